What follows belongs to an exercise in optimizing a design on an open flow for small area, a short achievable clock period and few clock cycles; a production flow would make more cautious choices. RTL that was checked went through simulation tests only; none was proved equivalent to the original. Order is by start time. A run may have started before the one above it ended, and the first run may already hold edits. Some runs may be left out. An edit can pass the tests and still lose a function that they never use. For run 7, only the layout was checked, not whether the RTL still works. Power is estimated from default activity; no workload was simulated.

File: design/flow/config.mk
export PLATFORM = sky130hd
export DESIGN_NAME = signifl
export DESIGN_NICKNAME = signifl
export VERILOG_FILES = /design/flow/design.v
export SDC_FILE = /design/flow/constraint.sdc
export NUM_CORES = 4
export LEC_CHECK = 0
export CAP_MARGIN = 20
export CELL_PAD_IN_SITES_DETAIL_PLACEMENT = 2
export CELL_PAD_IN_SITES_GLOBAL_PLACEMENT = 2
export CORE_MARGIN = 2
export CORE_UTILIZATION = 25
export PLACE_DENSITY = 0.35
export SLEW_MARGIN = 20
File: design/flow/constraint.sdc
create_clock -name core_clock -period 25.0 [get_ports {clk}]
set_input_delay 5.0000 -clock core_clock [delete_from_list [all_inputs] [get_ports {clk}]]
set_output_delay 5.0000 -clock core_clock [all_outputs]
set_load 0.01 [all_outputs]
File: design/flow/design.v
module signifl (
    input             clk,
    input             rst,
    input             start,
    input      [1:0]  op,
    input      [63:0] a,
    input      [63:0] b,
    output            ready,
    output reg        done,
    output reg [2:0]  status,
    output reg [63:0] r0,
    output reg [63:0] r1,
    output reg [63:0] r2
);
    localparam [2:0] ST_IDLE = 3'd0, ST_EVAL = 3'd1, ST_MUL = 3'd2,
                     ST_SHR  = 3'd3, ST_DIV  = 3'd4, ST_FIN = 3'd5;
    localparam [2:0] S_OK = 3'd0, S_INV_UNC = 3'd1, S_INV_MAG = 3'd2,
                     S_ZERO_NF = 3'd3, S_RANGE = 3'd4, S_UNREP = 3'd5,
                     S_ILLEGAL = 3'd7;
    localparam BW = 807;    
    localparam RW = 713;    
    function [5:0] bitlen52(input [51:0] v);
        integer i;
        begin
            bitlen52 = 6'd0;
            for (i = 0; i < 52; i = i + 1)
                if (v[i]) bitlen52 = i + 1;
        end
    endfunction
    function [5:0] ctz53(input [52:0] v);
        integer i;
        begin
            ctz53 = 6'd53;
            for (i = 52; i >= 0; i = i - 1)
                if (v[i]) ctz53 = i;
        end
    endfunction
    function signed [11:0] ilog2(input [10:0] e, input [51:0] f);
        begin
            if (e != 11'd0) ilog2 = $signed({1'b0, e}) - 12'sd1023;
            else            ilog2 = $signed({6'd0, bitlen52(f)}) - 12'sd1075;
        end
    endfunction
    function [63:0] pow2(input signed [11:0] k);
        reg [11:0] ek;
        reg [11:0] sh;
        begin
            if (k >= -12'sd1022) begin
                ek   = k + 12'sd1023;
                pow2 = {1'b0, ek[10:0], 52'd0};
            end else begin
                sh   = k + 12'sd1074;
                pow2 = {12'd0, 52'd1 << sh[5:0]};
            end
        end
    endfunction
    reg  [2:0]  state;
    reg  [1:0]  op_q;
    reg  [63:0] a_q, b_q;
    assign ready = (state == ST_IDLE);
    wire        sa = a_q[63];
    wire [10:0] ea = a_q[62:52];
    wire [51:0] fa = a_q[51:0];
    wire        sb = b_q[63];
    wire [10:0] eb = b_q[62:52];
    wire [51:0] fb = b_q[51:0];
    wire a_zero = (ea == 11'd0) && (fa == 52'd0);
    wire a_fin  = (ea != 11'h7FF);
    wire b_zero = (eb == 11'd0) && (fb == 52'd0);
    wire b_fin  = (eb != 11'h7FF);
    wire [52:0]        ma  = {ea != 11'd0, fa};                        
    wire signed [11:0] qa  = (ea != 11'd0) ? $signed({1'b0, ea}) - 12'sd1075 : -12'sd1074;
    wire signed [11:0] la  = ilog2(ea, fa);
    wire signed [11:0] eps_e = ilog2(eb, fb);
    wire               a_maxf = (a_q[62:0] == 63'h7FEFFFFFFFFFFFFF);
    wire signed [12:0] d_enc  = la - eps_e;
    wire signed [11:0] enc_p  = eps_e - 12'sd1 - qa;                   
    wire [52:0]        enc_keep = ~((53'd1 << (enc_p[5:0] + 6'd1)) - 53'd1);
    wire [52:0]        enc_frac = (ma & enc_keep) | (53'd1 << enc_p[5:0]);
    wire [63:0]        enc_half = pow2(eps_e - 12'sd1);
    reg [2:0]  enc_status;
    reg [63:0] enc_y;
    always @* begin
        enc_y = 64'd0;
        if (!b_fin || b_zero || sb)                              enc_status = S_INV_UNC;
        else if (!a_fin)                                         enc_status = S_INV_MAG;
        else if (a_maxf && eps_e <= 12'sd971)                    enc_status = S_RANGE;
        else if (eps_e == -12'sd1074 || (!a_zero && d_enc >= 13'sd52)) enc_status = S_UNREP;
        else begin
            enc_status = S_OK;
            if (a_zero)              enc_y = enc_half;
            else if (d_enc < 13'sd0) enc_y = {sa, enc_half[62:0]};
            else                     enc_y = {sa, ea, enc_frac[51:0]};
        end
    end
    wire [5:0]         t_a   = ctz53(ma);
    wire signed [11:0] ja    = qa + $signed({6'd0, t_a});               
    wire [52:0]        m_odd = ma >> t_a;
    wire [52:0]        low_ones = (53'd1 << t_a) - 53'd1;
    wire               dec_ovf = (ea == 11'd2046) && ((ma | low_ones) == {53{1'b1}});
    wire [63:0]        dec_delta = pow2(ja + 12'sd1);
    wire [62:0]        step    = 63'd1 << t_a;
    wire [63:0]        outer   = {sa, a_q[62:0] + step};
    wire [63:0]        inner   = (m_odd == 53'd1) ? 64'd0 : {sa, a_q[62:0] - step};
    reg [2:0]  dec_status;
    always @* begin
        if (!a_fin || a_zero) dec_status = S_ZERO_NF;
        else if (dec_ovf)     dec_status = S_RANGE;
        else                  dec_status = S_OK;
    end
    wire signed [31:0] g_prod = ja * 32'sd78913;
    wire signed [31:0] g_full = g_prod >>> 18;                         
    wire signed [11:0] g_a    = g_full[11:0];
    reg [2:0] drnd_status;
    always @* begin
        if (!a_fin || a_zero)                       drnd_status = S_ZERO_NF;
        else if (a_q[62:0] == 63'h7FE0000000000000) drnd_status = S_RANGE;
        else if (b_q != dec_delta)                  drnd_status = S_INV_UNC;
        else                                        drnd_status = S_OK;
    end
    reg  [BW-1:0]       big;       
    reg  [RW-1:0]       rem;       
    reg  [57:0]         quo;       
    reg  [52:0]         xs;        
    reg  [10:0]         cnt;       
    reg  [10:0]         cnt2;      
    reg                 neg;
    reg                 jneg;
    reg  signed [11:0]  g_q;
    wire [BW-1:0] big_x5 = big + (big << 2);
    wire [RW:0]   rr     = {rem, xs[52]};
    wire          ge     = (rr >= {1'b0, big[RW-1:0]});
    wire [RW:0]   rr_sub = rr - {1'b0, big[RW-1:0]};
    wire [57:0] q_fin = jneg ? big[57:0] : quo;
    wire [58:0] q_inc = {1'b0, q_fin} + 59'd1;
    wire [63:0] nmag  = {6'd0, q_inc[58:1]};
    wire [63:0] n_out = neg ? (64'd0 - nmag) : nmag;
    always @(posedge clk) begin
        if (rst) begin
            state <= ST_IDLE;
            done  <= 1'b0;
        end else begin
            done <= 1'b0;
            case (state)
                ST_IDLE: begin
                    if (start) begin
                        op_q  <= op;
                        a_q   <= a;
                        b_q   <= b;
                        state <= ST_EVAL;
                    end
                end
                ST_EVAL: begin
                    state <= ST_IDLE;
                    done  <= 1'b1;
                    r0 <= 64'd0;
                    r1 <= 64'd0;
                    r2 <= 64'd0;
                    case (op_q)
                        2'b00: begin
                            status <= enc_status;
                            r0     <= enc_y;
                        end
                        2'b01: begin
                            status <= dec_status;
                            if (dec_status == S_OK) begin
                                r0 <= dec_delta;
                                r1 <= sa ? outer : inner;
                                r2 <= sa ? inner : outer;
                            end
                        end
                        2'b10: begin
                            status <= drnd_status;
                            if (drnd_status == S_OK) begin
                                done  <= 1'b0;
                                state <= ST_MUL;
                                neg   <= sa;
                                jneg  <= ja[11];
                                g_q   <= g_a;
                                xs    <= m_odd;
                                rem   <= {RW{1'b0}};
                                quo   <= 58'd0;
                                if (ja[11]) begin
                                    big  <= {{(BW-54){1'b0}}, m_odd, 1'b0};
                                    cnt  <= -g_a[10:0];                         
                                    cnt2 <= g_a[10:0] - ja[10:0];               
                                end else begin
                                    big  <= {{(BW-1){1'b0}}, 1'b1};
                                    cnt  <= g_a[10:0];                          
                                    cnt2 <= 11'd54 + ja[10:0] - g_a[10:0];      
                                end
                            end
                        end
                        default: status <= S_ILLEGAL;
                    endcase
                end
                ST_MUL: begin
                    if (cnt != 11'd0) begin
                        big <= big_x5;
                        cnt <= cnt - 11'd1;
                    end else begin
                        cnt   <= cnt2;
                        state <= jneg ? ST_SHR : ST_DIV;
                    end
                end
                ST_SHR: begin
                    if (cnt != 11'd0) begin
                        big <= big >> 1;
                        cnt <= cnt - 11'd1;
                    end else begin
                        state <= ST_FIN;
                    end
                end
                ST_DIV: begin
                    if (cnt != 11'd0) begin
                        if (ge) begin
                            rem <= rr_sub[RW-1:0];
                            quo <= {quo[56:0], 1'b1};
                        end else begin
                            rem <= rr[RW-1:0];
                            quo <= {quo[56:0], 1'b0};
                        end
                        xs  <= {xs[51:0], 1'b0};
                        cnt <= cnt - 11'd1;
                    end else begin
                        state <= ST_FIN;
                    end
                end
                ST_FIN: begin
                    state  <= ST_IDLE;
                    done   <= 1'b1;
                    status <= S_OK;
                    r0     <= n_out;
                    r1     <= {{52{g_q[11]}}, g_q};
                    r2     <= 64'd0;
                end
                default: state <= ST_IDLE;
            endcase
        end
    end
endmodule
File: design/flow/run.sh
#!/bin/bash
# synth_recipe.tcl (not shown) runs the flow's synth.tcl, then flattens the netlist and writes it again
# the make line also repeats each setting of config.mk as NAME=value (left out here)
make -C /OpenROAD-flow-scripts/flow DESIGN_CONFIG=/design/flow/config.mk WORK_HOME=/design/flow/orfs CLKGATE_MAP_FILE= SYNTH_SCRIPT=/design/flow/synth_recipe.tcl finish
==> results of run 1 <==
## per-layer routing
metal | wire [microns] | vias up
met5 | 95 | -
met4 | 53830 | 14
met3 | 41300 | 1304
met2 | 648500 | 4021
met1 | 641200 | 123400
li1 | - | 111700
## layout make-up
cell class              count  area share
repair buffers            814     0.02807
well taps               12180     0.05961
clock buffers             376     0.03340
clock inverters           195    0.008360
flip-flops and latches   1996      0.2343
diodes                     25   0.0002447
inverters                1774     0.02610
multi-input cells       25680      0.6099
## worst min-delay path by stage
stage          cells after the start  slack, ps              start              end
4_1_cts                            2        530    xs[1]$_DFFE_PP_  xs[2]$_DFFE_PP_
6_report                           2        520    xs[5]$_DFFE_PP_  xs[6]$_DFFE_PP_
3_5_place_dp                       2        510    xs[3]$_DFFE_PP_  xs[4]$_DFFE_PP_
2_1_floorplan                      0        450  a_q[63]$_DFFE_PP_    neg$_DFFE_PP_
3_3_place_gp                       2        490    xs[3]$_DFFE_PP_  xs[4]$_DFFE_PP_
5_1_grt                            2        560    xs[1]$_DFFE_PP_  xs[2]$_DFFE_PP_
## through the flow
| stage | total power, mW | std cells | setup slack [ps] | cell area [sq um] |
|---|---|---|---|---|
| 2_1_floorplan | 6.897 | 31100 | -2632 | 229000 |
| 3_3_place_gp | 8.668 | 42440 | 10290 | 244700 |
| 3_5_place_dp | 8.645 | 42440 | 10210 | 244800 |
| 4_1_cts | 13.66 | 43010 | 10160 | 255500 |
| 5_1_grt | 14.15 | 43030 | 8898 | 255600 |
| 6_report | 13.46 | 43040 | 10230 | 255600 |
## flip-flops by register name (all words and copies together), names as in the netlist, 3 cells and up
name	cells
xs	53
quo	58
cnt2	11
state	3
r1	64
status	3
a_q	64
cnt	11
r2	64
rem	713
big	807
g_q	12
b_q	64
r0	64
## layout by cell type, fill, tap and decap left out, drive strengths merged, types with 42 or more instances in the layout
master         count
a21oi           4624
edfxtp          1992
clkbuf           376
o21a             240
and3             159
o211ai            88
a221oi           100
nor3             592
a21o             784
o31ai            185
mux2i            138
or4               52
buf              485
fa                42
and4              54
or3              162
clkdlybuf4s50    329
a31oi            206
ha              1800
and2              80
nand2b           182
nor4             240
o22ai            331
nand4           1032
a211oi           452
inv             1784
nand2           3904
clkinv           124
o21bai           745
o221ai            64
nor2b            141
a21boi           162
xor2             623
xnor2           1262
nor2            3492
or2              165
o21ai           2537
nand3            425
## power groups by stage
stage | sequential [mW] | combinational [mW] | clock, mW
final | 3.98 | 4.60 | 4.88
after global routing | 3.99 | 5.05 | 5.11
after CTS | 3.98 | 4.63 | 5.05
after detailed placement | 4.05 | 4.60 | 0
after global placement | 4.05 | 4.62 | 0
after floorplan | 4.04 | 2.86 | 0
## cells by family (layout without fill, tap and decap cells)
| group | Yosys count | after routing | share of synthesized area |
|---|---|---|---|
| other | 2 | 41 | 0.00003285 |
| buffers and inverters | 3419 | 3159 | 0.05982 |
| and+or+nand+nor | 10780 | 10780 | 0.2105 |
| muxes | 147 | 147 | 0.006485 |
| xor gates and xnor gates | 1885 | 1885 | 0.07224 |
| adders and majority gates | 1844 | 1844 | 0.1023 |
| DFF | 1996 | 1996 | 0.2620 |
| AOI/OAI and AO/OA | 11010 | 11010 | 0.2867 |
## worst max-delay path: cells and delay by family, from the launching register on
kind | cells | cell delay [ps]
compound gates | 24 | 5180
fa+ha+maj | 10 | 3960
buf+inv | 9 | 1970
simple gates | 9 | 1950
xor+xnor | 3 | 690
flops | 1 | 680
==> results.toml, run 1 <==
[critical_path]
critPathCaptureType = "flip-flop"
r2r_end = "cnt2[10]$_DFFE_PP_"
crit_end = "cnt2[10]$_DFFE_PP_"
reg2reg_from = "a_q[59]$_DFFE_PP_"
crit_path_start_kind = "flip-flop"
slowest_delay_ps = 680
cp-startpoint = "a_q[59]$_DFFE_PP_"
slowest_stage = "edfxtp_1"
worstPathRequired_ps = 25760
path_max_fanout = 30
crit_type = "flip-flop to flip-flop"
crit_top_cell = "a21oi_1"
r2r_cells = 55
rrSetupSlack_ps = 10230
worstPathArrival_ps = 15520

[clocking]
post_cts_buffers = 0
cts_resized = 0
numCtsBuffers = 332
cts.sinks = 1996
clk_pin_slew_ps = 60
cts_buffer_depth = 5
htree_num_levels = 5
holdBufCountCts = 0
cts-root-buf = "clkbuf_16"
cts_tree = "done"
insertion_delay_ps = 1070

[die]
num_io_pins = 330
die_area_sq_mm = 0.9222
die_w_microns = 960.3
core_sq_mm = 0.9126
die_y_microns = 960.3
rows = 351
start_util = 0.2505

[yosys]
synth_cells = 31080
syn_area_sq_mm = 0.2286
ys_types = 121
synth-edff-count = 1992
synth_common_cells = "a21oi_1 (4621), nand2_1 (3903), nor2_1 (3488), o21ai_0 (2489), edfxtp_1 (1992)"
synth.avg_cell_area_sq_um = 7.356
synthArstFlopShare = 0
synth_flop_cell = "edfxtp_1"
synth_top_cell_by_area = "edfxtp_1"
synth-seq-cells = 1996
yosysMostFrequentCell = "a21oi_1"
synth.top_cell.area_share = 0.2616
yosys_warnings = 1
synth_area_leaders = "edfxtp_1 (26%), a21oi_1 (10%), ha_1 (9.9%)"
yosysSeqAreaShare = 0.2620

[timing]
maxSlewHeadroom = 0.1330
rsz0062_at_grt = "no"
hold_viol = 0
finalCritPeriodShare = 0.5906
period_needed_ps = 14770
max_freq_ghz = 0.06773
worstMarginPinSlew_ps = 1301
setup_viol = 0
clock_skew_ps = 81.82
maxSlewViolCount = 0
finalSetupTns_ps = 0
whs_ps = 524.3

[placement]
numPortBuffers = 329
dp.final_hpwl_microns = 1153000
place_congestion = 0.9413

[routing]
via_per_inst = 5.588
via_count = 240500
route.detailed.drc = 0
ant_nets = 0
drtIter0Drc = 15740
first_pass_iters = 7
totalWireLength_microns = 1385000
wire_per_inst_microns = 32.18

[grt]
use_met2 = 0.4864
antenna_found_initial = 91
grt_overflow = 0
busiest_layer = "met2"
grt_start_max_net_pins = 166
gr-usage-met1 = 0.3884
grt_pass1_wl_microns = 1955000
met3_usage = 0.02282
grt_pass1_vias = 255300
grt_usage = 0.2880

[pwr]
p_int_mw = 8.198
p_sw_mw = 5.266
pwr-share-clk = 0.363
worst_ir_drop_vdd_mv = 0.09058
p_leak_nw = 95.46
seqPwrFrac = 0.296
powerDensity_mw_per_mm2 = 52.67
p_sw_frac = 0.3911
p_comb_frac = 0.342

[cells_and_area]
regArea_sq_mm = 0.05990
area_growth_pct = 11.80
nets = 32580
drive_gt1_frac = 0.04683
multi_input_area_sq_mm = 0.1559
fill_cells = 106700
fin_util = 0.2801

[hold_path]
hp-class = "flip-flop to flip-flop"

[status]
outcome = "timing/DRC/antenna clean"

[run]
maxCapViolations = 0
Testbench counts, summed over its fixed seeds: cycles 49,230.
==> run 2: changes to the inputs <==
==> design/flow/design.v (replaced) <==
module signifl (
    input             clk,
    input             rst,
    input             start,
    input      [1:0]  op,
    input      [63:0] a,
    input      [63:0] b,
    output            ready,
    output reg        done,
    output reg [2:0]  status,
    output reg [63:0] r0,
    output reg [63:0] r1,
    output reg [63:0] r2
);
    localparam [2:0] S_OK = 3'd0, S_INV_UNC = 3'd1, S_INV_MAG = 3'd2,
                     S_ZERO_NF = 3'd3, S_RANGE = 3'd4, S_UNREP = 3'd5,
                     S_ILLEGAL = 3'd7;
    localparam [3:0] E_IDLE = 4'd0, E_MUL = 4'd1, E_FIN1 = 4'd2, E_FIN2 = 4'd3,
                     E_X5A = 4'd4, E_X5B = 4'd5, E_X5C = 4'd6,
                     E_DIVA = 4'd7, E_DIVB = 4'd8;
    localparam W  = 126;    
    localparam AW = 186;    
    function [52:0] upfill(input [52:0] v);
        reg [52:0] s;
        begin
            s = v;
            s = s | (s << 1);
            s = s | (s << 2);
            s = s | (s << 4);
            s = s | (s << 8);
            s = s | (s << 16);
            s = s | (s << 32);
            upfill = s;
        end
    endfunction
    function [51:0] downfill(input [51:0] v);
        reg [51:0] s;
        begin
            s = v;
            s = s | (s >> 1);
            s = s | (s >> 2);
            s = s | (s >> 4);
            s = s | (s >> 8);
            s = s | (s >> 16);
            s = s | (s >> 32);
            downfill = s;
        end
    endfunction
    function [5:0] enc53(input [52:0] oh);
        integer i;
        begin
            enc53 = 6'd0;
            for (i = 0; i < 53; i = i + 1)
                enc53 = enc53 | (oh[i] ? i[5:0] : 6'd0);
        end
    endfunction
    function [52:0] dec53(input [5:0] p);
        integer i;
        begin
            for (i = 0; i < 53; i = i + 1)
                dec53[i] = (p == i);
        end
    endfunction
    function [125:0] prom(input [5:0] idx);
        prom =
            ({126{idx == 6'd0}} & 126'h20000000000000000000000000000000) |
            ({126{idx == 6'd1}} & 126'h33333333333333333333333333333334) |
            ({126{idx == 6'd2}} & 126'h28f5c28f5c28f5c28f5c28f5c28f5c29) |
            ({126{idx == 6'd3}} & 126'h20c49ba5e353f7ced916872b020c49bb) |
            ({126{idx == 6'd4}} & 126'h346dc5d63886594af4f0d844d013a92b) |
            ({126{idx == 6'd5}} & 126'h29f16b11c6d1e108c3f3e0370cdc8755) |
            ({126{idx == 6'd6}} & 126'h218def416bdb1a6d698fe69270b06c44) |
            ({126{idx == 6'd7}} & 126'h35afe535795e90af0f4ca41d811a46d4) |
            ({126{idx == 6'd8}} & 126'h2af31dc4611873bf3f70834acdae9f10) |
            ({126{idx == 6'd9}} & 126'h225c17d04dad2965cc5a02a23e254c0d) |
            ({126{idx == 6'd10}} & 126'h36f9bfb3af7b756fad5cd10396a21347) |
            ({126{idx == 6'd11}} & 126'h2bfaffc2f2c92abfbde3da69454e75d3) |
            ({126{idx == 6'd12}} & 126'h3a352944000000000000000000000000) |
            ({126{idx == 6'd13}} & 126'h246139ca800000000000000000000000) |
            ({126{idx == 6'd14}} & 126'h2d79883d200000000000000000000000) |
            ({126{idx == 6'd15}} & 126'h38d7ea4c680000000000000000000000) |
            ({126{idx == 6'd16}} & 126'h2386f26fc10000000000000000000000) |
            ({126{idx == 6'd17}} & 126'h2c68af0bb14000000000000000000000) |
            ({126{idx == 6'd18}} & 126'h3782dace9d9000000000000000000000) |
            ({126{idx == 6'd19}} & 126'h22b1c8c1227a00000000000000000000) |
            ({126{idx == 6'd20}} & 126'h2b5e3af16b1880000000000000000000) |
            ({126{idx == 6'd21}} & 126'h3635c9adc5dea0000000000000000000) |
            ({126{idx == 6'd22}} & 126'h21e19e0c9bab24000000000000000000) |
            ({126{idx == 6'd23}} & 126'h2a5a058fc295ed000000000000000000) |
            ({126{idx == 6'd24}} & 126'h34f086f3b33b68400000000000000000) |
            ({126{idx == 6'd25}} & 126'h21165458500521280000000000000000) |
            ({126{idx == 6'd26}} & 126'h295be96e640669720000000000000000) |
            ({126{idx == 6'd38}} & 126'h295be96e640669720000000000000000) |
            ({126{idx == 6'd39}} & 126'h21165458500521280000000000000000) |
            ({126{idx == 6'd40}} & 126'h34f086f3b33b68400000000000000000) |
            ({126{idx == 6'd41}} & 126'h2a5a058fc295ed000000000000000000) |
            ({126{idx == 6'd42}} & 126'h21e19e0c9bab24000000000000000000) |
            ({126{idx == 6'd43}} & 126'h3635c9adc5dea0000000000000000000) |
            ({126{idx == 6'd44}} & 126'h2b5e3af16b1880000000000000000000) |
            ({126{idx == 6'd45}} & 126'h22b1c8c1227a00000000000000000000) |
            ({126{idx == 6'd46}} & 126'h3782dace9d9000000000000000000000) |
            ({126{idx == 6'd47}} & 126'h2c68af0bb14000000000000000000000) |
            ({126{idx == 6'd48}} & 126'h2386f26fc10000000000000000000000) |
            ({126{idx == 6'd49}} & 126'h38d7ea4c680000000000000000000000) |
            ({126{idx == 6'd50}} & 126'h2d79883d200000000000000000000000) |
            ({126{idx == 6'd51}} & 126'h246139ca800000000000000000000000) |
            ({126{idx == 6'd52}} & 126'h3a352944000000000000000000000000) |
            ({126{idx == 6'd53}} & 126'h2e90edd0000000000000000000000000) |
            ({126{idx == 6'd54}} & 126'h2540be40000000000000000000000000) |
            ({126{idx == 6'd55}} & 126'h3b9aca00000000000000000000000000) |
            ({126{idx == 6'd56}} & 126'h2faf0800000000000000000000000000) |
            ({126{idx == 6'd57}} & 126'h2625a000000000000000000000000000) |
            ({126{idx == 6'd58}} & 126'h3d090000000000000000000000000000) |
            ({126{idx == 6'd59}} & 126'h30d40000000000000000000000000000) |
            ({126{idx == 6'd60}} & 126'h27100000000000000000000000000000) |
            ({126{idx == 6'd61}} & 126'h3e800000000000000000000000000000) |
            ({126{idx == 6'd62}} & 126'h32000000000000000000000000000000) |
            ({126{idx == 6'd63}} & 126'h28000000000000000000000000000000);
    endfunction
    function [7:0] pcon(input [5:0] idx);
        pcon =
            ({8{idx == 6'd0}} & 8'd125) |
            ({8{idx == 6'd1}} & 8'd128) |
            ({8{idx == 6'd2}} & 8'd130) |
            ({8{idx == 6'd3}} & 8'd132) |
            ({8{idx == 6'd4}} & 8'd135) |
            ({8{idx == 6'd5}} & 8'd137) |
            ({8{idx == 6'd6}} & 8'd139) |
            ({8{idx == 6'd7}} & 8'd142) |
            ({8{idx == 6'd8}} & 8'd144) |
            ({8{idx == 6'd9}} & 8'd146) |
            ({8{idx == 6'd10}} & 8'd149) |
            ({8{idx == 6'd11}} & 8'd151) |
            ({8{idx == 6'd12}} & 8'd98) |
            ({8{idx == 6'd13}} & 8'd95) |
            ({8{idx == 6'd14}} & 8'd93) |
            ({8{idx == 6'd15}} & 8'd91) |
            ({8{idx == 6'd16}} & 8'd88) |
            ({8{idx == 6'd17}} & 8'd86) |
            ({8{idx == 6'd18}} & 8'd84) |
            ({8{idx == 6'd19}} & 8'd81) |
            ({8{idx == 6'd20}} & 8'd79) |
            ({8{idx == 6'd21}} & 8'd77) |
            ({8{idx == 6'd22}} & 8'd74) |
            ({8{idx == 6'd23}} & 8'd72) |
            ({8{idx == 6'd24}} & 8'd70) |
            ({8{idx == 6'd25}} & 8'd67) |
            ({8{idx == 6'd26}} & 8'd65) |
            ({8{idx == 6'd38}} & 8'd65) |
            ({8{idx == 6'd39}} & 8'd67) |
            ({8{idx == 6'd40}} & 8'd70) |
            ({8{idx == 6'd41}} & 8'd72) |
            ({8{idx == 6'd42}} & 8'd74) |
            ({8{idx == 6'd43}} & 8'd77) |
            ({8{idx == 6'd44}} & 8'd79) |
            ({8{idx == 6'd45}} & 8'd81) |
            ({8{idx == 6'd46}} & 8'd84) |
            ({8{idx == 6'd47}} & 8'd86) |
            ({8{idx == 6'd48}} & 8'd88) |
            ({8{idx == 6'd49}} & 8'd91) |
            ({8{idx == 6'd50}} & 8'd93) |
            ({8{idx == 6'd51}} & 8'd95) |
            ({8{idx == 6'd52}} & 8'd98) |
            ({8{idx == 6'd53}} & 8'd100) |
            ({8{idx == 6'd54}} & 8'd102) |
            ({8{idx == 6'd55}} & 8'd105) |
            ({8{idx == 6'd56}} & 8'd107) |
            ({8{idx == 6'd57}} & 8'd109) |
            ({8{idx == 6'd58}} & 8'd112) |
            ({8{idx == 6'd59}} & 8'd114) |
            ({8{idx == 6'd60}} & 8'd116) |
            ({8{idx == 6'd61}} & 8'd119) |
            ({8{idx == 6'd62}} & 8'd121) |
            ({8{idx == 6'd63}} & 8'd123);
    endfunction
    reg         rdy;
    reg         v_q;
    reg  [1:0]  op_q;
    reg  [63:0] a_q, b_q;
    assign ready = rdy;
    always @(posedge clk) begin
        op_q <= op;
        a_q  <= a;
        b_q  <= b;
        if (rst) v_q <= 1'b0;
        else     v_q <= start & rdy;
    end
    wire        sa = a_q[63];
    wire [10:0] ea = a_q[62:52];
    wire [51:0] fa = a_q[51:0];
    wire        sb = b_q[63];
    wire [10:0] eb = b_q[62:52];
    wire [51:0] fb = b_q[51:0];
    wire a_den  = (ea == 11'd0);
    wire b_den  = (eb == 11'd0);
    wire a_zero = a_den && (fa == 52'd0);
    wire a_fin  = (ea != 11'h7FF);
    wire b_zero = b_den && (fb == 52'd0);
    wire b_fin  = (eb != 11'h7FF);
    wire [52:0] ma   = {!a_den, fa};                                    
    wire [10:0] ea1  = a_den ? 11'd1 : ea;                              
    wire [51:0] fa_dn = downfill(fa);
    wire [51:0] fb_dn = downfill(fb);
    wire [51:0] fb_oh = fb_dn & ~(fb_dn >> 1);
    wire [5:0]  fa_hi = enc53({1'b0, fa_dn & ~(fa_dn >> 1)});
    wire [5:0]  fb_hi = enc53({1'b0, fb_oh});
    wire signed [12:0] la_b = a_den ? $signed({7'd0, fa_hi}) - 13'sd51 : $signed({2'b0, ea});
    wire signed [12:0] lb_b = b_den ? $signed({7'd0, fb_hi}) - 13'sd51 : $signed({2'b0, eb});
    wire               a_maxf = (a_q[62:0] == 63'h7FEFFFFFFFFFFFFF);
    wire signed [12:0] d_enc  = la_b - lb_b;                           
    wire               eps_le971 = (lb_b <= 13'sd1994);                
    wire               eps_min   = b_den && (fb_hi == 6'd0);           
    wire [2:0]  enc_pre = (!b_fin || b_zero || sb) ? S_INV_UNC :
                          !a_fin ? S_INV_MAG :
                          (a_maxf && eps_le971) ? S_RANGE :
                          eps_min ? S_UNREP : S_OK;
    wire [52:0] m_up   = upfill(ma);                                    
    wire [52:0] step53 = m_up & ~(m_up << 1);                           
    wire [5:0]  t_a    = enc53(step53);
    wire        m_one  = ((ma & ~step53) == 53'd0);                     
    wire        dec_ovf = (ea == 11'd2046) && ((ma | ~m_up) == {53{1'b1}});
    wire [2:0]  dec_st = (!a_fin || a_zero) ? S_ZERO_NF : (dec_ovf ? S_RANGE : S_OK);
    wire [27:0] ge_p   = {17'd0, ea1} * 28'd78913;
    reg  [21:0] gt_p;
    integer gi;
    always @* begin
        gt_p = 22'd0;
        for (gi = 0; gi < 53; gi = gi + 1)
            gt_p = gt_p | (step53[gi] ? gi * 78913 : 22'd0);
    end
    wire [27:0] ge_c   = ge_p - 28'd84831475;
    wire [2:0]  drnd_pre = (!a_fin || a_zero) ? S_ZERO_NF :
                           (a_q[62:0] == 63'h7FE0000000000000) ? S_RANGE : S_OK;
    wire        b_np   = !sb && !b_den && (fb == 52'd0);                
    wire        b_sp   = !sb && b_den && (fb != 52'd0) && (fb == fb_oh);  
    reg         v1;
    reg  [1:0]  op1;
    reg  [63:0] a1;
    reg  [2:0]  enc_pre1, dec_st1, drnd_pre1;
    reg  [12:0] d_enc1;
    reg  [5:0]  lb6, fb_hi1, t_a1;
    reg  [10:0] eb1;
    reg         b_den1, m_one1, b_np1, b_sp1, a_zero1;
    reg  [27:0] ge1;
    reg  [21:0] gt1;
    always @(posedge clk) begin
        if (rst) v1 <= 1'b0;
        else     v1 <= v_q;
        op1       <= op_q;
        a1        <= a_q;
        enc_pre1  <= enc_pre;
        d_enc1    <= d_enc;
        lb6       <= lb_b[5:0];
        a_zero1   <= a_zero;
        eb1       <= eb;
        fb_hi1    <= fb_hi;
        b_den1    <= b_den;
        t_a1      <= t_a;
        m_one1    <= m_one;
        dec_st1   <= dec_st;
        ge1       <= ge_c;
        gt1       <= gt_p;
        drnd_pre1 <= drnd_pre;
        b_np1     <= b_np;
        b_sp1     <= b_sp;
    end
    wire        sa1  = a1[63];
    wire [10:0] ea1r = a1[62:52];
    wire [52:0] ma1  = {ea1r != 11'd0, a1[51:0]};
    wire [10:0] ea11 = (ea1r == 11'd0) ? 11'd1 : ea1r;
    wire [11:0] sd1  = {1'b0, ea11} + {6'd0, t_a1};                     
    wire [27:0] g_sum = ge1 + {6'd0, gt1};
    wire [2:0]  enc_st1 = (enc_pre1 != S_OK) ? enc_pre1 :
                          (!a_zero1 && !d_enc1[12] && (d_enc1[11:0] >= 12'd52)) ? S_UNREP : S_OK;
    wire [1:0]  enc_md1 = a_zero1 ? 2'd0 : (d_enc1[12] ? 2'd1 : 2'd2);
    wire [5:0]  enc_p1  = lb6 - ea11[5:0] + 6'd51;                      
    wire [10:0] eb1_m1   = eb1 - 11'd1;
    wire [63:0] enc_half = b_den1 ? {11'd0, dec53(fb_hi1)} >> 1 :
                           (eb1 == 11'd1) ? {12'd0, 1'b1, 51'd0} : {1'b0, eb1_m1, 52'd0};
    wire [52:0] p_oh     = dec53(enc_p1);
    wire [52:0] p_up     = upfill(p_oh);                                
    wire [52:0] enc_frac = (ma1 & p_up & ~p_oh) | p_oh;
    wire [63:0] enc_y    = (enc_st1 != S_OK) ? 64'd0 :
                           (enc_md1 == 2'd0) ? enc_half :
                           (enc_md1 == 2'd1) ? {sa1, enc_half[62:0]} : {sa1, ea1r, enc_frac[51:0]};
    wire [62:0] step     = {10'd0, dec53(t_a1)};
    wire [63:0] outer    = {sa1, a1[62:0] + step};
    wire [63:0] inner    = m_one1 ? 64'd0 : {sa1, a1[62:0] - step};
    wire [10:0] sd_e     = sd1[10:0] - 11'd51;
    wire        sd_nrm   = (sd1 >= 12'd52);
    wire [63:0] dec_delta = sd_nrm ? {1'b0, sd_e, 52'd0} : {11'd0, dec53(sd1[5:0])};
    wire        b_ok     = sd_nrm ? (b_np1 && (eb1 == sd_e)) : (b_sp1 && (fb_hi1 == sd1[5:0]));
    wire [2:0]  drnd_st  = (drnd_pre1 != S_OK) ? drnd_pre1 : (b_ok ? S_OK : S_INV_UNC);
    wire        drnd_go  = v1 && (op1 == 2'b10) && (drnd_pre1 == S_OK) && b_ok;
    wire signed [11:0] g_a = {{2{g_sum[27]}}, g_sum[27:18]};
    wire        jneg   = g_a[11];
    wire        g_hi   = !jneg && (g_a > 12'sd26);
    wire        g_lo   = jneg && (g_a < -12'sd26);
    wire        big_k  = g_hi || g_lo;
    wire        divm   = !jneg && (g_a > 12'sd11);
    wire [5:0]  pidx   = g_hi ? 6'd26 : (g_lo ? 6'd38 : g_a[5:0]);
    wire [8:0]  kk26   = jneg ? ~g_a[8:0] - 9'd25 : g_a[8:0] - 9'd26;  
    wire [11:0] c2_mul = g_a - sd1 + 12'd1074;
    wire [11:0] c2_div = sd1 - g_a - {6'd0, t_a1} - 12'd1021;
    reg  [3:0]    est;
    reg  [W-1:0]  P;
    reg  [AW-1:0] S, C;      
    reg  [57:0]   M;         
    reg  [7:0]    D;         
    reg           ci;        
    reg  [8:0]    cnt;       
    reg  [9:0]    cnt2;      
    reg  [2:0]    eo;        
    reg           neg;
    reg           dmode;
    reg  [11:0]   gq;
    reg           first;     
    reg  [5:0]    pidq;
    function [2*AW-1:0] csa(input [AW-1:0] x, input [AW-1:0] y, input [AW-1:0] z);
        begin
            csa[AW-1:0]    = x ^ y ^ z;
            csa[2*AW-1:AW] = ((x & y) | (x & z) | (y & z)) << 1;
        end
    endfunction
    wire [AW-1:0] pp0 = {{(AW-W){1'b0}}, P & {W{D[0]}}};
    wire [AW-1:0] pp1 = {{(AW-W){1'b0}}, P & {W{D[1]}}} << 1;
    wire [AW-1:0] pp2 = {{(AW-W){1'b0}}, P & {W{D[2]}}} << 2;
    wire [AW-1:0] pp3 = {{(AW-W){1'b0}}, P & {W{D[3]}}} << 3;
    wire [AW-1:0] pp4 = {{(AW-W){1'b0}}, P & {W{D[4]}}} << 4;
    wire [AW-1:0] pp5 = {{(AW-W){1'b0}}, P & {W{D[5]}}} << 5;
    wire [AW-1:0] pp6 = {{(AW-W){1'b0}}, P & {W{D[6]}}} << 6;
    wire [AW-1:0] pp7 = {{(AW-W){1'b0}}, P & {W{D[7]}}} << 7;
    wire [AW-1:0] sx  = {S[AW-9:0], 8'd0};
    wire [AW-1:0] cx  = {C[AW-9:0], 8'd0};
    wire [2*AW-1:0] l1a = csa(sx, cx, pp0);
    wire [2*AW-1:0] l1b = csa(pp1, pp2, pp3);
    wire [2*AW-1:0] l1c = csa(pp4, pp5, pp6);
    wire [2*AW-1:0] l2a = csa(l1a[AW-1:0], l1a[2*AW-1:AW], l1b[AW-1:0]);
    wire [2*AW-1:0] l2b = csa(l1b[2*AW-1:AW], l1c[AW-1:0], l1c[2*AW-1:AW]);
    wire [2*AW-1:0] l3a = csa(l2a[AW-1:0], l2a[2*AW-1:AW], l2b[AW-1:0]);
    wire [2*AW-1:0] l3b = csa(l2b[2*AW-1:AW], pp7, l3a[AW-1:0]);
    wire [2*AW-1:0] l4  = csa(l3b[AW-1:0], l3b[2*AW-1:AW], l3a[2*AW-1:AW]);
    wire [AW-1:0]   ms  = l4[AW-1:0];
    wire [AW-1:0]   mc  = l4[2*AW-1:AW];
    wire [AW-1:0] cpa     = S + C + {{(AW-1){1'b0}}, ci};
    wire          inv     = ~S[127];                                   
    wire [AW-1:0] pmv     = {{(AW-128){1'b0}}, inv, inv, P ^ {W{inv}}};
    wire [3:0]    sel    = cnt2[3:0] + 4'd7 + {1'b0, eo};             
    wire [68:0]   win    = S[AW-1:121] >> sel;
    wire [57:0]   qv     = dmode ? M : win[57:0];
    wire [58:0]   qn     = {1'b0, qv} + (neg ? {59{1'b1}} : 59'd1);
    wire [63:0]   n_out  = {6'd0, qn[58:1]} ^ {64{neg}};
    reg  [3:0]    est_n;
    always @* begin
        est_n = est;
        case (est)
            E_IDLE: if (drnd_go) est_n = big_k ? E_X5A : (divm ? E_DIVA : E_MUL);
            E_MUL:  if (M == 58'd0) est_n = E_FIN1;
            E_X5A:  est_n = E_X5B;
            E_X5B:  est_n = E_X5C;
            E_X5C:  est_n = (cnt != 9'd1) ? E_X5A : (dmode ? E_DIVA : E_MUL);
            E_DIVA: est_n = E_DIVB;
            E_DIVB: est_n = (cnt2 == 10'd1) ? E_FIN1 : E_DIVA;
            E_FIN1: est_n = E_FIN2;
            default: est_n = E_IDLE;
        endcase
    end
    always @(posedge clk) begin
        if (rst) begin
            est <= E_IDLE;
            rdy <= 1'b1;
        end else begin
            est <= est_n;
            if ((start && rdy && op == 2'b10) || (v_q && op_q == 2'b10)) rdy <= 1'b0;
            else rdy <= (est_n == E_IDLE) || (est_n == E_FIN1) || (est_n == E_FIN2);
        end
        case (est)
            E_MUL, E_X5A: begin
                S <= ms;
                C <= mc;
            end
            E_X5B, E_DIVB, E_FIN1: begin
                S <= cpa;
                C <= {AW{1'b0}};
            end
            E_DIVA: begin
                S <= {S[AW-2:0], M[57]};
                C <= pmv;
            end
            default: begin
                S <= {AW{1'b0}};
                C <= {AW{1'b0}};
            end
        endcase
        case (est)
            E_IDLE: begin
                neg   <= sa1;
                gq    <= g_a;
                dmode <= divm;
                eo    <= t_a1[2:0] + 3'd3;
                P     <= prom(pidx);
                cnt   <= kk26;
                cnt2  <= divm ? c2_div[9:0] : c2_mul[9:0];
                pidq  <= pidx;
                if (big_k || divm) begin
                    D <= 8'd5;
                    M <= {ma1, 5'd0};
                end else begin
                    D <= ma1[52:45];
                    M <= {ma1[44:0], 13'd0};
                end
            end
            E_MUL: begin
                D <= M[57:50];
                M <= {M[49:0], 8'd0};
            end
            E_X5C: begin
                P    <= S[W+2] ? S[W+2:3] : S[W+1:2];
                cnt2 <= cnt2 - (S[W+2] ? 10'd3 : 10'd2);
                cnt  <= cnt - 9'd1;
                if (cnt == 9'd1 && !dmode) begin
                    D <= M[57:50];
                    M <= {M[49:0], 8'd0};
                end
            end
            E_DIVA: ;
            E_DIVB: begin
                M    <= {M[56:0], ~cpa[127]};
                cnt2 <= cnt2 - 10'd1;
            end
            default: ;
        endcase
        if (first) cnt2 <= cnt2 + {2'd0, pcon(pidq)};
        first <= (est == E_IDLE) && drnd_go;
        ci    <= (est == E_DIVA) & inv;
    end
    reg [2:0]  b_status;
    reg [63:0] b_r0, b_r1, b_r2;
    always @* begin
        b_r0 = 64'd0;
        b_r1 = 64'd0;
        b_r2 = 64'd0;
        case (op1)
            2'b00: begin
                b_status = enc_st1;
                b_r0     = enc_y;
            end
            2'b01: begin
                b_status = dec_st1;
                if (dec_st1 == S_OK) begin
                    b_r0 = dec_delta;
                    b_r1 = sa1 ? outer : inner;
                    b_r2 = sa1 ? inner : outer;
                end
            end
            2'b10:   b_status = drnd_st;
            default: b_status = S_ILLEGAL;
        endcase
    end
    wire fin = (est == E_FIN2);
    always @(posedge clk) begin
        if (rst) done <= 1'b0;
        else     done <= fin || (v1 && !drnd_go);
        status <= fin ? S_OK : b_status;
        r0     <= fin ? n_out : b_r0;
        r1     <= fin ? {{52{gq[11]}}, gq} : b_r1;
        r2     <= fin ? 64'd0 : b_r2;
    end
endmodule
--- a/design/flow/config.mk
+++ b/design/flow/config.mk
@@ -5,10 +5,10 @@
 export SDC_FILE = /design/flow/constraint.sdc
 export NUM_CORES = 4
 export LEC_CHECK = 0
-export CAP_MARGIN = 20
+export CAP_MARGIN = 30
 export CELL_PAD_IN_SITES_DETAIL_PLACEMENT = 2
 export CELL_PAD_IN_SITES_GLOBAL_PLACEMENT = 2
 export CORE_MARGIN = 2
 export CORE_UTILIZATION = 25
 export PLACE_DENSITY = 0.35
-export SLEW_MARGIN = 20
+export SLEW_MARGIN = 40
==> results.toml, run 2 <==
[status]
outcome = "timing/DRC/antenna clean"

[yosys]
synth_cells = 13180
synth_flop_cell = "dfxtp_1"
synth.top_cell.area_share = 0.1964
synth_common_cells = "nand2_1 (1559), inv_1 (1436), fa_1 (1092), dfxtp_1 (864), nor2_1 (805)"
yosysMostFrequentCell = "nand2_1"
yosysSeqAreaShare = 0.2179
yosys_warnings = 1
synth_area_leaders = "fa_1 (20%), dfxtp_1 (16%), ha_1 (8.3%)"
synth.avg_cell_area_sq_um = 8.449
synth-seq-cells = 1096
syn_area_sq_mm = 0.1113
ys_types = 104
synth_top_cell_by_area = "fa_1"
synth-edff-count = 232
synthArstFlopShare = 0

[die]
die_area_sq_mm = 0.4507
die_w_microns = 671.3
start_util = 0.2505
core_sq_mm = 0.4445
die_y_microns = 671.3
rows = 245
num_io_pins = 330

[routing]
highest_layer = "met5"
totalWireLength_microns = 615900
ant_nets = 0
via_count = 100100
via_per_inst = 5.227
first_pass_iters = 5
met1Wirelength_microns = 279100
drtIter0Drc = 5660
route.detailed.drc = 0
dr_wl_met3_microns = 17540
dr_wl_met2_microns = 293400
wire_per_inst_microns = 32.17

[clocking]
cts-root-buf = "clkbuf_16"
numCtsBuffers = 167
cts_tree = "done"
clk_pin_slew_ps = 60
post_cts_buffers = 0
cts_buffer_depth = 4
cts_resized = 0
holdBufCountCts = 0
insertion_delay_ps = 930
cts.sinks = 1096
htree_num_levels = 4

[critical_path]
crit_type = "flip-flop to flip-flop"
worstPathArrival_ps = 8760
rrSetupSlack_ps = 17080
critPathCaptureType = "flip-flop"
path_max_fanout = 55
slowest_stage = "o311ai_0"
crit_path_start_kind = "flip-flop"
reg2reg_from = "cnt2[1]$_DFFE_PP_"
r2r_end = "r0[57]$_DFF_P_"
worstPathRequired_ps = 25840
slowest_delay_ps = 570
r2r_cells = 30
crit_top_cell = "nand2_1"

[pwr]
worst_ir_drop_vdd_mv = 0.1106
powerDensity_mw_per_mm2 = 79.16
p_leak_nw = 53.07
p_total_mw = 10.08

[cells_and_area]
nets = 15030
fin_util = 0.2864
final_area_sq_mm = 0.1273
final_common_cell = "nand2_1"
final_cell_mix = "nand2_1 (1553), inv_1 (1436), fa_1 (1091)"
fill_cells = 50040
drive_gt1_frac = 0.05578
largestRegisters = "C x186, S x186, P x126"
area_growth_pct = 14.34

[hold_path]
holdPathStages = 0
min_from = "op_q[1]$_DFF_P_"
hold_end = "op1[1]$_DFF_P_"
hp-class = "flip-flop to flip-flop"

[grt]
grt_overflow = 0
grt_usage = 0.2675
grt_start_max_net_pins = 127
grt_pass1_wl_microns = 875500
antenna_found_initial = 34
grt_pass1_vias = 111400

[placement]
dp.final_hpwl_microns = 491300
pre_cts_slack_ps = 16950
numPortBuffers = 329
place_congestion = 0.9030
placedInstanceArea_sq_mm = 0.1214

[timing]
rsz0062_at_grt = "no"
worst_slack_ps = 17080
worstMarginPinSlew_ps = 1003
maxSlewHeadroom = 0.3252
finalSetupTns_ps = 0
clock_skew_ps = 67.95
maxSlewViolCount = 0
period_needed_ps = 7923
setup_viol = 0
hold_viol = 0
finalCritPeriodShare = 0.3169
max_freq_ghz = 0.1262

[run]
maxCapViolations = 0
-- run 2: cell type report --
class	count	area [sq um]	share of cell area
multi-input cells	9816	79270	0.6227
flip-flops and latches	1096	24290	0.1908
well taps	5928	7417	0.05827
inverters	1447	5431	0.04267
repair buffers	537	5255	0.04128
clock buffers	235	4821	0.03787
clock inverters	63	747.0	0.005868
diodes	25	62.56	0.0004915
-- run 2: metrics by stage --
stage,std cells,hold slack (ps)
floorplan,13180,309.6
global placement,18800,394.4
detailed placement,18820,386.5
CTS,19110,400.0
global route,19130,412.5
finish,19150,401.6
-- run 2: worst max-delay path by stage --
| stage | from | endpoint | slack (ps) | cells after the start |
|---|---|---|---|---|
| 2_1_floorplan | est[1]$_SDFF_PP0_ | P[0]$_DFFE_PP_ | 13850 | 4 |
| 3_3_place_gp | gt1[8]$_DFF_P_ | P[109]$_DFFE_PP_ | 16920 | 21 |
| 3_5_place_dp | cnt2[1]$_DFFE_PP_ | r0[57]$_DFF_P_ | 16950 | 30 |
| 4_1_cts | a1[54]$_DFF_P_ | rdy$_SDFF_PP1_ | 16970 | 23 |
| 5_1_grt | cnt2[1]$_DFFE_PP_ | r0[57]$_DFF_P_ | 16390 | 30 |
| 6_report | cnt2[1]$_DFFE_PP_ | r0[57]$_DFF_P_ | 17080 | 30 |
-- run 2: layer usage --
| metal | GRT usage | vias to the layer above |
|---|---|---|
| met5 | 0 | - |
| met4 | 0.09786 | 4 |
| met3 | 0.02123 | 637 |
| met2 | 0.4544 | 1850 |
| met1 | 0.3545 | 52950 |
| li1 | - | 44630 |
-- run 2: power by group --
group / leakage (nW) / internal [mW] / switching [mW]
Clock: 2.72 / 1.48 / 1.03
Combinational: 40.7 / 1.85 / 3.37
Sequential: 9.65 / 1.99 / 0.361
Total: 53.1 / 5.32 / 4.76
-- run 2: cells by family after synthesis --
kind of cell	after synthesis	synth area share
flip-flops	1096	0.2179
AO/OA/AOI/OAI	2925	0.1693
adder cells (fa/ha/maj)	1833	0.2795
multiplexers	272	0.02932
buffers and inverters	2264	0.07641
XOR/XNOR	638	0.05032
AND/OR/NAND/NOR	4148	0.1772
-- run 2: worst max-delay path: cells and delay by family, from the launching register on --
family,cells,cell delay (ps)
compound gates,9,2750
fa+ha+maj,4,1420
buf+inv,5,1280
flops,1,500
mux,1,160
simple gates,11,1720
Testbench counts for the RTL of run 2, summed over its fixed seeds: cycles 8,724.
==> run 3: changes to the inputs <==
--- a/design/flow/design.v
+++ b/design/flow/design.v
@@ -237,7 +237,7 @@
     reg  [1:0]  op1;
     reg  [63:0] a1;
     reg  [2:0]  enc_pre1, dec_st1, drnd_pre1;
-    reg  [12:0] d_enc1;
+    reg  [12:0] la1, lb1;
     reg  [5:0]  lb6, fb_hi1, t_a1;
     reg  [10:0] eb1;
     reg         b_den1, m_one1, b_np1, b_sp1, a_zero1;
@@ -249,7 +249,8 @@
         op1       <= op_q;
         a1        <= a_q;
         enc_pre1  <= enc_pre;
-        d_enc1    <= d_enc;
+        la1       <= la_b;
+        lb1       <= lb_b;
         lb6       <= lb_b[5:0];
         a_zero1   <= a_zero;
         eb1       <= eb;
@@ -270,6 +271,7 @@
     wire [10:0] ea11 = (ea1r == 11'd0) ? 11'd1 : ea1r;
     wire [11:0] sd1  = {1'b0, ea11} + {6'd0, t_a1};                     
     wire [27:0] g_sum = ge1 + {6'd0, gt1};
+    wire [12:0] d_enc1  = la1 - lb1;
     wire [2:0]  enc_st1 = (enc_pre1 != S_OK) ? enc_pre1 :
                           (!a_zero1 && !d_enc1[12] && (d_enc1[11:0] >= 12'd52)) ? S_UNREP : S_OK;
     wire [1:0]  enc_md1 = a_zero1 ? 2'd0 : (d_enc1[12] ? 2'd1 : 2'd2);
@@ -315,7 +317,7 @@
     reg           dmode;
     reg  [11:0]   gq;
     reg           first;     
-    reg  [5:0]    pidq;
+    reg  [7:0]    pcq;
     function [2*AW-1:0] csa(input [AW-1:0] x, input [AW-1:0] y, input [AW-1:0] z);
         begin
             csa[AW-1:0]    = x ^ y ^ z;
@@ -345,16 +347,26 @@
     wire [AW-1:0] cpa     = S + C + {{(AW-1){1'b0}}, ci};
     wire          inv     = ~S[127];                                   
     wire [AW-1:0] pmv     = {{(AW-128){1'b0}}, inv, inv, P ^ {W{inv}}};
-    wire [3:0]    sel    = cnt2[3:0] + 4'd7 + {1'b0, eo};             
-    wire [68:0]   win    = S[AW-1:121] >> sel;
+    reg  [3:0]    selq;      
+    wire [68:0]   win    = S[AW-1:121] >> selq;
     wire [57:0]   qv     = dmode ? M : win[57:0];
-    wire [58:0]   qn     = {1'b0, qv} + (neg ? {59{1'b1}} : 59'd1);
-    wire [63:0]   n_out  = {6'd0, qn[58:1]} ^ {64{neg}};
+    wire [56:0]   hx     = qv[57:1] ^ {57{neg}};
+    wire          hc     = qv[0] ^ neg;
+    reg  [56:0]   hp;        
+    integer hi;
+    always @* begin
+        hp = hx;
+        for (hi = 1; hi < 57; hi = hi * 2)
+            hp = hp & ((hp << hi) | ((57'd1 << hi) - 57'd1));
+    end
+    wire [56:0]   hs     = hx ^ ({hp[55:0], 1'b1} & {57{hc}});
+    wire [63:0]   n_out  = {{7{neg}}, hs};
     reg  [3:0]    est_n;
+    wire [57:0]   m_n    = (est == E_IDLE || est == E_FIN2) ? {ma1[44:0], 13'd0} : {M[49:0], 8'd0};
     always @* begin
         est_n = est;
         case (est)
-            E_IDLE: if (drnd_go) est_n = big_k ? E_X5A : (divm ? E_DIVA : E_MUL);
+            E_IDLE, E_FIN2: est_n = drnd_go ? (big_k ? E_X5A : (divm ? E_DIVA : E_MUL)) : E_IDLE;
             E_MUL:  if (M == 58'd0) est_n = E_FIN1;
             E_X5A:  est_n = E_X5B;
             E_X5B:  est_n = E_X5C;
@@ -372,7 +384,8 @@
         end else begin
             est <= est_n;
             if ((start && rdy && op == 2'b10) || (v_q && op_q == 2'b10)) rdy <= 1'b0;
-            else rdy <= (est_n == E_IDLE) || (est_n == E_FIN1) || (est_n == E_FIN2);
+            else rdy <= (est_n == E_IDLE) || (est_n == E_FIN1) || (est_n == E_FIN2) ||
+                        ((est_n == E_MUL) && (m_n == 58'd0));
         end
         case (est)
             E_MUL, E_X5A: begin
@@ -393,7 +406,7 @@
             end
         endcase
         case (est)
-            E_IDLE: begin
+            E_IDLE, E_FIN2: begin
                 neg   <= sa1;
                 gq    <= g_a;
                 dmode <= divm;
@@ -401,7 +414,7 @@
                 P     <= prom(pidx);
                 cnt   <= kk26;
                 cnt2  <= divm ? c2_div[9:0] : c2_mul[9:0];
-                pidq  <= pidx;
+                pcq   <= pcon(pidx);
                 if (big_k || divm) begin
                     D <= 8'd5;
                     M <= {ma1, 5'd0};
@@ -430,8 +443,9 @@
             end
             default: ;
         endcase
-        if (first) cnt2 <= cnt2 + {2'd0, pcon(pidq)};
-        first <= (est == E_IDLE) && drnd_go;
+        if (first) cnt2 <= cnt2 + {2'd0, pcq};
+        selq  <= cnt2[3:0] + 4'd7 + {1'b0, eo};
+        first <= (est == E_IDLE || est == E_FIN2) && drnd_go;
         ci    <= (est == E_DIVA) & inv;
     end
     reg [2:0]  b_status;
@@ -457,13 +471,24 @@
             default: b_status = S_ILLEGAL;
         endcase
     end
+    reg         vr;
+    reg  [2:0]  st_r;
+    reg  [63:0] r0_r, r1_r, r2_r;
+    always @(posedge clk) begin
+        if (rst) vr <= 1'b0;
+        else     vr <= v1 && !drnd_go;
+        st_r <= b_status;
+        r0_r <= b_r0;
+        r1_r <= b_r1;
+        r2_r <= b_r2;
+    end
     wire fin = (est == E_FIN2);
     always @(posedge clk) begin
         if (rst) done <= 1'b0;
-        else     done <= fin || (v1 && !drnd_go);
-        status <= fin ? S_OK : b_status;
-        r0     <= fin ? n_out : b_r0;
-        r1     <= fin ? {{52{gq[11]}}, gq} : b_r1;
-        r2     <= fin ? 64'd0 : b_r2;
+        else     done <= fin || vr;
+        status <= fin ? S_OK : st_r;
+        r0     <= fin ? n_out : r0_r;
+        r1     <= fin ? {{52{gq[11]}}, gq} : r1_r;
+        r2     <= fin ? 64'd0 : r2_r;
     end
 endmodule
==> results.toml, run 3 <==
[pwr]
p_total_mw = 9.276
pwr-share-clk = 0.317
p_comb_frac = 0.389
p_leak_nw = 54.75
powerDensity_mw_per_mm2 = 69.98
p_int_mw = 5.458
worst_ir_drop_vdd_mv = 0.05411
p_sw_mw = 3.818
p_sw_frac = 0.4116
seqPwrFrac = 0.294

[yosys]
yosys_warnings = 1
yosysSeqAreaShare = 0.2465
synth_top_cell_by_area = "fa_1"
synth.top_cell.area_share = 0.1891
ys_types = 95
synth-seq-cells = 1305
syn_area_sq_mm = 0.1155
yosysMostFrequentCell = "inv_1"
synth_flop_cell = "dfxtp_1"
synth_cells = 13280
synthArstFlopShare = 0
synth_area_leaders = "fa_1 (19%), dfxtp_1 (19%), ha_1 (7.4%)"
synth-edff-count = 234
synth_common_cells = "inv_1 (1533), nand2_1 (1455), fa_1 (1091), dfxtp_1 (1071), nor2_1 (830)"
synth.avg_cell_area_sq_um = 8.699

[timing]
whs_ps = 326.2
period_needed_ps = 7474
worstMarginPinSlew_ps = 1101
hold_viol = 0
rsz0062_at_grt = "no"
max_freq_ghz = 0.1338
finalSetupTns_ps = 0
finalCritPeriodShare = 0.2990
clock_skew_ps = 116.0
maxSlewViolCount = 0
setup_viol = 0
maxSlewHeadroom = 0.2663

[cells_and_area]
fin_cells = 19510
area_growth_pct = 14.76
drive_gt1_frac = 0.06024
largestRegisters = "C x186, S x186, P x126"
final_cell_mix = "inv_1 (1531), nand2_1 (1447), fa_1 (1091)"
nets = 15100
final_common_cell = "inv_1"

[clocking]
cts_buffer_depth = 4
insertion_delay_ps = 960
cts.sinks = 1305
holdBufCountCts = 0
cts_resized = 0
cts_tree = "done"
post_cts_buffers = 0
cts-root-buf = "clkbuf_16"
htree_num_levels = 4
clk_pin_slew_ps = 60
numCtsBuffers = 187

[placement]
place_congestion = 0.8762
dp.final_hpwl_microns = 485000
placed_cells = 19150
numPortBuffers = 329

[grt]
grt_pass1_wl_microns = 872100
grt_overflow = 0
grt_start_max_net_pins = 108
grt_usage = 0.2553
antenna_found_initial = 58
grt_pass1_vias = 112000

[critical_path]
crit_path_start_kind = "flip-flop"
reg2reg_from = "gt1[7]$_DFF_P_"
cp-startpoint = "gt1[7]$_DFF_P_"
worstPathArrival_ps = 8290
crit_type = "flip-flop to flip-flop"
path_max_fanout = 11
critPathCaptureType = "flip-flop"
worstPathRequired_ps = 25810

[die]
die_w_microns = 683.7
start_util = 0.2512
die_y_microns = 683.7
rows = 249
core_sq_mm = 0.4598
die_area_sq_mm = 0.4675
num_io_pins = 330

[run]
maxCapViolations = 0

[routing]
via_count = 100100
route.detailed.drc = 0
drtIter0Drc = 5414
ant_nets = 0
via_per_inst = 5.128
totalWireLength_microns = 609700
first_pass_iters = 6
wire_per_inst_microns = 31.25

[hold_path]
hp-class = "flip-flop to flip-flop"
min_from = "a_q[63]$_DFF_P_"

[status]
outcome = "timing/DRC/antenna clean"
-- run 3: cell type report --
type                            count  area [sq um]
Clock buffer                      246          5306
Fill cell                       51580        327300
Multi-Input combinational cell   9611         78740
Tap cell                         6149          7694
Timing Repair Buffer              543          5130
Clock inverter                     97          1330
Sequential cell                  1305         28500
Inverter                         1544          5797
Antenna cell                       18         45.04
-- run 3: per-layer routing --
layer / vias to the layer above / wire length, microns / GRT usage
met1: 52990 / 271200 / 0.3286
met4: 2 / 17400 / 0.06675
met3: 589 / 15210 / 0.01943
met5: - / 7 / 0
met2: 1698 / 305900 / 0.4585
li1: 44790 / - / -
-- run 3: stage by stage --
| step | cell area [sq um] | utilization | setup slack, ps |
|---|---|---|---|
| 3_5_place_dp | 125800 | 0.2735 | 17620 |
| 4_1_cts | 132400 | 0.2879 | 17560 |
| 2_1_floorplan | 115500 | - | 18570 |
| 5_1_grt | 132500 | 0.2882 | 17030 |
| 3_3_place_gp | 125200 | 0.2723 | 17290 |
| 6_report | 132600 | 0.2882 | 17530 |
-- run 3: kinds of logic (layout without fill, tap and decap cells) --
logic type,count (synthesis),in the layout,share of synthesized area
fa+ha+maj,1782,1782,0.2638
buf+inv,2361,2430,0.07756
mux,316,316,0.03737
other cells,0,18,0
flops,1305,1305,0.2465
compound gates,2611,2611,0.1471
xor+xnor,660,660,0.05005
simple gates,4242,4242,0.1777
-- run 3: path summary, 6_finish.rpt --
kind | to | slack, ps | cells past startpoint
hold / removal | a1[63]$_DFF_P_ | 330 | 0
setup reg to reg | r1_r[61]$_SDFF_PN0_ | 17530 | 19
hold reg to reg | a1[63]$_DFF_P_ | 330 | 0
setup / recovery | r1_r[61]$_SDFF_PN0_ | 17530 | 19
-- run 3: power groups by stage --
| stage | registers [mW] | clock network [mW] | logic (mW) |
|---|---|---|---|
| floorplan | 2.46 | 0 | 2.33 |
| global placement | 2.80 | 0 | 3.59 |
| detailed placement | 2.78 | 0 | 3.69 |
| CTS | 2.74 | 3.04 | 3.72 |
| global route | 2.75 | 3.11 | 4.05 |
| finish | 2.73 | 2.94 | 3.61 |
-- run 3: critical path: stages, from the launching register on --
cell       delay (ps)
dfxtp_1           440
inv_1             270
ha_1              630
nand3_1           330
ha_1              380
nor2b_1           160
o31a_1            300
nor3_1            220
o21ai_0           310
a211o_1           450
o311a_1           400
or4b_2            640
a221o_1           410
a211oi_1          560
o2bb2ai_1         390
o211ai_1          290
a311oi_1          630
nand3_1           180
xnor2_1           210
o211ai_1          130
Testbench counts for the RTL of run 3, summed over its fixed seeds: cycles 7,746.
==> run 4: changes to the inputs <==
--- a/design/flow/design.v
+++ b/design/flow/design.v
@@ -291,15 +291,19 @@
     wire [10:0] sd_e     = sd1[10:0] - 11'd51;
     wire        sd_nrm   = (sd1 >= 12'd52);
     wire [63:0] dec_delta = sd_nrm ? {1'b0, sd_e, 52'd0} : {11'd0, dec53(sd1[5:0])};
-    wire        b_ok     = sd_nrm ? (b_np1 && (eb1 == sd_e)) : (b_sp1 && (fb_hi1 == sd1[5:0]));
+    wire [12:0] bx       = {2'd0, eb1} + 13'd51 - {2'd0, ea11};
+    wire [12:0] by       = {7'd0, fb_hi1} - {2'd0, ea11};
+    wire        sd_nrm_f = ({1'b0, ea11} >= 12'd52) || ({1'b0, ea11[5:0]} + {1'b0, t_a1} >= 7'd52);
+    wire        b_ok     = sd_nrm_f ? (b_np1 && (bx == {7'd0, t_a1})) : (b_sp1 && (by == {7'd0, t_a1}));
     wire [2:0]  drnd_st  = (drnd_pre1 != S_OK) ? drnd_pre1 : (b_ok ? S_OK : S_INV_UNC);
     wire        drnd_go  = v1 && (op1 == 2'b10) && (drnd_pre1 == S_OK) && b_ok;
     wire signed [11:0] g_a = {{2{g_sum[27]}}, g_sum[27:18]};
-    wire        jneg   = g_a[11];
-    wire        g_hi   = !jneg && (g_a > 12'sd26);
-    wire        g_lo   = jneg && (g_a < -12'sd26);
+    wire [11:0] sdx    = {1'b0, ea11} + {6'd0, t_a1};
+    wire        jneg   = (sdx < 12'd1075);
+    wire        g_hi   = (sdx >= 12'd1165);
+    wire        g_lo   = (sdx <= 12'd988);
     wire        big_k  = g_hi || g_lo;
-    wire        divm   = !jneg && (g_a > 12'sd11);
+    wire        divm   = (sdx >= 12'd1115);
     wire [5:0]  pidx   = g_hi ? 6'd26 : (g_lo ? 6'd38 : g_a[5:0]);
     wire [8:0]  kk26   = jneg ? ~g_a[8:0] - 9'd25 : g_a[8:0] - 9'd26;  
     wire [11:0] c2_mul = g_a - sd1 + 12'd1074;
==> results.toml, run 4 <==
[status]
outcome = "timing/DRC/antenna clean"

[yosys]
synthArstFlopShare = 0
synth.avg_cell_area_sq_um = 8.666
yosys.area_share.simple = 0.1785
synth-xor-area-share = 0.04871
synth_mux_area_frac = 0.03983
synth_top_cell_by_area = "fa_1"
synth-seq-cells = 1305
yosys_warnings = 1
synth_comb_area_leader = "adder cells"
ys_types = 96
yosysSeqAreaShare = 0.2440
synth-edff-count = 234
synth_common_cells = "inv_1 (1562), nand2_1 (1507), fa_1 (1094), dfxtp_1 (1071), nor2_1 (819)"
synth_cells = 13470
synth_flop_cell = "dfxtp_1"
synth.top_cell.area_share = 0.1877
synth_area_leaders = "fa_1 (19%), dfxtp_1 (18%), ha_1 (7.6%)"
synth-compound-area-share = 0.1474
synth_fa_ha_area_frac = 0.2639
syn_area_sq_mm = 0.1167
yosysMostFrequentCell = "inv_1"

[cells_and_area]
final_common_cell = "inv_1"
multi_input_area_sq_mm = 0.07975
regArea_sq_mm = 0.02851
final_cell_mix = "inv_1 (1560), nand2_1 (1500), fa_1 (1094)"
nets = 15320
drive_gt1_frac = 0.06311
area_growth_pct = 14.58
largestRegisters = "C x186, S x186, P x126"
fill_cells = 52020
final_area_sq_mm = 0.1337

[timing]
max_freq_ghz = 0.1312
worst_slack_ps = 17380
worstMarginPinSlew_ps = 974.3
clock_skew_ps = 88.63
maxSlewHeadroom = 0.3337
hold_viol = 0
finalSetupTns_ps = 0
finalCritPeriodShare = 0.3049
maxSlewViolCount = 0
setup_viol = 0
rsz0062_at_grt = "no"
period_needed_ps = 7622

[run]
maxCapViolations = 0

[die]
die_y_microns = 687.2
num_io_pins = 330
start_util = 0.2514
core_sq_mm = 0.4642
rows = 250
die_area_sq_mm = 0.4722
die_w_microns = 687.2

[pwr]
worst_ir_drop_vdd_mv = 0.04612
p_leak_nw = 55.25
powerDensity_mw_per_mm2 = 70.40

[routing]
ant_nets = 0
totalWireLength_microns = 633800
via_per_inst = 5.196
via_count = 102500
wire_per_inst_microns = 32.14
route.detailed.drc = 0
first_pass_iters = 5
drtIter0Drc = 6425

[hold_path]
holdPathStages = 0
min_from = "a_q[63]$_DFF_P_"
hp-class = "flip-flop to flip-flop"

[placement]
pre_cts_slack_ps = 17360
placedInstanceArea_sq_mm = 0.1272
dp.final_hpwl_microns = 510600
place_congestion = 0.9062
numPortBuffers = 329

[clocking]
cts_tree = "done"
insertion_delay_ps = 940
htree_num_levels = 4
cts.sinks = 1305
clk_pin_slew_ps = 60
cts_resized = 0
cts_buffer_depth = 4
cts-root-buf = "clkbuf_16"
post_cts_buffers = 0
numCtsBuffers = 182
holdBufCountCts = 0

[critical_path]
reg2reg_from = "a1[54]$_DFF_P_"
cp-startpoint = "a1[54]$_DFF_P_"
crit_path_start_kind = "flip-flop"
worstPathRequired_ps = 25720
path_max_fanout = 13
r2r_cells = 24
worstPathArrival_ps = 8340
crit_type = "flip-flop to flip-flop"
critPathCaptureType = "flip-flop"

[grt]
grt_overflow = 0
grt_pass1_vias = 113000
grt_pass1_wl_microns = 896100
grt_start_max_net_pins = 120
grt_usage = 0.2630
antenna_found_initial = 86
## run 4: cell count changes in the layout (fill, tap and decap cells not counted), moves of 20 or more
cell     previous run  this run
a31oi_1           172       148
inv_1            1531      1560
mux4_2             68       101
xor2_1            289       262
or3_1              75        48
ha_1              682       707
xnor2_1           359       379
o21ai_0           475       522
nand2_1          1447      1500
nor3_1            244       297
## run 4: worst max-delay path, stage by stage, from the launching register on
cell      delay, ps
dfxtp_1         620
inv_1           180
nand2_1         170
nor2_1           80
nand2_1         140
nor3_1           90
nand2_1         170
nand2b_1        150
ha_1            250
fa_1            440
a21o_1          200
a21o_1          220
and3_1          180
or3_1           410
inv_1           200
nand4_1         140
a211oi_1        620
o21ai_1         350
nor2_4          500
nand2_1         480
nor2_1          810
nor2_1          450
nand3_1         270
nor4_1           80
a22oi_1         220
## run 4: metal layers
| metal | global-route usage | wire length (microns) | vias up |
|---|---|---|---|
| met5 | 0 | 46 | - |
| met4 | 0.05573 | 14980 | 6 |
| met3 | 0.01900 | 20890 | 535 |
| met2 | 0.4485 | 302200 | 2078 |
| met1 | 0.3635 | 295700 | 54350 |
| li1 | - | - | 45490 |
## run 4: final timing paths
check | end | slack (ps)
max | P[94]$_DFFE_PP_ | 17380
min | a1[63]$_DFF_P_ | 340
max reg2reg | P[94]$_DFFE_PP_ | 17380
min reg2reg | a1[63]$_DFF_P_ | 340
## run 4: cell type report
cell class,instances,area share
sequential,1305,0.2133
multi-input combinational,9760,0.5965
clock inverter,89,0.008076
clock buffer,242,0.03896
inverter,1573,0.04416
timing repair buffer,563,0.04098
antenna,15,0.0002808
tap,6174,0.05778
## run 4: power by group
group	switching (mW)	internal, mW	total (mW)
Clock	1.17	1.64	2.81
Sequential	0.522	2.38	2.90
Combinational	2.28	1.42	3.70
## run 4: logic make-up after synthesis
family | after synthesis
flops | 1305
simple gates | 4320
compound gates | 2648
mux | 337
buf+inv | 2400
fa+ha+maj | 1806
xor+xnor | 649
## run 4: stage by stage
| stage | total power, mW | util | hold WS [ps] | instances |
|---|---|---|---|---|
| 6_report | 9.412 | 0.2880 | 336.7 | 19720 |
| 5_1_grt | 10.03 | 0.2880 | 343.8 | 19710 |
| 4_1_cts | 9.624 | 0.2876 | 338.4 | 19700 |
| 3_5_place_dp | 6.733 | 0.2741 | 328.4 | 19370 |
| 3_3_place_gp | 6.611 | 0.2724 | 320.6 | 19350 |
| 2_1_floorplan | 4.888 | - | 309.6 | 13470 |
Testbench counts for the RTL of run 4, summed over its fixed seeds: cycles 7,746.
==> run 5: changes to the inputs <==
--- a/design/flow/design.v
+++ b/design/flow/design.v
@@ -15,7 +15,7 @@
     localparam [2:0] S_OK = 3'd0, S_INV_UNC = 3'd1, S_INV_MAG = 3'd2,
                      S_ZERO_NF = 3'd3, S_RANGE = 3'd4, S_UNREP = 3'd5,
                      S_ILLEGAL = 3'd7;
-    localparam [3:0] E_IDLE = 4'd0, E_MUL = 4'd1, E_FIN1 = 4'd2, E_FIN2 = 4'd3,
+    localparam [3:0] E_IDLE = 4'd0, E_MUL = 4'd1, E_FIN1 = 4'd2,
                      E_X5A = 4'd4, E_X5B = 4'd5, E_X5C = 4'd6,
                      E_DIVA = 4'd7, E_DIVB = 4'd8;
     localparam W  = 126;    
@@ -276,27 +276,55 @@
                           (!a_zero1 && !d_enc1[12] && (d_enc1[11:0] >= 12'd52)) ? S_UNREP : S_OK;
     wire [1:0]  enc_md1 = a_zero1 ? 2'd0 : (d_enc1[12] ? 2'd1 : 2'd2);
     wire [5:0]  enc_p1  = lb6 - ea11[5:0] + 6'd51;                      
-    wire [10:0] eb1_m1   = eb1 - 11'd1;
-    wire [63:0] enc_half = b_den1 ? {11'd0, dec53(fb_hi1)} >> 1 :
-                           (eb1 == 11'd1) ? {12'd0, 1'b1, 51'd0} : {1'b0, eb1_m1, 52'd0};
-    wire [52:0] p_oh     = dec53(enc_p1);
-    wire [52:0] p_up     = upfill(p_oh);                                
-    wire [52:0] enc_frac = (ma1 & p_up & ~p_oh) | p_oh;
-    wire [63:0] enc_y    = (enc_st1 != S_OK) ? 64'd0 :
-                           (enc_md1 == 2'd0) ? enc_half :
-                           (enc_md1 == 2'd1) ? {sa1, enc_half[62:0]} : {sa1, ea1r, enc_frac[51:0]};
-    wire [62:0] step     = {10'd0, dec53(t_a1)};
-    wire [63:0] outer    = {sa1, a1[62:0] + step};
-    wire [63:0] inner    = m_one1 ? 64'd0 : {sa1, a1[62:0] - step};
-    wire [10:0] sd_e     = sd1[10:0] - 11'd51;
-    wire        sd_nrm   = (sd1 >= 12'd52);
-    wire [63:0] dec_delta = sd_nrm ? {1'b0, sd_e, 52'd0} : {11'd0, dec53(sd1[5:0])};
     wire [12:0] bx       = {2'd0, eb1} + 13'd51 - {2'd0, ea11};
     wire [12:0] by       = {7'd0, fb_hi1} - {2'd0, ea11};
     wire        sd_nrm_f = ({1'b0, ea11} >= 12'd52) || ({1'b0, ea11[5:0]} + {1'b0, t_a1} >= 7'd52);
     wire        b_ok     = sd_nrm_f ? (b_np1 && (bx == {7'd0, t_a1})) : (b_sp1 && (by == {7'd0, t_a1}));
     wire [2:0]  drnd_st  = (drnd_pre1 != S_OK) ? drnd_pre1 : (b_ok ? S_OK : S_INV_UNC);
     wire        drnd_go  = v1 && (op1 == 2'b10) && (drnd_pre1 == S_OK) && b_ok;
+    reg         v2;
+    reg  [1:0]  op2;
+    reg  [63:0] a2;
+    reg  [2:0]  enc_st2, dec_st2, drnd_st2;
+    reg  [1:0]  enc_md2;
+    reg  [5:0]  enc_p2, fb_hi2, t_a2;
+    reg  [10:0] eb2;
+    reg         b_den2, m_one2;
+    reg  [11:0] sd2;
+    always @(posedge clk) begin
+        if (rst) v2 <= 1'b0;
+        else     v2 <= v1 && !drnd_go;
+        op2      <= op1;
+        a2       <= a1;
+        enc_st2  <= enc_st1;
+        enc_md2  <= enc_md1;
+        enc_p2   <= enc_p1;
+        eb2      <= eb1;
+        fb_hi2   <= fb_hi1;
+        b_den2   <= b_den1;
+        t_a2     <= t_a1;
+        m_one2   <= m_one1;
+        dec_st2  <= dec_st1;
+        sd2      <= sd1;
+        drnd_st2 <= drnd_st;
+    end
+    wire        sa2  = a2[63];
+    wire [52:0] ma2  = {a2[62:52] != 11'd0, a2[51:0]};
+    wire [10:0] eb2_m1   = eb2 - 11'd1;
+    wire [63:0] enc_half = b_den2 ? {11'd0, dec53(fb_hi2)} >> 1 :
+                           (eb2 == 11'd1) ? {12'd0, 1'b1, 51'd0} : {1'b0, eb2_m1, 52'd0};
+    wire [52:0] p_oh     = dec53(enc_p2);
+    wire [52:0] p_up     = upfill(p_oh);                                
+    wire [52:0] enc_frac = (ma2 & p_up & ~p_oh) | p_oh;
+    wire [63:0] enc_y    = (enc_st2 != S_OK) ? 64'd0 :
+                           (enc_md2 == 2'd0) ? enc_half :
+                           (enc_md2 == 2'd1) ? {sa2, enc_half[62:0]} : {sa2, a2[62:52], enc_frac[51:0]};
+    wire [62:0] step     = {10'd0, dec53(t_a2)};
+    wire [63:0] outer    = {sa2, a2[62:0] + step};
+    wire [63:0] inner    = m_one2 ? 64'd0 : {sa2, a2[62:0] - step};
+    wire [10:0] sd_e     = sd2[10:0] - 11'd51;
+    wire        sd_nrm   = (sd2 >= 12'd52);
+    wire [63:0] dec_delta = sd_nrm ? {1'b0, sd_e, 52'd0} : {11'd0, dec53(sd2[5:0])};
     wire signed [11:0] g_a = {{2{g_sum[27]}}, g_sum[27:18]};
     wire [11:0] sdx    = {1'b0, ea11} + {6'd0, t_a1};
     wire        jneg   = (sdx < 12'd1075);
@@ -351,11 +379,15 @@
     wire [AW-1:0] cpa     = S + C + {{(AW-1){1'b0}}, ci};
     wire          inv     = ~S[127];                                   
     wire [AW-1:0] pmv     = {{(AW-128){1'b0}}, inv, inv, P ^ {W{inv}}};
-    reg  [3:0]    selq;      
-    wire [68:0]   win    = S[AW-1:121] >> selq;
-    wire [57:0]   qv     = dmode ? M : win[57:0];
-    wire [56:0]   hx     = qv[57:1] ^ {57{neg}};
-    wire          hc     = qv[0] ^ neg;
+    reg           f2;
+    reg  [64:0]   Z;
+    reg  [3:0]    sel2;
+    reg           neg2;
+    reg  [11:0]   gq2;
+    wire [68:0]   win    = {4'd0, Z} >> sel2;
+    wire [57:0]   qv     = win[57:0];
+    wire [56:0]   hx     = qv[57:1] ^ {57{neg2}};
+    wire          hc     = qv[0] ^ neg2;
     reg  [56:0]   hp;        
     integer hi;
     always @* begin
@@ -364,20 +396,20 @@
             hp = hp & ((hp << hi) | ((57'd1 << hi) - 57'd1));
     end
     wire [56:0]   hs     = hx ^ ({hp[55:0], 1'b1} & {57{hc}});
-    wire [63:0]   n_out  = {{7{neg}}, hs};
+    wire [63:0]   n_out  = {{7{neg2}}, hs};
     reg  [3:0]    est_n;
-    wire [57:0]   m_n    = (est == E_IDLE || est == E_FIN2) ? {ma1[44:0], 13'd0} : {M[49:0], 8'd0};
+    wire          setup  = (est == E_IDLE) || (est == E_FIN1);
+    wire [57:0]   m_n    = setup ? {ma1[44:0], 13'd0} : {M[49:0], 8'd0};
     always @* begin
         est_n = est;
         case (est)
-            E_IDLE, E_FIN2: est_n = drnd_go ? (big_k ? E_X5A : (divm ? E_DIVA : E_MUL)) : E_IDLE;
+            E_IDLE, E_FIN1: est_n = drnd_go ? (big_k ? E_X5A : (divm ? E_DIVA : E_MUL)) : E_IDLE;
             E_MUL:  if (M == 58'd0) est_n = E_FIN1;
             E_X5A:  est_n = E_X5B;
             E_X5B:  est_n = E_X5C;
             E_X5C:  est_n = (cnt != 9'd1) ? E_X5A : (dmode ? E_DIVA : E_MUL);
             E_DIVA: est_n = E_DIVB;
             E_DIVB: est_n = (cnt2 == 10'd1) ? E_FIN1 : E_DIVA;
-            E_FIN1: est_n = E_FIN2;
             default: est_n = E_IDLE;
         endcase
     end
@@ -388,15 +420,15 @@
         end else begin
             est <= est_n;
             if ((start && rdy && op == 2'b10) || (v_q && op_q == 2'b10)) rdy <= 1'b0;
-            else rdy <= (est_n == E_IDLE) || (est_n == E_FIN1) || (est_n == E_FIN2) ||
-                        ((est_n == E_MUL) && (m_n == 58'd0));
+            else rdy <= (est_n == E_IDLE) || (est_n == E_FIN1) ||
+                        ((est_n == E_MUL) && (m_n[49:0] == 50'd0));
         end
         case (est)
             E_MUL, E_X5A: begin
                 S <= ms;
                 C <= mc;
             end
-            E_X5B, E_DIVB, E_FIN1: begin
+            E_X5B, E_DIVB: begin
                 S <= cpa;
                 C <= {AW{1'b0}};
             end
@@ -410,7 +442,7 @@
             end
         endcase
         case (est)
-            E_IDLE, E_FIN2: begin
+            E_IDLE, E_FIN1: begin
                 neg   <= sa1;
                 gq    <= g_a;
                 dmode <= divm;
@@ -448,8 +480,13 @@
             default: ;
         endcase
         if (first) cnt2 <= cnt2 + {2'd0, pcq};
-        selq  <= cnt2[3:0] + 4'd7 + {1'b0, eo};
-        first <= (est == E_IDLE || est == E_FIN2) && drnd_go;
+        first <= setup && drnd_go;
+        if (rst) f2 <= 1'b0;
+        else     f2 <= (est == E_FIN1);
+        Z    <= dmode ? {7'd0, M} : cpa[AW-1:121];
+        sel2 <= dmode ? 4'd0 : cnt2[3:0] + 4'd7 + {1'b0, eo};
+        neg2 <= neg;
+        gq2  <= gq;
         ci    <= (est == E_DIVA) & inv;
     end
     reg [2:0]  b_status;
@@ -458,20 +495,20 @@
         b_r0 = 64'd0;
         b_r1 = 64'd0;
         b_r2 = 64'd0;
-        case (op1)
+        case (op2)
             2'b00: begin
-                b_status = enc_st1;
+                b_status = enc_st2;
                 b_r0     = enc_y;
             end
             2'b01: begin
-                b_status = dec_st1;
-                if (dec_st1 == S_OK) begin
+                b_status = dec_st2;
+                if (dec_st2 == S_OK) begin
                     b_r0 = dec_delta;
-                    b_r1 = sa1 ? outer : inner;
-                    b_r2 = sa1 ? inner : outer;
+                    b_r1 = sa2 ? outer : inner;
+                    b_r2 = sa2 ? inner : outer;
                 end
             end
-            2'b10:   b_status = drnd_st;
+            2'b10:   b_status = drnd_st2;
             default: b_status = S_ILLEGAL;
         endcase
     end
@@ -480,19 +517,19 @@
     reg  [63:0] r0_r, r1_r, r2_r;
     always @(posedge clk) begin
         if (rst) vr <= 1'b0;
-        else     vr <= v1 && !drnd_go;
+        else     vr <= v2;
         st_r <= b_status;
         r0_r <= b_r0;
         r1_r <= b_r1;
         r2_r <= b_r2;
     end
-    wire fin = (est == E_FIN2);
+    wire fin = f2;
     always @(posedge clk) begin
         if (rst) done <= 1'b0;
         else     done <= fin || vr;
         status <= fin ? S_OK : st_r;
         r0     <= fin ? n_out : r0_r;
-        r1     <= fin ? {{52{gq[11]}}, gq} : r1_r;
+        r1     <= fin ? {{52{gq2[11]}}, gq2} : r1_r;
         r2     <= fin ? 64'd0 : r2_r;
     end
 endmodule
==> results.toml, run 5 <==
[routing]
first_pass_iters = 7
drtIter0Drc = 6541
route.detailed.drc = 0
ant_nets = 0
totalWireLength_microns = 656900
wire_per_inst_microns = 32.31
via_per_inst = 5.181
via_count = 105300

[critical_path]
worstPathArrival_ps = 2200
rrSetupSlack_ps = 18200
cpLargestDelayFamily = "buffers and inverters"
path_cells = "clkdlybuf4s50_1"
critPathCaptureType = "output pin"
reg2reg_from = "a1[62]$_DFF_P_"
r2r_cells = 20
slowest_stage = "clkdlybuf4s50_1"
path_max_fanout = 3
r2r_end = "P[111]$_DFFE_PP_"
crit_type = "flip-flop to output pin"
critPathBufInv = 1
crit_path_start_kind = "flip-flop"
worstPathRequired_ps = 20000
slowest_delay_ps = 630

[die]
core_sq_mm = 0.4865
rows = 256
num_io_pins = 330
start_util = 0.2512
die_y_microns = 703.2
die_w_microns = 703.2
die_area_sq_mm = 0.4945

[timing]
maxSlewViolCount = 0
finalCritPeriodShare = 0.2880
hold_viol = 0
setup_viol = 0
finalSetupTns_ps = 0
rsz0062_at_grt = "no"
maxSlewHeadroom = 0.2771
max_freq_ghz = 0.1389
worstMarginPinSlew_ps = 1084
period_needed_ps = 7199
clock_skew_ps = 116.8

[yosys]
yosys_warnings = 1
synth_top_cell_by_area = "dfxtp_1"
yosysSeqAreaShare = 0.2652
syn_area_sq_mm = 0.1222
synth-edff-count = 234
synthArstFlopShare = 0
synth_common_cells = "inv_1 (1613), nand2_1 (1343), dfxtp_1 (1268), fa_1 (1094), nor2_1 (777)"
ys_types = 106
yosysMostFrequentCell = "inv_1"
synth.top_cell.area_share = 0.2077
synth_flop_cell = "dfxtp_1"
synth.avg_cell_area_sq_um = 8.846
synth-seq-cells = 1502
synth_cells = 13820
synth_area_leaders = "dfxtp_1 (21%), fa_1 (18%), ha_1 (7.2%)"

[pwr]
p_total_mw = 9.238
p_leak_nw = 57.08
powerDensity_mw_per_mm2 = 66.19
worst_ir_drop_vdd_mv = 0.05640
seqPwrFrac = 0.334
p_sw_frac = 0.3892
p_sw_mw = 3.596
p_comb_frac = 0.332
pwr-share-clk = 0.334
p_int_mw = 5.642

[placement]
dp.final_hpwl_microns = 528900
numPortBuffers = 329
place_congestion = 0.8817

[grt]
use_met2 = 0.4357
grt_pass1_vias = 116600
grt_usage = 0.2601
grt_start_max_net_pins = 127
gr-usage-met1 = 0.3658
antenna_found_initial = 80
grt_pass1_wl_microns = 927400
met3_usage = 0.01895
grt_overflow = 0
busiest_layer = "met2"

[cells_and_area]
drive_gt1_frac = 0.06633
area_growth_pct = 14.18
fin_util = 0.2868
largestRegisters = "C x186, S x186, P x126"
final_cell_mix = "inv_1 (1610), nand2_1 (1335), dfxtp_1 (1249)"
nets = 15620
final_common_cell = "inv_1"

[clocking]
cts.sinks = 1502
cts_tree = "done"
htree_num_levels = 4
cts_buffer_depth = 4
cts_resized = 0
numCtsBuffers = 204
cts-root-buf = "clkbuf_16"
post_cts_buffers = 0
insertion_delay_ps = 990
holdBufCountCts = 0
clk_pin_slew_ps = 60

[hold_path]
holdPathStages = 0
hold_end = "gq2[8]$_DFF_P_"
hp-class = "flip-flop to flip-flop"
min_from = "gq[8]$_DFFE_PP_"

[run]
maxCapViolations = 0

[status]
outcome = "timing/DRC/antenna clean"
[run 5: layout make-up]
cell class / count / area (sq um)
diodes: 26 / 65.06
clock buffers: 281 / 5812
clock inverters: 92 / 1025
fillers: 54250 / 347000
inverters: 1625 / 6106
multi-input cells: 9824 / 80970
flip-flops and latches: 1502 / 32450
well taps: 6450 / 8070
repair buffers: 530 / 5061
[run 5: stage by stage]
step / setup slack, ps / hold slack [ps] / cell area (sq um) / std cells
5_1_grt: 17750 / 311.6 / 139500 / 20310
6_report: 17800 / 287.1 / 139600 / 20330
4_1_cts: 17660 / 304.7 / 139300 / 20300
3_3_place_gp: 17940 / 315.1 / 131900 / 19920
3_5_place_dp: 18000 / 317.2 / 132400 / 19930
2_1_floorplan: 19120 / 309.6 / 122200 / 13820
[run 5: worst max-delay path by stage]
stage	startpoint	slack [ps]	cells past startpoint	to
floorplan	ge1[13]$_DFF_P_	19120	25	cnt2[9]$_DFFE_PP_
global placement	a1[58]$_DFF_P_	17940	19	P[65]$_DFFE_PP_
detailed placement	a1[58]$_DFF_P_	18000	21	P[100]$_DFFE_PP_
CTS	rdy$_SDFF_PP1_	17660	1	ready
global route	rdy$_SDFF_PP1_	17750	1	ready
finish	rdy$_SDFF_PP1_	17800	1	ready
[run 5: kinds of logic (layout without fill, tap and decap cells)]
logic type / count (synthesis) / after routing / synth area share
multiplexers: 360 / 360 / 0.03952
AND/OR/NAND/NOR: 4179 / 4179 / 0.1689
buffers and inverters: 2490 / 2528 / 0.07765
adder cells (fa/ha/maj): 1803 / 1803 / 0.2517
flip-flops: 1502 / 1502 / 0.2652
XOR/XNOR: 629 / 629 / 0.04507
other: 0 / 26 / 0
AO/OA/AOI/OAI: 2853 / 2853 / 0.1521
[run 5: metal layers]
metal | share of wire | wire length (microns) | vias up
li1 | - | - | 46710
met3 | 0.030 | 19480 | 537
met2 | 0.47 | 308800 | 1933
met5 | 0 | 0 | -
met1 | 0.48 | 313400 | 56150
met4 | 0.023 | 15150 | 0
[run 5: power by group through the flow]
stage | Clock (mW) | Sequential, mW | Combinational [mW]
after floorplan | 0 | 2.79 | 2.02
after global placement | 0 | 3.15 | 3.04
after detailed placement | 0 | 3.14 | 3.12
after CTS | 3.18 | 3.09 | 3.14
after global routing | 3.26 | 3.10 | 3.42
final | 3.08 | 3.09 | 3.07
Testbench counts for the RTL of run 5, summed over its fixed seeds: cycles 6,885.
==> run 6: changes to the inputs <==
--- a/design/flow/design.v
+++ b/design/flow/design.v
@@ -282,31 +282,49 @@
     wire        b_ok     = sd_nrm_f ? (b_np1 && (bx == {7'd0, t_a1})) : (b_sp1 && (by == {7'd0, t_a1}));
     wire [2:0]  drnd_st  = (drnd_pre1 != S_OK) ? drnd_pre1 : (b_ok ? S_OK : S_INV_UNC);
     wire        drnd_go  = v1 && (op1 == 2'b10) && (drnd_pre1 == S_OK) && b_ok;
-    reg         v2;
-    reg  [1:0]  op2;
-    reg  [63:0] a2;
-    reg  [2:0]  enc_st2, dec_st2, drnd_st2;
-    reg  [1:0]  enc_md2;
-    reg  [5:0]  enc_p2, fb_hi2, t_a2;
-    reg  [10:0] eb2;
-    reg         b_den2, m_one2;
-    reg  [11:0] sd2;
+    reg         vx, v2;
+    reg  [1:0]  opx, op2;
+    reg  [63:0] ax, a2;
+    reg  [2:0]  enc_stx, dec_stx, drnd_stx, enc_st2, dec_st2, drnd_st2;
+    reg  [1:0]  enc_mdx, enc_md2;
+    reg  [5:0]  enc_px, fb_hix, t_ax, enc_p2, fb_hi2, t_a2;
+    reg  [10:0] ebx, eb2;
+    reg         b_denx, m_onex, b_den2, m_one2;
+    reg  [11:0] sdx2, sd2;
     always @(posedge clk) begin
-        if (rst) v2 <= 1'b0;
-        else     v2 <= v1 && !drnd_go;
-        op2      <= op1;
-        a2       <= a1;
-        enc_st2  <= enc_st1;
-        enc_md2  <= enc_md1;
-        enc_p2   <= enc_p1;
-        eb2      <= eb1;
-        fb_hi2   <= fb_hi1;
-        b_den2   <= b_den1;
-        t_a2     <= t_a1;
-        m_one2   <= m_one1;
-        dec_st2  <= dec_st1;
-        sd2      <= sd1;
-        drnd_st2 <= drnd_st;
+        if (rst) begin
+            vx <= 1'b0;
+            v2 <= 1'b0;
+        end else begin
+            vx <= v1 && !drnd_go;
+            v2 <= vx;
+        end
+        opx      <= op1;
+        ax       <= a1;
+        enc_stx  <= enc_st1;
+        enc_mdx  <= enc_md1;
+        enc_px   <= enc_p1;
+        ebx      <= eb1;
+        fb_hix   <= fb_hi1;
+        b_denx   <= b_den1;
+        t_ax     <= t_a1;
+        m_onex   <= m_one1;
+        dec_stx  <= dec_st1;
+        sdx2     <= sd1;
+        drnd_stx <= drnd_st;
+        op2      <= opx;
+        a2       <= ax;
+        enc_st2  <= enc_stx;
+        enc_md2  <= enc_mdx;
+        enc_p2   <= enc_px;
+        eb2      <= ebx;
+        fb_hi2   <= fb_hix;
+        b_den2   <= b_denx;
+        t_a2     <= t_ax;
+        m_one2   <= m_onex;
+        dec_st2  <= dec_stx;
+        sd2      <= sdx2;
+        drnd_st2 <= drnd_stx;
     end
     wire        sa2  = a2[63];
     wire [52:0] ma2  = {a2[62:52] != 11'd0, a2[51:0]};
@@ -320,8 +338,14 @@
                            (enc_md2 == 2'd0) ? enc_half :
                            (enc_md2 == 2'd1) ? {sa2, enc_half[62:0]} : {sa2, a2[62:52], enc_frac[51:0]};
     wire [62:0] step     = {10'd0, dec53(t_a2)};
-    wire [63:0] outer    = {sa2, a2[62:0] + step};
-    wire [63:0] inner    = m_one2 ? 64'd0 : {sa2, a2[62:0] - step};
+    reg  [62:0] lowm;
+    integer li;
+    always @* begin
+        for (li = 0; li < 63; li = li + 1)
+            lowm[li] = (li < t_a2);
+    end
+    wire [63:0] outer    = {sa2, (a2[62:0] | lowm) + 63'd1};
+    wire [63:0] inner    = m_one2 ? 64'd0 : {sa2, a2[62:0] ^ step};
     wire [10:0] sd_e     = sd2[10:0] - 11'd51;
     wire        sd_nrm   = (sd2 >= 12'd52);
     wire [63:0] dec_delta = sd_nrm ? {1'b0, sd_e, 52'd0} : {11'd0, dec53(sd2[5:0])};
@@ -512,24 +536,13 @@
             default: b_status = S_ILLEGAL;
         endcase
     end
-    reg         vr;
-    reg  [2:0]  st_r;
-    reg  [63:0] r0_r, r1_r, r2_r;
-    always @(posedge clk) begin
-        if (rst) vr <= 1'b0;
-        else     vr <= v2;
-        st_r <= b_status;
-        r0_r <= b_r0;
-        r1_r <= b_r1;
-        r2_r <= b_r2;
-    end
     wire fin = f2;
     always @(posedge clk) begin
         if (rst) done <= 1'b0;
-        else     done <= fin || vr;
-        status <= fin ? S_OK : st_r;
-        r0     <= fin ? n_out : r0_r;
-        r1     <= fin ? {{52{gq2[11]}}, gq2} : r1_r;
-        r2     <= fin ? 64'd0 : r2_r;
+        else     done <= fin || v2;
+        status <= fin ? S_OK : b_status;
+        r0     <= fin ? n_out : b_r0;
+        r1     <= fin ? {{52{gq2[11]}}, gq2} : b_r1;
+        r2     <= fin ? 64'd0 : b_r2;
     end
 endmodule
--- a/design/flow/config.mk
+++ b/design/flow/config.mk
@@ -10,5 +10,7 @@
 export CELL_PAD_IN_SITES_GLOBAL_PLACEMENT = 2
 export CORE_MARGIN = 2
 export CORE_UTILIZATION = 25
+export CTS_CLUSTER_DIAMETER = 120
+export CTS_CLUSTER_SIZE = 20
 export PLACE_DENSITY = 0.35
 export SLEW_MARGIN = 40
==> results.toml, run 6 <==
[clocking]
post_cts_buffers = 0
cts.sinks = 1426
numCtsBuffers = 107
insertion_delay_ps = 980
cts_tree = "done"
cts_buffer_depth = 4
htree_num_levels = 3
clk_pin_slew_ps = 90
cts_resized = 0
cts-root-buf = "clkbuf_16"
holdBufCountCts = 0

[yosys]
synth_area_leaders = "dfxtp_1 (21%), fa_1 (19%), ha_1 (6.5%)"
synth.avg_cell_area_sq_um = 8.802
ys_types = 100
yosysSeqAreaShare = 0.2685
syn_area_sq_mm = 0.1150
yosys_warnings = 1
synth-seq-cells = 1426
yosysMostFrequentCell = "inv_1"
synth_common_cells = "inv_1 (1689), nand2_1 (1400), dfxtp_1 (1192), fa_1 (1092), nor2_1 (764)"
synthArstFlopShare = 0
synth_flop_cell = "dfxtp_1"
synth_cells = 13070
synth_top_cell_by_area = "dfxtp_1"
synth.top_cell.area_share = 0.2075
synth-edff-count = 234

[timing]
finalCritPeriodShare = 0.3097
whs_ps = 302.6
period_needed_ps = 7742
maxSlewViolCount = 0
setup_viol = 0
finalSetupTns_ps = 0
max_freq_ghz = 0.1292
worst_slack_ps = 17260
maxSlewHeadroom = 0.3443
clock_skew_ps = 117.4
hold_viol = 0
worstMarginPinSlew_ps = 979.9
rsz0062_at_grt = "no"

[critical_path]
worstPathRequired_ps = 25590
crit_path_start_kind = "flip-flop"
slowest_stage = "nor4_1"
path_max_fanout = 16
slowest_delay_ps = 760
rrSetupSlack_ps = 17260
cpLargestDelayFamily = "simple AND/OR/NAND/NOR gates"
critPathCaptureType = "flip-flop"
path_cells = "inv_1 -> nand2_1 -> nor4_1 -> and3_1 -> or2_2 -> ha_1 -> inv_1 -> fa_1 -> nor2b_1 -> o31ai_1 -> a211oi_1 -> xnor2_1 -> o311ai_0 -> a22oi_1 -> buf_4 -> nand2b_1 -> nor2_1 -> nand2_1 -> nand2_1 -> nor2_1 -> nand3b_1 -> nor4_1 -> a21oi_1"
crit_top_cell = "nand2_1"
critPathBufInv = 3
crit_type = "flip-flop to flip-flop"
worstPathArrival_ps = 8330

[die]
core_sq_mm = 0.4589
start_util = 0.2507
die_w_microns = 682.3
die_y_microns = 682.3
die_area_sq_mm = 0.4656
num_io_pins = 330
rows = 249

[routing]
route.detailed.drc = 0
ant_nets = 0
totalWireLength_microns = 607900
via_per_inst = 5.099
first_pass_iters = 6
drtIter0Drc = 6772
via_count = 97910
wire_per_inst_microns = 31.66

[hold_path]
hp-class = "flip-flop to flip-flop"

[pwr]
seqPwrFrac = 0.365
pwr-share-clk = 0.242
p_sw_frac = 0.4285
powerDensity_mw_per_mm2 = 60.64
p_comb_frac = 0.394
p_sw_mw = 3.363
p_leak_nw = 53.83
worst_ir_drop_vdd_mv = 0.06066
p_int_mw = 4.486
p_total_mw = 7.849

[cells_and_area]
area_growth_pct = 12.52
final_cell_mix = "inv_1 (1686), nand2_1 (1395), dfxtp_1 (1178)"
drive_gt1_frac = 0.05408
final_common_cell = "inv_1"
fin_cells = 19200
largestRegisters = "C x186, S x186, P x126"
nets = 14800
fill_cells = 51420

[placement]
placed_cells = 19010
place_congestion = 0.8862
dp.final_hpwl_microns = 495500
numPortBuffers = 329
pre_cts_slack_ps = 17490

[grt]
grt_pass1_wl_microns = 859800
antenna_found_initial = 70
grt_start_max_net_pins = 146
grt_overflow = 0
grt_pass1_vias = 107600
grt_usage = 0.2566

[status]
outcome = "timing/DRC/antenna clean"

[run]
maxCapViolations = 0
==> run 6: changes by cell type after synthesis, moves of 38 or more <==
cell	delta
and2_1	-59
nand2_1	+57
o21bai_1	-59
ha_1	-106
dfxtp_1	-76
inv_1	+76
mux2_2	-45
xor2_1	+38
xnor2_1	-44
nor4_1	-64
nor2b_1	-61
clkbuf_1	-68
==> run 6: cells by family (layout without fill, tap and decap cells) <==
logic type | count (synthesis) | in the layout | share of synthesized area
XOR/XNOR | 623 | 623 | 0.04744
adder cells (fa/ha/maj) | 1697 | 1697 | 0.2557
AND/OR/NAND/NOR | 3985 | 3985 | 0.1677
AO/OA/AOI/OAI | 2545 | 2545 | 0.1416
other | 0 | 17 | 0
flip-flops | 1426 | 1426 | 0.2685
buffers and inverters | 2457 | 2424 | 0.08056
multiplexers | 336 | 336 | 0.03850
==> run 6: cell type report <==
| type | instances | area [sq um] | share of cell area |
|---|---|---|---|
| tap | 6149 | 7694 | 0.05944 |
| clock inverter | 50 | 628.1 | 0.004853 |
| sequential | 1426 | 30920 | 0.2389 |
| timing repair buffer | 560 | 5622 | 0.04343 |
| inverter | 1693 | 6355 | 0.04910 |
| multi-input combinational | 9186 | 75400 | 0.5825 |
| clock buffer | 121 | 2771 | 0.02141 |
| antenna | 17 | 42.54 | 0.0003287 |
==> run 6: final timing paths <==
kind / startpoint / endpoint / depth (start not counted)
min reg2reg: ax[0]$_DFF_P_ / a2[0]$_DFF_P_ / 0
min: ax[0]$_DFF_P_ / a2[0]$_DFF_P_ / 0
max reg2reg: a1[60]$_DFF_P_ / P[114]$_DFFE_PP_ / 23
max: a1[60]$_DFF_P_ / P[114]$_DFFE_PP_ / 23
==> run 6: power by group through the flow <==
stage	registers [mW]	logic (mW)	clock network [mW]
after floorplan	2.64	1.88	0
after global placement	2.97	2.99	0
after detailed placement	2.92	3.13	0
after CTS	2.86	3.15	1.98
after global routing	2.87	3.41	2.05
final	2.86	3.09	1.90
==> run 6: through the flow <==
stage | utilization | instance area, sq um
final | 0.2820 | 129400
after global routing | 0.2820 | 129400
after CTS | 0.2816 | 129200
after detailed placement | 0.2742 | 125800
after global placement | 0.2722 | 124900
after floorplan | - | 115000
==> run 6: metal layers <==
| metal | vias to the layer above | global-route usage | share of wire |
|---|---|---|---|
| li1 | 43540 | - | - |
| met1 | 52170 | 0.3823 | 0.50 |
| met2 | 1818 | 0.4078 | 0.45 |
| met3 | 379 | 0.02005 | 0.033 |
| met4 | 8 | 0.04242 | 0.018 |
| met5 | - | 0 | 0.000072 |
Testbench counts for the RTL of run 6, summed over its fixed seeds: cycles 6,885.
==> run 7: changes to the inputs <==
--- a/design/flow/design.v
+++ b/design/flow/design.v
@@ -173,11 +173,12 @@
             ({8{idx == 6'd62}} & 8'd121) |
             ({8{idx == 6'd63}} & 8'd123);
     endfunction
-    reg         rdy;
+    reg         rdy;         
+    reg         rdy_o;       
     reg         v_q;
     reg  [1:0]  op_q;
     reg  [63:0] a_q, b_q;
-    assign ready = rdy;
+    assign ready = rdy_o;
     always @(posedge clk) begin
         op_q <= op;
         a_q  <= a;
@@ -437,15 +438,21 @@
             default: est_n = E_IDLE;
         endcase
     end
+    wire rdy_n = !((start && rdy && op == 2'b10) || (v_q && op_q == 2'b10)) &&
+                 ((est_n == E_IDLE) || (est_n == E_FIN1) ||
+                  ((est_n == E_MUL) && (m_n[49:0] == 50'd0)));
+    wire rdy_no = !((start && rdy_o && op == 2'b10) || (v_q && op_q == 2'b10)) &&
+                  ((est_n == E_IDLE) || (est_n == E_FIN1) ||
+                   ((est_n == E_MUL) && (m_n[49:0] == 50'd0)));
     always @(posedge clk) begin
         if (rst) begin
-            est <= E_IDLE;
-            rdy <= 1'b1;
+            est   <= E_IDLE;
+            rdy   <= 1'b1;
+            rdy_o <= 1'b1;
         end else begin
-            est <= est_n;
-            if ((start && rdy && op == 2'b10) || (v_q && op_q == 2'b10)) rdy <= 1'b0;
-            else rdy <= (est_n == E_IDLE) || (est_n == E_FIN1) ||
-                        ((est_n == E_MUL) && (m_n[49:0] == 50'd0));
+            est   <= est_n;
+            rdy   <= rdy_n;
+            rdy_o <= rdy_no;
         end
         case (est)
             E_MUL, E_X5A: begin
==> design/flow/flow/run.sh (new file) <==
#!/bin/bash
# Layout: the standard flow (standard.sh) with its settings from
# config.mk, except that the port buffers are plain buf_2 cells (ORFS's
# buffer_ports otherwise picks the clkdlybuf4s50 delay cell).
# standard.sh's output goes to standard.log; ORFS keeps each step's log
# under its own logs folder.
set -e
printf '\nexport BUFFER_PORTS_ARGS = -buffer_cell sky130_fd_sc_hd__buf_2\n' >> config.mk
bash standard.sh > standard.log 2>&1
==> design/flow/standard.sh (new file) <==
#!/bin/bash
# synth_recipe.tcl (not shown) runs the flow's synth.tcl, then flattens the netlist and writes it again
# the make line also repeats each setting of config.mk as NAME=value (left out here)
make -C /OpenROAD-flow-scripts/flow DESIGN_CONFIG=/design/flow/config.mk WORK_HOME=/design/flow/orfs CLKGATE_MAP_FILE= SYNTH_SCRIPT=/design/flow/synth_recipe.tcl "${@:-finish}"
--- a/design/flow/config.mk
+++ b/design/flow/config.mk
@@ -14,3 +14,5 @@
 export CTS_CLUSTER_SIZE = 20
 export PLACE_DENSITY = 0.35
 export SLEW_MARGIN = 40
+
+export BUFFER_PORTS_ARGS = -buffer_cell sky130_fd_sc_hd__buf_2
removed: design/flow/run.sh
==> results.toml, run 7 <==
[yosys]
syn_area_sq_mm = 0.1155
synth_area_leaders = "dfxtp_1 (21%), fa_1 (19%), ha_1 (6.5%)"
yosysSeqAreaShare = 0.2676
synth.top_cell.area_share = 0.2068
ys_types = 98
yosys_warnings = 1
synth-edff-count = 234
synth.avg_cell_area_sq_um = 8.790
synth_top_cell_by_area = "dfxtp_1"
yosysMostFrequentCell = "inv_1"
synth-seq-cells = 1427
synthArstFlopShare = 0
synth_cells = 13140
synth_common_cells = "inv_1 (1629), nand2_1 (1408), dfxtp_1 (1193), fa_1 (1092), nor2_1 (737)"
synth_flop_cell = "dfxtp_1"

[hold_path]
hp-class = "flip-flop to flip-flop"

[grt]
antenna_found_initial = 61
grt_pass1_vias = 109600
grt_overflow = 0
grt_pass1_wl_microns = 870500
grt_usage = 0.2572
grt_start_max_net_pins = 112

[routing]
dr_wl_met2_microns = 295900
highest_layer = "met4"
met1Wirelength_microns = 289400
totalWireLength_microns = 614800
route.detailed.drc = 0
wire_per_inst_microns = 31.94
dr_wl_met3_microns = 18360
via_count = 98160
via_per_inst = 5.100
first_pass_iters = 6
drtIter0Drc = 5287
ant_nets = 0

[cells_and_area]
fin_cells = 19250
area_growth_pct = 10.51
drive_gt1_frac = 0.07709
final_cell_mix = "inv_1 (1626), nand2_1 (1403), dfxtp_1 (1178)"
nets = 14830
final_common_cell = "inv_1"
largestRegisters = "C x186, S x186, P x126"

[pwr]
worst_ir_drop_vdd_mv = 0.06125
p_leak_nw = 54.02
powerDensity_mw_per_mm2 = 61.05

[critical_path]
path_max_fanout = 9
worstPathRequired_ps = 25630
crit_path_start_kind = "flip-flop"
crit_type = "flip-flop to flip-flop"
worstPathArrival_ps = 8550
critPathCaptureType = "flip-flop"

[status]
outcome = "timing/DRC/antenna clean"

[timing]
maxSlewHeadroom = 0.3632
hold_viol = 0
maxSlewViolCount = 0
max_freq_ghz = 0.1263
worst_slack_ps = 17080
finalCritPeriodShare = 0.3168
setup_viol = 0
worstMarginPinSlew_ps = 947.9
period_needed_ps = 7920
rsz0062_at_grt = "no"
finalSetupTns_ps = 0
clock_skew_ps = 135.6

[placement]
pre_cts_slack_ps = 17160
place_congestion = 0.8739
numPortBuffers = 329
dp.final_hpwl_microns = 501200
placed_cells = 19050

[clocking]
clk_pin_slew_ps = 100
cts_buffer_depth = 4
holdBufCountCts = 0
post_cts_buffers = 0
cts-root-buf = "clkbuf_16"
numCtsBuffers = 106
cts.sinks = 1427
cts_resized = 0
cts_tree = "done"
insertion_delay_ps = 990
htree_num_levels = 3

[die]
start_util = 0.2512
core_sq_mm = 0.4598
rows = 249
die_w_microns = 683.7
die_y_microns = 683.7
die_area_sq_mm = 0.4675
num_io_pins = 330

[run]
maxCapViolations = 0
[run 7: path summary, 6_finish.rpt]
check | start | endpoint | slack (ps) | cells after the start
max | a1[60]$_DFF_P_ | P[82]$_DFFE_PP_ | 17080 | 21
min | ebx[9]$_DFF_P_ | eb2[9]$_DFF_P_ | 250 | 0
max reg2reg | a1[60]$_DFF_P_ | P[82]$_DFFE_PP_ | 17080 | 21
min reg2reg | ebx[9]$_DFF_P_ | eb2[9]$_DFF_P_ | 250 | 0
[run 7: logic make-up (layout without fill, tap and decap cells)]
| family | Yosys count | after routing | share of synthesized area |
|---|---|---|---|
| AOI/OAI and AO/OA | 2576 | 2576 | 0.1431 |
| xor gates and xnor gates | 624 | 624 | 0.04732 |
| adders and majority gates | 1695 | 1695 | 0.2545 |
| buffers and inverters | 2408 | 2343 | 0.07845 |
| DFF | 1427 | 1427 | 0.2676 |
| muxes | 325 | 325 | 0.03671 |
| other | 0 | 23 | 0 |
| and+or+nand+nor | 4085 | 4085 | 0.1723 |
[run 7: per-stage QoR]
| stage | utilization | instance area (sq um) | total power [mW] | hold slack, ps |
|---|---|---|---|---|
| final | 0.2776 | 127600 | 7.792 | 245.1 |
| after global routing | 0.2775 | 127600 | 8.323 | 266.6 |
| after CTS | 0.2772 | 127500 | 7.972 | 242.3 |
| after detailed placement | 0.2699 | 124100 | 6.026 | 314.7 |
| after global placement | 0.2688 | 123600 | 5.950 | 310.1 |
| after floorplan | - | 115500 | 4.619 | 309.6 |
[run 7: area by class of cell]
class	instances	area, sq um
Fill cell	51930	332200
Multi-Input combinational cell	9305	76000
Sequential cell	1427	30940
Tap cell	6149	7694
Inverter	1635	6137
Timing Repair Buffer	536	3465
Clock buffer	122	2755
Clock inverter	50	586.8
Antenna cell	23	57.56
[run 7: routing by layer]
metal / GRT usage / up-vias
met5: 0 / -
met4: 0.04480 / 0
met3: 0.02114 / 376
met2: 0.4427 / 1660
met1: 0.3544 / 52250
li1: - / 43880
[run 7: power breakdown]
| group | internal, mW | switching, mW | leakage (nW) |
|---|---|---|---|
| registers | 2.54 | 0.417 | 12.5 |
| logic | 1.10 | 1.84 | 39.9 |
| clock network | 0.843 | 1.05 | 1.63 |
| total | 4.48 | 3.31 | 54.0 |
[run 7: worst max-delay path: stages (launching register included)]
cell and delay [ps]:
dfxtp_1 430, inv_1 160, nand2_1 120, nor4_1 600, nand3_1 380, nand2b_1 260
ha_1 220, inv_1 70, fa_1 420, nor2b_1 250, o21ai_0 220, a21oi_1 320
xnor2_1 210, o31ai_1 500, a21oi_1 350, a21oi_1 710, nand2b_1 490, o22ai_2 320
nor2_1 760, nand2_1 350, nor3_1 430, a21oi_1 70
==> run 8: changes to the inputs <==
--- a/design/flow/design.v
+++ b/design/flow/design.v
@@ -17,7 +17,7 @@
                      S_ILLEGAL = 3'd7;
     localparam [3:0] E_IDLE = 4'd0, E_MUL = 4'd1, E_FIN1 = 4'd2,
                      E_X5A = 4'd4, E_X5B = 4'd5, E_X5C = 4'd6,
-                     E_DIVA = 4'd7, E_DIVB = 4'd8;
+                     E_DIVA = 4'd7, E_DIVB = 4'd8, E_WAIT = 4'd9;
     localparam W  = 126;    
     localparam AW = 186;    
     function [52:0] upfill(input [52:0] v);
@@ -176,15 +176,18 @@
     reg         rdy;         
     reg         rdy_o;       
     reg         v_q;
+    wire        stall_a;     
     reg  [1:0]  op_q;
     reg  [63:0] a_q, b_q;
     assign ready = rdy_o;
     always @(posedge clk) begin
-        op_q <= op;
-        a_q  <= a;
-        b_q  <= b;
-        if (rst) v_q <= 1'b0;
-        else     v_q <= start & rdy;
+        if (!stall_a) begin
+            op_q <= op;
+            a_q  <= a;
+            b_q  <= b;
+        end
+        if (rst)           v_q <= 1'b0;
+        else if (!stall_a) v_q <= start & rdy;
     end
     wire        sa = a_q[63];
     wire [10:0] ea = a_q[62:52];
@@ -246,7 +249,7 @@
     reg  [21:0] gt1;
     always @(posedge clk) begin
         if (rst) v1 <= 1'b0;
-        else     v1 <= v_q;
+        else     v1 <= v_q && !stall_a;
         op1       <= op_q;
         a1        <= a_q;
         enc_pre1  <= enc_pre;
@@ -283,50 +286,44 @@
     wire        b_ok     = sd_nrm_f ? (b_np1 && (bx == {7'd0, t_a1})) : (b_sp1 && (by == {7'd0, t_a1}));
     wire [2:0]  drnd_st  = (drnd_pre1 != S_OK) ? drnd_pre1 : (b_ok ? S_OK : S_INV_UNC);
     wire        drnd_go  = v1 && (op1 == 2'b10) && (drnd_pre1 == S_OK) && b_ok;
-    reg         vx, v2;
-    reg  [1:0]  opx, op2;
-    reg  [63:0] ax, a2;
-    reg  [2:0]  enc_stx, dec_stx, drnd_stx, enc_st2, dec_st2, drnd_st2;
-    reg  [1:0]  enc_mdx, enc_md2;
-    reg  [5:0]  enc_px, fb_hix, t_ax, enc_p2, fb_hi2, t_a2;
-    reg  [10:0] ebx, eb2;
-    reg         b_denx, m_onex, b_den2, m_one2;
-    reg  [11:0] sdx2, sd2;
+    wire [2:0]  st_b2 = (op1 == 2'b00) ? enc_st1 : (op1 == 2'b01) ? dec_st1 :
+                        (op1 == 2'b10) ? drnd_st : S_ILLEGAL;
+    wire [25:0] u_b2  = (op1 == 2'b00) ? {enc_md1, enc_p1, b_den1, fb_hi1, eb1} :
+                                         {7'd0, m_one1, t_a1, sd1};
+    localparam DL = 4;
+    reg  [DL-1:0] vd;
+    reg  [1:0]    opd [0:DL-1];
+    reg  [63:0]   ad  [0:DL-1];
+    reg  [2:0]    std [0:DL-1];
+    reg  [25:0]   ud  [0:DL-1];
+    integer di;
     always @(posedge clk) begin
-        if (rst) begin
-            vx <= 1'b0;
-            v2 <= 1'b0;
-        end else begin
-            vx <= v1 && !drnd_go;
-            v2 <= vx;
+        if (rst) vd <= {DL{1'b0}};
+        else     vd <= {vd[DL-2:0], v1 && !drnd_go};
+        opd[0] <= op1;
+        ad[0]  <= a1;
+        std[0] <= st_b2;
+        ud[0]  <= u_b2;
+        for (di = 1; di < DL; di = di + 1) begin
+            opd[di] <= opd[di-1];
+            ad[di]  <= ad[di-1];
+            std[di] <= std[di-1];
+            ud[di]  <= ud[di-1];
         end
-        opx      <= op1;
-        ax       <= a1;
-        enc_stx  <= enc_st1;
-        enc_mdx  <= enc_md1;
-        enc_px   <= enc_p1;
-        ebx      <= eb1;
-        fb_hix   <= fb_hi1;
-        b_denx   <= b_den1;
-        t_ax     <= t_a1;
-        m_onex   <= m_one1;
-        dec_stx  <= dec_st1;
-        sdx2     <= sd1;
-        drnd_stx <= drnd_st;
-        op2      <= opx;
-        a2       <= ax;
-        enc_st2  <= enc_stx;
-        enc_md2  <= enc_mdx;
-        enc_p2   <= enc_px;
-        eb2      <= ebx;
-        fb_hi2   <= fb_hix;
-        b_den2   <= b_denx;
-        t_a2     <= t_ax;
-        m_one2   <= m_onex;
-        dec_st2  <= dec_stx;
-        sd2      <= sdx2;
-        drnd_st2 <= drnd_stx;
     end
+    wire        v2   = vd[DL-1];
+    wire [1:0]  op2  = opd[DL-1];
+    wire [63:0] a2   = ad[DL-1];
+    wire [2:0]  st2  = std[DL-1];
+    wire [25:0] u2   = ud[DL-1];
+    wire [1:0]  enc_md2 = u2[25:24];
+    wire [5:0]  enc_p2  = u2[23:18];
+    wire        b_den2  = u2[17];
+    wire [5:0]  fb_hi2  = u2[16:11];
+    wire [10:0] eb2     = u2[10:0];
+    wire        m_one2  = u2[18];
+    wire [5:0]  t_a2    = u2[17:12];
+    wire [11:0] sd2     = u2[11:0];
     wire        sa2  = a2[63];
     wire [52:0] ma2  = {a2[62:52] != 11'd0, a2[51:0]};
     wire [10:0] eb2_m1   = eb2 - 11'd1;
@@ -335,7 +332,7 @@
     wire [52:0] p_oh     = dec53(enc_p2);
     wire [52:0] p_up     = upfill(p_oh);                                
     wire [52:0] enc_frac = (ma2 & p_up & ~p_oh) | p_oh;
-    wire [63:0] enc_y    = (enc_st2 != S_OK) ? 64'd0 :
+    wire [63:0] enc_y    = (st2 != S_OK) ? 64'd0 :
                            (enc_md2 == 2'd0) ? enc_half :
                            (enc_md2 == 2'd1) ? {sa2, enc_half[62:0]} : {sa2, a2[62:52], enc_frac[51:0]};
     wire [62:0] step     = {10'd0, dec53(t_a2)};
@@ -374,6 +371,7 @@
     reg           dmode;
     reg  [11:0]   gq;
     reg           first;     
+    reg           short;     
     reg  [7:0]    pcq;
     function [2*AW-1:0] csa(input [AW-1:0] x, input [AW-1:0] y, input [AW-1:0] z);
         begin
@@ -429,7 +427,8 @@
         est_n = est;
         case (est)
             E_IDLE, E_FIN1: est_n = drnd_go ? (big_k ? E_X5A : (divm ? E_DIVA : E_MUL)) : E_IDLE;
-            E_MUL:  if (M == 58'd0) est_n = E_FIN1;
+            E_MUL:  if (M == 58'd0) est_n = short ? E_WAIT : E_FIN1;
+            E_WAIT: est_n = E_FIN1;
             E_X5A:  est_n = E_X5B;
             E_X5B:  est_n = E_X5C;
             E_X5C:  est_n = (cnt != 9'd1) ? E_X5A : (dmode ? E_DIVA : E_MUL);
@@ -438,12 +437,15 @@
             default: est_n = E_IDLE;
         endcase
     end
+    wire eng_free = (est_n == E_IDLE) || (est_n == E_FIN1);
+    wire eng_free_a = (est == E_IDLE) || (est == E_FIN1) || (est == E_WAIT) ||
+                      ((est == E_MUL) && (M == 58'd0) && !short) ||
+                      ((est == E_DIVB) && (cnt2 == 10'd1));
+    assign stall_a = v_q && (op_q == 2'b10) && !eng_free_a;
     wire rdy_n = !((start && rdy && op == 2'b10) || (v_q && op_q == 2'b10)) &&
-                 ((est_n == E_IDLE) || (est_n == E_FIN1) ||
-                  ((est_n == E_MUL) && (m_n[49:0] == 50'd0)));
+                 (eng_free || ((est_n == E_MUL) && (m_n[33:0] == 34'd0)));
     wire rdy_no = !((start && rdy_o && op == 2'b10) || (v_q && op_q == 2'b10)) &&
-                  ((est_n == E_IDLE) || (est_n == E_FIN1) ||
-                   ((est_n == E_MUL) && (m_n[49:0] == 50'd0)));
+                  (eng_free || ((est_n == E_MUL) && (m_n[33:0] == 34'd0)));
     always @(posedge clk) begin
         if (rst) begin
             est   <= E_IDLE;
@@ -459,6 +461,7 @@
                 S <= ms;
                 C <= mc;
             end
+            E_WAIT: ;
             E_X5B, E_DIVB: begin
                 S <= cpa;
                 C <= {AW{1'b0}};
@@ -482,6 +485,7 @@
                 cnt   <= kk26;
                 cnt2  <= divm ? c2_div[9:0] : c2_mul[9:0];
                 pcq   <= pcon(pidx);
+                short <= !big_k && !divm && (ma1[44:0] == 45'd0);
                 if (big_k || divm) begin
                     D <= 8'd5;
                     M <= {ma1, 5'd0};
@@ -526,21 +530,17 @@
         b_r0 = 64'd0;
         b_r1 = 64'd0;
         b_r2 = 64'd0;
+        b_status = st2;
         case (op2)
-            2'b00: begin
-                b_status = enc_st2;
-                b_r0     = enc_y;
-            end
+            2'b00: b_r0 = enc_y;
             2'b01: begin
-                b_status = dec_st2;
-                if (dec_st2 == S_OK) begin
+                if (st2 == S_OK) begin
                     b_r0 = dec_delta;
                     b_r1 = sa2 ? outer : inner;
                     b_r2 = sa2 ? inner : outer;
                 end
             end
-            2'b10:   b_status = drnd_st2;
-            default: b_status = S_ILLEGAL;
+            default: ;
         endcase
     end
     wire fin = f2;
==> results.toml, run 8 <==
[yosys]
synth_area_leaders = "edfxtp_1 (18%), fa_1 (18%), dfxtp_1 (14%)"
yosys_warnings = 5
synth_flop_cell = "dfxtp_1"
syn_area_sq_mm = 0.1237
synth-seq-cells = 1572
synth.top_cell.area_share = 0.1789
ys_types = 95
yosysMostFrequentCell = "nand2_1"
synth_cells = 13250
synth-edff-count = 737
synth_top_cell_by_area = "edfxtp_1"
synth_common_cells = "nand2_1 (1535), inv_1 (1331), fa_1 (1092), dfxtp_1 (835), nor2_1 (779)"
synthArstFlopShare = 0
yosysSeqAreaShare = 0.3140
synth.avg_cell_area_sq_um = 9.340

[clocking]
numCtsBuffers = 119
clk_pin_slew_ps = 90
cts_resized = 0
post_cts_buffers = 0
cts.sinks = 1572
insertion_delay_ps = 1010
cts-root-buf = "clkbuf_16"
holdBufCountCts = 0
cts_tree = "done"
htree_num_levels = 3
cts_buffer_depth = 4

[timing]
finalSetupTns_ps = 0
hold_viol = 0
maxSlewViolCount = 0
worstMarginPinSlew_ps = 1009
setup_viol = 0
maxSlewHeadroom = 0.3258
period_needed_ps = 7475
clock_skew_ps = 129.0
rsz0062_at_grt = "no"
max_freq_ghz = 0.1338
finalCritPeriodShare = 0.2990

[cells_and_area]
nets = 14940
drive_gt1_frac = 0.08222
final_common_cell = "nand2_1"
largest-register = "ad"
final_cell_mix = "nand2_1 (1529), inv_1 (1327), fa_1 (1092)"
final_area_sq_mm = 0.1370
area_growth_pct = 10.75
largest_register_ffs = 256
largestRegisters = "ad x256, C x186, S x186"

[routing]
first_pass_iters = 6
drtIter0Drc = 6312
via_per_inst = 5.168
totalWireLength_microns = 654800
wire_per_inst_microns = 33.21
via_count = 101900
route.detailed.drc = 0
ant_nets = 0

[grt]
grt_start_max_net_pins = 127
grt_pass1_wl_microns = 921800
antenna_found_initial = 53
grt_usage = 0.2565
grt_overflow = 0
grt_pass1_vias = 112800

[critical_path]
r2r_cells = 20
critPathCaptureType = "flip-flop"
path_max_fanout = 17
reg2reg_from = "a1[62]$_DFF_P_"
worstPathArrival_ps = 8100
crit_end = "P[117]$_DFFE_PN_"
crit_path_start_kind = "flip-flop"
rrSetupSlack_ps = 17520
cp-startpoint = "a1[62]$_DFF_P_"
crit_type = "flip-flop to flip-flop"
r2r_end = "P[117]$_DFFE_PN_"
worstPathRequired_ps = 25620

[pwr]
seqPwrFrac = 0.378
p_comb_frac = 0.383
p_leak_nw = 56.08
pwr-share-clk = 0.238
p_sw_frac = 0.4222
p_int_mw = 5.160
p_sw_mw = 3.770
worst_ir_drop_vdd_mv = 0.07515
powerDensity_mw_per_mm2 = 65.17

[die]
rows = 258
die_y_microns = 707.5
num_io_pins = 330
core_sq_mm = 0.4933
die_area_sq_mm = 0.5005
start_util = 0.2508
die_w_microns = 707.5

[run]
maxCapViolations = 0

[placement]
dp.final_hpwl_microns = 529700
placedInstanceArea_sq_mm = 0.1329
numPortBuffers = 329
place_congestion = 0.8872

[status]
outcome = "timing/DRC/antenna clean"

[hold_path]
hp-class = "flip-flop to flip-flop"
==> run 8: final cells by class <==
type | instances | area [sq um]
sequential | 1572 | 38870
inverter | 1336 | 5015
timing repair buffer | 549 | 3603
multi-input combinational | 9538 | 77440
clock inverter | 57 | 724.4
antenna | 21 | 52.55
clock buffer | 144 | 3176
fill | 55030 | 356200
tap | 6500 | 8133
==> run 8: logic make-up after synthesis <==
logic type,Yosys count,synth area share
and+or+nand+nor,4265,0.1666
AOI/OAI and AO/OA,2646,0.1390
buffers and inverters,2136,0.06503
adders and majority gates,1694,0.2375
DFF,1572,0.3140
xor gates and xnor gates,606,0.04290
muxes,327,0.03501
==> run 8: worst min path at each step <==
stage | startpoint | to | cells past startpoint
floorplan | ad[0][0]$_DFF_P_ | ad[1][0]$_DFF_P_ | 0
global route | ad[1][62]$_DFF_P_ | ad[2][62]$_DFF_P_ | 0
global placement | ad[0][7]$_DFF_P_ | ad[1][7]$_DFF_P_ | 0
CTS | ud[0][12]$_DFF_P_ | ud[1][12]$_DFF_P_ | 0
finish | ud[0][12]$_DFF_P_ | ud[1][12]$_DFF_P_ | 0
detailed placement | ad[1][19]$_DFF_P_ | ad[2][19]$_DFF_P_ | 0
==> run 8: worst max-delay path, stage by stage (launching register included) <==
cell and delay [ps]:
dfxtp_1 510, inv_1 150, and4_1 280, and3_1 200
or2_2 330, ha_1 230, inv_1 90, fa_1 210
nor2b_1 90, o311ai_1 650, a21oi_1 210, xnor2_1 580
a311oi_1 360, or3_2 840, nor3_2 250, buf_4 260
nor2_1 210, a21oi_1 640, o211ai_1 200, nor4_1 650
a41oi_1 220
==> run 8: power groups by stage <==
stage          logic [mW]  clock network [mW]  registers [mW]
2_1_floorplan        2.27                   0            3.03
3_3_place_gp         3.40                   0            3.46
3_5_place_dp         3.48                   0            3.45
4_1_cts              3.51                2.22            3.39
5_1_grt              3.83                2.29            3.40
6_report             3.42                2.13            3.38
==> run 8: layer usage <==
metal / vias to the layer above / routed length [microns] / share of wire / global-route usage
met5: - / 21 / 0.000032 / 0
met4: 4 / 12770 / 0.019 / 0.04609
met3: 385 / 16650 / 0.025 / 0.01378
met2: 1663 / 315900 / 0.48 / 0.4404
met1: 54600 / 309500 / 0.47 / 0.3587
li1: 45250 / - / - / -
==> run 8: through the flow <==
| step | setup WS (ps) | std cells | power (mW) | hold WS, ps | utilization |
|---|---|---|---|---|---|
| 6_report | 17520 | 19720 | 8.930 | 246.2 | 0.2778 |
| 2_1_floorplan | 9556 | 13250 | 5.303 | 309.6 | - |
| 3_5_place_dp | 17510 | 19490 | 6.928 | 313.2 | 0.2694 |
| 5_1_grt | 17000 | 19700 | 9.517 | 249.1 | 0.2777 |
| 4_1_cts | 17460 | 19690 | 9.114 | 248.5 | 0.2773 |
| 3_3_place_gp | 17530 | 19470 | 6.851 | 310.7 | 0.2679 |
Testbench counts for the RTL of run 8, summed over its fixed seeds: cycles 6,266.
==> run 9: changes to the inputs <==
--- a/design/flow/design.v
+++ b/design/flow/design.v
@@ -17,7 +17,7 @@
                      S_ILLEGAL = 3'd7;
     localparam [3:0] E_IDLE = 4'd0, E_MUL = 4'd1, E_FIN1 = 4'd2,
                      E_X5A = 4'd4, E_X5B = 4'd5, E_X5C = 4'd6,
-                     E_DIVA = 4'd7, E_DIVB = 4'd8, E_WAIT = 4'd9;
+                     E_DIVA = 4'd7, E_DIVB = 4'd8, E_WAIT = 4'd9, E_SET = 4'd10;
     localparam W  = 126;    
     localparam AW = 186;    
     function [52:0] upfill(input [52:0] v);
@@ -290,7 +290,7 @@
                         (op1 == 2'b10) ? drnd_st : S_ILLEGAL;
     wire [25:0] u_b2  = (op1 == 2'b00) ? {enc_md1, enc_p1, b_den1, fb_hi1, eb1} :
                                          {7'd0, m_one1, t_a1, sd1};
-    localparam DL = 4;
+    localparam DL = 5;
     reg  [DL-1:0] vd;
     reg  [1:0]    opd [0:DL-1];
     reg  [63:0]   ad  [0:DL-1];
@@ -356,8 +356,6 @@
     wire        divm   = (sdx >= 12'd1115);
     wire [5:0]  pidx   = g_hi ? 6'd26 : (g_lo ? 6'd38 : g_a[5:0]);
     wire [8:0]  kk26   = jneg ? ~g_a[8:0] - 9'd25 : g_a[8:0] - 9'd26;  
-    wire [11:0] c2_mul = g_a - sd1 + 12'd1074;
-    wire [11:0] c2_div = sd1 - g_a - {6'd0, t_a1} - 12'd1021;
     reg  [3:0]    est;
     reg  [W-1:0]  P;
     reg  [AW-1:0] S, C;      
@@ -370,9 +368,13 @@
     reg           neg;
     reg           dmode;
     reg  [11:0]   gq;
-    reg           first;     
+    reg  [5:0]    pidq;      
+    reg           bigq;      
+    reg  [11:0]   sdq;
+    reg  [5:0]    taq;
+    wire [11:0]   c2_mul = gq - sdq + 12'd1074;
+    wire [11:0]   c2_div = sdq - gq - {6'd0, taq} - 12'd1021;
     reg           short;     
-    reg  [7:0]    pcq;
     function [2*AW-1:0] csa(input [AW-1:0] x, input [AW-1:0] y, input [AW-1:0] z);
         begin
             csa[AW-1:0]    = x ^ y ^ z;
@@ -422,11 +424,12 @@
     wire [63:0]   n_out  = {{7{neg2}}, hs};
     reg  [3:0]    est_n;
     wire          setup  = (est == E_IDLE) || (est == E_FIN1);
-    wire [57:0]   m_n    = setup ? {ma1[44:0], 13'd0} : {M[49:0], 8'd0};
+    wire [57:0]   m_n    = (est == E_SET) ? M : {M[49:0], 8'd0};
     always @* begin
         est_n = est;
         case (est)
-            E_IDLE, E_FIN1: est_n = drnd_go ? (big_k ? E_X5A : (divm ? E_DIVA : E_MUL)) : E_IDLE;
+            E_IDLE, E_FIN1: est_n = drnd_go ? E_SET : E_IDLE;
+            E_SET:  est_n = bigq ? E_X5A : (dmode ? E_DIVA : E_MUL);
             E_MUL:  if (M == 58'd0) est_n = short ? E_WAIT : E_FIN1;
             E_WAIT: est_n = E_FIN1;
             E_X5A:  est_n = E_X5B;
@@ -442,10 +445,12 @@
                       ((est == E_MUL) && (M == 58'd0) && !short) ||
                       ((est == E_DIVB) && (cnt2 == 10'd1));
     assign stall_a = v_q && (op_q == 2'b10) && !eng_free_a;
+    wire rdy_e = (est_n == E_SET && !big_k && !divm && ma1[20:0] == 21'd0) ||
+                 (est_n == E_MUL && m_n[25:0] == 26'd0);
     wire rdy_n = !((start && rdy && op == 2'b10) || (v_q && op_q == 2'b10)) &&
-                 (eng_free || ((est_n == E_MUL) && (m_n[33:0] == 34'd0)));
+                 (eng_free || rdy_e);
     wire rdy_no = !((start && rdy_o && op == 2'b10) || (v_q && op_q == 2'b10)) &&
-                  (eng_free || ((est_n == E_MUL) && (m_n[33:0] == 34'd0)));
+                  (eng_free || rdy_e);
     always @(posedge clk) begin
         if (rst) begin
             est   <= E_IDLE;
@@ -481,10 +486,11 @@
                 gq    <= g_a;
                 dmode <= divm;
                 eo    <= t_a1[2:0] + 3'd3;
-                P     <= prom(pidx);
+                pidq  <= pidx;
+                bigq  <= big_k;
                 cnt   <= kk26;
-                cnt2  <= divm ? c2_div[9:0] : c2_mul[9:0];
-                pcq   <= pcon(pidx);
+                sdq   <= sd1;
+                taq   <= t_a1;
                 short <= !big_k && !divm && (ma1[44:0] == 45'd0);
                 if (big_k || divm) begin
                     D <= 8'd5;
@@ -514,8 +520,10 @@
             end
             default: ;
         endcase
-        if (first) cnt2 <= cnt2 + {2'd0, pcq};
-        first <= setup && drnd_go;
+        if (est == E_SET) begin
+            P    <= prom(pidq);
+            cnt2 <= (dmode ? c2_div[9:0] : c2_mul[9:0]) + {2'd0, pcon(pidq)};
+        end
         if (rst) f2 <= 1'b0;
         else     f2 <= (est == E_FIN1);
         Z    <= dmode ? {7'd0, M} : cpa[AW-1:121];
==> results.toml, run 9 <==
[pwr]
worst_ir_drop_vdd_mv = 0.05646
powerDensity_mw_per_mm2 = 55.10
p_leak_nw = 57.78

[timing]
clock_skew_ps = 58.57
worst_slack_ps = 18240
worstMarginPinSlew_ps = 1041
finalCritPeriodShare = 0.2704
setup_viol = 0
maxSlewHeadroom = 0.3057
hold_viol = 0
max_freq_ghz = 0.1479
finalSetupTns_ps = 0
period_needed_ps = 6760
maxSlewViolCount = 0
rsz0062_at_grt = "no"

[yosys]
synth_cells = 13590
synth-edff-count = 752
synth_area_leaders = "edfxtp_1 (18%), fa_1 (17%), dfxtp_1 (15%)"
synthArstFlopShare = 0
synth.avg_cell_area_sq_um = 9.391
synth_top_cell_by_area = "edfxtp_1"
synth.top_cell.area_share = 0.1770
synth_flop_cell = "dfxtp_1"
synth_common_cells = "nand2_1 (1366), inv_1 (1334), fa_1 (1092), dfxtp_1 (930), nor2_1 (812)"
yosysMostFrequentCell = "nand2_1"
syn_area_sq_mm = 0.1276
yosys_warnings = 5
yosysSeqAreaShare = 0.3229
synth-seq-cells = 1682
ys_types = 113

[cells_and_area]
final_common_cell = "nand2_1"
fin_cells = 20240
fill_cells = 56670
largestRegisters = "ad x320, C x186, S x186"
largest_register_ffs = 320
area_growth_pct = 10.38
largest-register = "ad"
drive_gt1_frac = 0.08027
nets = 15230
final_cell_mix = "nand2_1 (1360), inv_1 (1330), fa_1 (1092)"

[clocking]
holdBufCountCts = 0
cts_tree = "done"
cts-root-buf = "clkbuf_16"
cts.sinks = 1682
numCtsBuffers = 113
insertion_delay_ps = 940
clk_pin_slew_ps = 90
cts_resized = 0
post_cts_buffers = 0
htree_num_levels = 3
cts_buffer_depth = 4

[critical_path]
r2r_end = "r1[60]$_DFF_P_"
r2r_cells = 20
crit_path_start_kind = "flip-flop"
path_max_fanout = 52
critPathBufInv = 4
path_cells = "buf_4 -> or2_0 -> nor3_1 -> buf_4 -> nand2_1 -> nor2_1 -> inv_1 -> ha_1 -> nand4_1 -> nor4b_2 -> buf_4 -> nand4_1 -> nor3_1 -> and3_1 -> nand2_1 -> nor2_1 -> nand2_1 -> o21ai_1 -> o311ai_1 -> a221o_1"
cpLargestDelayFamily = "simple AND/OR/NAND/NOR gates"
worstPathRequired_ps = 25770
slowest_delay_ps = 660
slowest_stage = "and3_1"
rrSetupSlack_ps = 18240
critPathCaptureType = "flip-flop"
reg2reg_from = "ud[4][15]$_DFF_P_"
crit_type = "flip-flop to flip-flop"
worstPathArrival_ps = 7530

[routing]
ant_nets = 0
totalWireLength_microns = 658400
route.detailed.drc = 0
via_count = 104900
first_pass_iters = 7
wire_per_inst_microns = 32.53
drtIter0Drc = 7501
via_per_inst = 5.184

[hold_path]
hold_end = "ad[1][55]$_DFF_P_"
holdPathStages = 0
min_from = "ad[0][55]$_DFF_P_"
hp-class = "flip-flop to flip-flop"

[status]
outcome = "timing/DRC/antenna clean"

[grt]
grt_start_max_net_pins = 127
grt_pass1_wl_microns = 932500
grt_overflow = 0
grt_pass1_vias = 115300
antenna_found_initial = 85
grt_usage = 0.2489

[die]
core_sq_mm = 0.5088
die_area_sq_mm = 0.5161
rows = 262
die_y_microns = 718.4
die_w_microns = 718.4
start_util = 0.2508
num_io_pins = 330

[run]
maxCapViolations = 0

[placement]
pre_cts_slack_ps = 18300
placed_cells = 20020
dp.final_hpwl_microns = 522300
numPortBuffers = 329
place_congestion = 0.8620
## run 9: changes by cell type after synthesis, moves of 41 or more
cell and delta:
dfxtp_1 +95, a21oi_1 +57, nor4_1 -46, nand2_1 -169, a21o_1 +55, o21ai_0 +116, o22ai_1 +49, clkbuf_1 +58
nand3_1 -41
## run 9: kinds of logic (layout without fill, tap and decap cells)
family                   count (synthesis)  count (layout)  synth area share
other                                    0              25                 0
AND/OR/NAND/NOR                       4053            4053            0.1551
adder cells (fa/ha/maj)               1696            1696            0.2304
XOR/XNOR                               628             628           0.04310
buffers and inverters                 2234            2126           0.06616
flip-flops                            1682            1682            0.3229
multiplexers                           354             354           0.03588
AO/OA/AOI/OAI                         2941            2941            0.1465
## run 9: metrics by stage
step	area [sq um]	utilization	power, mW	hold slack, ps
after floorplan	127600	-	4.691	309.6
after global placement	136500	0.2683	5.750	311.2
after detailed placement	137100	0.2695	5.812	313.6
after CTS	140600	0.2763	7.871	314.4
after global routing	140800	0.2767	8.190	316.4
final	140900	0.2768	7.761	304.8
## run 9: how the worst max path moves through the flow
| stage | start | end | slack, ps | depth (start not counted) |
|---|---|---|---|---|
| 2_1_floorplan | est[0]$_SDFF_PP0_ | C[0]$_DFFE_PN_ | 15450 | 3 |
| 3_3_place_gp | S[73]$_DFFE_PN_ | S[183]$_DFFE_PN_ | 14550 | 15 |
| 3_5_place_dp | a_q[62]$_DFFE_PN_ | ge1[27]$_DFF_P_ | 18300 | 22 |
| 4_1_cts | a_q[62]$_DFFE_PN_ | ge1[27]$_DFF_P_ | 18230 | 22 |
| 5_1_grt | a_q[62]$_DFFE_PN_ | ge1[27]$_DFF_P_ | 17800 | 22 |
| 6_report | ud[4][15]$_DFF_P_ | r1[60]$_DFF_P_ | 18240 | 20 |
## run 9: final cells by class
| cell class | count | area, sq um | area share |
|---|---|---|---|
| multi-input cells | 9672 | 78540 | 0.5576 |
| flip-flops and latches | 1682 | 41220 | 0.2927 |
| well taps | 6732 | 8423 | 0.05980 |
| inverters | 1337 | 5019 | 0.03563 |
| repair buffers | 604 | 4101 | 0.02912 |
| clock buffers | 148 | 3074 | 0.02183 |
| clock inverters | 37 | 414.1 | 0.002940 |
| diodes | 25 | 62.56 | 0.0004442 |
## run 9: report_power, final
part | internal [mW] | switching [mW]
registers | 3.01 | 0.182
logic | 0.879 | 1.68
clock network | 0.891 | 1.13
## run 9: worst register-to-register path: stages (launching register included)
cell and delay (ps):
dfxtp_2 330, buf_4 550, or2_0 500, nor3_1 80
buf_4 210, nand2_1 210, nor2_1 120, inv_1 100
ha_1 240, nand4_1 450, nor4b_2 440, buf_4 230
nand4_1 210, nor3_1 410, and3_1 660, nand2_1 320
nor2_1 640, nand2_1 220, o21ai_1 180, o311ai_1 150
a221o_1 330
## run 9: per-layer routing
layer  up-vias  wire length [microns]  GRT usage
li1      46210                      -          -
met1     56190                 330700     0.3735
met2      2105                 294500     0.3958
met3       413                  21590    0.01763
met4         2                  11670    0.04018
met5         -                     13          0
Testbench counts for the RTL of run 9, summed over its fixed seeds: cycles 6,782.
==> run 10: changes to the inputs <==
--- a/design/flow/design.v
+++ b/design/flow/design.v
@@ -447,9 +447,10 @@
     assign stall_a = v_q && (op_q == 2'b10) && !eng_free_a;
     wire rdy_e = (est_n == E_SET && !big_k && !divm && ma1[20:0] == 21'd0) ||
                  (est_n == E_MUL && m_n[25:0] == 26'd0);
-    wire rdy_n = !((start && rdy && op == 2'b10) || (v_q && op_q == 2'b10)) &&
+    wire fast_a = !stall_a && (t_a >= 6'd29) && (ea1 >= 11'd960) && (ea1 <= 11'd1062);
+    wire rdy_n = !((start && rdy && op == 2'b10) || (v_q && op_q == 2'b10 && !fast_a)) &&
                  (eng_free || rdy_e);
-    wire rdy_no = !((start && rdy_o && op == 2'b10) || (v_q && op_q == 2'b10)) &&
+    wire rdy_no = !((start && rdy_o && op == 2'b10) || (v_q && op_q == 2'b10 && !fast_a)) &&
                   (eng_free || rdy_e);
     always @(posedge clk) begin
         if (rst) begin
--- a/design/flow/config.mk
+++ b/design/flow/config.mk
@@ -10,8 +10,8 @@
 export CELL_PAD_IN_SITES_GLOBAL_PLACEMENT = 2
 export CORE_MARGIN = 2
 export CORE_UTILIZATION = 25
-export CTS_CLUSTER_DIAMETER = 120
-export CTS_CLUSTER_SIZE = 20
+export CTS_CLUSTER_DIAMETER = 100
+export CTS_CLUSTER_SIZE = 16
 export PLACE_DENSITY = 0.35
 export SLEW_MARGIN = 40
 
==> results.toml, run 10 <==
[timing]
finalSetupTns_ps = 0
setup_viol = 0
max_freq_ghz = 0.1465
finalCritPeriodShare = 0.2730
period_needed_ps = 6826
maxSlewHeadroom = 0.3454
clock_skew_ps = 123.9
worstMarginPinSlew_ps = 971.6
maxSlewViolCount = 0
rsz0062_at_grt = "no"
hold_viol = 0

[routing]
via_count = 103500
first_pass_iters = 5
wire_per_inst_microns = 32.03
ant_nets = 0
route.detailed.drc = 0
via_per_inst = 5.123
drtIter0Drc = 6971
totalWireLength_microns = 647000

[placement]
place_congestion = 0.8657
numPortBuffers = 329
dp.final_hpwl_microns = 509700

[critical_path]
crit_cells = 19
slowest_stage = "o31ai_1"
critPathBufInv = 2
worstPathArrival_ps = 7470
cpLargestDelayFamily = "compound AO/OA/AOI/OAI gates"
crit_path_start_kind = "flip-flop"
reg2reg_from = "C[0]$_DFFE_PN_"
worstPathRequired_ps = 25640
rrSetupSlack_ps = 18170
path_max_fanout = 6
r2r_cells = 19
r2r_end = "S[136]$_DFFE_PN_"
path_cells = "inv_1 -> fa_1 -> fa_1 -> nand2b_1 -> a21oi_1 -> o21ai_0 -> o31ai_1 -> a21oi_1 -> buf_4 -> o21a_1 -> o21ba_2 -> o21ai_0 -> a21boi_0 -> nor3_1 -> o21ai_0 -> o31ai_2 -> a21boi_0 -> xor2_1 -> o21ai_0"
critPathCaptureType = "flip-flop"
crit_top_cell = "o21ai_0"
crit_type = "flip-flop to flip-flop"
slowest_delay_ps = 700

[clocking]
cts-root-buf = "clkbuf_16"
post_cts_buffers = 0
clk_pin_slew_ps = 80
cts.sinks = 1682
numCtsBuffers = 161
cts_tree = "done"
htree_num_levels = 4
cts_buffer_depth = 4
cts_resized = 0
insertion_delay_ps = 950
holdBufCountCts = 0

[grt]
grt_start_max_net_pins = 134
grt_overflow = 0
grt_pass1_wl_microns = 917800
grt_usage = 0.2476
grt_pass1_vias = 113900
antenna_found_initial = 73

[hold_path]
hp-class = "flip-flop to flip-flop"
min_from = "ud[1][9]$_DFF_P_"
hold_end = "ud[2][9]$_DFF_P_"
holdPathStages = 0

[yosys]
yosysMostFrequentCell = "nand2_1"
synth_top_cell_by_area = "edfxtp_1"
synth_common_cells = "nand2_1 (1440), inv_1 (1350), fa_1 (1092), dfxtp_1 (930), nor2_1 (817)"
synth.top_cell.area_share = 0.1781
synth_area_leaders = "edfxtp_1 (18%), fa_1 (17%), dfxtp_1 (15%)"
yosysSeqAreaShare = 0.3250
synth_cells = 13500
synthArstFlopShare = 0
syn_area_sq_mm = 0.1268
synth-edff-count = 752
ys_types = 100
synth-seq-cells = 1682
synth.avg_cell_area_sq_um = 9.394
synth_flop_cell = "dfxtp_1"
yosys_warnings = 5

[pwr]
p_leak_nw = 58.19
p_sw_mw = 2.810
pwr-share-clk = 0.333
p_int_mw = 5.034
p_sw_frac = 0.3582
p_comb_frac = 0.260
worst_ir_drop_vdd_mv = 0.05012
powerDensity_mw_per_mm2 = 55.44
seqPwrFrac = 0.407

[cells_and_area]
fin_util = 0.2801
largest-register = "ad"
final_common_cell = "nand2_1"
largest_register_ffs = 320
nets = 15180
regArea_sq_mm = 0.04122
drive_gt1_frac = 0.08133
multi_input_area_sq_mm = 0.07768
area_growth_pct = 11.60
fill_cells = 56030
final_cell_mix = "nand2_1 (1434), inv_1 (1347), fa_1 (1092)"
largestRegisters = "ad x320, C x186, S x186"

[die]
die_y_microns = 716.1
start_util = 0.2510
num_io_pins = 330
core_sq_mm = 0.5052
rows = 261
die_area_sq_mm = 0.5128
die_w_microns = 716.1

[status]
outcome = "timing/DRC/antenna clean"

[run]
maxCapViolations = 0
## run 10: changes by cell type in the layout (fill, tap and decap cells not counted), moves of 14 or more
cell       delta
a21o_1       -17
o22ai_1      +19
and2_1       -38
a31oi_1      -26
o21ai_0      +57
inv_1        +17
o21ai_1      -26
buf_4        -51
clkbuf_16    +49
nand2b_1     +14
nand2_1      +74
nand4_1      -23
or3_1        -15
and3_1       -16
## run 10: power groups by stage
stage,clock (mW),combinational (mW),sequential (mW)
detailed placement,0,2.05,3.26
floorplan,0,1.28,3.12
finish,2.61,2.04,3.19
CTS,2.71,2.06,3.20
global route,2.80,2.24,3.21
global placement,0,2.00,3.26
## run 10: worst max path at each step
stage | from | to
after floorplan | cnt2[6]$_DFFE_PP_ | rdy_o$_SDFF_PP1_
after global placement | S[0]$_DFFE_PN_ | S[136]$_DFFE_PN_
after detailed placement | C[0]$_DFFE_PN_ | S[136]$_DFFE_PN_
after CTS | C[0]$_DFFE_PN_ | S[136]$_DFFE_PN_
after global routing | C[0]$_DFFE_PN_ | S[136]$_DFFE_PN_
final | C[0]$_DFFE_PN_ | S[136]$_DFFE_PN_
## run 10: layout make-up
class                           instances  share of cell area
Multi-Input combinational cell       9597              0.5490
Inverter                             1355             0.03595
Timing Repair Buffer                  554             0.02723
Sequential cell                      1682              0.2913
Clock inverter                         72            0.006048
Tap cell                             6706             0.05930
Antenna cell                           28           0.0004952
Clock buffer                          203             0.03062
## run 10: cells by family after synthesis
group	synth area share
AO/OA/AOI/OAI	0.1423
AND/OR/NAND/NOR	0.1520
XOR/XNOR	0.04380
buffers and inverters	0.06648
flip-flops	0.3250
multiplexers	0.03790
adder cells (fa/ha/maj)	0.2326
## run 10: metal layers
metal | part of all wire | track usage | vias to the layer above
met5 | 0.000076 | 0 | -
met4 | 0.016 | 0.03643 | 10
met3 | 0.033 | 0.01922 | 404
met2 | 0.45 | 0.3934 | 1939
met1 | 0.50 | 0.3717 | 55270
li1 | - | - | 45850
## run 10: stage by stage
step           setup WS (ps)  cell area, sq um  hold slack [ps]  instances  power (mW)
2_1_floorplan           7050            126800            309.6      13500       4.402
3_3_place_gp           17720            135400            310.3      19870       5.260
3_5_place_dp           18160            135900            313.2      19890       5.306
4_1_cts                18230            141100            249.5      20160       7.969
5_1_grt                17780            141400            262.7      20170       8.252
6_report               18170            141500            270.0      20200       7.844
## run 10: worst register-to-register path: stages, from the launching register on
cell and delay (ps):
edfxtp_1 380, inv_1 80, fa_1 470, fa_1 440, nand2b_1 200, a21oi_1 290
o21ai_0 350, o31ai_1 700, a21oi_1 160, buf_4 210, o21a_1 460, o21ba_2 390
o21ai_0 430, a21boi_0 300, nor3_1 240, o21ai_0 310, o31ai_2 640, a21boi_0 270
xor2_1 220, o21ai_0 100
Testbench counts for the RTL of run 10, summed over its fixed seeds: cycles 6,568.
==> run 11: changes to the inputs <==
--- a/design/flow/design.v
+++ b/design/flow/design.v
@@ -224,7 +224,7 @@
     wire        m_one  = ((ma & ~step53) == 53'd0);                     
     wire        dec_ovf = (ea == 11'd2046) && ((ma | ~m_up) == {53{1'b1}});
     wire [2:0]  dec_st = (!a_fin || a_zero) ? S_ZERO_NF : (dec_ovf ? S_RANGE : S_OK);
-    wire [27:0] ge_p   = {17'd0, ea1} * 28'd78913;
+    wire [27:0] ge_p   = a_den ? 28'd78913 : {17'd0, ea} * 28'd78913;
     reg  [21:0] gt_p;
     integer gi;
     always @* begin
@@ -447,7 +447,7 @@
     assign stall_a = v_q && (op_q == 2'b10) && !eng_free_a;
     wire rdy_e = (est_n == E_SET && !big_k && !divm && ma1[20:0] == 21'd0) ||
                  (est_n == E_MUL && m_n[25:0] == 26'd0);
-    wire fast_a = !stall_a && (t_a >= 6'd29) && (ea1 >= 11'd960) && (ea1 <= 11'd1062);
+    wire fast_a = !stall_a && (fa[28:0] == 29'd0) && (ea1 >= 11'd960) && (ea1 <= 11'd1062);
     wire rdy_n = !((start && rdy && op == 2'b10) || (v_q && op_q == 2'b10 && !fast_a)) &&
                  (eng_free || rdy_e);
     wire rdy_no = !((start && rdy_o && op == 2'b10) || (v_q && op_q == 2'b10 && !fast_a)) &&
--- a/design/flow/config.mk
+++ b/design/flow/config.mk
@@ -9,10 +9,10 @@
 export CELL_PAD_IN_SITES_DETAIL_PLACEMENT = 2
 export CELL_PAD_IN_SITES_GLOBAL_PLACEMENT = 2
 export CORE_MARGIN = 2
-export CORE_UTILIZATION = 25
+export CORE_UTILIZATION = 45
 export CTS_CLUSTER_DIAMETER = 100
 export CTS_CLUSTER_SIZE = 16
-export PLACE_DENSITY = 0.35
+export PLACE_DENSITY = 0.6
 export SLEW_MARGIN = 40
 
 export BUFFER_PORTS_ARGS = -buffer_cell sky130_fd_sc_hd__buf_2
==> results.toml, run 11 <==
[status]
outcome = "timing/DRC/antenna clean"

[clocking]
htree_num_levels = 4
numCtsBuffers = 140
insertion_delay_ps = 940
cts_buffer_depth = 4
cts-root-buf = "clkbuf_16"
cts_tree = "done"
holdBufCountCts = 0
clk_pin_slew_ps = 90
post_cts_buffers = 0
cts_resized = 0
cts.sinks = 1682

[yosys]
ys_types = 94
yosysMostFrequentCell = "inv_1"
synthArstFlopShare = 0
synth-seq-cells = 1682
synth_common_cells = "inv_1 (1456), nand2_1 (1411), fa_1 (1088), dfxtp_1 (930), nor2_1 (780)"
synth_top_cell_by_area = "edfxtp_1"
synth_area_leaders = "edfxtp_1 (18%), fa_1 (17%), dfxtp_1 (15%)"
synth_cells = 13770
yosys_warnings = 5
synth-edff-count = 752
synth.top_cell.area_share = 0.1763
synth_flop_cell = "dfxtp_1"
yosysSeqAreaShare = 0.3217
syn_area_sq_mm = 0.1281
synth.avg_cell_area_sq_um = 9.304

[timing]
finalCritPeriodShare = 0.2597
clock_skew_ps = 116.9
rsz0062_at_grt = "no"
max_freq_ghz = 0.1540
finalSetupTns_ps = 0
maxSlewViolCount = 0
setup_viol = 0
period_needed_ps = 6492
worstMarginPinSlew_ps = 1084
maxSlewHeadroom = 0.2694
hold_viol = 0

[routing]
ant_nets = 0
drtIter0Drc = 11510
first_pass_iters = 9
totalWireLength_microns = 611500
route.detailed.drc = 0
via_count = 112400
via_per_inst = 6.465
wire_per_inst_microns = 35.18

[critical_path]
worstPathArrival_ps = 7110
critPathCaptureType = "flip-flop"
cpLargestDelayFamily = "compound AO/OA/AOI/OAI gates"
slowest_stage = "a2111oi_2"
path_cells = "inv_1 -> fa_1 -> fa_1 -> nand2b_1 -> a21oi_1 -> o21ai_0 -> a31oi_1 -> o2111ai_1 -> a2111oi_2 -> o2111ai_1 -> a31oi_1 -> a21oi_1 -> o21ai_0 -> a31oi_1 -> xor2_1 -> o21ai_0"
path_max_fanout = 4
slowest_delay_ps = 950
critPathBufInv = 1
worstPathRequired_ps = 25620
crit_path_start_kind = "flip-flop"
crit_type = "flip-flop to flip-flop"

[pwr]
p_comb_frac = 0.403
worst_ir_drop_vdd_mv = 0.05658
p_sw_mw = 3.735
p_sw_frac = 0.4060
p_leak_nw = 57.58
powerDensity_mw_per_mm2 = 66.89
pwr-share-clk = 0.250
seqPwrFrac = 0.347
p_int_mw = 5.464

[cells_and_area]
regArea_sq_mm = 0.04122
final_cell_mix = "inv_1 (1456), nand2_1 (1406), fa_1 (1088)"
fill_cells = 29620
multi_input_area_sq_mm = 0.07839
area_growth_pct = 7.378
largestRegisters = "ad x320, C x186, S x186"
largest_register_ffs = 320
drive_gt1_frac = 0.07395
fin_cells = 17380
final_common_cell = "inv_1"
fin_util = 0.4864
largest-register = "ad"
nets = 15360

[die]
start_util = 0.4529
rows = 195
die_y_microns = 537.5
die_w_microns = 537.5
die_area_sq_mm = 0.2889
num_io_pins = 330
core_sq_mm = 0.2828

[grt]
grt_overflow = 0
grt_pass1_vias = 123500
grt_pass1_wl_microns = 884300
grt_start_max_net_pins = 140
grt_usage = 0.4157
antenna_found_initial = 59

[placement]
numPortBuffers = 329
dp.final_hpwl_microns = 470700
place_congestion = 1.015
placed_cells = 17130

[run]
maxCapViolations = 0

[hold_path]
hp-class = "flip-flop to flip-flop"
-- run 11: layout make-up --
cell class | instances | area share
multi-input combinational | 9723 | 0.5700
sequential | 1682 | 0.2997
inverter | 1462 | 0.03990
tap | 3743 | 0.03405
clock buffer | 188 | 0.02739
timing repair buffer | 528 | 0.02517
clock inverter | 35 | 0.003366
antenna | 20 | 0.0003639
-- run 11: power groups by stage --
stage               Combinational, mW  Sequential [mW]  Clock (mW)
floorplan                        2.15             3.13           0
global placement                 3.30             3.23           0
detailed placement               3.59             3.25           0
CTS                              3.64             3.18        2.30
global route                     3.96             3.20        2.39
finish                           3.70             3.19        2.30
-- run 11: cell families after synthesis --
group | after synthesis | synth area share
AOI/OAI and AO/OA | 2920 | 0.1428
xor gates and xnor gates | 644 | 0.04404
adders and majority gates | 1693 | 0.2291
buffers and inverters | 2362 | 0.06959
DFF | 1682 | 0.3217
muxes | 385 | 0.03846
and+or+nand+nor | 4081 | 0.1543
-- run 11: path summary, 6_finish.rpt --
check	from	to	slack [ps]	cells past startpoint
worst min-delay path	ud[1][0]$_DFF_P_	ud[2][0]$_DFF_P_	270	0
worst min register to register	ud[1][0]$_DFF_P_	ud[2][0]$_DFF_P_	270	0
worst max register to register	C[0]$_DFFE_PN_	S[172]$_DFFE_PN_	18510	16
worst max-delay path	C[0]$_DFFE_PN_	S[172]$_DFFE_PN_	18510	16
-- run 11: metal layers --
layer	vias to the layer above	wire, microns	GRT usage
li1	46520	-	-
met2	5472	291300	0.6893
met3	1707	42640	0.06951
met5	-	226	0
met1	58640	236300	0.5122
met4	34	41010	0.2386
-- run 11: stage by stage --
stage	worst slack [ps]	total power, mW	instance area [sq um]	hold slack (ps)
after floorplan	9731	5.276	128100	309.6
after detailed placement	18900	6.838	133100	313.6
after global routing	18480	9.553	137500	286.4
final	18510	9.199	137500	271.0
after global placement	18690	6.532	132600	310.1
after CTS	18530	9.125	137300	285.0
Testbench counts for the RTL of run 11, summed over its fixed seeds: cycles 6,568.
==> run 12: changes to the inputs <==
--- a/design/flow/design.v
+++ b/design/flow/design.v
@@ -404,7 +404,8 @@
     wire [AW-1:0] cpa     = S + C + {{(AW-1){1'b0}}, ci};
     wire          inv     = ~S[127];                                   
     wire [AW-1:0] pmv     = {{(AW-128){1'b0}}, inv, inv, P ^ {W{inv}}};
-    reg           f2;
+    reg           f1, f2;
+    reg           dm2;
     reg  [64:0]   Z;
     reg  [3:0]    sel2;
     reg           neg2;
@@ -423,14 +424,16 @@
     wire [56:0]   hs     = hx ^ ({hp[55:0], 1'b1} & {57{hc}});
     wire [63:0]   n_out  = {{7{neg2}}, hs};
     reg  [3:0]    est_n;
-    wire          setup  = (est == E_IDLE) || (est == E_FIN1);
+    wire          last_mul = (est == E_MUL) && (M == 58'd0) && !short;
+    wire          setup  = (est == E_IDLE) || (est == E_FIN1) || last_mul;
+    wire          f1_n   = last_mul || (est == E_WAIT) || ((est == E_DIVB) && (cnt2 == 10'd1));
     wire [57:0]   m_n    = (est == E_SET) ? M : {M[49:0], 8'd0};
     always @* begin
         est_n = est;
         case (est)
             E_IDLE, E_FIN1: est_n = drnd_go ? E_SET : E_IDLE;
             E_SET:  est_n = bigq ? E_X5A : (dmode ? E_DIVA : E_MUL);
-            E_MUL:  if (M == 58'd0) est_n = short ? E_WAIT : E_FIN1;
+            E_MUL:  if (M == 58'd0) est_n = short ? E_WAIT : (drnd_go ? E_SET : E_FIN1);
             E_WAIT: est_n = E_FIN1;
             E_X5A:  est_n = E_X5B;
             E_X5B:  est_n = E_X5C;
@@ -443,6 +446,7 @@
     wire eng_free = (est_n == E_IDLE) || (est_n == E_FIN1);
     wire eng_free_a = (est == E_IDLE) || (est == E_FIN1) || (est == E_WAIT) ||
                       ((est == E_MUL) && (M == 58'd0) && !short) ||
+                      ((est == E_MUL) && (M != 58'd0) && (M[49:0] == 50'd0) && !short) ||
                       ((est == E_DIVB) && (cnt2 == 10'd1));
     assign stall_a = v_q && (op_q == 2'b10) && !eng_free_a;
     wire rdy_e = (est_n == E_SET && !big_k && !divm && ma1[20:0] == 21'd0) ||
@@ -481,8 +485,7 @@
                 C <= {AW{1'b0}};
             end
         endcase
-        case (est)
-            E_IDLE, E_FIN1: begin
+        if (setup) begin
                 neg   <= sa1;
                 gq    <= g_a;
                 dmode <= divm;
@@ -500,7 +503,7 @@
                     D <= ma1[52:45];
                     M <= {ma1[44:0], 13'd0};
                 end
-            end
+        end else case (est)
             E_MUL: begin
                 D <= M[57:50];
                 M <= {M[49:0], 8'd0};
@@ -525,12 +528,20 @@
             P    <= prom(pidq);
             cnt2 <= (dmode ? c2_div[9:0] : c2_mul[9:0]) + {2'd0, pcon(pidq)};
         end
-        if (rst) f2 <= 1'b0;
-        else     f2 <= (est == E_FIN1);
-        Z    <= dmode ? {7'd0, M} : cpa[AW-1:121];
-        sel2 <= dmode ? 4'd0 : cnt2[3:0] + 4'd7 + {1'b0, eo};
-        neg2 <= neg;
-        gq2  <= gq;
+        if (rst) begin
+            f1 <= 1'b0;
+            f2 <= 1'b0;
+        end else begin
+            f1 <= f1_n;
+            f2 <= f1;
+        end
+        if (f1_n) begin
+            sel2 <= dmode ? 4'd0 : cnt2[3:0] + 4'd7 + {1'b0, eo};
+            neg2 <= neg;
+            gq2  <= gq;
+            dm2  <= dmode;
+        end
+        Z    <= dm2 ? {7'd0, M} : cpa[AW-1:121];
         ci    <= (est == E_DIVA) & inv;
     end
     reg [2:0]  b_status;
==> results.toml, run 12 <==
[status]
outcome = "timing/DRC/antenna clean"

[pwr]
seqPwrFrac = 0.355
worst_ir_drop_vdd_mv = 0.05126
p_total_mw = 8.999
p_comb_frac = 0.386
p_sw_frac = 0.4073
p_int_mw = 5.333
p_leak_nw = 58.07
p_sw_mw = 3.666
powerDensity_mw_per_mm2 = 64.95
pwr-share-clk = 0.259

[yosys]
synth.avg_cell_area_sq_um = 9.197
syn_area_sq_mm = 0.1291
ys_types = 95
yosysMostFrequentCell = "nand2_1"
synth_top_cell_by_area = "edfxtp_1"
yosysSeqAreaShare = 0.3207
synth_area_leaders = "edfxtp_1 (18%), fa_1 (17%), dfxtp_1 (14%)"
synth_flop_cell = "dfxtp_1"
yosys_warnings = 5
synth-edff-count = 768
synth-seq-cells = 1684
synthArstFlopShare = 0
synth.top_cell.area_share = 0.1786
synth_cells = 14040
synth_common_cells = "nand2_1 (1609), inv_1 (1515), fa_1 (1088), dfxtp_1 (916)"

[routing]
wire_per_inst_microns = 36.82
first_pass_iters = 7
ant_nets = 0
totalWireLength_microns = 651000
via_per_inst = 6.601
via_count = 116700
route.detailed.drc = 0
drtIter0Drc = 11960

[run]
maxCapViolations = 0

[clocking]
htree_num_levels = 4
cts_buffer_depth = 4
cts_tree = "done"
post_cts_buffers = 0
cts_resized = 0
numCtsBuffers = 142
cts-root-buf = "clkbuf_16"
clk_pin_slew_ps = 80
holdBufCountCts = 0
cts.sinks = 1684
insertion_delay_ps = 920

[die]
die_w_microns = 539.6
rows = 196
start_util = 0.4527
num_io_pins = 330
core_sq_mm = 0.2852
die_y_microns = 539.6
die_area_sq_mm = 0.2912

[critical_path]
r2r_end = "ge1[26]$_DFF_P_"
cpLargestDelayFamily = "adder cells"
crit_top_cell = "inv_1"
rrSetupSlack_ps = 18330
path_cells = "inv_1 -> ha_1 -> inv_1 -> ha_1 -> inv_1 -> fa_1 -> inv_1 -> fa_1 -> fa_1 -> ha_1 -> or3_1 -> nor3_1 -> o31ai_1 -> a21o_1 -> a2111oi_0 -> nor3_1 -> a21o_1 -> a21oi_1 -> xor2_1 -> nor2_1 -> xor2_1"
slowest_stage = "edfxtp_1"
r2r_cells = 21
critPathCaptureType = "flip-flop"
reg2reg_from = "a_q[55]$_DFFE_PN_"
critPathBufInv = 4
crit_type = "flip-flop to flip-flop"
path_max_fanout = 10
worstPathRequired_ps = 25750
crit_path_start_kind = "flip-flop"
slowest_delay_ps = 720
worstPathArrival_ps = 7420

[cells_and_area]
fin_util = 0.4858
regArea_sq_mm = 0.04141
final_cell_mix = "nand2_1 (1607), inv_1 (1515), fa_1 (1088)"
final_common_cell = "nand2_1"
nets = 15620
area_growth_pct = 7.303
fill_cells = 29970
largestRegisters = "ad x320, C x186, S x186"
multi_input_area_sq_mm = 0.07902
final_area_sq_mm = 0.1385
largest_register_ffs = 320
drive_gt1_frac = 0.07176
fin_cells = 17680
largest-register = "ad"

[hold_path]
holdPathStages = 0
min_from = "opd[0][0]$_DFF_P_"
hold_end = "opd[1][0]$_DFF_P_"
hp-class = "flip-flop to flip-flop"

[placement]
placed_cells = 17420
pre_cts_slack_ps = 18610
placedInstanceArea_sq_mm = 0.1340
numPortBuffers = 329
place_congestion = 1.018
dp.final_hpwl_microns = 490200

[timing]
finalCritPeriodShare = 0.2670
rsz0062_at_grt = "no"
finalSetupTns_ps = 0
maxSlewViolCount = 0
setup_viol = 0
worstMarginPinSlew_ps = 983.1
maxSlewHeadroom = 0.3424
hold_viol = 0
whs_ps = 285.5
clock_skew_ps = 96.42
max_freq_ghz = 0.1498
worst_slack_ps = 18330
period_needed_ps = 6674

[grt]
grt_pass1_wl_microns = 936800
antenna_found_initial = 60
grt_overflow = 0
grt_pass1_vias = 129100
grt_usage = 0.4375
grt_start_max_net_pins = 159
## run 12: cell types whose count changed after synthesis, sizes merged, moves of 17 or more
cell / delta
a22oi: -33
a31oi: +47
and2: +24
and3: +40
clkbuf: +18
inv: +63
mux2i: -28
nand2: +198
nand2b: -51
nor3: -35
or4: +17
## run 12: worst max path at each step
stage	startpoint	to	slack [ps]	cells past startpoint
2_1_floorplan	est[2]$_SDFF_PP0_	rdy$_SDFF_PP1_	15620	10
3_3_place_gp	a_q[51]$_DFFE_PN_	la1[8]$_DFF_P_	18670	16
3_5_place_dp	a1[58]$_DFF_P_	rdy_o$_SDFF_PP1_	18610	23
4_1_cts	rdy_o$_SDFF_PP1_	ready	18530	1
5_1_grt	a_q[55]$_DFFE_PN_	ge1[26]$_DFF_P_	18140	21
6_report	a_q[55]$_DFFE_PN_	ge1[26]$_DFF_P_	18330	21
## run 12: worst reg2reg max path, stage by stage, from the launching register on
cell	delay (ps)
edfxtp_1	720
inv_1	270
ha_1	350
inv_1	50
ha_1	270
inv_1	70
fa_1	610
inv_1	80
fa_1	400
fa_1	480
ha_1	250
or3_1	400
nor3_1	380
o31ai_1	210
a21o_1	240
a2111oi_0	560
nor3_1	200
a21o_1	220
a21oi_1	210
xor2_1	300
nor2_1	110
xor2_1	170
## run 12: cells by family (layout without fill, tap and decap cells)
kind of cell,after synthesis,count (layout),synth area share
AND/OR/NAND/NOR,4273,4273,0.1586
XOR/XNOR,640,640,0.04342
AO/OA/AOI/OAI,2974,2974,0.1441
adder cells (fa/ha/maj),1690,1690,0.2270
other,0,23,0
multiplexers,349,349,0.03534
buffers and inverters,2428,2284,0.07089
flip-flops,1684,1684,0.3207
## run 12: area by class of cell
cell class              instances  share of cell area
repair buffers                523             0.02412
well taps                    3762             0.03398
clock inverters                42            0.003107
multi-input cells            9926              0.5704
clock buffers                 193             0.02764
flip-flops and latches       1684              0.2989
diodes                         23           0.0004154
inverters                    1526             0.04145
## run 12: power by group through the flow
stage          registers [mW]  clock network [mW]  logic, mW
3_3_place_gp             3.24                   0       2.95
2_1_floorplan            3.12                   0       1.95
5_1_grt                  3.20                2.42       3.66
4_1_cts                  3.19                2.32       3.37
6_report                 3.20                2.33       3.47
3_5_place_dp             3.25                   0       3.27
## run 12: routing by layer
metal / global-route usage / part of all wire / up-vias
li1: - / - / 47410
met4: 0.2874 / 0.077 / 40
met5: 0 / 0.00044 / -
met2: 0.7272 / 0.48 / 6548
met3: 0.08787 / 0.079 / 2237
met1: 0.5131 / 0.37 / 60470
Testbench counts for the RTL of run 12, summed over its fixed seeds: cycles 6,005.

[separate check: timing with driven ports]
The flow's constraints put no driver on any port. The routed layouts listed below were extracted and timed again, unchanged, in two steps. Step 1: set_driving_cell puts a clkbuf_16 on clk and a buf_2 on each other input, an assumption about the parent block. Step 2 times the ports against the registers' clock, not the clock port: input delays grow and output delays shrink by t, the midpoint of the rising clock arrivals with the driver on. a / b / c = ideal / step 1 / step 2; a / b = the first two.
| run | shift t [ns] | setup slack, ns | worst hold slack (ns) |
|---|---|---|---|
| run 1 | 1.172 | 10.235 / 10.235 / 10.235 | 0.524 / 0.524 / 0.524 |
| run 2 | 1.021 | 17.077 / 17.077 / 17.077 | 0.402 / 0.402 / 0.402 |
| run 3 | 1.012 | 17.526 / 17.526 / 17.526 | 0.326 / 0.326 / 0.326 |
| run 4 | 1.020 | 17.378 / 17.378 / 17.378 | 0.337 / 0.337 / 0.337 |
| run 5 | 1.039 | 17.801 / 17.685 / 18.197 | 0.287 / 0.287 / 0.287 |
| run 6 | 1.032 | 17.258 / 17.258 / 17.258 | 0.303 / 0.303 / 0.303 |
| run 7 | 1.030 | 17.080 / 17.080 / 17.080 | 0.245 / 0.245 / 0.245 |
| run 8 | 1.060 | 17.525 / 17.525 / 17.525 | 0.246 / 0.246 / 0.246 |
| run 9 | 1.018 | 18.240 / 18.240 / 18.240 | 0.305 / 0.305 / 0.305 |
| run 10 | 1.001 | 18.174 / 18.174 / 18.174 | 0.270 / 0.270 / 0.270 |
| run 11 | 0.990 | 18.508 / 18.452 / 18.508 | 0.271 / 0.271 / 0.271 |
| run 12 | 0.984 | 18.326 / 18.326 / 18.326 | 0.286 / 0.286 / 0.286 |
After both steps setup and hold are still met in every run listed.
